From an optimization exercise on the open Yosys and OpenROAD flow, aimed at small area, a short achievable clock period and few clock cycles; shortcuts taken in it are not production practice. At most, simulation tests tie the RTL to the original design; equivalence was not proved. Order is by start time. A run may have started before the one above it ended, and the first run may already hold edits. The series may have gaps, and a smaller design here may also do less where the tests do not look. Function not checked in runs 4 to 7, 11, 17 and 22: the RTL went through the layout flow alone.

[flow/config.mk]
export PLATFORM = sky130hd
export DESIGN_NAME = framecore_tx
export DESIGN_NICKNAME = framecore_tx
export VERILOG_FILES = /design/flow/design.v
export SDC_FILE = /design/flow/constraint.sdc
export NUM_CORES = 4
export LEC_CHECK = 0
export CAP_MARGIN = 20
export CORE_MARGIN = 2
export CORE_UTILIZATION = 40
export SLEW_MARGIN = 20
[flow/constraint.sdc]
create_clock -name core_clock -period 5.0 [get_ports {clk}]
set_input_delay 1.0000 -clock core_clock [delete_from_list [all_inputs] [get_ports {clk}]]
set_output_delay 1.0000 -clock core_clock [all_outputs]
set_load 0.01 [all_outputs]
[flow/design.v]
module framecore_tx (
    input  wire        clk,
    input  wire        rst,             
    input  wire        cmd_valid,
    output wire        cmd_ready,
    input  wire [2:0]  cmd_op,
    input  wire [6:0]  cmd_len,
    input  wire        cmd_scheme,      
    input  wire [32:0] cmd_gen,
    input  wire [7:0]  cmd_tag_start,
    input  wire [7:0]  cmd_tag_stop,
    input  wire [7:0]  cmd_tag_esc,
    input  wire        in_valid,
    output wire        in_ready,
    input  wire [7:0]  in_data,
    output wire        out_valid,
    input  wire        out_ready,
    output wire [7:0]  out_data,
    output reg         done,
    output reg  [3:0]  res_result,
    output reg  [3:0]  res_errcode,
    output reg  [31:0] res_rem,
    output reg  [7:0]  res_olen
);
    localparam OP_NOP  = 3'd0;
    localparam OP_CENC = 3'd1;
    localparam OP_CVAL = 3'd2;
    localparam OP_PENC = 3'd3;
    localparam OP_PVAL = 3'd4;
    localparam OP_STUF = 3'd5;
    localparam OP_BLD  = 3'd6;
    localparam RES_OK      = 4'd0;
    localparam RES_ICF     = 4'd5;
    localparam RES_CMD_ERR = 4'd6;
    localparam ERR_NONE    = 4'd0;
    localparam ERR_ILLOP   = 4'd1;
    localparam ERR_RSVD    = 4'd2;
    localparam ERR_BADLEN  = 4'd3;
    localparam ERR_BADGEN  = 4'd4;
    localparam ERR_BADTAGS = 4'd5;
    localparam S_IDLE  = 4'd0;
    localparam S_START = 4'd1;    
    localparam S_GET   = 4'd2;    
    localparam S_DIV   = 4'd3;    
    localparam S_EMIT  = 4'd4;    
    localparam S_PAD   = 4'd5;    
    localparam S_CODE  = 4'd6;    
    localparam S_STOP  = 4'd7;    
    localparam S_DONE  = 4'd8;    
    localparam S_LOADC = 4'd9;    
    reg  [3:0]  state;
    reg  [2:0]  op;
    reg  [6:0]  len;
    reg         scheme;
    reg  [32:0] gen;
    reg  [7:0]  t_start, t_stop, t_esc;
    reg         rejected;
    reg  [3:0]  errcode;
    reg  [6:0]  cnt;         
    reg  [7:0]  cur;         
    reg  [2:0]  bitn;        
    reg  [5:0]  padn;        
    reg         esc_sent;    
    reg  [32:0] rem;         
    reg         par;         
    reg  [31:0] code;        
    reg  [7:0]  olen;        
    function [5:0] degree(input [32:0] g);
        integer i;
        begin
            degree = 6'd0;
            for (i = 0; i < 33; i = i + 1)
                if (g[i]) degree = i[5:0];
        end
    endfunction
    function [32:0] div_step(input [32:0] r, input b, input [32:0] g, input [5:0] d);
        reg [32:0] t;
        begin
            t = {r[31:0], b};
            if (t[d]) t = t ^ g;
            div_step = t;
        end
    endfunction
    function is_tag(input [7:0] b, input [7:0] s0, input [7:0] s1, input [7:0] s2);
        is_tag = (b == s0) || (b == s1) || (b == s2);
    endfunction
    wire        c_takes_len = (cmd_op >= OP_CENC) && (cmd_op <= OP_BLD);
    wire        c_uses_gen  = (cmd_op == OP_CENC) || (cmd_op == OP_CVAL) ||
                              ((cmd_op == OP_BLD) && !cmd_scheme);
    wire        c_uses_tags = (cmd_op == OP_STUF) || (cmd_op == OP_BLD);
    wire        c_tags_ok   = (cmd_tag_start != cmd_tag_stop) &&
                              (cmd_tag_start != cmd_tag_esc) &&
                              (cmd_tag_stop  != cmd_tag_esc);
    wire        c_gen_ok    = (cmd_gen[32:1] != 32'd0);
    reg  [3:0]  c_err;
    always @(*) begin
        if (cmd_op == 3'd7)                          c_err = ERR_ILLOP;
        else if (!c_takes_len && cmd_len != 7'd0)    c_err = ERR_RSVD;
        else if (c_takes_len && cmd_len > 7'd64)     c_err = ERR_BADLEN;
        else if (c_uses_gen && !c_gen_ok)            c_err = ERR_BADGEN;
        else if (c_uses_tags && !c_tags_ok)          c_err = ERR_BADTAGS;
        else                                         c_err = ERR_NONE;
    end
    wire        use_crc   = (op == OP_CENC) || (op == OP_CVAL) || ((op == OP_BLD) && !scheme);
    wire        emit_pay  = (op == OP_STUF) || (op == OP_BLD);
    wire        has_code  = (op == OP_CENC) || (op == OP_PENC) || (op == OP_BLD);
    wire        do_stuff  = emit_pay;
    wire [5:0]  d         = degree(gen);
    wire [5:0]  d_plus7   = d + 6'd7;
    wire [2:0]  code_len  = use_crc ? d_plus7[5:3] : 3'd1;        
    wire [31:0] code_init = use_crc ? (rem[31:0] << (6'd32 - d)) : {7'd0, par, 24'd0};
    wire [6:0]  cnt_next  = cnt + 7'd1;
    reg         o_valid;
    reg  [7:0]  o_data;
    always @(*) begin
        o_valid = 1'b0;
        o_data  = 8'd0;
        case (state)
            S_START: begin o_valid = 1'b1; o_data = t_start; end
            S_STOP:  begin o_valid = 1'b1; o_data = t_stop;  end
            S_EMIT, S_CODE: begin
                o_valid = 1'b1;
                if (do_stuff && !esc_sent && is_tag(cur, t_start, t_stop, t_esc))
                    o_data = t_esc;
                else
                    o_data = cur;
            end
            default: ;
        endcase
    end
    assign out_valid = o_valid;
    assign out_data  = o_data;
    assign cmd_ready = (state == S_IDLE);
    assign in_ready  = (state == S_GET) && (cnt != len);
    wire o_fire    = o_valid && out_ready;
    wire o_escfire = o_fire && do_stuff && !esc_sent && is_tag(cur, t_start, t_stop, t_esc);
    reg [3:0] after_payload;
    always @(*) begin
        if (use_crc && has_code) after_payload = S_PAD;
        else if (has_code)       after_payload = S_LOADC;
        else                     after_payload = S_DONE;
    end
    always @(posedge clk) begin
        done <= 1'b0;
        if (rst) begin
            state       <= S_IDLE;
            res_result  <= RES_OK;
            res_errcode <= ERR_NONE;
            res_rem     <= 32'd0;
            res_olen    <= 8'd0;
            op          <= OP_NOP;
            len         <= 7'd0;
            scheme      <= 1'b0;
            gen         <= 33'd0;
            t_start     <= 8'd0;
            t_stop      <= 8'd0;
            t_esc       <= 8'd0;
            rejected    <= 1'b0;
            errcode     <= ERR_NONE;
            cnt         <= 7'd0;
            cur         <= 8'd0;
            bitn        <= 3'd0;
            padn        <= 6'd0;
            esc_sent    <= 1'b0;
            rem         <= 33'd0;
            par         <= 1'b0;
            code        <= 32'd0;
            olen        <= 8'd0;
        end else begin
            case (state)
                S_IDLE: if (cmd_valid) begin
                    op       <= cmd_op;
                    len      <= cmd_len;
                    scheme   <= cmd_scheme;
                    gen      <= cmd_gen;
                    t_start  <= cmd_tag_start;
                    t_stop   <= cmd_tag_stop;
                    t_esc    <= cmd_tag_esc;
                    errcode  <= c_err;
                    rejected <= (c_err != ERR_NONE);
                    cnt      <= 7'd0;
                    rem      <= 33'd0;
                    par      <= 1'b0;
                    olen     <= 8'd0;
                    esc_sent <= 1'b0;
                    if (c_err != ERR_NONE || cmd_op == OP_NOP)
                        state <= S_DONE;
                    else if (cmd_op == OP_BLD)
                        state <= S_START;
                    else
                        state <= S_GET;
                end
                S_START: if (o_fire) begin
                    olen  <= olen + 8'd1;
                    state <= S_GET;
                end
                S_GET: begin
                    if (cnt == len)
                        state <= after_payload;
                    else if (in_valid) begin
                        cur  <= in_data;
                        par  <= par ^ (^in_data);
                        cnt  <= cnt_next;
                        bitn <= 3'd0;
                        if (use_crc)
                            state <= S_DIV;
                        else if (emit_pay)
                            state <= S_EMIT;
                    end
                end
                S_DIV: begin
                    rem  <= div_step(rem, cur[3'd7 - bitn], gen, d);
                    bitn <= bitn + 3'd1;
                    if (bitn == 3'd7) begin
                        state <= emit_pay ? S_EMIT : S_GET;
                    end
                end
                S_EMIT: if (o_fire) begin
                    olen <= olen + 8'd1;
                    if (o_escfire)
                        esc_sent <= 1'b1;
                    else begin
                        esc_sent <= 1'b0;
                        state    <= S_GET;
                    end
                end
                S_PAD: begin
                    if (padn == d) begin
                        padn  <= 6'd0;
                        state <= S_LOADC;
                    end else begin
                        rem  <= div_step(rem, 1'b0, gen, d);
                        padn <= padn + 6'd1;
                    end
                end
                S_LOADC: begin
                    code  <= code_init;
                    cur   <= code_init[31:24];
                    bitn  <= 3'd0;
                    state <= S_CODE;
                end
                S_CODE: begin
                    if (o_fire) begin
                        olen <= olen + 8'd1;
                        if (o_escfire)
                            esc_sent <= 1'b1;
                        else begin
                            esc_sent <= 1'b0;
                            bitn     <= bitn + 3'd1;
                            code     <= code << 8;
                            cur      <= code[23:16];
                            if (bitn + 3'd1 == code_len)
                                state <= (op == OP_BLD) ? S_STOP : S_DONE;
                        end
                    end
                end
                S_STOP: if (o_fire) begin
                    olen  <= olen + 8'd1;
                    state <= S_DONE;
                end
                S_DONE: begin
                    done  <= 1'b1;
                    state <= S_IDLE;
                    if (rejected) begin
                        res_result  <= RES_CMD_ERR;
                        res_errcode <= errcode;
                    end else begin
                        res_errcode <= ERR_NONE;
                        res_result  <= RES_OK;
                        case (op)
                            OP_CENC: begin res_rem <= rem[31:0]; res_olen <= olen; end
                            OP_CVAL: begin
                                res_rem  <= rem[31:0];
                                res_olen <= 8'd0;
                                if (rem != 33'd0) res_result <= RES_ICF;
                            end
                            OP_PENC: begin res_rem <= {31'd0, par}; res_olen <= olen; end
                            OP_PVAL: begin
                                res_rem  <= {31'd0, par};
                                res_olen <= 8'd0;
                                if (par) res_result <= RES_ICF;
                            end
                            OP_STUF: res_olen <= olen;
                            OP_BLD: begin
                                res_rem  <= scheme ? {31'd0, par} : rem[31:0];
                                res_olen <= olen;
                            end
                            default: ;
                        endcase
                    end
                end
                default: state <= S_IDLE;
            endcase
        end
    end
endmodule
[flow/run.sh]
#!/bin/bash
# synth_recipe.tcl (not shown) runs the flow's synth.tcl, then flattens the netlist and writes it again
# the make line also repeats each setting of config.mk as NAME=value (left out here)
make -C /OpenROAD-flow-scripts/flow DESIGN_CONFIG=/design/flow/config.mk WORK_HOME=/design/flow/orfs CLKGATE_MAP_FILE= SYNTH_SCRIPT=/design/flow/synth_recipe.tcl finish
==> impl_metrics.csv, run 1 <==
group,metric,value,unit
grt,gr-total-overflow,0,
synthesis,synth-edff-count,0,
sta,drv_slew,0,
synthesis,synth.avg_cell_area,8.11,um2
critical_path,rrSetupSlack,0.52,ns
placed_design,placed_area,15000,um2
clock_tree,cts_setup_buffers,0,
clock_tree,cts_tree,"built",
synthesis,synth_comb_area_leader,"simple AND/OR/NAND/NOR gates",
worst_hold_path,worst_hold_path.num_cells,2,
die,initial_core_util,40.3,%
detailed_routing,firstDrtPassIters,5,
synthesis,yosysWarnings,1,
die,fp.dieW,187,um
synthesis,synthTopCellsByArea,"dfxtp_1 32%, nand2_1 7.9%, mux4_2 5.5%, a21oi_1 5.3%, mux2i_1 4.7%",
worst_hold_path,holdPathEnd,"res_olen[4]",
critical_path,crit_fanout,13,
critical_path,end_kind,"flop",
grt,grt_pass1_vias,12182,
grt,grt.total_usage,24.9,%
clock_tree,root_buffer,"clkbuf_16",
critical_path,critPathLaunchType,"flop",
synthesis,synth_top_cell_area_share,31.9,%
sta,max_freq,223,MHz
sta,relSlewSlack,37.8,%
layout,final_area,15800,um2
synthesis,yosysSeqAreaShare,31.9,%
layout,regArea,4280,um2
sta,fin_crit_sh,89.6,%
critical_path,reg2regPathDepth,13,
sta,rsz0062_at_grt,"no",
layout,num_antenna_cells,0,
critical_path,cp.required,5.38,ns
clock_tree,cts_buffers,25,
synthesis,synth_cell_types,87,
status,status,"complete, no violations",
clock_tree,clk_pin_slew_worst_paths,0.06,ns
sta,finalHoldViolCount,0,
layout,multi_input_area,8390,um2
clock_tree,ctsResizeCount,0,
die,boundaryPins,141,
critical_path,cp.arrival,4.86,ns
worst_hold_path,hold_start,"res_olen[4]",
die,dieArea,35000,um2
sta,fin_hold_ws,0.445,ns
synthesis,syn-cell-area,13400,um2
synthesis,synth_ff_type,"dfxtp_1",
synthesis,synthMuxAreaShare,11.6,%
synthesis,ys_ff_latch,214,
grt,grt_pass1_wl,70600,um
clock_tree,clockBufferDepth,3,
sta,period_minus_slack,4.48,ns
synthesis,synth-compound-area-share,20.7,%
grt,grt_max_degree,77,
detailed_routing,wl_met3,3210,um
synthesis,synthAdderAreaFrac,0.560,%
layout,drive_gt1_share,10.6,%
detailed_routing,routedWlPerCell,20.7,um
clock_tree,hold_buffers,0,
grt,antenna_found_initial,0,
clock_tree,insertion_delay,0.53,ns
synthesis,ys_async_sr_fraction,0,%
die,core-area,33300,um2
sta,fin_skew,0.0142,ns
detailed_routing,vias,12900,
detailed_routing,highest_layer,"met4",
critical_path,rr_endpoint,"cur[1]",
critical_path,reg2reg_from,"gen[18]",
die,dieHeight,187,um
layout,areaGrowthSynthToFinish,18.1,%
synthesis,yosys.area_share.simple,23.5,%
placed_design,hpwlAfterDp,31300,um
clock_tree,cts.htree.levels,1,
detailed_routing,wl_met1,19500,um
layout,final.fill_count,3238,
placed_design,routabilityCongestion,0.903,
synthesis,synth_xor_xnor_area_share,5.88,%
job,drv_cap,0,
detailed_routing,drtAntennaViolNets,0,
die,num_rows,67,
sta,tightest_slew,0.931,ns
synthesis,synthCells,1654,
layout,nets,1791,
synthesis,yosysTopAreaCell,"dfxtp_1",
sta,finalSetupViolCount,0,
detailed_routing,drc_errors,0,
clock_tree,cts_num_sinks,214,
detailed_routing,vias_per_cell,5.95,
worst_hold_path,min_path_type,"flop to flop",
detailed_routing,routed_wl,45000,um
detailed_routing,wl_met2,20700,um
critical_path,worstSetupPathType,"flop to flop",
detailed_routing,first_iter_violations,946,
sta,setup_tns,0,ns
placed_design,port_buffers,138,
[layout by cell type (no fill, tap or decap), types with 7 or more instances in the layout]
| cell type | instances |
|---|---|
| nand2_1 | 282 |
| nor2b_1 | 34 |
| xor2_1 | 64 |
| a32oi_1 | 29 |
| nand3_1 | 61 |
| dfxtp_1 | 214 |
| nor2_1 | 110 |
| mux2i_1 | 63 |
| clkdlybuf4s50_1 | 137 |
| a211oi_1 | 25 |
| xnor2_1 | 21 |
| mux4_2 | 33 |
| a222oi_1 | 7 |
| buf_4 | 33 |
| o211ai_1 | 12 |
| or4_1 | 9 |
| a221oi_1 | 14 |
| inv_1 | 28 |
| clkbuf_16 | 25 |
| o21ai_0 | 18 |
| o22ai_1 | 11 |
| nand4_1 | 8 |
| mux2_2 | 14 |
| a21oi_1 | 141 |
| nand2b_1 | 10 |
| nor4_1 | 37 |
| or3_1 | 40 |
| a31oi_1 | 13 |
| a22oi_1 | 16 |
| nor3_1 | 35 |
| o211ai_2 | 30 |
| and2_1 | 9 |
| and3_1 | 10 |
[through the flow]
step | setup slack [ns] | util [%] | instances
final | 0.520 | 47.6 | 2168
after global routing | 0.226 | 47.6 | 2168
after CTS | 0.554 | 47.6 | 2168
after detailed placement | 0.607 | 45.1 | 2125
after global placement | 0.647 | 45.1 | 2125
after floorplan | 0.626 | - | 1655
[cells in the mapped netlist, types with 13 or more instances]
cell type  instances
nor2_1           110
xnor2_1           21
a211oi_1          25
o21ai_0           18
dfxtp_1          214
clkbuf_1         121
xor2_1            64
nand2_1          283
mux4_2            33
or3_1             40
a32oi_1           29
a221oi_1          14
a21oi_1          142
nor3_1            35
o211ai_2          30
a22oi_1           17
mux2_2            14
nand3_1           61
a31oi_1           13
nor4_1            37
inv_1             28
mux2i_1           63
nor2b_1           34
[per-layer routing]
metal,global-route usage [%],vias to the layer above
met5,0,-
met4,7.51,0
met3,3.92,98
met2,41.2,492
met1,33.5,6202
li1,-,6108
[sequential cells by signal, indices dropped and copies added, names as in the netlist, 24 cells and up]
register  cells
code         24
res_rem      32
gen          33
rem          33
[logic make-up after synthesis]
family	count (synthesis)
AO/OA/AOI/OAI	387
XOR/XNOR	87
adder cells (fa/ha/maj)	6
buffers and inverters	179
flip-flops	214
multiplexers	112
other	1
AND/OR/NAND/NOR	668
[worst max-delay path, cell delays in order, from the launching register on]
cell and delay [ns]:
dfxtp_1 0.35, or4_4 0.59, o221ai_1 0.36, nand2_1 0.28, o211a_4 0.26, clkinv_4 0.08
ha_1 0.28, inv_1 0.41, mux4_2 0.41, mux2_2 0.31, mux2_2 0.28, mux2_2 0.27
a222oi_1 0.32, a211oi_1 0.12
[how the worst max path moves through the flow]
| stage | from | endpoint |
|---|---|---|
| global route | gen[18] | cur[4] |
| finish | gen[18] | cur[1] |
| detailed placement | gen[18] | cur[7] |
| global placement | gen[18] | cur[7] |
| CTS | gen[18] | cur[7] |
| floorplan | gen[12] | cur[7] |
[final cells by class]
cell class,count,area share (%)
clock buffers,32,4.43
clock inverters,11,0.908
inverters,30,0.758
multi-input cells,1262,53.0
flip-flops and latches,214,27.0
well taps,448,3.54
repair buffers,171,10.3
Testbench counts, summed over its fixed seeds: cycles 61,520.
Power of run 1 is not shown: the default activity estimate is doubtful for this run.
==> run 2: changes to the inputs <==
==> flow/design.v (replaced) <==
module framecore_tx (
    input  wire        clk,
    input  wire        rst,             
    input  wire        cmd_valid,
    output wire        cmd_ready,
    input  wire [2:0]  cmd_op,
    input  wire [6:0]  cmd_len,
    input  wire        cmd_scheme,      
    input  wire [32:0] cmd_gen,
    input  wire [7:0]  cmd_tag_start,
    input  wire [7:0]  cmd_tag_stop,
    input  wire [7:0]  cmd_tag_esc,
    input  wire        in_valid,
    output wire        in_ready,
    input  wire [7:0]  in_data,
    output wire        out_valid,
    input  wire        out_ready,
    output wire [7:0]  out_data,
    output reg         done,
    output reg  [3:0]  res_result,
    output reg  [3:0]  res_errcode,
    output reg  [31:0] res_rem,
    output reg  [7:0]  res_olen
);
    localparam OP_NOP  = 3'd0;
    localparam OP_CENC = 3'd1;
    localparam OP_CVAL = 3'd2;
    localparam OP_PENC = 3'd3;
    localparam OP_PVAL = 3'd4;
    localparam OP_STUF = 3'd5;
    localparam OP_BLD  = 3'd6;
    localparam ERR_NONE    = 3'd0;
    localparam ERR_ILLOP   = 3'd1;
    localparam ERR_RSVD    = 3'd2;
    localparam ERR_BADLEN  = 3'd3;
    localparam ERR_BADGEN  = 3'd4;
    localparam ERR_BADTAGS = 3'd5;
    localparam S_IDLE  = 3'd0;
    localparam S_REJ   = 3'd1;    
    localparam S_START = 3'd2;    
    localparam S_PAY   = 3'd3;    
    localparam S_VTAIL = 3'd4;    
    localparam S_FIN   = 3'd5;    
    localparam S_CODE  = 3'd6;    
    localparam S_STOP  = 3'd7;    
    reg  [2:0]  st;
    reg  [2:0]  op;
    reg  [2:0]  errc;
    reg  [6:0]  cnt;         
    reg  [31:0] R;           
    reg  [31:0] G;           
    reg  [2:0]  k;
    reg  [1:0]  lm1;         
    reg  [1:0]  ci;          
    reg  [7:0]  t_start, t_stop, t_esc;
    reg  [7:0]  prev;        
    reg         esc_sent;
    reg         scheme;
    reg  [7:0]  olen;
    function [5:0] degree(input [32:0] g);
        integer i;
        begin
            degree = 6'd0;
            for (i = 0; i < 33; i = i + 1)
                if (g[i]) degree = i[5:0];
        end
    endfunction
    function [31:0] div_byte(input [31:0] r, input [31:0] g, input [1:0] lm,
                             input [7:0] b, input direct);
        reg [7:0]  t, gt, h, q;
        reg [31:0] w;
        integer i, j;
        begin
            case (lm)
                2'd0: begin t = r[7:0];   gt = g[7:0];   end
                2'd1: begin t = r[15:8];  gt = g[15:8];  end
                2'd2: begin t = r[23:16]; gt = g[23:16]; end
                default: begin t = r[31:24]; gt = g[31:24]; end
            endcase
            if (direct) t = t ^ b;
            h[0] = 1'b1;
            for (i = 1; i < 8; i = i + 1) begin
                h[i] = 1'b0;
                for (j = 1; j <= i; j = j + 1)
                    h[i] = h[i] ^ (gt[8 - j] & h[i - j]);
            end
            for (i = 0; i < 8; i = i + 1) begin
                q[i] = 1'b0;
                for (j = i; j < 8; j = j + 1)
                    q[i] = q[i] ^ (t[j] & h[j - i]);
            end
            w = {r[23:0], direct ? 8'd0 : b};
            for (i = 0; i < 8; i = i + 1)
                if (q[i]) w = w ^ (g << i);
            case (lm)
                2'd0: w = {24'd0, w[7:0]};
                2'd1: w = {16'd0, w[15:0]};
                2'd2: w = {8'd0,  w[23:0]};
                default: ;
            endcase
            div_byte = w;
        end
    endfunction
    function is_tag(input [7:0] b, input [7:0] s0, input [7:0] s1, input [7:0] s2);
        is_tag = (b == s0) || (b == s1) || (b == s2);
    endfunction
    wire        c_takes_len = (cmd_op >= OP_CENC) && (cmd_op <= OP_BLD);
    wire        c_uses_gen  = (cmd_op == OP_CENC) || (cmd_op == OP_CVAL) ||
                              ((cmd_op == OP_BLD) && !cmd_scheme);
    wire        c_uses_par  = (cmd_op == OP_PENC) || (cmd_op == OP_PVAL) ||
                              ((cmd_op == OP_BLD) && cmd_scheme);
    wire        c_uses_tags = (cmd_op == OP_STUF) || (cmd_op == OP_BLD);
    wire        c_tags_ok   = (cmd_tag_start != cmd_tag_stop) &&
                              (cmd_tag_start != cmd_tag_esc) &&
                              (cmd_tag_stop  != cmd_tag_esc);
    wire        c_gen_ok    = (cmd_gen[32:1] != 32'd0);
    reg  [2:0]  c_err;
    always @(*) begin
        if (cmd_op == 3'd7)                          c_err = ERR_ILLOP;
        else if (!c_takes_len && cmd_len != 7'd0)    c_err = ERR_RSVD;
        else if (c_takes_len && cmd_len > 7'd64)     c_err = ERR_BADLEN;
        else if (c_uses_gen && !c_gen_ok)            c_err = ERR_BADGEN;
        else if (c_uses_tags && !c_tags_ok)          c_err = ERR_BADTAGS;
        else                                         c_err = ERR_NONE;
    end
    wire [5:0]  c_d    = degree(cmd_gen);
    wire [5:0]  c_dm1  = c_d - 6'd1;
    wire [2:0]  c_k    = 3'd0 - c_d[2:0];
    wire [1:0]  c_lm1  = c_dm1[4:3];
    wire [32:0] c_gs   = cmd_gen << c_k;
    wire        c_out  = (cmd_op == OP_CENC) || (cmd_op == OP_PENC) || (cmd_op == OP_BLD) ||
                         ((cmd_op == OP_STUF) && (cmd_len != 7'd0));
    wire        emits    = (op == OP_STUF) || (op == OP_BLD);
    wire        is_val   = (op == OP_CVAL);
    wire        is_par   = (op == OP_PENC) || (op == OP_PVAL) || ((op == OP_BLD) && scheme);
    wire        is_crc   = !is_par && (op != OP_STUF);
    reg  [7:0]  code_b;
    always @(*) begin
        case (ci)
            2'd0: code_b = R[7:0];
            2'd1: code_b = R[15:8];
            2'd2: code_b = R[23:16];
            default: code_b = R[31:24];
        endcase
    end
    wire [7:0]  cand     = (st == S_CODE) ? code_b : in_data;
    wire        need_esc = ((st == S_PAY) || (st == S_CODE)) && emits && !esc_sent && is_tag(cand, t_start, t_stop, t_esc);
    reg         o_valid;
    reg  [7:0]  o_data;
    always @(*) begin
        case (st)
            S_START: begin o_valid = 1'b1;              o_data = t_start; end
            S_STOP:  begin o_valid = 1'b1;              o_data = t_stop;  end
            S_PAY:   begin o_valid = emits && in_valid; o_data = need_esc ? t_esc : cand; end
            S_CODE:  begin o_valid = 1'b1;              o_data = need_esc ? t_esc : cand; end
            default: begin o_valid = 1'b0;              o_data = cand; end
        endcase
    end
    assign out_valid = o_valid;
    assign out_data  = o_data;
    wire        send  = o_valid && out_ready;
    wire        take  = (st == S_PAY) && in_valid && (!emits || (out_ready && !need_esc));
    assign in_ready   = (st == S_PAY) && (!emits || (out_ready && !need_esc));
    wire        last  = (cnt == 7'd1);
    wire        fin   = (st == S_REJ) || (st == S_FIN) ||
                        ((st == S_PAY) && (op == OP_STUF) && take && last) ||
                        ((st == S_CODE) && send && !need_esc && (ci == 2'd0) && (op != OP_BLD)) ||
                        ((st == S_STOP) && out_ready);
    assign cmd_ready = (st == S_IDLE) || fin;
    wire        acc   = cmd_valid && cmd_ready;
    wire [2:0]  m      = 3'd0 - k;                        
    wire [7:0]  fcur   = (st == S_PAY) ? in_data : 8'd0;
    wire [15:0] fpair  = {prev, fcur};
    wire [7:0]  fbyte  = fpair >> m;                      
    wire [7:0]  dbyte  = is_val ? fbyte : in_data;
    wire [31:0] r_div  = div_byte(R, G, lm1, dbyte, !is_val);
    always @(*) begin
        done        = fin;
        res_errcode = {1'b0, errc};
        if (errc != ERR_NONE)
            res_result = 4'd6;
        else if ((op == OP_CVAL && R != 32'd0) || (op == OP_PVAL && R[0]))
            res_result = 4'd5;
        else
            res_result = 4'd0;
        res_rem  = R >> k;
        res_olen = olen;
    end
    always @(posedge clk) begin
        if (rst) begin
            st   <= S_IDLE;
            R    <= 32'd0;
            olen <= 8'd0;
        end else begin
            if (send && !fin) olen <= olen + 8'd1;
            if (send) esc_sent <= need_esc;
            case (st)
                S_START: if (send) st <= (cnt != 7'd0) ? S_PAY : S_CODE;
                S_PAY: if (take) begin
                    cnt  <= cnt - 7'd1;
                    prev <= in_data;
                    if (is_par)
                        R <= {31'd0, R[0] ^ (^in_data)};
                    else if (is_crc)
                        R <= r_div;
                    if (last) begin
                        case (op)
                            OP_CVAL: st <= (m != 3'd0) ? S_VTAIL : S_FIN;
                            OP_PVAL: st <= S_FIN;
                            OP_STUF: st <= S_IDLE;
                            default: st <= S_CODE;
                        endcase
                    end
                end
                S_VTAIL: begin
                    R  <= r_div;
                    st <= S_FIN;
                end
                S_CODE: if (send && !need_esc) begin
                    ci <= ci - 2'd1;
                    if (ci == 2'd0) st <= (op == OP_BLD) ? S_STOP : S_IDLE;
                end
                default: if (fin) st <= S_IDLE;
            endcase
            if (acc) begin
                op       <= (c_err != ERR_NONE) ? OP_NOP : cmd_op;
                scheme   <= cmd_scheme;
                errc     <= c_err;
                cnt      <= cmd_len;
                t_start  <= cmd_tag_start;
                t_stop   <= cmd_tag_stop;
                t_esc    <= cmd_tag_esc;
                prev     <= 8'd0;
                esc_sent <= 1'b0;
                if (c_err != ERR_NONE || cmd_op == OP_NOP)
                    st <= S_REJ;
                else begin
                    olen <= {7'd0, c_out};
                    if (c_uses_gen) begin
                        R   <= 32'd0;
                        G   <= c_gs[31:0];
                        k   <= c_k;
                        lm1 <= c_lm1;
                        ci  <= c_lm1;
                    end else begin
                        ci  <= 2'd0;
                    end
                    if (c_uses_par) begin
                        R   <= 32'd0;
                        k   <= 3'd0;
                        lm1 <= 2'd0;
                    end
                    if (cmd_op == OP_BLD)
                        st <= S_START;
                    else if (cmd_len != 7'd0)
                        st <= S_PAY;
                    else if (cmd_op == OP_CENC || cmd_op == OP_PENC)
                        st <= S_CODE;
                    else
                        st <= S_FIN;
                end
            end
        end
    end
endmodule
==> run 2 against run 1 <==
Flip-flop and latch count decreased by 86. Fmax decreased by 6.9%. First-iteration DRC count increased by 58%. Clock-buffer cell count decreased by 11. Global-route usage increased by 0.82 points. Largest cell class unchanged. Die area increased by 4.8%.
==> impl_metrics.csv, run 2 <==
group,metric,value,unit
detailed_routing,drtAntennaViolNets,0,
critical_path,worstSetupPathType,"flop to output port",
layout,final.fill_count,3328,
synthesis,synth_top_cell_area_share,18.1,%
grt,antenna_found_initial,0,
sta,finalSetupViolCount,0,
critical_path,critPathSlowestCell,"edfxtp_1",
layout,num_antenna_cells,0,
layout,drive_gt1_share,14.7,%
critical_path,end_kind,"output port",
grt,gr-total-overflow,0,
layout,final_common_cell,"nand2_1",
critical_path,max_stage_delay,0.51,ns
critical_path,path_buf_inv,4,
sta,fin_crit_sh,96.3,%
synthesis,synthAdderAreaFrac,1.07,%
clock_tree,root_buffer,"clkbuf_16",
synthesis,synth_xor_xnor_area_share,20.2,%
die,core-area,34500,um2
critical_path,cp.required,4.00,ns
clock_tree,cts_num_sinks,128,
synthesis,synthTopCellsByArea,"edfxtp_1 18%, xnor2_1 14%, nand2_1 9.2%, mux4_2 7.5%, dfxtp_1 6.1%",
synthesis,yosysWarnings,1,
synthesis,synth-compound-area-share,17.0,%
critical_path,crit_cells,15,
clock_tree,cts.htree.levels,4,
synthesis,synth_ff_type,"edfxtp_1",
synthesis,synthCells,1690,
clock_tree,cts_buffers,17,
placed_design,routabilityCongestion,0.903,
detailed_routing,vias,13211,
placed_design,port_buffers,138,
clock_tree,clockBufferDepth,2,
layout,final_area,17000,um2
synthesis,synth.avg_cell_area,8.32,um2
synthesis,synth.cells.most_frequent,"345 x nand2_1, 231 x xnor2_1, 95 x nor2_1, 88 x clkbuf_1, 85 x edfxtp_1",
grt,grt.total_usage,25.8,%
critical_path,worstPathCellList,"buf_4 > ha_4 > a22oi_2 > nand2_1 > a22oi_2 > xnor2_1 > nor4_1 > buf_4 > nand3_1 > a311oi_4 > a21boi_4 > buf_6 > a222oi_1 > o22ai_1 > clkbuf_2",
status,status,"complete, no violations",
die,fp.dieW,192,um
layout,nets,1915,
grt,grt_pass1_vias,12867,
layout,final_cell_mix,"344 x nand2_1, 230 x xnor2_1, 128 x clkdlybuf4s50_1",
detailed_routing,firstDrtPassIters,8,
detailed_routing,routed_wl,46800,um
clock_tree,clk_pin_slew_worst_paths,0.07,ns
synthesis,yosysSeqAreaShare,24.3,%
synthesis,ys_async_sr_fraction,0,%
die,dieHeight,192,um
clock_tree,insertion_delay,0.44,ns
die,num_rows,68,
detailed_routing,first_iter_violations,1492,
synthesis,yosysTopAreaCell,"edfxtp_1",
critical_path,crit_fanout,8,
synthesis,syn-cell-area,14100,um2
sta,period_minus_slack,4.81,ns
synthesis,synth_comb_area_leader,"XOR/XNOR gates",
layout,top_regs,"G: 32 flops, R: 32 flops",
die,boundaryPins,141,
sta,relSlewSlack,41.9,%
critical_path,critPathLaunchType,"flop",
placed_design,hpwlAfterDp,35000,um
synthesis,synth-edff-count,85,
worst_hold_path,worst_hold_path.num_cells,2,
synthesis,synthMuxAreaShare,13.5,%
synthesis,synth_most_common_cell,"nand2_1",
sta,finalHoldViolCount,0,
detailed_routing,vias_per_cell,5.77,
placed_design,placed_cells,2251,
die,initial_core_util,40.7,%
critical_path,cp_top_family,"compound AO/OA/AOI/OAI gates",
synthesis,synth_cell_types,81,
sta,tightest_slew,0.872,ns
grt,grt_pass1_wl,73400,um
critical_path,cp.arrival,3.81,ns
sta,max_freq,208,MHz
synthesis,yosys.area_share.simple,18.5,%
layout,areaGrowthSynthToFinish,20.8,%
die,dieArea,36700,um2
clock_tree,cts_tree,"built",
detailed_routing,routedWlPerCell,20.4,um
sta,drv_slew,0,
sta,fin_skew,0.0243,ns
critical_path,reg2regPathDepth,16,
detailed_routing,drc_errors,0,
job,drv_cap,0,
layout,instances_no_fill,2290,
worst_hold_path,min_path_type,"flop to flop",
synthesis,ys_ff_latch,128,
placed_design,placed_area,16300,um2
grt,grt_max_degree,51,
## run 2: cell type report
| class | count | area (um2) | share of cell area (%) |
|---|---|---|---|
| flip-flops and latches | 128 | 3410 | 20.1 |
| clock buffers | 21 | 504 | 2.97 |
| multi-input cells | 1387 | 10000 | 59.0 |
| inverters | 45 | 169 | 0.994 |
| clock inverters | 11 | 106 | 0.626 |
| well taps | 455 | 569 | 3.35 |
| repair buffers | 243 | 2210 | 13.0 |
## run 2: stage by stage
stage	setup slack [ns]	util, %	setup TNS [ns]	hold WS, ns
after CTS	0.0217	49.0	0	0.525
after global placement	0.00627	47.1	0	0.512
after global routing	-0.00540	49.2	-0.00540	0.568
after detailed placement	-0.0752	47.1	-0.327	0.510
after floorplan	0.403	-	0	0.483
final	0.187	49.2	0	0.529
## run 2: worst register-to-register path, delay by kind of cell (launching register included)
kind | cells | cell delay, ns
AOI/OAI and AO/OA | 4 | 0.64
xor gates and xnor gates | 3 | 0.76
adders and majority gates | 1 | 0.38
buffers and inverters | 2 | 0.38
DFF | 1 | 0.45
muxes | 1 | 0.58
and+or+nand+nor | 5 | 1.33
## run 2: cell families after synthesis
kind of cell,after synthesis
simple gates,594
mux,127
other cells,1
flops,128
compound gates,343
buf+inv,176
xor+xnor,309
fa+ha+maj,12
## run 2: what timing repair did
item                       4_1_cts  5_1_grt
pin swaps                        6       15
hold endpoints to repair         0        0
setup endpoints to repair       10       11
hold buffers                     0        0
setup buffers                    4        3
gates resized for setup         16       31
## run 2: worst paths after layout
check             slack, ns     from           to
setup reg to reg       0.39   lm1[0]         R[1]
setup / recovery       0.19    ci[0]  out_data[5]
hold / removal         0.53  olen[1]      olen[1]
hold reg to reg        0.53  olen[1]      olen[1]
## run 2: metal layers
| layer | share of wire (%) | GRT usage (%) | routed length (um) |
|---|---|---|---|
| met3 | 8.3 | 4.08 | 3860 |
| met2 | 45 | 39.9 | 21000 |
| met5 | 0 | 0 | 0 |
| met4 | 2.4 | 8.05 | 1130 |
| met1 | 45 | 36.6 | 20900 |
Testbench counts for the RTL of run 2, summed over its fixed seeds: cycles 11,439.
Power of run 2 is not shown: the default activity estimate is doubtful for this run.
==> run 3: changes to the inputs <==
==> flow/design.v (replaced) <==
module framecore_tx (
    input  wire        clk,
    input  wire        rst,             
    input  wire        cmd_valid,
    output wire        cmd_ready,
    input  wire [2:0]  cmd_op,
    input  wire [6:0]  cmd_len,
    input  wire        cmd_scheme,      
    input  wire [32:0] cmd_gen,
    input  wire [7:0]  cmd_tag_start,
    input  wire [7:0]  cmd_tag_stop,
    input  wire [7:0]  cmd_tag_esc,
    input  wire        in_valid,
    output wire        in_ready,
    input  wire [7:0]  in_data,
    output wire        out_valid,
    input  wire        out_ready,
    output wire [7:0]  out_data,
    output reg         done,
    output reg  [3:0]  res_result,
    output reg  [3:0]  res_errcode,
    output reg  [31:0] res_rem,
    output reg  [7:0]  res_olen
);
    localparam OP_NOP  = 3'd0;
    localparam OP_CENC = 3'd1;
    localparam OP_CVAL = 3'd2;
    localparam OP_PENC = 3'd3;
    localparam OP_PVAL = 3'd4;
    localparam OP_STUF = 3'd5;
    localparam OP_BLD  = 3'd6;
    localparam ERR_NONE    = 3'd0;
    localparam ERR_ILLOP   = 3'd1;
    localparam ERR_RSVD    = 3'd2;
    localparam ERR_BADLEN  = 3'd3;
    localparam ERR_BADGEN  = 3'd4;
    localparam ERR_BADTAGS = 3'd5;
    localparam S_IDLE  = 3'd0;
    localparam S_REJ   = 3'd1;    
    localparam S_START = 3'd2;    
    localparam S_PAY   = 3'd3;    
    localparam S_VTAIL = 3'd4;    
    localparam S_FIN   = 3'd5;    
    localparam S_CODE  = 3'd6;    
    localparam S_STOP  = 3'd7;    
    reg  [2:0]  st;
    reg  [2:0]  op;
    reg         scheme;
    reg  [2:0]  errc;
    reg  [6:0]  cnt;         
    reg  [31:0] R;           
    reg  [31:0] G;           
    reg  [7:1]  h;           
    reg  [2:0]  k;
    reg  [1:0]  lm1;         
    reg  [1:0]  ci;          
    reg  [7:0]  t_start, t_stop, t_esc;
    reg  [7:0]  b;           
    reg         bv;          
    reg         pend;        
    reg  [7:0]  prev;        
    reg         ov;
    reg  [7:0]  od;
    reg         dp;          
    reg         first;       
    reg         r5, r6;
    reg  [2:0]  re;
    function [5:0] degree(input [32:0] g);
        integer i;
        begin
            degree = 6'd0;
            for (i = 0; i < 33; i = i + 1)
                if (g[i]) degree = i[5:0];
        end
    endfunction
    function [7:1] recip(input [7:0] gt);
        reg [7:0] hh;
        integer i, j;
        begin
            hh[0] = 1'b1;
            for (i = 1; i < 8; i = i + 1) begin
                hh[i] = 1'b0;
                for (j = 1; j <= i; j = j + 1)
                    hh[i] = hh[i] ^ (gt[8 - j] & hh[i - j]);
            end
            recip = hh[7:1];
        end
    endfunction
    function [31:0] div_byte(input [31:0] r, input [31:0] g, input [7:1] hr,
                             input [1:0] lm, input [7:0] bd, input [7:0] ba,
                             input direct);
        reg [7:0]  t, hh, q;
        reg [31:0] w;
        integer i, j;
        begin
            case (lm)
                2'd0: t = r[7:0];
                2'd1: t = r[15:8];
                2'd2: t = r[23:16];
                default: t = r[31:24];
            endcase
            t = t ^ bd;
            hh = {hr, 1'b1};
            for (i = 0; i < 8; i = i + 1) begin
                q[i] = 1'b0;
                for (j = i; j < 8; j = j + 1)
                    q[i] = q[i] ^ (t[j] & hh[j - i]);
            end
            w = {r[23:0], ba};
            case (lm)
                2'd0: w[15:8]  = w[15:8]  ^ bd;
                2'd1: w[23:16] = w[23:16] ^ bd;
                2'd2: w[31:24] = w[31:24] ^ bd;
                default: ;
            endcase
            for (i = 0; i < 8; i = i + 1)
                if (q[i]) w = w ^ (g << i);
            div_byte = w;
        end
    endfunction
    function is_tag(input [7:0] x, input [7:0] s0, input [7:0] s1, input [7:0] s2);
        is_tag = (x == s0) || (x == s1) || (x == s2);
    endfunction
    wire        c_takes_len = (cmd_op >= OP_CENC) && (cmd_op <= OP_BLD);
    wire        c_uses_gen  = (cmd_op == OP_CENC) || (cmd_op == OP_CVAL) ||
                              ((cmd_op == OP_BLD) && !cmd_scheme);
    wire        c_uses_par  = (cmd_op == OP_PENC) || (cmd_op == OP_PVAL) ||
                              ((cmd_op == OP_BLD) && cmd_scheme);
    wire        c_uses_tags = (cmd_op == OP_STUF) || (cmd_op == OP_BLD);
    wire        c_tags_ok   = (cmd_tag_start != cmd_tag_stop) &&
                              (cmd_tag_start != cmd_tag_esc) &&
                              (cmd_tag_stop  != cmd_tag_esc);
    wire        c_gen_ok    = (cmd_gen[32:1] != 32'd0);
    reg  [2:0]  c_err;
    always @(*) begin
        if (cmd_op == 3'd7)                          c_err = ERR_ILLOP;
        else if (!c_takes_len && cmd_len != 7'd0)    c_err = ERR_RSVD;
        else if (c_takes_len && cmd_len > 7'd64)     c_err = ERR_BADLEN;
        else if (c_uses_gen && !c_gen_ok)            c_err = ERR_BADGEN;
        else if (c_uses_tags && !c_tags_ok)          c_err = ERR_BADTAGS;
        else                                         c_err = ERR_NONE;
    end
    wire [5:0]  c_d    = degree(cmd_gen);
    wire [5:0]  c_dm1  = c_d - 6'd1;
    wire [2:0]  c_k    = 3'd0 - c_d[2:0];
    wire [1:0]  c_lm1  = c_dm1[4:3];
    wire [32:0] c_gs   = cmd_gen << c_k;
    wire        emits  = (op == OP_STUF) || (op == OP_BLD);
    wire        is_val = (op == OP_CVAL);
    wire        is_par = (op == OP_PENC) || (op == OP_PVAL) || ((op == OP_BLD) && scheme);
    wire        is_crc = (op == OP_CENC) || (op == OP_CVAL) || ((op == OP_BLD) && !scheme);
    reg  [7:0]  code_b;
    always @(*) begin
        case (ci)
            2'd0: code_b = R[7:0];
            2'd1: code_b = R[15:8];
            2'd2: code_b = R[23:16];
            default: code_b = R[31:24];
        endcase
    end
    wire [7:0]  cand   = (st == S_CODE) ? code_b : in_data;
    wire        esc    = emits && is_tag(cand, t_start, t_stop, t_esc);
    assign      out_valid = ov;
    assign      out_data  = od;
    wire        oslot  = !ov || out_ready;           
    wire        ofree  = oslot && !pend;             
    wire        fin_ok = !dp || ofree;               
    wire        take   = (st == S_PAY) && in_valid && !pend && (!emits || oslot);
    assign      in_ready = (st == S_PAY) && !pend && (!emits || oslot);
    wire        last   = (cnt == 7'd1);
    wire        start_ld = (st == S_START) && ofree;
    wire        code_ld  = (st == S_CODE) && !bv && ofree;
    wire        stop_ld  = (st == S_STOP) && ofree;
    wire        pay_ld   = take && emits;
    wire        ld       = start_ld || code_ld || stop_ld || pay_ld;
    wire        fin = ((st == S_REJ) && fin_ok) ||
                      ((st == S_FIN) && !bv && fin_ok) ||
                      (take && last && (op == OP_STUF)) ||
                      (code_ld && (ci == 2'd0) && (op != OP_BLD)) ||
                      stop_ld;
    assign cmd_ready = (st == S_IDLE) || fin;
    wire        acc    = cmd_valid && cmd_ready;
    wire        vt_step = (st == S_VTAIL) && !bv;
    wire [2:0]  m       = 3'd0 - k;                   
    wire [7:0]  fcur    = vt_step ? 8'd0 : b;
    wire [15:0] fpair   = {prev, fcur};
    wire [7:0]  fbyte   = fpair >> m;                 
    wire [31:0] r_div   = div_byte(R, G, h, lm1,
                                   is_val ? 8'd0 : b,
                                   is_val ? fbyte : 8'd0,
                                   !is_val);
    wire [31:0] r_sh    = R >> k;
    always @(*) begin
        done       = dp && ofree;
        res_result = {1'b0, r5 | r6, r6, r5};
        res_errcode = {1'b0, re};
    end
    always @(posedge clk) begin
        h <= recip(G[8*lm1 +: 8]);
        if (rst) begin
            st      <= S_IDLE;
            ov      <= 1'b0;
            pend    <= 1'b0;
            bv      <= 1'b0;
            dp      <= 1'b0;
            res_rem <= 32'd0;
            res_olen <= 8'd0;
        end else begin
            if (ld) begin
                ov <= 1'b1;
                if (start_ld)     od <= t_start;
                else if (stop_ld) od <= t_stop;
                else if (esc)     od <= t_esc;
                else              od <= cand;
                if (esc && !start_ld && !stop_ld) begin
                    b    <= cand;
                    pend <= 1'b1;
                end
                res_olen <= (first ? 8'd0 : res_olen) +
                            ((esc && !start_ld && !stop_ld) ? 8'd2 : 8'd1);
                first <= 1'b0;
            end else if (pend && oslot) begin
                ov   <= 1'b1;
                od   <= b;
                pend <= 1'b0;
            end else if (out_ready)
                ov <= 1'b0;
            if (done) dp <= 1'b0;
            if (bv || vt_step) begin
                R    <= r_div;
                prev <= b;
            end
            bv <= take && is_crc;
            case (st)
                S_START: if (start_ld) st <= (cnt != 7'd0) ? S_PAY : S_CODE;
                S_PAY: if (take) begin
                    cnt <= cnt - 7'd1;
                    if (!emits) b <= in_data;
                    if (is_par) R[0] <= R[0] ^ (^in_data);
                    if (last) begin
                        case (op)
                            OP_CVAL: st <= (m != 3'd0) ? S_VTAIL : S_FIN;
                            OP_PVAL: st <= S_FIN;
                            OP_STUF: st <= S_IDLE;
                            default: st <= S_CODE;
                        endcase
                    end
                end
                S_VTAIL: if (vt_step) st <= S_FIN;
                S_CODE: if (code_ld) begin
                    ci <= ci - 2'd1;
                    if (ci == 2'd0) st <= (op == OP_BLD) ? S_STOP : S_IDLE;
                end
                default: if (fin) st <= S_IDLE;
            endcase
            if (take && emits && !esc) b <= in_data;
            if (fin) begin
                dp <= 1'b1;
                re <= errc;
                r6 <= (errc != ERR_NONE);
                r5 <= (errc == ERR_NONE) &&
                      ((is_val && R != 32'd0) || (op == OP_PVAL && R[0]));
                if (errc == ERR_NONE && op != OP_NOP) begin
                    if (op != OP_STUF) res_rem <= r_sh;
                    if (st == S_FIN) res_olen <= 8'd0;
                end
            end
            if (acc) begin
                op       <= (c_err != ERR_NONE) ? OP_NOP : cmd_op;
                scheme   <= cmd_scheme;
                errc     <= c_err;
                cnt      <= cmd_len;
                t_start  <= cmd_tag_start;
                t_stop   <= cmd_tag_stop;
                t_esc    <= cmd_tag_esc;
                prev     <= 8'd0;
                first    <= 1'b1;
                if (c_err != ERR_NONE || cmd_op == OP_NOP)
                    st <= S_REJ;
                else begin
                    if (c_uses_gen) begin
                        R   <= 32'd0;
                        G   <= c_gs[31:0];
                        k   <= c_k;
                        lm1 <= c_lm1;
                        ci  <= c_lm1;
                    end else
                        ci  <= 2'd0;
                    if (c_uses_par) begin
                        R   <= 32'd0;
                        k   <= 3'd0;
                    end
                    if (cmd_op == OP_BLD)
                        st <= S_START;
                    else if (cmd_len != 7'd0)
                        st <= S_PAY;
                    else if (cmd_op == OP_CENC || cmd_op == OP_PENC)
                        st <= S_CODE;
                    else
                        st <= S_FIN;
                end
            end
        end
    end
endmodule
==> run 3 against run 2 <==
Critical path depth fell by 7. Clock-buffer cell count decreased by 4. Register-to-register slack better by 0.10 ns. Hold slack worse by 0.080 ns. Routed wire length increased by 14%. Cell count grew 15%. Sequential share of layout area grew 6.6 points. Core utilization decreased by 2.3 points. Fmax increased by 5.6%. Critical path type is now primary input to output port. Worst setup slack better by 0.26 ns.
==> impl_metrics.csv, run 3 <==
group,metric,value,unit
status,status,"complete, no violations",
die,boundaryPins,141,
clock_tree,cts_num_sinks,192,
grt,grt_use_met1,33.5,%
critical_path,worstSetupPathType,"primary input to output port",
worst_hold_path,holdPathEnd,"re[0]",
critical_path,cp.arrival,3.56,ns
critical_path,critPathLaunchType,"primary input",
sta,fin_crit_sh,91.1,%
placed_design,placed_area,19000,um2
clock_tree,cts_tree,"built",
worst_hold_path,hold_start,"errc[0]",
synthesis,synthCells,2002,
layout,drive_gt1_share,9.77,%
sta,max_freq,219,MHz
detailed_routing,firstDrtPassIters,8,
clock_tree,cts_buffers,17,
die,num_rows,75,
critical_path,cp.required,4.00,ns
grt,gr-total-overflow,0,
sta,period_minus_slack,4.56,ns
clock_tree,hold_buffers,0,
detailed_routing,drtAntennaViolNets,0,
synthesis,yosysSeqAreaShare,31.0,%
sta,relSlewSlack,31.7,%
layout,final_common_cell,"nand2_1",
placed_design,routabilityCongestion,0.895,
job,drv_cap,0,
synthesis,synth_cell_types,82,
detailed_routing,first_iter_violations,1549,
die,dieHeight,209,um
critical_path,crit_fanout,5,
synthesis,yosysWarnings,1,
grt,met3_usage,3.16,%
die,core-area,41800,um2
die,initial_core_util,40.4,%
grt,grt.total_usage,24.5,%
synthesis,ys_async_sr_fraction,0,%
critical_path,rr_endpoint,"res_olen[4]",
worst_hold_path,worst_hold_path.num_cells,0,
sta,finalHoldViolCount,0,
detailed_routing,routed_wl,53500,um
sta,fin_hold_ws,0.449,ns
layout,areaGrowthSynthToFinish,16.2,%
sta,rsz0062_at_grt,"no",
layout,final_core_util,46.9,%
detailed_routing,vias_per_cell,5.68,
detailed_routing,routedWlPerCell,20.3,um
grt,met2_usage,40.5,%
grt,grt_pass1_wl,83700,um
clock_tree,cts.htree.levels,4,
detailed_routing,vias,14985,
synthesis,syn-cell-area,16900,um2
synthesis,synth_top_cell_area_share,24.6,%
placed_design,port_buffers,138,
critical_path,reg2regPathDepth,19,
synthesis,synth.cells.most_frequent,"391 x nand2_1, 278 x xnor2_1, 158 x nor2_1, 138 x edfxtp_1, 113 x clkbuf_1",
sta,setup_tns,0,ns
placed_design,hpwlAfterDp,39900,um
layout,final_area,19600,um2
clock_tree,insertion_delay,0.46,ns
critical_path,rrSetupSlack,0.49,ns
clock_tree,clockBufferDepth,2,
synthesis,synth_most_common_cell,"nand2_1",
grt,antenna_found_initial,0,
layout,nets,2181,
die,fp.dieW,209,um
grt,grt_pass1_vias,14350,
worst_hold_path,min_path_type,"flop to flop",
grt,grt-busiest-layer,"met2",
layout,num_antenna_cells,0,
synthesis,synth_ff_type,"edfxtp_1",
synthesis,synth.avg_cell_area,8.42,um2
sta,finalSetupViolCount,0,
layout,final_cell_mix,"391 x nand2_1, 277 x xnor2_1, 157 x nor2_1",
sta,drv_slew,0,
critical_path,reg2reg_from,"ci[0]",
clock_tree,clk_pin_slew_worst_paths,0.08,ns
sta,fin_skew,0.0127,ns
synthesis,synthTopCellsByArea,"edfxtp_1 25%, xnor2_1 14%, nand2_1 8.7%, dfxtp_1 6.4%, mux2i_1 5.6%",
synthesis,synth-edff-count,138,
clock_tree,root_buffer,"clkbuf_16",
detailed_routing,drc_errors,0,
die,dieArea,43800,um2
synthesis,ys_ff_latch,192,
grt,grt_max_degree,54,
critical_path,end_kind,"output port",
sta,tightest_slew,1.02,ns
synthesis,yosysTopAreaCell,"edfxtp_1",
layout,top_regs,"G: 32 flops, R: 32 flops, res_rem: 32 flops",
==> run 3: cell count changes in the layout (fill, tap and decap cells not counted), moves of 20 or more <==
cell / change
mux2i_1: +49
nand2_1: +47
nor2_1: +63
o21ai_0: +28
mux4_2: -20
o2bb2ai_1: -29
xnor2_1: +47
buf_4: -21
a21oi_1: +20
edfxtp_1: +53
a211oi_1: +58
a32oi_1: -23
==> run 3: how the worst max path moves through the flow <==
stage	cells past startpoint	to	start	slack, ns
final	8	cmd_ready	out_ready	0.44
after global routing	23	res_olen[7]	ci[0]	0.009
after CTS	8	cmd_ready	out_ready	0.44
after detailed placement	16	G[10]	cmd_gen[3]	0.01
after global placement	16	G[7]	cmd_gen[2]	0.06
after floorplan	16	G[24]	cmd_gen[1]	0.002
==> run 3: area by class of cell <==
type	count	area, um2
clock inverter	15	170
sequential	192	5230
clock buffer	17	425
multi-input combinational	1609	10900
fill	4054	22200
tap	539	674
timing repair buffer	219	2050
inverter	47	176
==> run 3: cells by family after synthesis <==
logic type      synth area share (%)
flops                           31.0
compound gates                  14.2
mux                             11.4
other cells                   0.0222
buf+inv                         4.94
simple gates                    18.3
fa+ha+maj                       1.14
xor+xnor                        19.0
==> run 3: routing by layer <==
metal,wire length [um],part of all wire (%),vias to the layer above
li1,-,-,7144
met1,23600,44,7163
met2,24800,46,587
met3,3570,6.7,91
met4,1530,2.9,0
met5,0,0,-
==> run 3: what timing repair did <==
| action | 4_1_cts | 5_1_grt |
|---|---|---|
| gates resized for setup | 0 | 1 |
| setup buffers | 0 | 0 |
| setup endpoints to repair | 0 | 1 |
==> run 3: through the flow <==
stage,setup WS (ns),instances
2_1_floorplan,0.00198,2003
3_3_place_gp,0.0645,2606
3_5_place_dp,0.00951,2606
4_1_cts,0.438,2638
5_1_grt,0.00940,2638
6_report,0.444,2638
==> run 3: critical path: stages <==
cell and delay (ns):
clkdlybuf4s50_1 0.46, nor2b_1 0.10, nand3_1 0.10, nor4bb_1 0.63, nand4_1 0.24, o31a_1 0.35
nand2_1 0.13, clkdlybuf4s50_1 0.55
Testbench counts for the RTL of run 3, summed over its fixed seeds: cycles 11,623.
Power of run 3 is not shown: the default activity estimate is doubtful for this run.
==> run 4: changes to the inputs <==
==> flow/design.v (replaced) <==
module framecore_tx (
    input  wire        clk,
    input  wire        rst,             
    input  wire        cmd_valid,
    output wire        cmd_ready,
    input  wire [2:0]  cmd_op,
    input  wire [6:0]  cmd_len,
    input  wire        cmd_scheme,      
    input  wire [32:0] cmd_gen,
    input  wire [7:0]  cmd_tag_start,
    input  wire [7:0]  cmd_tag_stop,
    input  wire [7:0]  cmd_tag_esc,
    input  wire        in_valid,
    output wire        in_ready,
    input  wire [7:0]  in_data,
    output wire        out_valid,
    input  wire        out_ready,
    output wire [7:0]  out_data,
    output reg         done,
    output reg  [3:0]  res_result,
    output reg  [3:0]  res_errcode,
    output reg  [31:0] res_rem,
    output reg  [7:0]  res_olen
);
    localparam OP_NOP  = 3'd0;
    localparam OP_CENC = 3'd1;
    localparam OP_CVAL = 3'd2;
    localparam OP_PENC = 3'd3;
    localparam OP_PVAL = 3'd4;
    localparam OP_STUF = 3'd5;
    localparam OP_BLD  = 3'd6;
    localparam ERR_NONE    = 3'd0;
    localparam ERR_ILLOP   = 3'd1;
    localparam ERR_RSVD    = 3'd2;
    localparam ERR_BADLEN  = 3'd3;
    localparam ERR_BADGEN  = 3'd4;
    localparam ERR_BADTAGS = 3'd5;
    localparam IDLE  = 0;
    localparam REJ   = 1;    
    localparam START = 2;    
    localparam PAY   = 3;    
    localparam VTAIL = 4;    
    localparam FIN   = 5;    
    localparam CODE  = 6;    
    localparam STOP  = 7;    
    reg  [7:0]  s;
    reg         o_stuff, o_bld, o_val, o_pval, o_emit, o_crc, o_par;
    reg  [2:0]  errc;
    reg  [6:0]  cnt;         
    reg         last;        
    reg  [31:0] R;           
    reg  [31:0] G;           
    reg  [7:1]  h;           
    reg  [2:0]  k;
    reg  [1:0]  lm1;         
    reg  [1:0]  cl;          
    reg  [7:0]  t_start, t_stop, t_esc;    
    reg  [7:0]  b;           
    reg         bv;          
    reg         pend;        
    reg  [7:0]  olen;
    function [2:0] lzc8(input [7:0] x);
        begin
            casez (x)
                8'b1???????: lzc8 = 3'd0;
                8'b01??????: lzc8 = 3'd1;
                8'b001?????: lzc8 = 3'd2;
                8'b0001????: lzc8 = 3'd3;
                8'b00001???: lzc8 = 3'd4;
                8'b000001??: lzc8 = 3'd5;
                8'b0000001?: lzc8 = 3'd6;
                default:     lzc8 = 3'd7;
            endcase
        end
    endfunction
    function [7:1] recip(input [7:0] gt);
        reg [7:0] hh;
        integer i, j;
        begin
            hh[0] = 1'b1;
            for (i = 1; i < 8; i = i + 1) begin
                hh[i] = 1'b0;
                for (j = 1; j <= i; j = j + 1)
                    hh[i] = hh[i] ^ (gt[8 - j] & hh[i - j]);
            end
            recip = hh[7:1];
        end
    endfunction
    function [31:0] div_byte(input [31:0] r, input [31:0] g, input [7:1] hr,
                             input [1:0] lm, input [7:0] bd, input [7:0] ba);
        reg [7:0]  t, hh, q;
        reg [31:0] w;
        integer i, j;
        begin
            t = r[31:24] ^ bd;
            hh = {hr, 1'b1};
            for (i = 0; i < 8; i = i + 1) begin
                q[i] = 1'b0;
                for (j = i; j < 8; j = j + 1)
                    q[i] = q[i] ^ (t[j] & hh[j - i]);
            end
            w = {r[23:0], 8'd0};
            case (lm)
                2'd0: w[31:24] = ba;
                2'd1: w[23:16] = ba;
                2'd2: w[15:8]  = ba;
                default: w[7:0] = ba;
            endcase
            for (i = 0; i < 8; i = i + 1)
                if (q[i]) w = w ^ (g << i);
            div_byte = w;
        end
    endfunction
    function is_tag(input [7:0] x, input [7:0] s0, input [7:0] s1, input [7:0] s2);
        is_tag = (x == s0) || (x == s1) || (x == s2);
    endfunction
    wire        c_takes_len = (cmd_op >= OP_CENC) && (cmd_op <= OP_BLD);
    wire        c_uses_gen  = (cmd_op == OP_CENC) || (cmd_op == OP_CVAL) ||
                              ((cmd_op == OP_BLD) && !cmd_scheme);
    wire        c_uses_par  = (cmd_op == OP_PENC) || (cmd_op == OP_PVAL) ||
                              ((cmd_op == OP_BLD) && cmd_scheme);
    wire        c_uses_tags = (cmd_op == OP_STUF) || (cmd_op == OP_BLD);
    wire        c_tags_ok   = (cmd_tag_start != cmd_tag_stop) &&
                              (cmd_tag_start != cmd_tag_esc) &&
                              (cmd_tag_stop  != cmd_tag_esc);
    wire        c_gen_ok    = (cmd_gen[32:1] != 32'd0);
    reg  [2:0]  c_err;
    always @(*) begin
        if (cmd_op == 3'd7)                          c_err = ERR_ILLOP;
        else if (!c_takes_len && cmd_len != 7'd0)    c_err = ERR_RSVD;
        else if (c_takes_len && cmd_len > 7'd64)     c_err = ERR_BADLEN;
        else if (c_uses_gen && !c_gen_ok)            c_err = ERR_BADGEN;
        else if (c_uses_tags && !c_tags_ok)          c_err = ERR_BADTAGS;
        else                                         c_err = ERR_NONE;
    end
    wire        c_rej = (c_err != ERR_NONE) || (cmd_op == OP_NOP);
    wire        nz4   = |cmd_gen[32:25];
    wire        nz3   = |cmd_gen[24:17];
    wire        nz2   = |cmd_gen[16:9];
    wire [1:0]  c_lm1 = nz4 ? 2'd3 : nz3 ? 2'd2 : nz2 ? 2'd1 : 2'd0;
    wire [2:0]  c_k   = nz4 ? lzc8(cmd_gen[32:25]) : nz3 ? lzc8(cmd_gen[24:17]) :
                        nz2 ? lzc8(cmd_gen[16:9])  : lzc8(cmd_gen[8:1]);
    reg  [7:0]  code_b;
    always @(*) begin
        case (cl)
            2'd0: code_b = R[7:0];
            2'd1: code_b = R[15:8];
            2'd2: code_b = R[23:16];
            default: code_b = R[31:24];
        endcase
    end
    wire        code_rdy = s[CODE] && !bv;
    wire [7:0]  cand   = s[CODE] ? code_b : in_data;
    wire        esc    = o_emit && is_tag(cand, t_start, t_stop, t_esc);
    reg         o_valid;
    reg  [7:0]  o_data;
    always @(*) begin
        if (pend) begin
            o_valid = 1'b1;
            o_data  = b;
        end else begin
            o_valid = s[START] || s[STOP] || code_rdy || (s[PAY] && o_emit && in_valid);
            if (s[START])     o_data = t_start;
            else if (s[STOP]) o_data = t_stop;
            else if (esc)     o_data = t_esc;
            else              o_data = cand;
        end
    end
    assign out_valid = o_valid;
    assign out_data  = o_data;
    wire        send      = o_valid && out_ready;
    wire        take      = s[PAY] && in_valid && !pend && (!o_emit || out_ready);
    assign      in_ready  = s[PAY] && !pend && (!o_emit || out_ready);
    wire        code_send = code_rdy && !pend && out_ready;
    wire        lastc     = (cl == ~lm1);
    wire        stash     = esc && ((take && o_emit) || code_send);
    wire        fin = s[REJ] ||
                      (s[FIN] && !bv && (!pend || out_ready)) ||
                      (take && last && o_stuff && !esc) ||
                      (code_send && lastc && !o_bld) ||
                      (s[STOP] && !pend && out_ready);
    assign cmd_ready = s[IDLE] || fin;
    wire        acc    = cmd_valid && cmd_ready;
    wire [4:0]  sh      = {~lm1, k};                  
    wire [31:0] gs      = G << sh;                    
    wire        vt_step = s[VTAIL] && !bv;
    wire [2:0]  m       = 3'd0 - k;                   
    wire [7:0]  fcur    = vt_step ? 8'd0 : t_start;
    wire [15:0] fpair   = {t_stop, fcur};
    wire [7:0]  fbyte   = fpair >> m;                 
    wire [31:0] r_div   = div_byte(R, gs, h, lm1, b, o_val ? fbyte : 8'd0);
    always @(*) begin
        done        = fin;
        res_errcode = {1'b0, errc};
        if (errc != ERR_NONE)
            res_result = 4'd6;
        else if ((o_val && R != 32'd0) || (o_pval && R[24]))
            res_result = 4'd5;
        else
            res_result = 4'd0;
        res_rem  = R >> sh;
        res_olen = olen;
    end
    always @(posedge clk) begin
        h <= recip(gs[31:24]);
        if (rst) begin
            s    <= 8'd1 << IDLE;
            pend <= 1'b0;
            bv   <= 1'b0;
            R    <= 32'd0;
            olen <= 8'd0;
        end else begin
            if (send && !fin) olen <= olen + 8'd1;
            if (pend && out_ready) pend <= 1'b0;
            if (stash) pend <= 1'b1;
            if (take || stash) b <= o_val ? 8'd0 : cand;
            if (bv || vt_step) R <= r_div;
            if ((bv || vt_step) && o_val) t_stop <= t_start;
            bv <= take && o_crc;
            if (take && o_par) R[24] <= R[24] ^ (^in_data);
            if (take && o_val) t_start <= in_data;
            if (take) begin
                cnt  <= cnt - 7'd1;
                last <= (cnt == 7'd2);
            end
            if (code_send) cl <= cl - 2'd1;
            if (s[START] && !pend && out_ready) begin
                s[START] <= 1'b0;
                if (cnt != 7'd0) s[PAY] <= 1'b1; else s[CODE] <= 1'b1;
            end
            if (take && last) begin
                s[PAY] <= 1'b0;
                if (o_val) begin
                    if (m != 3'd0) s[VTAIL] <= 1'b1; else s[FIN] <= 1'b1;
                end else if (o_pval || (o_stuff && esc))
                    s[FIN] <= 1'b1;
                else if (!o_stuff)
                    s[CODE] <= 1'b1;
            end
            if (vt_step) begin
                s[VTAIL] <= 1'b0;
                s[FIN]   <= 1'b1;
            end
            if (code_send && lastc) begin
                s[CODE] <= 1'b0;
                if (o_bld) s[STOP] <= 1'b1;
            end
            if (fin) s <= 8'd1 << IDLE;
            if (acc) begin
                o_stuff  <= (cmd_op == OP_STUF);
                o_bld    <= (cmd_op == OP_BLD);
                o_val    <= (cmd_op == OP_CVAL);
                o_pval   <= (cmd_op == OP_PVAL);
                o_emit   <= c_uses_tags;
                o_crc    <= c_uses_gen;
                o_par    <= c_uses_par;
                errc     <= c_err;
                cnt      <= cmd_len;
                last     <= (cmd_len == 7'd1);
                t_start  <= cmd_tag_start;
                t_stop   <= (cmd_op == OP_CVAL) ? 8'd0 : cmd_tag_stop;
                t_esc    <= cmd_tag_esc;
                cl       <= 2'd3;
                if (c_rej)
                    s <= 8'd1 << REJ;
                else begin
                    olen <= {7'd0, c_uses_tags && (cmd_op == OP_BLD || cmd_len != 7'd0) ||
                                   cmd_op == OP_CENC || cmd_op == OP_PENC};
                    if (c_uses_gen) begin
                        G   <= cmd_gen[31:0];
                        k   <= c_k;
                        lm1 <= c_lm1;
                    end
                    if (c_uses_par) begin
                        k   <= 3'd0;
                        lm1 <= 2'd0;
                    end
                    if (c_uses_gen || c_uses_par) R <= 32'd0;
                    if (cmd_op == OP_BLD)
                        s <= 8'd1 << START;
                    else if (cmd_len != 7'd0)
                        s <= 8'd1 << PAY;
                    else if (cmd_op == OP_CENC || cmd_op == OP_PENC)
                        s <= 8'd1 << CODE;
                    else
                        s <= 8'd1 << FIN;
                end
            end
        end
    end
endmodule
--- a/flow/config.mk
+++ b/flow/config.mk
@@ -8,4 +8,5 @@
 export CAP_MARGIN = 20
 export CORE_MARGIN = 2
 export CORE_UTILIZATION = 40
+export SETUP_SLACK_MARGIN = 1.0
 export SLEW_MARGIN = 20
==> run 4 against run 3 <==
Still clean on timing, DRC and antenna. Flip-flop and latch count decreased by 46. Synthesized cell count decreased by 7.2%. Sequential share of layout area decreased by 6.3 points. Global-route usage increased by 2.1 points. Fmax decreased by 0.16%. Core utilization increased by 2.8 points. Die area decreased by 9.2%. Via count decreased by 4.1%. Worst setup slack got worse by 0.0073 ns. Design area decreased by 4.4%.
==> impl_metrics.csv, run 4 <==
group,metric,value,unit
grt,grt_max_degree,63,
grt,grt.total_usage,26.6,%
sta,fin_skew,0.0176,ns
synthesis,yosysSeqAreaShare,25.0,%
critical_path,critPathCapture,"out_data[6]",
clock_tree,cts_tree,"built",
sta,finalHoldViolCount,0,
sta,period_minus_slack,4.56,ns
detailed_routing,first_iter_violations,1234,
synthesis,synth_ff_type,"edfxtp_1",
placed_design,port_buffers,138,
synthesis,synth_cell_types,81,
synthesis,synth.avg_cell_area,8.23,um2
layout,top_regs,"G: 32 flops, R: 32 flops",
critical_path,worstPathCellList,"inv_2 > ha_4 > buf_6 > a22oi_2 > a31oi_2 > buf_4 > xnor2_2 > nand4_1 > nor4_4 > o31ai_4 > buf_6 > buf_6 > nand2_1 > o21ai_0 > a21oi_1 > buf_2",
clock_tree,cts_num_sinks,146,
detailed_routing,drc_errors,0,
synthesis,yosysTopAreaCell,"edfxtp_1",
critical_path,cp.required,4.00,ns
grt,antenna_found_initial,0,
die,dieHeight,199,um
layout,final.fill_count,3646,
grt,gr-total-overflow,0,
sta,drv_slew,0,
layout,final_cell_mix,"290 x nor2_1, 264 x nand2_1, 210 x xnor2_1",
critical_path,critPathSlowestCell,"edfxtp_1",
synthesis,ys_async_sr_fraction,0,%
critical_path,rr_endpoint,"t_stop[7]",
clock_tree,insertion_delay,0.46,ns
layout,drive_gt1_share,16.4,%
placed_design,hpwlAfterDp,40400,um
die,core-area,37700,um2
layout,final_common_cell,"nor2_1",
die,initial_core_util,40.6,%
layout,nets,2111,
worst_hold_path,min_path_type,"flop to flop",
die,fp.dieW,199,um
sta,finalSetupViolCount,0,
placed_design,routabilityCongestion,0.968,
critical_path,cpMostUsedCell,"buf_6",
detailed_routing,wl_met3,3980,um
clock_tree,cts_buffers,17,
layout,areaGrowthSynthToFinish,22.5,%
grt,grt_pass1_wl,80000,um
critical_path,reg2reg_from,"cl[0]",
clock_tree,clk_pin_slew_worst_paths,0.07,ns
die,boundaryPins,141,
critical_path,crit_fanout,5,
synthesis,synthCells,1858,
critical_path,reg2regPathDepth,14,
critical_path,worstSetupPathType,"flop to output port",
detailed_routing,highest_layer,"met4",
clock_tree,root_buffer,"clkbuf_16",
critical_path,max_stage_delay,0.50,ns
detailed_routing,vias,14377,
detailed_routing,drtAntennaViolNets,0,
synthesis,yosysWarnings,1,
synthesis,ys_ff_latch,146,
critical_path,critPathLaunchType,"flop",
sta,fin_crit_sh,91.3,%
synthesis,synth.cells.most_frequent,"293 x nor2_1, 268 x nand2_1, 216 x xnor2_1, 105 x xor2_1, 95 x a21oi_1",
critical_path,end_kind,"output port",
die,num_rows,71,
sta,rsz0062_at_grt,"yes",
sta,max_freq,219,MHz
detailed_routing,firstDrtPassIters,5,
grt,grt_pass1_vias,13303,
synthesis,synth_most_common_cell,"nor2_1",
job,drv_cap,0,
sta,relSlewSlack,24.8,%
detailed_routing,wl_met2,23300,um
detailed_routing,routed_wl,53600,um
critical_path,rrSetupSlack,0.86,ns
die,dieArea,39800,um2
layout,final_area,18700,um2
placed_design,placed_area,17400,um2
clock_tree,cts.htree.levels,4,
detailed_routing,wl_met1,24400,um
layout,num_antenna_cells,0,
detailed_routing,routedWlPerCell,21.1,um
clock_tree,clockBufferDepth,2,
detailed_routing,vias_per_cell,5.66,
critical_path,critPathLaunch,"cl[0]",
synthesis,syn-cell-area,15300,um2
synthesis,synth_top_cell_area_share,17.5,%
synthesis,synth-edff-count,89,
synthesis,synthTopCellsByArea,"edfxtp_1 17%, xnor2_1 12%, dfxtp_1 7.5%, nor2_1 7.2%, mux4_2 7.1%",
critical_path,cp.arrival,3.56,ns
status,status,"complete, no violations",
sta,tightest_slew,1.11,ns
## run 4: worst min-delay path by stage
stage,startpoint,end,slack [ns],cells after the start
final,olen[7],olen[7],0.53,2
after global routing,o_crc,bv,0.57,1
after CTS,olen[7],olen[7],0.54,2
after detailed placement,olen[7],olen[7],0.52,2
after global placement,o_crc,bv,0.50,1
after floorplan,s[7],s[7],0.48,2
## run 4: worst max-delay path: cells and delay by family (launching register included)
kind,cells,cell delay (ns)
flops,1,0.50
buf+inv,6,0.86
xor+xnor,1,0.14
fa+ha+maj,1,0.20
compound gates,5,0.74
simple gates,3,0.65
## run 4: repair_timing
action                                  4_1_cts  5_1_grt
gates cloned                                  1        2
hold buffers                                  0        0
gates resized for setup                      87       48
pin swaps                                    19       16
endpoints found under the setup margin      140      157
setup buffers                                21       12
## run 4: cell families (layout without fill, tap and decap cells)
| kind of cell | Yosys count | in the layout | synth area share (%) |
|---|---|---|---|
| adders and majority gates | 13 | 13 | 1.06 |
| muxes | 143 | 143 | 13.6 |
| AOI/OAI and AO/OA | 341 | 341 | 14.8 |
| xor gates and xnor gates | 342 | 342 | 21.1 |
| other | 1 | 2 | 0.0245 |
| DFF | 146 | 146 | 25.0 |
| and+or+nand+nor | 713 | 713 | 19.7 |
| buffers and inverters | 159 | 330 | 4.79 |
## run 4: final cells by class
cell class              count  area [um2]  share of cell area [%]
multi-input cells        1554       11100                    59.4
flip-flops and latches    146        3810                    20.4
inverters                  44         166                   0.889
clock inverters            12         121                   0.648
well taps                 511         639                    3.41
clock buffers              20         447                    2.39
repair buffers            254        2410                    12.9
## run 4: layer usage
| layer | vias to the layer above | track usage, % |
|---|---|---|
| met5 | - | 0 |
| met4 | 0 | 11.0 |
| met3 | 99 | 3.44 |
| met2 | 610 | 39.7 |
| met1 | 6851 | 38.7 |
| li1 | 6817 | - |
## run 4: per-stage QoR
stage / hold slack [ns] / cells / utilization, % / TNS, ns / worst slack (ns)
floorplan: 0.477 / 1859 / - / 0 / 1.01
global placement: 0.499 / 2473 / 46.3 / 0 / 0.00614
detailed placement: 0.522 / 2473 / 46.3 / -0.0735 / -0.0398
CTS: 0.540 / 2527 / 48.7 / 0 / 0.582
global route: 0.568 / 2541 / 49.7 / 0 / 0.361
finish: 0.532 / 2541 / 49.7 / 0 / 0.436
Power of run 4 is not shown: the default activity estimate is doubtful for this run.
==> run 5: changes to the inputs <==
--- a/flow/config.mk
+++ b/flow/config.mk
@@ -8,5 +8,4 @@
 export CAP_MARGIN = 20
 export CORE_MARGIN = 2
 export CORE_UTILIZATION = 40
-export SETUP_SLACK_MARGIN = 1.0
 export SLEW_MARGIN = 20
==> run 5 against run 4 <==
Synthesized cell count unchanged. Cell count decreased by 1.7%. First-iteration DRC count increased by 8.8%. Critical endpoint is now out_data[4]. Highest routed layer unchanged.
==> impl_metrics.csv, run 5 <==
group,metric,value,unit
placed_design,placed_area,17300,um2
placed_design,pre_cts_slack,0.0759,ns
status,status,"complete, no violations",
die,fp.dieW,199,um
detailed_routing,routedWlPerCell,20.6,um
grt,grt.total_usage,26.1,%
die,dieArea,39800,um2
grt,antenna_found_initial,0,
critical_path,cpMostUsedCell,"clkdlybuf4s50_1",
critical_path,end_kind,"output port",
worst_hold_path,min_path_type,"flop to flop",
critical_path,crit_fanout,16,
layout,areaGrowthSynthToFinish,17.7,%
sta,finalHoldViolCount,0,
sta,fin_skew,0.0165,ns
die,dieHeight,199,um
clock_tree,cts_num_sinks,146,
clock_tree,clockBufferDepth,2,
layout,final_cell_mix,"293 x nor2_1, 268 x nand2_1, 216 x xnor2_1",
clock_tree,cts.htree.levels,4,
grt,grt_pass1_vias,13136,
critical_path,cp_top_family,"buffers and inverters",
critical_path,max_stage_delay,0.57,ns
detailed_routing,routed_wl,51500,um
sta,drv_slew,0,
synthesis,synth.cells.most_frequent,"293 x nor2_1, 268 x nand2_1, 216 x xnor2_1, 105 x xor2_1, 95 x a21oi_1",
critical_path,critPathSlowestCell,"clkdlybuf4s50_1",
sta,period_minus_slack,4.90,ns
sta,fin_crit_sh,98.0,%
sta,tightest_slew,1.05,ns
grt,grt_max_degree,65,
synthesis,synth_ff_type,"edfxtp_1",
layout,final_common_cell,"nor2_1",
detailed_routing,vias_per_cell,5.62,
critical_path,path_buf_inv,3,
layout,nets,2068,
placed_design,routabilityCongestion,0.952,
detailed_routing,first_iter_violations,1343,
die,boundaryPins,141,
layout,instances_no_fill,2498,
synthesis,synth_top_cell_area_share,17.5,%
die,num_rows,71,
detailed_routing,vias,14040,
critical_path,worstPathCellList,"clkdlybuf4s50_1 > o22ai_1 > a31oi_2 > xnor2_1 > nand4_1 > nor4_2 > o31ai_2 > buf_12 > nand2_1 > o2111ai_1 > a21oi_1 > clkdlybuf4s50_1",
clock_tree,insertion_delay,0.45,ns
sta,max_freq,204,MHz
die,initial_core_util,40.6,%
synthesis,synthTopCellsByArea,"edfxtp_1 17%, xnor2_1 12%, dfxtp_1 7.5%, nor2_1 7.2%, mux4_2 7.1%",
layout,drive_gt1_share,11.9,%
synthesis,synth.avg_cell_area,8.23,um2
clock_tree,cts_tree,"built",
critical_path,cp.arrival,3.90,ns
critical_path,cp.required,4.00,ns
grt,grt_pass1_wl,78600,um
synthesis,synthCells,1858,
clock_tree,cts_buffers,17,
layout,top_regs,"G: 32 flops, R: 32 flops",
detailed_routing,drtAntennaViolNets,0,
critical_path,worstSetupPathType,"primary input to output port",
sta,relSlewSlack,29.8,%
clock_tree,clk_pin_slew_worst_paths,0.07,ns
synthesis,yosysTopAreaCell,"edfxtp_1",
sta,finalSetupViolCount,0,
layout,num_antenna_cells,0,
synthesis,ys_ff_latch,146,
sta,fin_hold_ws,0.528,ns
placed_design,port_buffers,138,
synthesis,yosysWarnings,1,
detailed_routing,firstDrtPassIters,6,
placed_design,hpwlAfterDp,39600,um
job,drv_cap,0,
synthesis,syn-cell-area,15300,um2
layout,final_area,18000,um2
clock_tree,root_buffer,"clkbuf_16",
layout,final.fill_count,3715,
die,core-area,37700,um2
sta,setup_ws,0.102,ns
synthesis,synth_most_common_cell,"nor2_1",
placed_design,placed_cells,2463,
synthesis,yosysSeqAreaShare,25.0,%
critical_path,critPathLaunchType,"primary input",
synthesis,ys_async_sr_fraction,0,%
detailed_routing,drc_errors,0,
grt,gr-total-overflow,0,
synthesis,synth_cell_types,81,
synthesis,synth-edff-count,89,
==> run 5: cell counts after synthesis <==
Identical to the previous run, type by type.
==> run 5: kinds of logic (layout without fill, tap and decap cells) <==
family	after synthesis	after routing	share of synthesized area, %
adder cells (fa/ha/maj)	13	13	1.06
other	1	2	0.0245
flip-flops	146	146	25.0
multiplexers	143	143	13.6
AND/OR/NAND/NOR	713	713	19.7
buffers and inverters	159	287	4.79
XOR/XNOR	342	342	21.1
AO/OA/AOI/OAI	341	341	14.8
==> run 5: worst reg2reg max path, delay by kind of cell, from the launching register on <==
kind	cells	cell delay [ns]
buf+inv	1	0.51
flops	1	0.89
xor+xnor	3	0.94
compound gates	2	1.02
simple gates	5	1.00
==> run 5: final cells by class <==
type                    count  area (um2)  share of cell area (%)
clock inverters            15         164                   0.911
multi-input cells        1554       10800                    60.2
inverters                  44         165                   0.918
repair buffers            211        1950                    10.9
clock buffers              17         425                    2.36
flip-flops and latches    146        3810                    21.2
well taps                 511         639                    3.55
==> run 5: worst paths after layout <==
path | startpoint | endpoint | slack, ns | cells after the start
setup / recovery | in_data[1] | out_data[4] | 0.10 | 12
hold / removal | olen[7] | olen[7] | 0.53 | 2
setup reg to reg | k[2] | R[24] | 0.59 | 11
hold reg to reg | olen[7] | olen[7] | 0.53 | 2
==> run 5: stage by stage <==
| step | TNS, ns | utilization (%) |
|---|---|---|
| finish | 0 | 47.8 |
| global route | -0.163 | 47.8 |
| CTS | 0 | 47.6 |
| detailed placement | 0 | 46.0 |
| global placement | 0 | 46.0 |
| floorplan | 0 | - |
==> run 5: repair_timing <==
action / in CTS / in global routing
hold buffers: 0 / 0
resized for setup: 0 / 12
setup endpoints to repair: 0 / 9
setup buffers: 0 / 3
==> run 5: per-layer routing <==
metal	wire, um	global-route usage, %	up-vias	part of all wire, %
met5	0	0	-	0
met4	1040	7.08	0	2.0
met3	4490	4.95	61	8.7
met2	22900	39.9	601	45
met1	23100	37.6	6663	45
li1	-	-	6715	-
Power of run 5 is not shown: the default activity estimate is doubtful for this run.
==> run 6: changes to the inputs <==
--- a/flow/design.v
+++ b/flow/design.v
@@ -53,7 +53,9 @@
     reg  [7:1]  h;           
     reg  [2:0]  k;
     reg  [1:0]  lm1;         
-    reg  [1:0]  cl;          
+    reg  [3:0]  ln;          
+    reg  [1:0]  cr;          
+    reg         lastc;       
     reg  [7:0]  t_start, t_stop, t_esc;    
     reg  [7:0]  b;           
     reg         bv;          
@@ -140,46 +142,35 @@
     wire [1:0]  c_lm1 = nz4 ? 2'd3 : nz3 ? 2'd2 : nz2 ? 2'd1 : 2'd0;
     wire [2:0]  c_k   = nz4 ? lzc8(cmd_gen[32:25]) : nz3 ? lzc8(cmd_gen[24:17]) :
                         nz2 ? lzc8(cmd_gen[16:9])  : lzc8(cmd_gen[8:1]);
-    reg  [7:0]  code_b;
+    wire [7:0]  code_b = ({8{ln[3]}} & R[31:24]) | ({8{ln[2]}} & R[23:16]) |
+                         ({8{ln[1]}} & R[15:8])  | ({8{ln[0]}} & R[7:0]);
+    wire        code_rdy = s[CODE] && !bv;
+    wire        esc_i  = is_tag(in_data, t_start, t_stop, t_esc);    
+    wire        esc_c  = o_emit && is_tag(code_b, t_start, t_stop, t_esc);
+    wire        sel_i  = s[PAY] && !pend;
+    reg  [7:0]  o_reg;
     always @(*) begin
-        case (cl)
-            2'd0: code_b = R[7:0];
-            2'd1: code_b = R[15:8];
-            2'd2: code_b = R[23:16];
-            default: code_b = R[31:24];
-        endcase
-    end
-    wire        code_rdy = s[CODE] && !bv;
-    wire [7:0]  cand   = s[CODE] ? code_b : in_data;
-    wire        esc    = o_emit && is_tag(cand, t_start, t_stop, t_esc);
-    reg         o_valid;
-    reg  [7:0]  o_data;
-    always @(*) begin
-        if (pend) begin
-            o_valid = 1'b1;
-            o_data  = b;
-        end else begin
-            o_valid = s[START] || s[STOP] || code_rdy || (s[PAY] && o_emit && in_valid);
-            if (s[START])     o_data = t_start;
-            else if (s[STOP]) o_data = t_stop;
-            else if (esc)     o_data = t_esc;
-            else              o_data = cand;
-        end
-    end
-    assign out_valid = o_valid;
-    assign out_data  = o_data;
-    wire        send      = o_valid && out_ready;
+        if (pend)         o_reg = b;
+        else if (s[START]) o_reg = t_start;
+        else if (s[STOP])  o_reg = t_stop;
+        else if (esc_c)    o_reg = t_esc;
+        else               o_reg = code_b;
+    end
+    assign out_data  = sel_i ? (esc_i ? t_esc : in_data) : o_reg;
+    assign out_valid = pend || s[START] || s[STOP] || code_rdy ||
+                       (s[PAY] && o_emit && in_valid);
+    wire        send      = out_valid && out_ready;
     wire        take      = s[PAY] && in_valid && !pend && (!o_emit || out_ready);
     assign      in_ready  = s[PAY] && !pend && (!o_emit || out_ready);
     wire        code_send = code_rdy && !pend && out_ready;
-    wire        lastc     = (cl == ~lm1);
-    wire        stash     = esc && ((take && o_emit) || code_send);
+    wire        stash     = (take && o_emit && esc_i) || (code_send && esc_c);
     wire        fin = s[REJ] ||
                       (s[FIN] && !bv && (!pend || out_ready)) ||
-                      (take && last && o_stuff && !esc) ||
+                      (take && last && o_stuff && !esc_i) ||
                       (code_send && lastc && !o_bld) ||
                       (s[STOP] && !pend && out_ready);
     assign cmd_ready = s[IDLE] || fin;
+    wire        g_free = !o_crc || !(s[PAY] || s[START] || s[VTAIL] || bv);
     wire        acc    = cmd_valid && cmd_ready;
     wire [4:0]  sh      = {~lm1, k};                  
     wire [31:0] gs      = G << sh;                    
@@ -213,7 +204,8 @@
             if (send && !fin) olen <= olen + 8'd1;
             if (pend && out_ready) pend <= 1'b0;
             if (stash) pend <= 1'b1;
-            if (take || stash) b <= o_val ? 8'd0 : cand;
+            if (take)           b <= o_val ? 8'd0 : in_data;
+            else if (stash)     b <= code_b;
             if (bv || vt_step) R <= r_div;
             if ((bv || vt_step) && o_val) t_stop <= t_start;
             bv <= take && o_crc;
@@ -223,7 +215,11 @@
                 cnt  <= cnt - 7'd1;
                 last <= (cnt == 7'd2);
             end
-            if (code_send) cl <= cl - 2'd1;
+            if (code_send) begin
+                ln    <= ln >> 1;
+                cr    <= cr - 2'd1;
+                lastc <= (cr == 2'd1);
+            end
             if (s[START] && !pend && out_ready) begin
                 s[START] <= 1'b0;
                 if (cnt != 7'd0) s[PAY] <= 1'b1; else s[CODE] <= 1'b1;
@@ -232,7 +228,7 @@
                 s[PAY] <= 1'b0;
                 if (o_val) begin
                     if (m != 3'd0) s[VTAIL] <= 1'b1; else s[FIN] <= 1'b1;
-                end else if (o_pval || (o_stuff && esc))
+                end else if (o_pval || (o_stuff && esc_i))
                     s[FIN] <= 1'b1;
                 else if (!o_stuff)
                     s[CODE] <= 1'b1;
@@ -246,6 +242,7 @@
                 if (o_bld) s[STOP] <= 1'b1;
             end
             if (fin) s <= 8'd1 << IDLE;
+            if (cmd_valid && g_free) G <= cmd_gen[31:0];
             if (acc) begin
                 o_stuff  <= (cmd_op == OP_STUF);
                 o_bld    <= (cmd_op == OP_BLD);
@@ -260,14 +257,15 @@
                 t_start  <= cmd_tag_start;
                 t_stop   <= (cmd_op == OP_CVAL) ? 8'd0 : cmd_tag_stop;
                 t_esc    <= cmd_tag_esc;
-                cl       <= 2'd3;
+                ln       <= 4'b1000;
+                cr       <= c_uses_gen ? c_lm1 : 2'd0;
+                lastc    <= !c_uses_gen || (c_lm1 == 2'd0);
                 if (c_rej)
                     s <= 8'd1 << REJ;
                 else begin
                     olen <= {7'd0, c_uses_tags && (cmd_op == OP_BLD || cmd_len != 7'd0) ||
                                    cmd_op == OP_CENC || cmd_op == OP_PENC};
                     if (c_uses_gen) begin
-                        G   <= cmd_gen[31:0];
                         k   <= c_k;
                         lm1 <= c_lm1;
                     end
==> run 6 against run 5 <==
Still clean. Die area is 7.0% higher. Clock-buffer cell count is 5 higher. Register-to-register slack better by 0.22 ns.
==> impl_metrics.csv, run 6 <==
group,metric,value,unit
critical_path,worstSetupPathType,"flop to output port",
layout,final_cell_mix,"292 x nor2_1, 231 x nand2_1, 194 x xnor2_1",
synthesis,synth_cell_types,92,
synthesis,synth_top_cell_area_share,17.2,%
detailed_routing,first_iter_violations,1813,
job,drv_cap,0,
synthesis,synth_ff_type,"edfxtp_1",
detailed_routing,vias,15508,
sta,drv_slew,0,
detailed_routing,drc_errors,0,
detailed_routing,routedWlPerCell,23.0,um
synthesis,synth_most_common_cell,"nor2_1",
grt,grt_max_degree,78,
clock_tree,cts.htree.levels,4,
layout,instances_no_fill,2608,
sta,relSlewSlack,28.4,%
sta,max_freq,209,MHz
clock_tree,clk_pin_slew_worst_paths,0.06,ns
sta,finalSetupViolCount,0,
critical_path,crit_fanout,9,
clock_tree,insertion_delay,0.45,ns
die,num_rows,74,
detailed_routing,routed_wl,59900,um
synthesis,ys_async_sr_fraction,0,%
synthesis,yosysWarnings,1,
detailed_routing,vias_per_cell,5.95,
sta,setup_tns,0,ns
layout,areaGrowthSynthToFinish,17.0,%
critical_path,end_kind,"output port",
placed_design,routabilityCongestion,0.960,
synthesis,synth.cells.most_frequent,"292 x nor2_1, 231 x nand2_1, 195 x xnor2_1, 117 x a21oi_1, 94 x edfxtp_1",
die,dieArea,42600,um2
layout,num_antenna_cells,0,
synthesis,synth-edff-count,94,
die,dieHeight,206,um
worst_hold_path,min_path_type,"flop to flop",
critical_path,cp.required,4.00,ns
grt,grt_pass1_vias,14539,
synthesis,synthTopCellsByArea,"edfxtp_1 17%, xnor2_1 10%, dfxtp_1 7.0%, mux4_2 6.7%, nor2_1 6.7%",
clock_tree,root_buffer,"clkbuf_16",
layout,final_common_cell,"nor2_1",
critical_path,cp.arrival,3.79,ns
sta,tightest_slew,1.07,ns
placed_design,port_buffers,138,
grt,grt-busiest-layer,"met2",
clock_tree,cts_buffers,17,
die,core-area,40600,um2
grt,grt.total_usage,28.2,%
die,initial_core_util,40.3,%
sta,finalHoldViolCount,0,
synthesis,yosysSeqAreaShare,24.2,%
clock_tree,cts_num_sinks,151,
placed_design,placed_cells,2572,
clock_tree,cts_tree,"built",
synthesis,synthCells,1948,
sta,period_minus_slack,4.79,ns
layout,top_regs,"G: 32 flops, R: 32 flops",
critical_path,critPathLaunchType,"flop",
status,status,"complete, no violations",
grt,met2_usage,43.0,%
clock_tree,clockBufferDepth,2,
grt,grt_use_met1,39.7,%
sta,fin_hold_ws,0.527,ns
placed_design,hpwlAfterDp,45600,um
detailed_routing,firstDrtPassIters,6,
synthesis,syn-cell-area,16400,um2
grt,gr-total-overflow,0,
layout,final_area,19200,um2
layout,final.fill_count,3927,
synthesis,ys_ff_latch,151,
die,fp.dieW,206,um
sta,rsz0062_at_grt,"no",
die,boundaryPins,141,
grt,met3_usage,4.92,%
grt,antenna_found_initial,0,
clock_tree,hold_buffers,0,
layout,nets,2154,
sta,fin_crit_sh,95.9,%
grt,grt_pass1_wl,90300,um
layout,drive_gt1_share,13.0,%
synthesis,synth.avg_cell_area,8.41,um2
detailed_routing,drtAntennaViolNets,0,
synthesis,yosysTopAreaCell,"edfxtp_1",
sta,fin_skew,0.0176,ns
placed_design,placed_area,18400,um2
-- run 6: cell count changes in the layout (fill, tap and decap cells not counted), moves of 14 or more --
cell and change:
mux2i_1 +19, nand2_1 -37, buf_4 +15, xor2_1 -22
xnor3_1 +18, and3_1 +27, a21oi_1 +22, a22oi_2 +14
xnor2_1 -22
-- run 6: final timing paths --
kind         startpoint           to  slack [ns]  cells after the start
max               ln[3]  out_data[6]        0.21                     11
min             olen[7]      olen[7]        0.53                      2
max reg2reg        k[2]         h[7]        0.81                     13
min reg2reg     olen[7]      olen[7]        0.53                      2
-- run 6: logic make-up (layout without fill, tap and decap cells) --
group	Yosys count	after routing	share of synthesized area, %
AOI/OAI and AO/OA	369	369	14.8
xor gates and xnor gates	315	315	19.8
adders and majority gates	10	10	0.764
buffers and inverters	170	297	4.90
DFF	151	151	24.2
muxes	165	165	14.2
other	1	2	0.0229
and+or+nand+nor	767	767	21.4
-- run 6: timing repair --
item,in CTS,in global routing
endpoints found under the setup margin,2,8
setup buffers,0,3
gates resized for setup,1,16
hold endpoints to repair,0,0
pin swaps,0,6
-- run 6: final cells by class --
| class | instances | area, um2 | share of cell area, % |
|---|---|---|---|
| Clock buffer | 22 | 507 | 2.64 |
| Multi-Input combinational cell | 1628 | 11700 | 61.2 |
| Sequential cell | 151 | 3960 | 20.7 |
| Inverter | 40 | 150 | 0.783 |
| Timing Repair Buffer | 225 | 2050 | 10.7 |
| Clock inverter | 10 | 103 | 0.535 |
| Tap cell | 532 | 666 | 3.47 |
-- run 6: critical path: stages (launching register included) --
cell	delay, ns
edfxtp_1	0.58
a22oi_2	0.43
and3_1	0.22
nor4_1	0.05
and4_1	0.20
o31ai_1	0.26
buf_4	0.26
mux2i_1	0.22
o21ai_0	0.10
a221oi_1	0.44
a21oi_1	0.07
clkdlybuf4s50_1	0.50
-- run 6: routing by layer --
layer	wire length (um)	vias to the layer above
li1	-	7165
met1	25700	7449
met2	26600	766
met3	5530	128
met4	2030	0
met5	0	-
-- run 6: through the flow --
step | worst slack (ns) | util, %
6_report | 0.207 | 47.2
3_3_place_gp | 0.329 | 45.4
2_1_floorplan | 1.08 | -
4_1_cts | 0.00702 | 46.9
5_1_grt | 0.00240 | 47.2
3_5_place_dp | 0.317 | 45.4
Power of run 6 is not shown: the default activity estimate is doubtful for this run.
==> run 7: changes to the inputs <==
--- a/flow/config.mk
+++ b/flow/config.mk
@@ -8,4 +8,5 @@
 export CAP_MARGIN = 20
 export CORE_MARGIN = 2
 export CORE_UTILIZATION = 40
+export SETUP_SLACK_MARGIN = 1.0
 export SLEW_MARGIN = 20
==> run 7 against run 6 <==
Register-to-register slack improved by 0.31 ns. Routed wire length rose by 2.9%. Core utilization rose by 1.4 points. Clock-buffer cell count did not move. Area after synthesis did not move. Hold slack got worse by 0.0017 ns. Global-route usage rose by 0.62 points. Non-clock buffer count rose by 39.
==> impl_metrics.csv, run 7 <==
group,metric,value,unit
status,status,"complete, no violations",
critical_path,rr_endpoint,"h[7]",
clock_tree,cts_tree,"built",
die,dieArea,42600,um2
grt,antenna_found_initial,0,
critical_path,critPathLaunchType,"flop",
clock_tree,hold_buffers,0,
synthesis,synthCells,1948,
detailed_routing,first_iter_violations,1897,
clock_tree,cts.htree.levels,4,
detailed_routing,routed_wl,61700,um
sta,finalHoldViolCount,0,
die,num_rows,74,
critical_path,rrSetupSlack,1.12,ns
critical_path,cp.required,4.00,ns
critical_path,worstPathCellList,"buf_12 > a22oi_2 > buf_4 > and3_4 > nor4_4 > and4_4 > o31ai_4 > buf_6 > buf_6 > mux2i_1 > o21ai_1 > a221oi_2 > a21oi_1 > buf_2",
synthesis,synth_cell_types,92,
clock_tree,cts_num_sinks,151,
critical_path,reg2reg_from,"k[1]",
layout,final_common_cell,"nor2_1",
sta,max_freq,232,MHz
clock_tree,clk_pin_slew_worst_paths,0.06,ns
detailed_routing,drc_errors,0,
synthesis,synth.cells.most_frequent,"292 x nor2_1, 231 x nand2_1, 195 x xnor2_1, 117 x a21oi_1, 94 x edfxtp_1",
layout,areaGrowthSynthToFinish,20.4,%
clock_tree,insertion_delay,0.45,ns
sta,drv_slew,0,
placed_design,hpwlAfterDp,45600,um
grt,grt_pass1_vias,14932,
detailed_routing,drtAntennaViolNets,0,
synthesis,syn-cell-area,16400,um2
grt,grt_pass1_wl,92300,um
critical_path,reg2regPathDepth,15,
synthesis,yosysSeqAreaShare,24.2,%
layout,multi_input_area,11900,um2
placed_design,routabilityCongestion,0.960,
sta,fin_crit_sh,86.2,%
sta,relSlewSlack,27.0,%
job,drv_cap,0,
critical_path,cpMostUsedCell,"buf_6",
die,initial_core_util,40.3,%
layout,final.fill_count,3907,
placed_design,port_buffers,138,
worst_hold_path,min_path_type,"flop to flop",
synthesis,synth_most_common_cell,"nor2_1",
grt,grt_max_degree,58,
sta,setup_tns,0,ns
sta,fin_skew,0.0149,ns
clock_tree,clockBufferDepth,2,
die,boundaryPins,141,
synthesis,yosysWarnings,1,
worst_hold_path,holdPathEnd,"olen[7]",
synthesis,yosysTopAreaCell,"edfxtp_1",
critical_path,path_buf_inv,5,
detailed_routing,vias_per_cell,5.95,
critical_path,crit_fanout,8,
synthesis,ys_ff_latch,151,
sta,finalSetupViolCount,0,
synthesis,synth_ff_type,"edfxtp_1",
die,dieHeight,206,um
synthesis,synth-edff-count,94,
worst_hold_path,worst_hold_path.num_cells,2,
layout,top_regs,"G: 32 flops, R: 32 flops",
layout,nets,2193,
critical_path,cp.arrival,3.31,ns
layout,regArea,3960,um2
worst_hold_path,hold_start,"olen[7]",
detailed_routing,routedWlPerCell,23.3,um
detailed_routing,vias,15749,
clock_tree,root_buffer,"clkbuf_16",
clock_tree,cts_buffers,17,
critical_path,end_kind,"output port",
layout,final_cell_mix,"292 x nor2_1, 230 x nand2_1, 193 x xnor2_1",
die,core-area,40600,um2
critical_path,worstSetupPathType,"flop to output port",
sta,tightest_slew,1.09,ns
synthesis,synth.avg_cell_area,8.41,um2
synthesis,synthTopCellsByArea,"edfxtp_1 17%, xnor2_1 10%, dfxtp_1 7.0%, mux4_2 6.7%, nor2_1 6.7%",
grt,grt.total_usage,28.8,%
critical_path,cp_top_family,"compound AO/OA/AOI/OAI gates",
critical_path,max_stage_delay,0.44,ns
sta,rsz0062_at_grt,"yes",
grt,gr-total-overflow,0,
critical_path,critPathSlowestCell,"edfxtp_1",
synthesis,synth_top_cell_area_share,17.2,%
layout,drive_gt1_share,16.4,%
detailed_routing,firstDrtPassIters,6,
die,fp.dieW,206,um
synthesis,ys_async_sr_fraction,0,%
layout,num_antenna_cells,0,
sta,period_minus_slack,4.31,ns
-- run 7: cell types whose count changed in the layout (fill, tap and decap cells not counted), sizes merged --
cell | before | now
buf | 87 | 131
bufbuf | 0 | 2
dlygate4sd2 | 0 | 9
clkdlybuf4s50 | 138 | 115
dlymetal6s2s | 0 | 5
clkbuf | 22 | 24
-- run 7: cell families after synthesis --
group | Yosys count | synth area share, %
AND/OR/NAND/NOR | 767 | 21.4
AO/OA/AOI/OAI | 369 | 14.8
XOR/XNOR | 315 | 19.8
buffers and inverters | 170 | 4.90
multiplexers | 165 | 14.2
flip-flops | 151 | 24.2
adder cells (fa/ha/maj) | 10 | 0.764
other | 1 | 0.0229
-- run 7: worst max-delay path by stage --
stage | startpoint | to | slack (ns) | depth (start not counted)
after floorplan | k[0] | R[7] | 1.08 | 16
after global placement | in_data[7] | out_data[6] | 0.33 | 8
after detailed placement | in_data[7] | out_data[3] | 0.32 | 8
after CTS | ln[1] | out_data[2] | 0.79 | 14
after global routing | ln[1] | out_data[0] | 0.51 | 14
final | ln[1] | out_data[1] | 0.69 | 14
-- run 7: area by class of cell --
class | count | share of cell area (%)
clock inverters | 10 | 0.520
repair buffers | 264 | 12.3
inverters | 40 | 0.774
well taps | 532 | 3.37
clock buffers | 22 | 2.57
flip-flops and latches | 151 | 20.1
multi-input cells | 1628 | 60.4
-- run 7: routing by layer --
metal,GRT usage (%),part of all wire (%)
met1,40.2,42
met2,43.9,44
met3,5.27,9.6
met4,11.6,3.7
met5,0,0
-- run 7: per-stage QoR --
stage / hold slack, ns / std cells / util [%] / worst slack (ns) / instance area, um2
floorplan: 0.478 / 1949 / - / 1.08 / 16400
global placement: 0.506 / 2572 / 45.4 / 0.329 / 18400
finish: 0.525 / 2647 / 48.5 / 0.692 / 19700
global route: 0.560 / 2647 / 48.5 / 0.507 / 19700
detailed placement: 0.512 / 2572 / 45.4 / 0.317 / 18400
CTS: 0.532 / 2641 / 48.0 / 0.791 / 19500
-- run 7: timing repair --
item / in CTS / in global routing
pin swaps: 28 / 14
endpoints found under the setup margin: 41 / 44
resized for setup: 91 / 38
setup buffers: 34 / 4
cloned: 3 / 1
-- run 7: worst min-delay path: stages (launching register included) --
cell,delay [ns]
dfxtp_1,0.34
xor2_1,0.07
nor2_1,0.07
Power of run 7 is not shown: the default activity estimate is doubtful for this run.
==> run 8: changes to the inputs <==
==> flow/design.v: back to that of run 2 <==
==> flow/flow/run.sh (new file) <==
#!/bin/bash
set -euo pipefail
export BUFFER_PORTS_ARGS="-buffer_cell sky130_fd_sc_hd__buf_2"
bash standard.sh > standard_flow.log 2>&1
==> flow/standard.sh (new file) <==
#!/bin/bash
# synth_recipe.tcl (not shown) runs the flow's synth.tcl, then flattens the netlist and writes it again
# the make line also repeats each setting of config.mk as NAME=value (left out here)
make -C /OpenROAD-flow-scripts/flow DESIGN_CONFIG=/design/flow/config.mk WORK_HOME=/design/flow/orfs CLKGATE_MAP_FILE= SYNTH_SCRIPT=/design/flow/synth_recipe.tcl "${@:-finish}"
--- a/flow/config.mk
+++ b/flow/config.mk
@@ -8,5 +8,4 @@
 export CAP_MARGIN = 20
 export CORE_MARGIN = 2
 export CORE_UTILIZATION = 40
-export SETUP_SLACK_MARGIN = 1.0
 export SLEW_MARGIN = 20
removed: flow/run.sh
==> run 8 against run 7 <==
Critical path type unchanged. Global-route usage fell by 4.1 points. Fmax is 13% lower. Routed wire length shrank 26%. Still clean.
==> impl_metrics.csv, run 8 <==
group,metric,value,unit
detailed_routing,routed_wl,45900,um
detailed_routing,firstDrtPassIters,5,
layout,drive_gt1_share,20.7,%
critical_path,max_stage_delay,0.53,ns
synthesis,synthCells,1690,
synthesis,synth_ff_type,"edfxtp_1",
synthesis,synth_comb_area_leader,"XOR/XNOR gates",
critical_path,path_buf_inv,5,
clock_tree,insertion_delay,0.44,ns
die,num_rows,68,
die,dieHeight,192,um
sta,finalSetupViolCount,0,
layout,num_antenna_cells,0,
grt,grt_pass1_wl,70800,um
clock_tree,cts_num_sinks,128,
synthesis,synth_most_common_cell,"nand2_1",
job,drv_cap,0,
clock_tree,clk_pin_slew_worst_paths,0.07,ns
grt,antenna_found_initial,0,
layout,final_common_cell,"nand2_1",
layout,instances_no_fill,2258,
synthesis,synthAdderAreaFrac,1.07,%
grt,gr-total-overflow,0,
placed_design,port_buffers,138,
synthesis,ys_async_sr_fraction,0,%
grt,grt.total_usage,24.8,%
synthesis,syn-cell-area,14100,um2
sta,fin_crit_sh,98.8,%
die,initial_core_util,40.7,%
synthesis,synth_cell_types,81,
synthesis,synth-edff-count,85,
grt,grt_max_degree,51,
clock_tree,cts_buffers,17,
placed_design,hpwlAfterDp,33400,um
sta,max_freq,202,MHz
status,status,"complete, no violations",
sta,drv_slew,0,
critical_path,cp.arrival,3.94,ns
sta,tightest_slew,1.11,ns
die,core-area,34500,um2
layout,nets,1883,
synthesis,synth_top_cell_area_share,18.1,%
synthesis,yosysSeqAreaShare,24.3,%
die,fp.dieW,192,um
detailed_routing,drtAntennaViolNets,0,
synthesis,synth_xor_xnor_area_share,20.2,%
synthesis,synth.avg_cell_area,8.32,um2
clock_tree,cts_tree,"built",
die,boundaryPins,141,
sta,setup_ws,0.0617,ns
layout,final.fill_count,3444,
clock_tree,hold_buffers,0,
clock_tree,cts.htree.levels,4,
critical_path,cp_top_family,"simple AND/OR/NAND/NOR gates",
critical_path,critPathSlowestCell,"edfxtp_1",
placed_design,routabilityCongestion,0.908,
synthesis,synth-compound-area-share,17.0,%
placed_design,pre_cts_slack,0.0646,ns
clock_tree,clockBufferDepth,2,
synthesis,yosysTopAreaCell,"edfxtp_1",
clock_tree,root_buffer,"clkbuf_16",
synthesis,synth.cells.most_frequent,"345 x nand2_1, 231 x xnor2_1, 95 x nor2_1, 88 x clkbuf_1, 85 x edfxtp_1",
synthesis,yosysWarnings,1,
detailed_routing,drc_errors,0,
synthesis,ys_ff_latch,128,
layout,final_cell_mix,"345 x nand2_1, 229 x xnor2_1, 138 x buf_2",
sta,finalHoldViolCount,0,
detailed_routing,vias,13196,
critical_path,end_kind,"output port",
worst_hold_path,min_path_type,"flop to flop",
critical_path,worstPathCellList,"buf_6 > ha_4 > a22oi_1 > nand2_1 > a22oi_4 > buf_4 > xnor2_1 > nor4_2 > nand3_1 > a311oi_4 > buf_4 > buf_4 > o22ai_4 > or2_2 > buf_2",
placed_design,placed_cells,2209,
critical_path,cp.required,4.00,ns
critical_path,crit_fanout,8,
detailed_routing,routedWlPerCell,20.3,um
sta,setup_tns,0,ns
layout,top_regs,"G: 32 flops, R: 32 flops",
critical_path,cpMostUsedCell,"buf_4",
critical_path,critPathLaunchType,"flop",
detailed_routing,first_iter_violations,1232,
sta,relSlewSlack,25.7,%
synthesis,synthTopCellsByArea,"edfxtp_1 18%, xnor2_1 14%, nand2_1 9.2%, mux4_2 7.5%, dfxtp_1 6.1%",
critical_path,worstSetupPathType,"flop to output port",
die,dieArea,36700,um2
layout,areaGrowthSynthToFinish,14.1,%
synthesis,yosys.area_share.simple,18.5,%
detailed_routing,vias_per_cell,5.84,
sta,period_minus_slack,4.94,ns
sta,fin_skew,0.0182,ns
grt,grt_pass1_vias,12408,
synthesis,synthMuxAreaShare,13.5,%
critical_path,rrSetupSlack,0.39,ns
run 8: changes by cell type after synthesis, sizes merged, moves of 21 or more:
| cell | delta |
|---|---|
| xnor2 | +34 |
| and3 | -23 |
| xnor3 | -21 |
| nand2 | +112 |
| mux2i | -43 |
| a32oi | +23 |
| nand3 | -21 |
| a211oi | -34 |
| a21oi | -47 |
| o2bb2ai | +31 |
| nor2 | -204 |
run 8: path summary, 6_finish.rpt:
check           from   endpoint  depth (start not counted)
max            ci[1]  cmd_ready                         15
min          olen[7]    olen[7]                          2
max reg2reg   lm1[0]      R[10]                         16
min reg2reg  olen[7]    olen[7]                          2
run 8: what timing repair did:
| action | 4_1_cts | 5_1_grt |
|---|---|---|
| setup buffers | 0 | 16 |
| gates resized for setup | 6 | 21 |
| pin swaps | 0 | 12 |
| gates cloned | 0 | 1 |
| setup endpoints to repair | 9 | 9 |
run 8: final cells by class:
type,instances,area [um2],share of cell area [%]
clock buffer,19,475,2.96
clock inverter,13,111,0.694
inverter,45,169,1.05
multi-input combinational,1387,10100,62.6
sequential,128,3420,21.3
tap,455,569,3.55
timing repair buffer,211,1260,7.84
run 8: routing by layer:
metal,GRT usage [%],vias up,routed length [um]
li1,-,6180,-
met1,35.0,6321,20300
met2,38.7,629,20800
met3,3.65,66,3740
met4,8.05,0,1080
met5,0,-,0
run 8: cells by family (layout without fill, tap and decap cells):
logic type	after synthesis	after routing
compound gates	343	343
fa+ha+maj	12	12
xor+xnor	309	309
mux	127	127
other cells	1	2
flops	128	128
buf+inv	176	288
simple gates	594	594
run 8: tightest hold or removal path: cells and delay by family, from the launching register on:
kind          cells  cell delay [ns]
flops             1             0.36
xor+xnor          1             0.07
simple gates      1             0.07
run 8: stage by stage:
step                      hold slack [ns]  instance area, um2  util, %
final                               0.531               16100     46.5
after global routing                0.554               16100     46.5
after CTS                           0.526               15800     45.8
after detailed placement            0.513               15200     44.0
after global placement              0.501               15200     44.0
after floorplan                     0.483               14100        -
Testbench counts for the RTL of run 8, summed over its fixed seeds: cycles 11,439.
Power of run 8 is not shown: the default activity estimate is doubtful for this run.
==> run 9: changes to the inputs <==
==> flow/design.v (replaced) <==
module framecore_tx (
    input  wire        clk,
    input  wire        rst,             
    input  wire        cmd_valid,
    output wire        cmd_ready,
    input  wire [2:0]  cmd_op,
    input  wire [6:0]  cmd_len,
    input  wire        cmd_scheme,      
    input  wire [32:0] cmd_gen,
    input  wire [7:0]  cmd_tag_start,
    input  wire [7:0]  cmd_tag_stop,
    input  wire [7:0]  cmd_tag_esc,
    input  wire        in_valid,
    output wire        in_ready,
    input  wire [7:0]  in_data,
    output wire        out_valid,
    input  wire        out_ready,
    output wire [7:0]  out_data,
    output reg         done,
    output reg  [3:0]  res_result,
    output reg  [3:0]  res_errcode,
    output reg  [31:0] res_rem,
    output reg  [7:0]  res_olen
);
    localparam OP_NOP  = 3'd0;
    localparam OP_CENC = 3'd1;
    localparam OP_CVAL = 3'd2;
    localparam OP_PENC = 3'd3;
    localparam OP_PVAL = 3'd4;
    localparam OP_STUF = 3'd5;
    localparam OP_BLD  = 3'd6;
    localparam ERR_NONE    = 3'd0;
    localparam ERR_ILLOP   = 3'd1;
    localparam ERR_RSVD    = 3'd2;
    localparam ERR_BADLEN  = 3'd3;
    localparam ERR_BADGEN  = 3'd4;
    localparam ERR_BADTAGS = 3'd5;
    localparam IDLE  = 0;
    localparam REJ   = 1;    
    localparam START = 2;    
    localparam PAY   = 3;    
    localparam VTAIL = 4;    
    localparam FIN   = 5;    
    localparam CODE  = 6;    
    localparam STOP  = 7;    
    reg  [7:0]  s;
    reg         o_stuff, o_bld, o_val, o_pval, o_emit, o_crc, o_par;
    reg  [2:0]  errc;
    reg  [6:0]  cnt;         
    reg         last;        
    reg  [31:0] R;           
    reg  [31:0] G;           
    reg  [7:1]  h;           
    reg  [2:0]  k;
    reg  [1:0]  lm1;         
    reg  [3:0]  ln;          
    reg  [1:0]  cr;          
    reg         lastc;       
    reg         cdone;       
    reg         besc;        
    reg  [7:0]  t_start, t_stop, t_esc;    
    reg  [7:0]  b;           
    reg         bv;          
    reg         pend;        
    reg  [7:0]  olen;
    function [2:0] lzc8(input [7:0] x);
        begin
            casez (x)
                8'b1???????: lzc8 = 3'd0;
                8'b01??????: lzc8 = 3'd1;
                8'b001?????: lzc8 = 3'd2;
                8'b0001????: lzc8 = 3'd3;
                8'b00001???: lzc8 = 3'd4;
                8'b000001??: lzc8 = 3'd5;
                8'b0000001?: lzc8 = 3'd6;
                default:     lzc8 = 3'd7;
            endcase
        end
    endfunction
    function [7:1] recip(input [7:0] gt);
        reg [7:0] hh;
        integer i, j;
        begin
            hh[0] = 1'b1;
            for (i = 1; i < 8; i = i + 1) begin
                hh[i] = 1'b0;
                for (j = 1; j <= i; j = j + 1)
                    hh[i] = hh[i] ^ (gt[8 - j] & hh[i - j]);
            end
            recip = hh[7:1];
        end
    endfunction
    function [31:0] div_byte(input [31:0] r, input [31:0] g, input [7:1] hr,
                             input [1:0] lm, input [7:0] bd, input [7:0] ba);
        reg [7:0]  t, hh, q;
        reg [31:0] w;
        integer i, j;
        begin
            t = r[31:24] ^ bd;
            hh = {hr, 1'b1};
            for (i = 0; i < 8; i = i + 1) begin
                q[i] = 1'b0;
                for (j = i; j < 8; j = j + 1)
                    q[i] = q[i] ^ (t[j] & hh[j - i]);
            end
            w = {r[23:0], 8'd0};
            case (lm)
                2'd0: w[31:24] = ba;
                2'd1: w[23:16] = ba;
                2'd2: w[15:8]  = ba;
                default: w[7:0] = ba;
            endcase
            for (i = 0; i < 8; i = i + 1)
                if (q[i]) w = w ^ (g << i);
            div_byte = w;
        end
    endfunction
    function is_tag(input [7:0] x, input [7:0] s0, input [7:0] s1, input [7:0] s2);
        is_tag = (x == s0) || (x == s1) || (x == s2);
    endfunction
    wire        c_takes_len = (cmd_op >= OP_CENC) && (cmd_op <= OP_BLD);
    wire        c_uses_gen  = (cmd_op == OP_CENC) || (cmd_op == OP_CVAL) ||
                              ((cmd_op == OP_BLD) && !cmd_scheme);
    wire        c_uses_par  = (cmd_op == OP_PENC) || (cmd_op == OP_PVAL) ||
                              ((cmd_op == OP_BLD) && cmd_scheme);
    wire        c_uses_tags = (cmd_op == OP_STUF) || (cmd_op == OP_BLD);
    wire        c_tags_ok   = (cmd_tag_start != cmd_tag_stop) &&
                              (cmd_tag_start != cmd_tag_esc) &&
                              (cmd_tag_stop  != cmd_tag_esc);
    wire        c_gen_ok    = (cmd_gen[32:1] != 32'd0);
    reg  [2:0]  c_err;
    always @(*) begin
        if (cmd_op == 3'd7)                          c_err = ERR_ILLOP;
        else if (!c_takes_len && cmd_len != 7'd0)    c_err = ERR_RSVD;
        else if (c_takes_len && cmd_len > 7'd64)     c_err = ERR_BADLEN;
        else if (c_uses_gen && !c_gen_ok)            c_err = ERR_BADGEN;
        else if (c_uses_tags && !c_tags_ok)          c_err = ERR_BADTAGS;
        else                                         c_err = ERR_NONE;
    end
    wire        c_rej = (c_err != ERR_NONE) || (cmd_op == OP_NOP);
    wire        nz4   = |cmd_gen[32:25];
    wire        nz3   = |cmd_gen[24:17];
    wire        nz2   = |cmd_gen[16:9];
    wire [1:0]  c_lm1 = nz4 ? 2'd3 : nz3 ? 2'd2 : nz2 ? 2'd1 : 2'd0;
    wire [2:0]  c_k   = nz4 ? lzc8(cmd_gen[32:25]) : nz3 ? lzc8(cmd_gen[24:17]) :
                        nz2 ? lzc8(cmd_gen[16:9])  : lzc8(cmd_gen[8:1]);
    wire [7:0]  code_b = ({8{ln[3]}} & R[31:24]) | ({8{ln[2]}} & R[23:16]) |
                         ({8{ln[1]}} & R[15:8])  | ({8{ln[0]}} & R[7:0]);
    wire        esc_i  = is_tag(in_data, t_start, t_stop, t_esc);    
    wire        esc_c  = o_emit && is_tag(code_b, t_start, t_stop, t_esc);
    wire        sel_i  = s[PAY] && !pend;
    reg  [7:0]  o_reg;
    always @(*) begin
        if (pend)          o_reg = besc ? t_esc : b;
        else if (s[START]) o_reg = t_start;
        else               o_reg = t_stop;
    end
    assign out_data  = sel_i ? (esc_i ? t_esc : in_data) : o_reg;
    assign out_valid = pend || s[START] || s[STOP] || (s[PAY] && o_emit && in_valid);
    wire        send      = out_valid && out_ready;
    wire        take      = s[PAY] && in_valid && !pend && (!o_emit || out_ready);
    assign      in_ready  = s[PAY] && !pend && (!o_emit || out_ready);
    wire        b_free    = !pend || (out_ready && !besc);    
    wire        cload     = s[CODE] && !bv && !cdone && b_free;
    wire        code_end  = s[CODE] && cdone && pend && !besc && out_ready;
    wire        stash     = take && o_emit && esc_i;
    wire        fin = s[REJ] ||
                      (s[FIN] && !bv && (!pend || out_ready)) ||
                      (take && last && o_stuff && !esc_i) ||
                      (code_end && !o_bld) ||
                      (s[STOP] && !pend && out_ready);
    assign cmd_ready = s[IDLE] || fin;
    wire        g_free = !o_crc || !(s[PAY] || s[START] || s[VTAIL] || bv);
    wire        acc    = cmd_valid && cmd_ready;
    wire [4:0]  sh      = {~lm1, k};                  
    wire [31:0] gs      = G << sh;                    
    wire        vt_step = s[VTAIL] && !bv;
    wire [2:0]  m       = 3'd0 - k;                   
    wire [7:0]  fcur    = vt_step ? 8'd0 : t_start;
    wire [15:0] fpair   = {t_stop, fcur};
    wire [7:0]  fbyte   = fpair >> m;                 
    wire [31:0] r_div   = div_byte(R, gs, h, lm1, b, o_val ? fbyte : 8'd0);
    always @(*) begin
        done        = fin;
        res_errcode = {1'b0, errc};
        if (errc != ERR_NONE)
            res_result = 4'd6;
        else if ((o_val && R != 32'd0) || (o_pval && R[24]))
            res_result = 4'd5;
        else
            res_result = 4'd0;
        res_rem  = R >> sh;
        res_olen = olen;
    end
    always @(posedge clk) begin
        h <= recip(gs[31:24]);
        if (rst) begin
            s    <= 8'd1 << IDLE;
            pend <= 1'b0;
            besc <= 1'b0;
            bv   <= 1'b0;
            R    <= 32'd0;
            olen <= 8'd0;
        end else begin
            if (send && !fin) olen <= olen + 8'd1;
            if (pend && out_ready) begin
                if (besc) besc <= 1'b0; else pend <= 1'b0;
            end
            if (stash) pend <= 1'b1;
            if (take) b <= o_val ? 8'd0 : in_data;
            if (cload) begin
                b     <= code_b;
                besc  <= esc_c;
                pend  <= 1'b1;
                cdone <= lastc;
            end
            if (bv || vt_step) R <= r_div;
            if ((bv || vt_step) && o_val) t_stop <= t_start;
            bv <= take && o_crc;
            if (take && o_par) R[24] <= R[24] ^ (^in_data);
            if (take && o_val) t_start <= in_data;
            if (take) begin
                cnt  <= cnt - 7'd1;
                last <= (cnt == 7'd2);
            end
            if (cload) begin
                ln    <= ln >> 1;
                cr    <= cr - 2'd1;
                lastc <= (cr == 2'd1);
            end
            if (s[START] && !pend && out_ready) begin
                s[START] <= 1'b0;
                if (cnt != 7'd0) s[PAY] <= 1'b1; else s[CODE] <= 1'b1;
            end
            if (take && last) begin
                s[PAY] <= 1'b0;
                if (o_val) begin
                    if (m != 3'd0) s[VTAIL] <= 1'b1; else s[FIN] <= 1'b1;
                end else if (o_pval || (o_stuff && esc_i))
                    s[FIN] <= 1'b1;
                else if (!o_stuff)
                    s[CODE] <= 1'b1;
            end
            if (vt_step) begin
                s[VTAIL] <= 1'b0;
                s[FIN]   <= 1'b1;
            end
            if (code_end) begin
                s[CODE] <= 1'b0;
                if (o_bld) s[STOP] <= 1'b1;
            end
            if (fin) s <= 8'd1 << IDLE;
            if (cmd_valid && g_free) G <= cmd_gen[31:0];
            if (acc) begin
                o_stuff  <= (cmd_op == OP_STUF);
                o_bld    <= (cmd_op == OP_BLD);
                o_val    <= (cmd_op == OP_CVAL);
                o_pval   <= (cmd_op == OP_PVAL);
                o_emit   <= c_uses_tags;
                o_crc    <= c_uses_gen;
                o_par    <= c_uses_par;
                errc     <= c_err;
                cnt      <= cmd_len;
                last     <= (cmd_len == 7'd1);
                t_start  <= cmd_tag_start;
                t_stop   <= (cmd_op == OP_CVAL) ? 8'd0 : cmd_tag_stop;
                t_esc    <= cmd_tag_esc;
                ln       <= 4'b1000;
                cr       <= c_uses_gen ? c_lm1 : 2'd0;
                lastc    <= !c_uses_gen || (c_lm1 == 2'd0);
                cdone    <= 1'b0;
                if (c_rej)
                    s <= 8'd1 << REJ;
                else begin
                    olen <= {7'd0, c_uses_tags && (cmd_op == OP_BLD || cmd_len != 7'd0) ||
                                   cmd_op == OP_CENC || cmd_op == OP_PENC};
                    if (c_uses_gen) begin
                        k   <= c_k;
                        lm1 <= c_lm1;
                    end
                    if (c_uses_par) begin
                        k   <= 3'd0;
                        lm1 <= 2'd0;
                    end
                    if (c_uses_gen || c_uses_par) R <= 32'd0;
                    if (cmd_op == OP_BLD)
                        s <= 8'd1 << START;
                    else if (cmd_len != 7'd0)
                        s <= 8'd1 << PAY;
                    else if (cmd_op == OP_CENC || cmd_op == OP_PENC)
                        s <= 8'd1 << CODE;
                    else
                        s <= 8'd1 << FIN;
                end
            end
        end
    end
endmodule
--- a/flow/config.mk
+++ b/flow/config.mk
@@ -8,4 +8,5 @@
 export CAP_MARGIN = 20
 export CORE_MARGIN = 2
 export CORE_UTILIZATION = 40
+export SETUP_SLACK_MARGIN = 1.5
 export SLEW_MARGIN = 20
==> run 9 against run 8 <==
Highest routed layer unchanged. Clock-buffer cell count down 1. Area after synthesis up 13%. Synthesized cell count up 14%. Flip-flop and latch count up 25. Cell count up 15%. Still clean on timing, DRC and antenna. Non-clock buffer count up 48. Die area up 13%. Sequential share of layout area down 0.51 points. Clock skew up 0.00085 ns. Global-route usage up 1.2 points.
==> impl_metrics.csv, run 9 <==
group,metric,value,unit
critical_path,cp.required,4.00,ns
clock_tree,root_buffer,"clkbuf_16",
critical_path,end_kind,"output port",
critical_path,max_stage_delay,0.40,ns
clock_tree,cts_tree,"built",
sta,fin_skew,0.0190,ns
placed_design,port_buffers,138,
grt,grt.total_usage,26.0,%
detailed_routing,wl_met1,24800,um
synthesis,synth_comb_area_leader,"XOR/XNOR gates",
synthesis,yosys.area_share.simple,20.0,%
synthesis,synth.avg_cell_area,8.27,um2
die,num_rows,73,
layout,drive_gt1_share,25.2,%
detailed_routing,highest_layer,"met4",
critical_path,critPathLaunchType,"primary input",
job,drv_cap,0,
sta,max_freq,257,MHz
layout,areaGrowthSynthToFinish,21.5,%
critical_path,critPathSlowestCell,"nor4_2",
detailed_routing,drc_errors,0,
clock_tree,clockBufferDepth,2,
synthesis,synth_most_common_cell,"nor2_1",
layout,regArea,4020,um2
grt,grt_pass1_wl,84100,um
detailed_routing,wl_met3,4680,um
synthesis,synth_cell_types,84,
status,status,"complete, no violations",
layout,num_antenna_cells,0,
sta,rsz0062_at_grt,"yes",
placed_design,hpwlAfterDp,39900,um
die,core-area,39500,um2
die,boundaryPins,141,
synthesis,yosysTopAreaCell,"edfxtp_1",
sta,setup_tns,0,ns
grt,grt_max_degree,57,
detailed_routing,routedWlPerCell,21.4,um
critical_path,cp_top_family,"simple AND/OR/NAND/NOR gates",
synthesis,yosysWarnings,1,
synthesis,synthCells,1927,
placed_design,routabilityCongestion,0.957,
critical_path,worstPathCellList,"buf_12 > xor2_1 > nor4_2 > nand2_1 > o211ai_1 > buf_4 > mux2_4 > a211oi_2 > a21oi_2 > buf_2",
synthesis,synth-edff-count,95,
detailed_routing,vias_per_cell,5.82,
detailed_routing,firstDrtPassIters,5,
clock_tree,insertion_delay,0.45,ns
critical_path,path_buf_inv,3,
clock_tree,clk_pin_slew_worst_paths,0.06,ns
synthesis,synth-compound-area-share,13.6,%
synthesis,synth_top_cell_area_share,17.9,%
synthesis,syn-cell-area,15900,um2
layout,top_regs,"G: 32 flops, R: 32 flops",
critical_path,cp.arrival,2.89,ns
die,fp.dieW,204,um
detailed_routing,drtAntennaViolNets,0,
synthesis,ys_ff_latch,153,
critical_path,worstSetupPathType,"primary input to output port",
clock_tree,cts_num_sinks,153,
sta,fin_hold_ws,0.519,ns
sta,period_minus_slack,3.89,ns
synthesis,synthTopCellsByArea,"edfxtp_1 18%, xnor2_1 14%, nor2_1 8.2%, dfxtp_1 7.3%, mux2i_1 5.5%",
synthesis,yosysSeqAreaShare,25.2,%
sta,fin_crit_sh,77.7,%
layout,multi_input_area,11900,um2
layout,final.fill_count,3741,
die,dieArea,41400,um2
layout,final_common_cell,"nor2_1",
die,initial_core_util,40.3,%
detailed_routing,routed_wl,55800,um
detailed_routing,vias,15163,
synthesis,synthMuxAreaShare,14.5,%
grt,antenna_found_initial,0,
sta,drv_slew,0,
sta,finalHoldViolCount,0,
clock_tree,cts_buffers,17,
die,dieHeight,204,um
synthesis,synthAdderAreaFrac,0.707,%
clock_tree,hold_buffers,0,
grt,grt_pass1_vias,14197,
detailed_routing,first_iter_violations,1616,
layout,final_cell_mix,"342 x nor2_1, 246 x xnor2_1, 205 x nand2_1",
critical_path,crit_fanout,6,
layout,nets,2158,
synthesis,ys_async_sr_fraction,0,%
clock_tree,cts.htree.levels,4,
detailed_routing,wl_met2,24800,um
synthesis,synth.cells.most_frequent,"350 x nor2_1, 257 x xnor2_1, 211 x nand2_1, 95 x edfxtp_1, 90 x clkbuf_1",
grt,gr-total-overflow,0,
sta,relSlewSlack,28.1,%
synthesis,synth_xor_xnor_area_share,21.3,%
sta,tightest_slew,1.07,ns
sta,finalSetupViolCount,0,
synthesis,synth_ff_type,"edfxtp_1",
worst_hold_path,min_path_type,"flop to flop",
-- run 9: repair_timing --
action	CTS	global route
pin swaps	9	30
setup buffers	22	41
endpoints found under the hold margin	0	0
cloned	4	7
endpoints found under the setup margin	87	85
gates resized for setup	64	128
-- run 9: final timing paths --
path	start	endpoint	slack (ns)	cells past startpoint
setup / recovery	in_data[5]	out_data[6]	1.11	10
hold / removal	olen[7]	olen[7]	0.52	2
setup reg to reg	k[0]	R[17]	1.50	14
hold reg to reg	olen[7]	olen[7]	0.52	2
-- run 9: through the flow --
step	instance area (um2)	utilization (%)	worst slack [ns]	instances
detailed placement	17300	43.6	0.805	2500
global placement	17300	43.6	0.840	2500
global route	19400	48.9	1.03	2606
CTS	18400	46.4	1.24	2558
floorplan	16300	-	1.42	1928
finish	19400	48.9	1.11	2606
-- run 9: kinds of logic after synthesis --
kind of cell | Yosys count
AO/OA/AOI/OAI | 325
XOR/XNOR | 359
adder cells (fa/ha/maj) | 9
buffers and inverters | 171
flip-flops | 153
multiplexers | 168
other | 1
AND/OR/NAND/NOR | 741
-- run 9: worst register-to-register path: stages (launching register included) --
cell	delay (ns)
edfxtp_1	0.39
buf_6	0.12
buf_4	0.10
clkinvlp_4	0.11
buf_4	0.17
buf_4	0.17
or3_1	0.42
o211ai_1	0.17
nand3_1	0.39
nor2_1	0.25
xor2_1	0.25
xnor2_2	0.12
xnor2_2	0.23
xnor2_1	0.13
a211oi_1	0.36
-- run 9: metal layers --
metal / vias to the layer above / global-route usage [%]
met1: 7276 / 38.0
met4: 0 / 7.30
met5: - / 0
li1: 7006 / -
met3: 107 / 4.12
met2: 774 / 39.5
-- run 9: final cells by class --
cell class	count	area share (%)
timing repair buffer	259	10.7
clock buffer	18	2.22
sequential	153	20.8
clock inverter	14	0.595
tap	525	3.39
inverter	33	0.731
multi-input combinational	1604	61.6
Testbench counts for the RTL of run 9, summed over its fixed seeds: cycles 11,828.
Power of run 9 is not shown: the default activity estimate is doubtful for this run.
==> run 10: changes to the inputs <==
--- a/flow/design.v
+++ b/flow/design.v
@@ -155,7 +155,9 @@
         else if (s[START]) o_reg = t_start;
         else               o_reg = t_stop;
     end
-    assign out_data  = sel_i ? (esc_i ? t_esc : in_data) : o_reg;
+    wire [7:0]  o_esc  = sel_i ? t_esc   : o_reg;
+    wire [7:0]  o_pass = sel_i ? in_data : o_reg;
+    assign out_data  = esc_i ? o_esc : o_pass;
     assign out_valid = pend || s[START] || s[STOP] || (s[PAY] && o_emit && in_valid);
     wire        send      = out_valid && out_ready;
     wire        take      = s[PAY] && in_valid && !pend && (!o_emit || out_ready);
@@ -173,7 +175,7 @@
     wire        g_free = !o_crc || !(s[PAY] || s[START] || s[VTAIL] || bv);
     wire        acc    = cmd_valid && cmd_ready;
     wire [4:0]  sh      = {~lm1, k};                  
-    wire [31:0] gs      = G << sh;                    
+    wire [31:0] gs      = G;
     wire        vt_step = s[VTAIL] && !bv;
     wire [2:0]  m       = 3'd0 - k;                   
     wire [7:0]  fcur    = vt_step ? 8'd0 : t_start;
@@ -250,7 +252,7 @@
                 if (o_bld) s[STOP] <= 1'b1;
             end
             if (fin) s <= 8'd1 << IDLE;
-            if (cmd_valid && g_free) G <= cmd_gen[31:0];
+            if (cmd_valid && g_free) G <= cmd_gen[31:0] << {~c_lm1, c_k};
             if (acc) begin
                 o_stuff  <= (cmd_op == OP_STUF);
                 o_bld    <= (cmd_op == OP_BLD);
--- a/flow/config.mk
+++ b/flow/config.mk
@@ -8,5 +8,5 @@
 export CAP_MARGIN = 20
 export CORE_MARGIN = 2
 export CORE_UTILIZATION = 40
-export SETUP_SLACK_MARGIN = 1.5
+export SETUP_SLACK_MARGIN = 1.25
 export SLEW_MARGIN = 20
==> run 10 against run 9 <==
Clock skew down 0.0066 ns. Flip-flop and latch count unchanged. Core utilization down 3.7 points. Area after synthesis down 0.24%. Design area down 7.7%. Synthesized cell count up 0.52%. Cell count down 3.2%. Die area down 0.24%. First-iteration DRC count down 12%.
==> impl_metrics.csv, run 10 <==
group,metric,value,unit
die,initial_core_util,40.3,%
worst_hold_path,worst_hold_path.num_cells,2,
die,dieArea,41300,um2
placed_design,port_buffers,138,
grt,grt_pass1_vias,13251,
synthesis,synth_top_cell_area_share,18.0,%
synthesis,synth.cells.most_frequent,"363 x nand2_1, 223 x xnor2_1, 142 x nor2_1, 135 x mux2i_1, 103 x clkbuf_1",
job,drv_cap,0,
clock_tree,root_buffer,"clkbuf_16",
layout,drive_gt1_share,16.6,%
worst_hold_path,hold_start,"olen[7]",
die,num_rows,73,
synthesis,synth-edff-count,95,
detailed_routing,routedWlPerCell,20.7,um
clock_tree,insertion_delay,0.44,ns
synthesis,synthTopCellsByArea,"edfxtp_1 18%, xnor2_1 12%, nand2_1 8.6%, mux2i_1 8.5%, dfxtp_1 7.3%",
die,dieHeight,203,um
synthesis,synth_cell_types,73,
clock_tree,cts.htree.levels,4,
critical_path,critPathLaunchType,"primary input",
layout,final_common_cell,"nand2_1",
critical_path,reg2reg_from,"k[0]",
synthesis,yosysTopAreaCell,"edfxtp_1",
detailed_routing,drc_errors,0,
detailed_routing,first_iter_violations,1416,
grt,grt.total_usage,24.6,%
status,status,"complete, no violations",
layout,nets,2075,
detailed_routing,vias,14497,
placed_design,routabilityCongestion,0.931,
detailed_routing,firstDrtPassIters,7,
sta,tightest_slew,1.04,ns
clock_tree,cts_buffers,17,
grt,antenna_found_initial,1,
detailed_routing,drtAntennaViolNets,0,
clock_tree,hold_buffers,0,
synthesis,syn-cell-area,15900,um2
clock_tree,clockBufferDepth,2,
sta,finalSetupViolCount,0,
synthesis,synth_ff_type,"edfxtp_1",
critical_path,rrSetupSlack,1.33,ns
worst_hold_path,min_path_type,"flop to flop",
layout,areaGrowthSynthToFinish,12.4,%
layout,final_core_util,45.3,%
sta,rsz0062_at_grt,"yes",
sta,relSlewSlack,30.6,%
grt,grt_max_degree,57,
layout,num_antenna_cells,0,
die,fp.dieW,203,um
sta,period_minus_slack,3.73,ns
layout,top_regs,"G: 32 flops, R: 32 flops",
synthesis,synth.avg_cell_area,8.20,um2
grt,gr-total-overflow,0,
synthesis,yosysWarnings,1,
sta,setup_tns,0,ns
clock_tree,cts_num_sinks,153,
layout,final_cell_mix,"362 x nand2_1, 221 x xnor2_1, 141 x nor2_1",
critical_path,reg2regPathDepth,10,
synthesis,ys_async_sr_fraction,0,%
sta,fin_skew,0.0124,ns
clock_tree,cts_tree,"built",
grt,grt_pass1_wl,79500,um
critical_path,worstSetupPathType,"primary input to output port",
detailed_routing,routed_wl,52200,um
placed_design,hpwlAfterDp,38500,um
sta,fin_hold_ws,0.500,ns
synthesis,yosysSeqAreaShare,25.3,%
synthesis,ys_ff_latch,153,
synthesis,synthCells,1937,
sta,finalHoldViolCount,0,
critical_path,crit_fanout,7,
detailed_routing,vias_per_cell,5.75,
critical_path,cp.arrival,2.73,ns
critical_path,cp.required,4.00,ns
clock_tree,clk_pin_slew_worst_paths,0.08,ns
die,core-area,39500,um2
sta,fin_crit_sh,74.5,%
worst_hold_path,holdPathEnd,"olen[7]",
critical_path,end_kind,"output port",
die,boundaryPins,141,
synthesis,synth_most_common_cell,"nand2_1",
sta,max_freq,268,MHz
critical_path,rr_endpoint,"R[24]",
sta,drv_slew,0,
==> run 10: changes by cell type after synthesis, sizes merged, moves of 19 or more <==
cell and change:
xnor2 -36, mux4 -19, nor2 -211, nand2 +151
mux2i +47, nand3 +25
==> run 10: critical path, cell delays in order <==
cell and delay, ns:
buf_6 0.13, xnor2_1 0.13, nand4_1 0.15, o22ai_2 0.12
a21oi_2 0.21, buf_6 0.18, mux2_2 0.35, a211oi_2 0.21
a21oi_1 0.07, buf_2 0.18
==> run 10: worst max-delay path by stage <==
| stage | start | to | slack, ns | cells after the start |
|---|---|---|---|---|
| floorplan | k[0] | R[16] | 1.21 | 14 |
| global placement | cmd_gen[21] | G[31] | 0.74 | 11 |
| detailed placement | cmd_gen[21] | G[31] | 0.71 | 11 |
| CTS | R[30] | R[24] | 1.15 | 11 |
| global route | k[0] | R[24] | 1.12 | 10 |
| finish | in_data[3] | out_data[2] | 1.27 | 10 |
==> run 10: cell type report <==
cell class,instances,area [um2]
fillers,3959,21600
inverters,45,174
flip-flops and latches,153,4020
repair buffers,190,1190
clock inverters,14,141
multi-input cells,1577,11200
clock buffers,18,450
repair inverters,1,5.00
well taps,525,657
==> run 10: kinds of logic after synthesis <==
| family | count (synthesis) | share of synthesized area (%) |
|---|---|---|
| muxes | 189 | 14.1 |
| other | 1 | 0.0236 |
| xor gates and xnor gates | 326 | 20.6 |
| and+or+nand+nor | 700 | 19.2 |
| AOI/OAI and AO/OA | 351 | 14.4 |
| buffers and inverters | 208 | 5.74 |
| adders and majority gates | 9 | 0.709 |
| DFF | 153 | 25.3 |
==> run 10: what timing repair did <==
item	4_1_cts	5_1_grt
cloned	1	2
setup buffers	1	7
pin swaps	2	11
setup endpoints to repair	46	75
resized for setup	20	52
==> run 10: per-layer routing <==
layer	wire [um]	share of wire (%)	GRT usage (%)
met5	13	0.025	0
met2	23600	45	38.6
met1	23200	44	35.3
met3	4080	7.8	3.63
met4	1290	2.5	6.75
==> run 10: stage by stage <==
| step | worst slack, ns | instances | cell area [um2] |
|---|---|---|---|
| 2_1_floorplan | 1.21 | 1938 | 15900 |
| 3_3_place_gp | 0.742 | 2480 | 16900 |
| 3_5_place_dp | 0.706 | 2480 | 16900 |
| 4_1_cts | 1.15 | 2514 | 17600 |
| 5_1_grt | 1.12 | 2523 | 17900 |
| 6_report | 1.27 | 2523 | 17900 |
Testbench counts for the RTL of run 10, summed over its fixed seeds: cycles 11,828.
Power of run 10 is not shown: the default activity estimate is doubtful for this run.
==> run 11: changes to the inputs <==
--- a/flow/design.v
+++ b/flow/design.v
@@ -50,19 +50,25 @@
     reg         last;        
     reg  [31:0] R;           
     reg  [31:0] G;           
+    reg  [2:0]  rk;          
+    reg  [1:0]  rlm;
+    reg         rz;          
     reg  [7:1]  h;           
     reg  [2:0]  k;
     reg  [1:0]  lm1;         
     reg  [3:0]  ln;          
     reg  [1:0]  cr;          
-    reg         lastc;       
-    reg         cdone;       
-    reg         besc;        
-    reg  [7:0]  t_start, t_stop, t_esc;    
+    reg         ci0;         
+    reg  [7:0]  t_start, t_stop, t_esc;
     reg  [7:0]  b;           
     reg         bv;          
     reg         pend;        
-    reg  [7:0]  olen;
+    reg         ov;
+    reg  [7:0]  od;
+    reg         dp;          
+    reg         first;       
+    reg         r5, r6;
+    reg  [2:0]  re;
     function [2:0] lzc8(input [7:0] x);
         begin
             casez (x)
@@ -146,33 +152,29 @@
                         nz2 ? lzc8(cmd_gen[16:9])  : lzc8(cmd_gen[8:1]);
     wire [7:0]  code_b = ({8{ln[3]}} & R[31:24]) | ({8{ln[2]}} & R[23:16]) |
                          ({8{ln[1]}} & R[15:8])  | ({8{ln[0]}} & R[7:0]);
-    wire        esc_i  = is_tag(in_data, t_start, t_stop, t_esc);    
+    wire        esc_i  = is_tag(in_data, t_start, t_stop, t_esc);   
     wire        esc_c  = o_emit && is_tag(code_b, t_start, t_stop, t_esc);
-    wire        sel_i  = s[PAY] && !pend;
-    reg  [7:0]  o_reg;
-    always @(*) begin
-        if (pend)          o_reg = besc ? t_esc : b;
-        else if (s[START]) o_reg = t_start;
-        else               o_reg = t_stop;
-    end
-    wire [7:0]  o_esc  = sel_i ? t_esc   : o_reg;
-    wire [7:0]  o_pass = sel_i ? in_data : o_reg;
-    assign out_data  = esc_i ? o_esc : o_pass;
-    assign out_valid = pend || s[START] || s[STOP] || (s[PAY] && o_emit && in_valid);
-    wire        send      = out_valid && out_ready;
-    wire        take      = s[PAY] && in_valid && !pend && (!o_emit || out_ready);
-    assign      in_ready  = s[PAY] && !pend && (!o_emit || out_ready);
-    wire        b_free    = !pend || (out_ready && !besc);    
-    wire        cload     = s[CODE] && !bv && !cdone && b_free;
-    wire        code_end  = s[CODE] && cdone && pend && !besc && out_ready;
-    wire        stash     = take && o_emit && esc_i;
-    wire        fin = s[REJ] ||
-                      (s[FIN] && !bv && (!pend || out_ready)) ||
-                      (take && last && o_stuff && !esc_i) ||
-                      (code_end && !o_bld) ||
-                      (s[STOP] && !pend && out_ready);
+    assign      out_valid = ov;
+    assign      out_data  = od;
+    wire        oslot  = !ov || out_ready;           
+    wire        ofree  = oslot && !pend;             
+    wire        fin_ok = !dp || ofree;               
+    wire        take     = s[PAY] && in_valid && !pend && oslot;
+    assign      in_ready = s[PAY] && !pend && oslot;
+    wire        start_ld = s[START] && ofree;
+    wire        code_ld  = s[CODE] && !bv && !rz && ofree;
+    wire        stop_ld  = s[STOP] && ofree;
+    wire        pay_ld   = take && o_emit;
+    wire        ld       = start_ld || code_ld || stop_ld || pay_ld;
+    wire        pend_ld  = pend && oslot;
+    wire        cesc     = (pay_ld && esc_i) || (code_ld && esc_c);
+    wire        f_b = s[REJ] || (s[FIN] && !bv && !rz);
+    wire        f_c = s[PAY] && o_stuff && last && !pend;
+    wire        f_d = !pend && ((s[CODE] && !bv && !rz && ci0 && !o_bld) || s[STOP]);
+    wire        fin = (f_b && !dp) || (oslot && ((f_b && !pend) || f_d || (f_c && in_valid)));
     assign cmd_ready = s[IDLE] || fin;
     wire        g_free = !o_crc || !(s[PAY] || s[START] || s[VTAIL] || bv);
+    wire        clr    = rz && fin_ok;               
     wire        acc    = cmd_valid && cmd_ready;
     wire [4:0]  sh      = {~lm1, k};                  
     wire [31:0] gs      = G;
@@ -181,56 +183,65 @@
     wire [7:0]  fcur    = vt_step ? 8'd0 : t_start;
     wire [15:0] fpair   = {t_stop, fcur};
     wire [7:0]  fbyte   = fpair >> m;                 
-    wire [31:0] r_div   = div_byte(R, gs, h, lm1, b, o_val ? fbyte : 8'd0);
+    wire [31:0] r_div   = div_byte(R, gs, h, lm1, b,
+                                   o_val ? fbyte : 8'd0);
+    wire [7:0]  gt      = gs[31:24];
     always @(*) begin
-        done        = fin;
-        res_errcode = {1'b0, errc};
-        if (errc != ERR_NONE)
-            res_result = 4'd6;
-        else if ((o_val && R != 32'd0) || (o_pval && R[24]))
-            res_result = 4'd5;
-        else
-            res_result = 4'd0;
-        res_rem  = R >> sh;
-        res_olen = olen;
+        done        = dp && ofree;
+        res_result  = {1'b0, r5 | r6, r6, r5};
+        res_errcode = {1'b0, re};
+        res_rem     = R >> {~rlm, rk};
     end
     always @(posedge clk) begin
-        h <= recip(gs[31:24]);
+        h <= recip(gt);
         if (rst) begin
-            s    <= 8'd1 << IDLE;
-            pend <= 1'b0;
-            besc <= 1'b0;
-            bv   <= 1'b0;
-            R    <= 32'd0;
-            olen <= 8'd0;
+            s        <= 8'd1 << IDLE;
+            ov       <= 1'b0;
+            pend     <= 1'b0;
+            bv       <= 1'b0;
+            dp       <= 1'b0;
+            R        <= 32'd0;
+            rz       <= 1'b0;
+            res_olen <= 8'd0;
         end else begin
-            if (send && !fin) olen <= olen + 8'd1;
-            if (pend && out_ready) begin
-                if (besc) besc <= 1'b0; else pend <= 1'b0;
-            end
-            if (stash) pend <= 1'b1;
-            if (take) b <= o_val ? 8'd0 : in_data;
-            if (cload) begin
-                b     <= code_b;
-                besc  <= esc_c;
-                pend  <= 1'b1;
-                cdone <= lastc;
+            if (ld) begin
+                ov <= 1'b1;
+                if (start_ld)     od <= t_start;
+                else if (stop_ld) od <= t_stop;
+                else if (pay_ld)  od <= esc_i ? t_esc : in_data;
+                else              od <= esc_c ? t_esc : code_b;
+                first <= 1'b0;
+            end else if (pend_ld) begin
+                ov <= 1'b1;
+                od <= b;
+            end else if (out_ready)
+                ov <= 1'b0;
+            if (ld || pend_ld)
+                res_olen <= (ld && first) ? 8'd1 : res_olen + 8'd1;
+            if (pend_ld) pend <= 1'b0;
+            if (cesc) pend <= 1'b1;
+            if (take)         b <= o_val ? 8'd0 : in_data;
+            else if (cesc)    b <= code_b;
+            if (take && o_val) t_start <= in_data;
+            if (done) dp <= 1'b0;
+            if (clr) begin
+                R  <= 32'd0;
+                rz <= 1'b0;
             end
             if (bv || vt_step) R <= r_div;
             if ((bv || vt_step) && o_val) t_stop <= t_start;
             bv <= take && o_crc;
-            if (take && o_par) R[24] <= R[24] ^ (^in_data);
-            if (take && o_val) t_start <= in_data;
+            if (take && o_par) R[24] <= (R[24] && !rz) ^ (^in_data);
             if (take) begin
                 cnt  <= cnt - 7'd1;
                 last <= (cnt == 7'd2);
             end
-            if (cload) begin
-                ln    <= ln >> 1;
-                cr    <= cr - 2'd1;
-                lastc <= (cr == 2'd1);
+            if (code_ld) begin
+                ln  <= ln >> 1;
+                cr  <= cr - 2'd1;
+                ci0 <= (cr == 2'd1);
             end
-            if (s[START] && !pend && out_ready) begin
+            if (start_ld) begin
                 s[START] <= 1'b0;
                 if (cnt != 7'd0) s[PAY] <= 1'b1; else s[CODE] <= 1'b1;
             end
@@ -238,7 +249,7 @@
                 s[PAY] <= 1'b0;
                 if (o_val) begin
                     if (m != 3'd0) s[VTAIL] <= 1'b1; else s[FIN] <= 1'b1;
-                end else if (o_pval || (o_stuff && esc_i))
+                end else if (o_pval)
                     s[FIN] <= 1'b1;
                 else if (!o_stuff)
                     s[CODE] <= 1'b1;
@@ -247,11 +258,25 @@
                 s[VTAIL] <= 1'b0;
                 s[FIN]   <= 1'b1;
             end
-            if (code_end) begin
+            if (code_ld && ci0) begin
                 s[CODE] <= 1'b0;
                 if (o_bld) s[STOP] <= 1'b1;
             end
-            if (fin) s <= 8'd1 << IDLE;
+            if (fin) begin
+                s        <= 8'd1 << IDLE;
+                dp <= 1'b1;
+                re <= errc;
+                r6 <= (errc != ERR_NONE);
+                r5 <= (errc == ERR_NONE) &&
+                      ((o_val && R != 32'd0) || (o_pval && R[24]));
+                if (!s[REJ]) begin
+                    if (!o_stuff) begin
+                        rk  <= k;
+                        rlm <= lm1;
+                    end
+                    if (s[FIN])   res_olen <= 8'd0;
+                end
+            end
             if (cmd_valid && g_free) G <= cmd_gen[31:0] << {~c_lm1, c_k};
             if (acc) begin
                 o_stuff  <= (cmd_op == OP_STUF);
@@ -267,33 +292,29 @@
                 t_start  <= cmd_tag_start;
                 t_stop   <= (cmd_op == OP_CVAL) ? 8'd0 : cmd_tag_stop;
                 t_esc    <= cmd_tag_esc;
+                first    <= 1'b1;
                 ln       <= 4'b1000;
                 cr       <= c_uses_gen ? c_lm1 : 2'd0;
-                lastc    <= !c_uses_gen || (c_lm1 == 2'd0);
-                cdone    <= 1'b0;
+                ci0      <= !c_uses_gen || (c_lm1 == 2'd0);
+                if (c_uses_gen) begin
+                    k   <= c_k;
+                    lm1 <= c_lm1;
+                end
+                if (c_uses_par) begin
+                    k   <= 3'd0;
+                    lm1 <= 2'd0;
+                end
+                rz       <= !c_rej && (c_uses_gen || c_uses_par);
                 if (c_rej)
                     s <= 8'd1 << REJ;
-                else begin
-                    olen <= {7'd0, c_uses_tags && (cmd_op == OP_BLD || cmd_len != 7'd0) ||
-                                   cmd_op == OP_CENC || cmd_op == OP_PENC};
-                    if (c_uses_gen) begin
-                        k   <= c_k;
-                        lm1 <= c_lm1;
-                    end
-                    if (c_uses_par) begin
-                        k   <= 3'd0;
-                        lm1 <= 2'd0;
-                    end
-                    if (c_uses_gen || c_uses_par) R <= 32'd0;
-                    if (cmd_op == OP_BLD)
-                        s <= 8'd1 << START;
-                    else if (cmd_len != 7'd0)
-                        s <= 8'd1 << PAY;
-                    else if (cmd_op == OP_CENC || cmd_op == OP_PENC)
-                        s <= 8'd1 << CODE;
-                    else
-                        s <= 8'd1 << FIN;
-                end
+                else if (cmd_op == OP_BLD)
+                    s <= 8'd1 << START;
+                else if (cmd_len != 7'd0)
+                    s <= 8'd1 << PAY;
+                else if (cmd_op == OP_CENC || cmd_op == OP_PENC)
+                    s <= 8'd1 << CODE;
+                else
+                    s <= 8'd1 << FIN;
             end
         end
     end
--- a/flow/config.mk
+++ b/flow/config.mk
@@ -8,5 +8,5 @@
 export CAP_MARGIN = 20
 export CORE_MARGIN = 2
 export CORE_UTILIZATION = 40
-export SETUP_SLACK_MARGIN = 1.25
+export SETUP_SLACK_MARGIN = 1.5
 export SLEW_MARGIN = 20
==> run 11 against run 10 <==
Flip-flop and latch count up 20. Critical endpoint is now G[24]. Fmax up 4.9%. Non-clock buffer count up 37. Clock skew up 0.0052 ns. Via count up 1.0%. Register-to-register slack better by 0.27 ns. Highest routed layer is now met4. Core utilization up 1.9 points.
==> impl_metrics.csv, run 11 <==
group,metric,value,unit
critical_path,path_buf_inv,2,
critical_path,end_kind,"flop",
synthesis,synthCells,1927,
die,num_rows,73,
detailed_routing,drc_errors,0,
placed_design,placed_cells,2474,
critical_path,critPathLaunchType,"primary input",
sta,fin_skew,0.0176,ns
layout,num_antenna_cells,0,
critical_path,cp.arrival,3.74,ns
die,dieHeight,205,um
synthesis,ys_ff_latch,173,
sta,fin_crit_sh,71.0,%
critical_path,crit_fanout,12,
sta,period_minus_slack,3.55,ns
job,drv_cap,0,
die,core-area,39900,um2
synthesis,synth-edff-count,113,
layout,final.fill_count,3794,
clock_tree,root_buffer,"clkbuf_16",
synthesis,synth.avg_cell_area,8.42,um2
die,initial_core_util,40.7,%
clock_tree,cts_tree,"built",
detailed_routing,drtAntennaViolNets,0,
clock_tree,clockBufferDepth,2,
critical_path,reg2reg_from,"R[29]",
layout,final_area,18800,um2
sta,relSlewSlack,37.8,%
synthesis,synth_cell_types,81,
clock_tree,cts_num_sinks,173,
grt,grt.total_usage,24.0,%
clock_tree,clk_pin_slew_worst_paths,0.08,ns
critical_path,worstSetupPathType,"primary input to flop",
placed_design,routabilityCongestion,0.938,
grt,gr-total-overflow,0,
worst_hold_path,hold_start,"errc[1]",
grt,grt_pass1_wl,79100,um
sta,setup_tns,0,ns
detailed_routing,routedWlPerCell,20.2,um
synthesis,synth_most_common_cell,"nand2_1",
sta,finalHoldViolCount,0,
layout,regArea,4600,um2
synthesis,yosysWarnings,1,
worst_hold_path,min_path_type,"flop to flop",
clock_tree,insertion_delay,0.45,ns
layout,areaGrowthSynthToFinish,16.0,%
critical_path,critPathSlowestCell,"or4_1",
layout,instances_no_fill,2562,
critical_path,worstPathCellList,"buf_4 > or4_1 > o21ai_0 > a31oi_1 > o21ai_4 > buf_4 > mux2_2 > nor2b_1 > a211o_1",
critical_path,rr_endpoint,"R[16]",
worst_hold_path,holdPathEnd,"re[1]",
sta,finalSetupViolCount,0,
worst_hold_path,worst_hold_path.num_cells,0,
detailed_routing,vias_per_cell,5.72,
critical_path,cp.required,5.19,ns
critical_path,cpMostUsedCell,"buf_4",
die,boundaryPins,141,
placed_design,hpwlAfterDp,37500,um
placed_design,port_buffers,138,
sta,tightest_slew,0.932,ns
layout,top_regs,"G: 32 flops, R: 32 flops",
synthesis,yosysTopAreaCell,"edfxtp_1",
clock_tree,cts.htree.levels,4,
detailed_routing,vias,14647,
grt,grt_max_degree,39,
grt,grt_pass1_vias,13657,
critical_path,max_stage_delay,0.51,ns
critical_path,rrSetupSlack,1.60,ns
die,dieArea,42200,um2
synthesis,synth_ff_type,"edfxtp_1",
synthesis,syn-cell-area,16200,um2
critical_path,reg2regPathDepth,10,
layout,final_cell_mix,"403 x nand2_1, 229 x xnor2_1, 124 x buf_2",
placed_design,placed_area,17200,um2
sta,drv_slew,0,
synthesis,synth_top_cell_area_share,20.9,%
layout,final_common_cell,"nand2_1",
status,status,"complete, no violations",
detailed_routing,firstDrtPassIters,5,
sta,max_freq,282,MHz
die,fp.dieW,205,um
grt,antenna_found_initial,0,
synthesis,ys_async_sr_fraction,0,%
synthesis,yosysSeqAreaShare,28.3,%
detailed_routing,first_iter_violations,1401,
synthesis,synthTopCellsByArea,"edfxtp_1 21%, xnor2_1 13%, nand2_1 9.3%, mux2i_1 7.6%, dfxtp_1 7.4%",
sta,rsz0062_at_grt,"yes",
layout,nets,2115,
detailed_routing,routed_wl,51700,um
critical_path,cp_top_family,"compound AO/OA/AOI/OAI gates",
synthesis,synth.cells.most_frequent,"403 x nand2_1, 232 x xnor2_1, 126 x nor2_1, 123 x mux2i_1",
layout,multi_input_area,11200,um2
layout,final_core_util,47.2,%
clock_tree,cts_buffers,17,
layout,drive_gt1_share,20.4,%
clock_tree,hold_buffers,0,
-- run 11: cell count changes in the layout (fill, tap and decap cells not counted), sizes merged, moves of 15 or more --
cell	previous run	this run
edfxtp	95	113
nand3	56	24
a211oi	61	15
xor2	73	116
nor2	142	127
a22o	2	31
nand2	363	404
a21oi	79	59
buf	189	227
xnor3	29	8
-- run 11: per-stage QoR --
stage / hold slack [ns] / setup WS (ns)
2_1_floorplan: 0.417 / 1.45
3_3_place_gp: 0.447 / 0.381
3_5_place_dp: 0.461 / 0.344
4_1_cts: 0.474 / 1.49
5_1_grt: 0.494 / 1.38
6_report: 0.479 / 1.45
-- run 11: metal layers --
layer | track usage, % | up-vias | routed length [um]
li1 | - | 6879 | -
met1 | 34.1 | 7036 | 23200
met2 | 38.6 | 655 | 23800
met3 | 3.41 | 77 | 3810
met4 | 5.16 | 0 | 919
met5 | 0 | - | 0
-- run 11: timing repair --
action	4_1_cts	5_1_grt
gates resized for setup	29	111
endpoints found under the setup margin	91	58
pin swaps	10	18
setup buffers	26	27
endpoints found under the hold margin	0	0
gates cloned	1	0
-- run 11: final cells by class --
type,count,share of cell area [%]
clock inverters,11,0.591
repair buffers,227,8.47
inverters,33,0.718
well taps,525,3.49
multi-input cells,1572,59.7
flip-flops and latches,173,24.4
clock buffers,21,2.62
-- run 11: worst max-delay path by stage --
stage / startpoint / endpoint / slack [ns] / cells after the start
floorplan: cmd_gen[21] / G[30] / 1.45 / 11
global placement: cmd_gen[17] / G[31] / 0.38 / 10
detailed placement: cmd_gen[17] / G[31] / 0.34 / 10
CTS: cmd_gen[14] / G[30] / 1.49 / 14
global route: cmd_gen[25] / G[24] / 1.38 / 13
finish: cmd_gen[9] / G[24] / 1.45 / 9
-- run 11: cells by family (layout without fill, tap and decap cells) --
| kind of cell | count (synthesis) | count (layout) | share of synthesized area, % |
|---|---|---|---|
| other | 1 | 2 | 0.0231 |
| DFF | 173 | 173 | 28.3 |
| and+or+nand+nor | 710 | 710 | 19.2 |
| muxes | 177 | 177 | 13.1 |
| buffers and inverters | 184 | 292 | 5.10 |
| AOI/OAI and AO/OA | 312 | 313 | 13.1 |
| adders and majority gates | 10 | 10 | 0.771 |
| xor gates and xnor gates | 360 | 360 | 20.4 |
-- run 11: worst reg2reg max path: stages, from the launching register on --
cell	delay [ns]
dfxtp_1	0.58
xor2_2	0.37
nand2_1	0.10
xnor3_1	0.41
xnor2_2	0.64
nand2_1	0.16
xor2_1	0.18
xnor2_1	0.30
xnor2_1	0.23
xnor2_1	0.12
a22o_1	0.19
Power of run 11 is not shown: the default activity estimate is doubtful for this run.
==> run 12: changes to the inputs <==
--- a/flow/design.v
+++ b/flow/design.v
@@ -56,9 +56,7 @@
     reg  [7:1]  h;           
     reg  [2:0]  k;
     reg  [1:0]  lm1;         
-    reg  [3:0]  ln;          
-    reg  [1:0]  cr;          
-    reg         ci0;         
+    reg  [1:0]  cl;          
     reg  [7:0]  t_start, t_stop, t_esc;
     reg  [7:0]  b;           
     reg         bv;          
@@ -150,10 +148,17 @@
     wire [1:0]  c_lm1 = nz4 ? 2'd3 : nz3 ? 2'd2 : nz2 ? 2'd1 : 2'd0;
     wire [2:0]  c_k   = nz4 ? lzc8(cmd_gen[32:25]) : nz3 ? lzc8(cmd_gen[24:17]) :
                         nz2 ? lzc8(cmd_gen[16:9])  : lzc8(cmd_gen[8:1]);
-    wire [7:0]  code_b = ({8{ln[3]}} & R[31:24]) | ({8{ln[2]}} & R[23:16]) |
-                         ({8{ln[1]}} & R[15:8])  | ({8{ln[0]}} & R[7:0]);
-    wire        esc_i  = is_tag(in_data, t_start, t_stop, t_esc);   
-    wire        esc_c  = o_emit && is_tag(code_b, t_start, t_stop, t_esc);
+    reg  [7:0]  code_b;
+    always @(*) begin
+        case (cl)
+            2'd0: code_b = R[7:0];
+            2'd1: code_b = R[15:8];
+            2'd2: code_b = R[23:16];
+            default: code_b = R[31:24];
+        endcase
+    end
+    wire [7:0]  cand   = s[CODE] ? code_b : in_data;
+    wire        esc    = o_emit && is_tag(cand, t_start, t_stop, t_esc);
     assign      out_valid = ov;
     assign      out_data  = od;
     wire        oslot  = !ov || out_ready;           
@@ -161,13 +166,14 @@
     wire        fin_ok = !dp || ofree;               
     wire        take     = s[PAY] && in_valid && !pend && oslot;
     assign      in_ready = s[PAY] && !pend && oslot;
+    wire        ci0      = (cl == ~lm1);              
     wire        start_ld = s[START] && ofree;
     wire        code_ld  = s[CODE] && !bv && !rz && ofree;
     wire        stop_ld  = s[STOP] && ofree;
     wire        pay_ld   = take && o_emit;
     wire        ld       = start_ld || code_ld || stop_ld || pay_ld;
     wire        pend_ld  = pend && oslot;
-    wire        cesc     = (pay_ld && esc_i) || (code_ld && esc_c);
+    wire        cesc     = esc && (code_ld || pay_ld);
     wire        f_b = s[REJ] || (s[FIN] && !bv && !rz);
     wire        f_c = s[PAY] && o_stuff && last && !pend;
     wire        f_d = !pend && ((s[CODE] && !bv && !rz && ci0 && !o_bld) || s[STOP]);
@@ -208,8 +214,8 @@
                 ov <= 1'b1;
                 if (start_ld)     od <= t_start;
                 else if (stop_ld) od <= t_stop;
-                else if (pay_ld)  od <= esc_i ? t_esc : in_data;
-                else              od <= esc_c ? t_esc : code_b;
+                else if (esc)     od <= t_esc;
+                else              od <= cand;
                 first <= 1'b0;
             end else if (pend_ld) begin
                 ov <= 1'b1;
@@ -220,8 +226,7 @@
                 res_olen <= (ld && first) ? 8'd1 : res_olen + 8'd1;
             if (pend_ld) pend <= 1'b0;
             if (cesc) pend <= 1'b1;
-            if (take)         b <= o_val ? 8'd0 : in_data;
-            else if (cesc)    b <= code_b;
+            if (take || cesc) b <= o_val ? 8'd0 : cand;
             if (take && o_val) t_start <= in_data;
             if (done) dp <= 1'b0;
             if (clr) begin
@@ -236,11 +241,7 @@
                 cnt  <= cnt - 7'd1;
                 last <= (cnt == 7'd2);
             end
-            if (code_ld) begin
-                ln  <= ln >> 1;
-                cr  <= cr - 2'd1;
-                ci0 <= (cr == 2'd1);
-            end
+            if (code_ld) cl <= cl - 2'd1;
             if (start_ld) begin
                 s[START] <= 1'b0;
                 if (cnt != 7'd0) s[PAY] <= 1'b1; else s[CODE] <= 1'b1;
@@ -293,9 +294,7 @@
                 t_stop   <= (cmd_op == OP_CVAL) ? 8'd0 : cmd_tag_stop;
                 t_esc    <= cmd_tag_esc;
                 first    <= 1'b1;
-                ln       <= 4'b1000;
-                cr       <= c_uses_gen ? c_lm1 : 2'd0;
-                ci0      <= !c_uses_gen || (c_lm1 == 2'd0);
+                cl       <= 2'd3;
                 if (c_uses_gen) begin
                     k   <= c_k;
                     lm1 <= c_lm1;
==> run 12 against run 11 <==
Non-clock buffer count is 5 higher. Die area down 1.2%. Fmax increased by 2.3%. Highest routed layer unchanged. Critical path depth fell by 1. Clock skew shrank 0.0029 ns. Cell count up 1.3%. Design area shrank 1.9%. Sequential share of layout area is 0.35 points lower. Hold slack got worse by 0.0045 ns. Worst setup slack improved by 0.081 ns. Critical path type is now flop to output port.
==> impl_metrics.csv, run 12 <==
group,metric,value,unit
status,status,"complete, no violations",
die,core-area,39600,um2
synthesis,synth_comb_area_leader,"simple AND/OR/NAND/NOR gates",
clock_tree,clk_pin_slew_worst_paths,0.07,ns
sta,tightest_slew,1.05,ns
synthesis,synth.avg_cell_area,8.24,um2
critical_path,max_stage_delay,0.50,ns
critical_path,cpMostUsedCell,"buf_12",
sta,fin_skew,0.0148,ns
synthesis,synth_ff_type,"edfxtp_1",
layout,top_regs,"G: 32 flops, R: 32 flops",
critical_path,cp.arrival,2.47,ns
synthesis,synthCells,1947,
critical_path,reg2regPathDepth,12,
detailed_routing,first_iter_violations,1411,
critical_path,rrSetupSlack,1.63,ns
clock_tree,cts_num_sinks,168,
clock_tree,hold_buffers,0,
critical_path,end_kind,"output port",
layout,areaGrowthSynthToFinish,15.2,%
grt,antenna_found_initial,0,
synthesis,synthTopCellsByArea,"edfxtp_1 20%, xnor2_1 14%, nand2_1 10%, dfxtp_1 7.5%, mux2i_1 7.2%",
layout,drive_gt1_share,19.6,%
detailed_routing,vias_per_cell,5.65,
synthesis,yosysWarnings,1,
sta,finalHoldViolCount,0,
critical_path,critPathCapture,"res_rem[1]",
grt,grt.total_usage,24.0,%
grt,grt_max_degree,40,
layout,final_common_cell,"nand2_1",
critical_path,reg2reg_from,"cl[0]",
sta,finalSetupViolCount,0,
synthesis,yosys.area_share.simple,19.7,%
synthesis,synth_top_cell_area_share,20.2,%
critical_path,worstPathCellList,"buf_12 > buf_12 > buf_12 > mux4_2 > mux4_2 > nand2_2 > o21ai_1 > buf_2",
die,dieArea,41700,um2
critical_path,worstSetupPathType,"flop to output port",
clock_tree,cts_tree,"built",
die,fp.dieW,204,um
clock_tree,clockBufferDepth,2,
sta,rsz0062_at_grt,"yes",
job,drv_cap,0,
synthesis,yosysSeqAreaShare,27.7,%
synthesis,synth-edff-count,108,
synthesis,synth_cell_types,89,
detailed_routing,drc_errors,0,
die,num_rows,73,
layout,final_core_util,46.6,%
sta,period_minus_slack,3.47,ns
detailed_routing,drtAntennaViolNets,0,
layout,final_cell_mix,"436 x nand2_1, 247 x xnor2_1, 136 x buf_2",
grt,gr-total-overflow,0,
synthesis,ys_async_sr_fraction,0,%
critical_path,crit_cells,8,
synthesis,synthAdderAreaFrac,0.936,%
sta,setup_tns,0,ns
clock_tree,insertion_delay,0.45,ns
synthesis,yosysTopAreaCell,"edfxtp_1",
sta,drv_slew,0,
detailed_routing,routed_wl,51000,um
grt,grt_pass1_vias,13793,
synthesis,synth.cells.most_frequent,"438 x nand2_1, 250 x xnor2_1, 120 x nor2_1, 116 x mux2i_1, 110 x o21ai_0",
layout,num_antenna_cells,0,
synthesis,synth_most_common_cell,"nand2_1",
synthesis,synth_xor_xnor_area_share,18.9,%
die,boundaryPins,141,
detailed_routing,firstDrtPassIters,6,
layout,nets,2150,
clock_tree,cts.htree.levels,4,
die,dieHeight,204,um
worst_hold_path,min_path_type,"flop to flop",
placed_design,routabilityCongestion,0.934,
detailed_routing,vias,14672,
sta,fin_crit_sh,69.4,%
die,initial_core_util,40.5,%
sta,relSlewSlack,30.1,%
synthesis,synthMuxAreaShare,12.9,%
critical_path,rr_endpoint,"b[7]",
critical_path,critPathLaunchType,"flop",
synthesis,synth-compound-area-share,14.9,%
critical_path,critPathLaunch,"rk[0]",
placed_design,hpwlAfterDp,37700,um
detailed_routing,routedWlPerCell,19.6,um
critical_path,critPathSlowestCell,"mux4_2",
synthesis,ys_ff_latch,168,
sta,max_freq,288,MHz
critical_path,cp.required,4.00,ns
synthesis,syn-cell-area,16000,um2
critical_path,crit_fanout,6,
clock_tree,cts_buffers,17,
critical_path,path_buf_inv,4,
clock_tree,root_buffer,"clkbuf_16",
grt,grt_pass1_wl,78900,um
placed_design,port_buffers,138,
critical_path,cp_top_family,"multiplexers",
run 12: cell types whose count changed after synthesis, sizes merged, moves of 11 or more:
| cell | change |
|---|---|
| nand2 | +36 |
| xnor2 | +18 |
| clkbuf | +14 |
| o21ai | +54 |
| a22o | +13 |
| xor2 | -32 |
| buf | -22 |
| mux2 | -11 |
| a22oi | -19 |
run 12: repair_timing:
item                       4_1_cts  5_1_grt
gates cloned                     1        0
setup buffers                   43       20
gates resized for setup         27       56
setup endpoints to repair       99       79
hold endpoints to repair         0        0
pin swaps                        8       14
run 12: per-layer routing:
layer / share of wire (%) / vias up / track usage, % / routed length, um
met3: 6.2 / 86 / 3.00 / 3160
met1: 45 / 7026 / 33.1 / 22900
met5: 0 / - / 0 / 0
met2: 46 / 567 / 38.9 / 23700
met4: 2.5 / 0 / 8.20 / 1270
li1: - / 6993 / - / -
run 12: logic make-up after synthesis:
family                   Yosys count
AND/OR/NAND/NOR                  726
AO/OA/AOI/OAI                    359
XOR/XNOR                         338
buffers and inverters            179
flip-flops                       168
multiplexers                     164
adder cells (fa/ha/maj)           12
other                              1
run 12: through the flow:
step | instances | instance area, um2 | hold WS (ns) | setup WS [ns]
3_5_place_dp | 2499 | 17000 | 0.441 | 0.516
6_report | 2595 | 18500 | 0.475 | 1.53
3_3_place_gp | 2499 | 17000 | 0.460 | 0.583
5_1_grt | 2595 | 18500 | 0.498 | 1.43
4_1_cts | 2575 | 18100 | 0.470 | 1.42
2_1_floorplan | 1948 | 16100 | 0.417 | 1.44
run 12: worst register-to-register path, delay by kind of cell, from the launching register on:
family	cells	cell delay, ns
AOI/OAI and AO/OA	4	1.11
xor gates and xnor gates	1	0.20
adders and majority gates	1	0.24
buffers and inverters	1	0.09
DFF	1	0.44
muxes	1	0.34
and+or+nand+nor	4	0.63
run 12: worst min path at each step:
stage            start    end  slack (ns)  depth (start not counted)
2_1_floorplan  errc[2]  re[2]        0.42                          0
3_3_place_gp   errc[2]  re[2]        0.46                          0
3_5_place_dp   errc[2]  re[2]        0.44                          0
4_1_cts        errc[2]  re[2]        0.47                          0
5_1_grt        errc[2]  re[2]        0.50                          0
6_report       errc[0]  re[0]        0.47                          0
run 12: area by class of cell:
| class | count | area (um2) |
|---|---|---|
| Inverter | 36 | 141 |
| Clock buffer | 18 | 450 |
| Tap cell | 525 | 657 |
| Sequential cell | 168 | 4450 |
| Fill cell | 3867 | 21200 |
| Timing Repair Buffer | 232 | 1510 |
| Multi-Input combinational cell | 1602 | 11100 |
| Clock inverter | 14 | 129 |
Testbench counts for the RTL of run 12, summed over its fixed seeds: cycles 11,623.
Power of run 12 is not shown: the default activity estimate is doubtful for this run.
==> run 13: changes to the inputs <==
--- a/flow/config.mk
+++ b/flow/config.mk
@@ -7,6 +7,6 @@
 export LEC_CHECK = 0
 export CAP_MARGIN = 20
 export CORE_MARGIN = 2
-export CORE_UTILIZATION = 40
+export CORE_UTILIZATION = 50
 export SETUP_SLACK_MARGIN = 1.5
 export SLEW_MARGIN = 20
==> run 13 against run 12 <==
Critical path depth is 4 higher. Sequential share of layout area barely moved. Still clean. Non-clock buffer count is 11 higher. First-iteration DRC count is 8.9% higher. Area after synthesis stayed put. Flip-flop and latch count is the same. Design area up 0.14%. Cell count shrank 4.2%. Largest cell class unchanged. Core utilization increased by 12 points. Worst setup slack got worse by 0.012 ns. Routed wire length increased by 1.1%. Critical endpoint is now G[28]. Die area down 20%.
==> impl_metrics.csv, run 13 <==
group,metric,value,unit
status,status,"complete, no violations",
die,num_rows,65,
grt,met3_usage,3.89,%
clock_tree,clockBufferDepth,2,
clock_tree,insertion_delay,0.44,ns
die,boundaryPins,141,
sta,rsz0062_at_grt,"yes",
synthesis,synth_ff_type,"edfxtp_1",
grt,grt_use_met1,43.1,%
clock_tree,cts_buffers,17,
sta,max_freq,287,MHz
sta,fin_skew,0.00886,ns
sta,drv_slew,0,
critical_path,reg2reg_from,"cl[0]",
synthesis,yosysTopAreaCell,"edfxtp_1",
die,dieHeight,183,um
layout,final.fill_count,2942,
critical_path,crit_fanout,7,
grt,antenna_found_initial,0,
synthesis,synthTopCellsByArea,"edfxtp_1 20%, xnor2_1 14%, nand2_1 10%, dfxtp_1 7.5%, mux2i_1 7.2%",
layout,regArea,4450,um2
synthesis,synthCells,1947,
synthesis,synth.cells.most_frequent,"438 x nand2_1, 250 x xnor2_1, 120 x nor2_1, 116 x mux2i_1, 110 x o21ai_0",
die,initial_core_util,50.8,%
critical_path,cp.arrival,3.75,ns
detailed_routing,drtAntennaViolNets,0,
critical_path,cp.required,5.27,ns
synthesis,yosysWarnings,1,
sta,relSlewSlack,39.0,%
sta,tightest_slew,0.915,ns
critical_path,critPathCapture,"G[28]",
synthesis,syn-cell-area,16000,um2
layout,multi_input_area,11200,um2
layout,final_cell_mix,"437 x nand2_1, 244 x xnor2_1, 140 x buf_2",
job,drv_cap,0,
synthesis,ys_ff_latch,168,
sta,finalSetupViolCount,0,
placed_design,routabilityCongestion,0.951,
grt,gr-total-overflow,0,
layout,final_common_cell,"nand2_1",
layout,areaGrowthSynthToFinish,15.3,%
synthesis,synth_cell_types,89,
detailed_routing,vias_per_cell,5.99,
synthesis,ys_async_sr_fraction,0,%
detailed_routing,drc_errors,0,
die,core-area,31600,um2
placed_design,hpwlAfterDp,37200,um
synthesis,synth.avg_cell_area,8.24,um2
placed_design,port_buffers,138,
critical_path,rrSetupSlack,1.57,ns
clock_tree,cts_num_sinks,168,
critical_path,critPathLaunchType,"primary input",
grt,grt_pass1_vias,13639,
synthesis,synth_top_cell_area_share,20.2,%
sta,setup_tns,0,ns
detailed_routing,routedWlPerCell,20.7,um
detailed_routing,vias,14899,
grt,grt_pass1_wl,78800,um
worst_hold_path,worst_hold_path.num_cells,0,
synthesis,yosysSeqAreaShare,27.7,%
detailed_routing,routed_wl,51500,um
die,fp.dieW,183,um
grt,grt-busiest-layer,"met2",
detailed_routing,first_iter_violations,1536,
critical_path,critPathLaunch,"cmd_gen[28]",
grt,grt.total_usage,30.1,%
critical_path,rr_endpoint,"b[7]",
critical_path,worstSetupPathType,"primary input to flop",
sta,period_minus_slack,3.48,ns
clock_tree,cts.htree.levels,4,
sta,finalHoldViolCount,0,
layout,drive_gt1_share,19.7,%
sta,fin_crit_sh,69.7,%
layout,nets,2164,
clock_tree,root_buffer,"clkbuf_16",
clock_tree,clk_pin_slew_worst_paths,0.07,ns
critical_path,end_kind,"flop",
clock_tree,cts_tree,"built",
detailed_routing,firstDrtPassIters,7,
die,dieArea,33500,um2
critical_path,reg2regPathDepth,12,
worst_hold_path,min_path_type,"flop to flop",
layout,top_regs,"G: 32 flops, R: 32 flops",
synthesis,synth_most_common_cell,"nand2_1",
grt,grt_max_degree,42,
grt,met2_usage,48.5,%
layout,num_antenna_cells,0,
synthesis,synth-edff-count,108,
==> run 13: cell counts after synthesis <==
Identical to the previous run, type by type.
==> run 13: cell type report <==
cell class	instances	share of cell area [%]
Timing Repair Buffer	243	8.32
Multi-Input combinational cell	1605	60.6
Sequential cell	168	24.0
Tap cell	402	2.72
Clock inverter	15	1.27
Clock buffer	17	2.30
Inverter	36	0.778
==> run 13: per-layer routing <==
| layer | vias to the layer above | share of wire [%] |
|---|---|---|
| li1 | 7038 | - |
| met1 | 7171 | 44 |
| met2 | 618 | 47 |
| met3 | 72 | 7.1 |
| met4 | 0 | 1.9 |
| met5 | - | 0 |
==> run 13: critical path, cell delays in order <==
cell and delay (ns):
buf_2 0.13, or4_4 0.59, nor2b_4 0.21, o41ai_1 0.15, o21bai_4 0.25, buf_4 0.21
buf_4 0.15, mux2i_1 0.30, mux2_2 0.26, nor2_1 0.06, a31oi_1 0.21, a2bb2oi_1 0.22
==> run 13: repair_timing <==
item / 4_1_cts / 5_1_grt
gates resized for setup: 29 / 47
cloned: 2 / 2
hold buffers: 0 / 0
endpoints found under the setup margin: 113 / 76
pin swaps: 10 / 14
setup buffers: 44 / 27
==> run 13: worst min path at each step <==
stage / startpoint / end / slack [ns]
6_report: errc[2] / re[2] / 0.46
5_1_grt: errc[2] / re[2] / 0.47
4_1_cts: errc[2] / re[2] / 0.46
3_5_place_dp: errc[2] / re[2] / 0.43
3_3_place_gp: errc[2] / re[2] / 0.43
2_1_floorplan: errc[2] / re[2] / 0.42
==> run 13: cells by family (layout without fill, tap and decap cells) <==
kind of cell	count (synthesis)	count (layout)	share of synthesized area (%)
muxes	164	164	12.9
xor gates and xnor gates	338	339	18.9
AOI/OAI and AO/OA	359	360	14.9
and+or+nand+nor	726	728	19.7
buffers and inverters	179	311	4.97
other	1	2	0.0234
adders and majority gates	12	12	0.936
DFF	168	168	27.7
==> run 13: stage by stage <==
step	worst slack, ns	cells	cell area [um2]	utilization, %	hold WS, ns
after global placement	0.674	2378	16900	53.6	0.430
after detailed placement	0.555	2379	16900	53.6	0.430
final	1.52	2486	18500	58.6	0.457
after floorplan	1.44	1948	16100	-	0.417
after global routing	1.46	2486	18500	58.6	0.469
after CTS	1.50	2457	18100	57.2	0.460
Power of run 13 is not shown: the default activity estimate is doubtful for this run.
==> run 14: changes to the inputs <==
--- a/flow/design.v
+++ b/flow/design.v
@@ -65,7 +65,8 @@
     reg  [7:0]  od;
     reg         dp;          
     reg         first;       
-    reg         r5, r6;
+    reg         r6;          
+    reg         rv, rp;      
     reg  [2:0]  re;
     function [2:0] lzc8(input [7:0] x);
         begin
@@ -174,17 +175,18 @@
     wire        ld       = start_ld || code_ld || stop_ld || pay_ld;
     wire        pend_ld  = pend && oslot;
     wire        cesc     = esc && (code_ld || pay_ld);
-    wire        f_b = s[REJ] || (s[FIN] && !bv && !rz);
-    wire        f_c = s[PAY] && o_stuff && last && !pend;
+    wire        f_b = s[REJ] || (s[FIN] && !rz) || (s[VTAIL] && !bv);
+    wire        f_c = s[PAY] && (o_stuff || o_pval) && last && !pend;
     wire        f_d = !pend && ((s[CODE] && !bv && !rz && ci0 && !o_bld) || s[STOP]);
     wire        fin = (f_b && !dp) || (oslot && ((f_b && !pend) || f_d || (f_c && in_valid)));
     assign cmd_ready = s[IDLE] || fin;
-    wire        g_free = !o_crc || !(s[PAY] || s[START] || s[VTAIL] || bv);
+    wire        g_free = !o_crc || !(s[PAY] || s[START] || s[VTAIL] || bv) ||
+                         s[FIN] || vt_step;         
     wire        clr    = rz && fin_ok;               
     wire        acc    = cmd_valid && cmd_ready;
     wire [4:0]  sh      = {~lm1, k};                  
-    wire [31:0] gs      = G;
-    wire        vt_step = s[VTAIL] && !bv;
+    wire [31:0] gs      = G << k;
+    wire        vt_step = s[VTAIL] && !bv && fin_ok;
     wire [2:0]  m       = 3'd0 - k;                   
     wire [7:0]  fcur    = vt_step ? 8'd0 : t_start;
     wire [15:0] fpair   = {t_stop, fcur};
@@ -192,8 +194,10 @@
     wire [31:0] r_div   = div_byte(R, gs, h, lm1, b,
                                    o_val ? fbyte : 8'd0);
     wire [7:0]  gt      = gs[31:24];
+    reg         r5;
     always @(*) begin
         done        = dp && ofree;
+        r5          = (rv && R != 32'd0) || (rp && R[24]);
         res_result  = {1'b0, r5 | r6, r6, r5};
         res_errcode = {1'b0, re};
         res_rem     = R >> {~rlm, rk};
@@ -250,15 +254,9 @@
                 s[PAY] <= 1'b0;
                 if (o_val) begin
                     if (m != 3'd0) s[VTAIL] <= 1'b1; else s[FIN] <= 1'b1;
-                end else if (o_pval)
-                    s[FIN] <= 1'b1;
-                else if (!o_stuff)
+                end else if (!o_stuff && !o_pval)
                     s[CODE] <= 1'b1;
             end
-            if (vt_step) begin
-                s[VTAIL] <= 1'b0;
-                s[FIN]   <= 1'b1;
-            end
             if (code_ld && ci0) begin
                 s[CODE] <= 1'b0;
                 if (o_bld) s[STOP] <= 1'b1;
@@ -268,17 +266,17 @@
                 dp <= 1'b1;
                 re <= errc;
                 r6 <= (errc != ERR_NONE);
-                r5 <= (errc == ERR_NONE) &&
-                      ((o_val && R != 32'd0) || (o_pval && R[24]));
+                rv <= (errc == ERR_NONE) && o_val;
+                rp <= (errc == ERR_NONE) && o_pval;
                 if (!s[REJ]) begin
                     if (!o_stuff) begin
                         rk  <= k;
                         rlm <= lm1;
                     end
-                    if (s[FIN])   res_olen <= 8'd0;
+                    if (s[FIN] || o_val || o_pval) res_olen <= 8'd0;
                 end
             end
-            if (cmd_valid && g_free) G <= cmd_gen[31:0] << {~c_lm1, c_k};
+            if (cmd_valid && g_free) G <= cmd_gen[31:0] << {~c_lm1, 3'd0};
             if (acc) begin
                 o_stuff  <= (cmd_op == OP_STUF);
                 o_bld    <= (cmd_op == OP_BLD);
--- a/flow/config.mk
+++ b/flow/config.mk
@@ -7,6 +7,6 @@
 export LEC_CHECK = 0
 export CAP_MARGIN = 20
 export CORE_MARGIN = 2
-export CORE_UTILIZATION = 50
-export SETUP_SLACK_MARGIN = 1.5
+export CORE_UTILIZATION = 40
+export SETUP_SLACK_MARGIN = 1.75
 export SLEW_MARGIN = 20
==> run 14 against run 13 <==
Worst setup slack improved by 0.047 ns. Cell count increased by 0.32%. Non-clock buffer count decreased by 3. Register-to-register slack improved by 0.15 ns. Hold slack improved by 0.018 ns. Area after synthesis decreased by 1.8%. Clock-buffer cell count increased by 7. Die area increased by 22%. Sequential share of layout area decreased by 0.39 points. Clock skew increased by 0.0064 ns. Critical endpoint is now res_rem[4]. Largest cell class unchanged.
==> impl_metrics.csv, run 14 <==
group,metric,value,unit
synthesis,synth.cells.most_frequent,"320 x nor2_1, 200 x xnor2_1, 141 x nand2_1, 109 x edfxtp_1, 102 x xor2_1",
synthesis,yosysSeqAreaShare,28.4,%
status,status,"complete, no violations",
die,fp.dieW,202,um
clock_tree,clk_pin_slew_worst_paths,0.07,ns
synthesis,ys_async_sr_fraction,0,%
grt,grt_pass1_wl,76600,um
clock_tree,clockBufferDepth,2,
grt,antenna_found_initial,0,
layout,areaGrowthSynthToFinish,20.4,%
detailed_routing,routedWlPerCell,20.5,um
sta,finalHoldViolCount,0,
detailed_routing,drtAntennaViolNets,0,
clock_tree,insertion_delay,0.45,ns
clock_tree,cts_num_sinks,169,
sta,finalSetupViolCount,0,
sta,setup_tns,0,ns
sta,rsz0062_at_grt,"yes",
clock_tree,cts_tree,"built",
worst_hold_path,min_path_type,"flop to flop",
sta,period_minus_slack,3.44,ns
critical_path,critPathLaunchType,"flop",
detailed_routing,drc_errors,0,
critical_path,critPathLaunch,"rk[0]",
job,drv_cap,0,
synthesis,synth_most_common_cell,"nor2_1",
die,core-area,38700,um2
placed_design,hpwlAfterDp,36200,um
layout,nets,2055,
sta,fin_crit_sh,68.7,%
detailed_routing,firstDrtPassIters,7,
synthesis,syn-cell-area,15800,um2
layout,drive_gt1_share,24.6,%
detailed_routing,routed_wl,51200,um
clock_tree,root_buffer,"clkbuf_16",
detailed_routing,vias_per_cell,5.83,
layout,num_antenna_cells,0,
die,dieHeight,202,um
layout,final_area,19000,um2
clock_tree,cts_buffers,17,
synthesis,yosysWarnings,1,
grt,grt_pass1_vias,13390,
layout,final_common_cell,"nor2_1",
die,boundaryPins,141,
sta,relSlewSlack,27.7,%
grt,gr-total-overflow,0,
detailed_routing,first_iter_violations,1525,
synthesis,synth_ff_type,"edfxtp_1",
critical_path,cp.required,4.00,ns
detailed_routing,vias,14538,
layout,top_regs,"G: 32 flops, R: 32 flops",
grt,grt_max_degree,46,
clock_tree,hold_buffers,0,
sta,fin_skew,0.0153,ns
synthesis,synth_top_cell_area_share,20.8,%
synthesis,synth_cell_types,76,
placed_design,routabilityCongestion,0.934,
critical_path,cp.arrival,2.44,ns
synthesis,synthTopCellsByArea,"edfxtp_1 21%, xnor2_1 11%, dfxtp_1 7.6%, nor2_1 7.6%, mux4_2 7.4%",
clock_tree,cts.htree.levels,4,
synthesis,synth.avg_cell_area,8.70,um2
sta,tightest_slew,1.08,ns
critical_path,end_kind,"output port",
synthesis,ys_ff_latch,169,
sta,drv_slew,0,
die,dieArea,41000,um2
layout,final_cell_mix,"314 x nor2_1, 187 x xnor2_1, 139 x nand2_1",
critical_path,worstSetupPathType,"flop to output port",
synthesis,yosysTopAreaCell,"edfxtp_1",
critical_path,crit_fanout,5,
synthesis,synth-edff-count,109,
die,initial_core_util,40.7,%
worst_hold_path,hold_start,"errc[2]",
grt,grt.total_usage,23.7,%
die,num_rows,72,
placed_design,port_buffers,138,
critical_path,reg2reg_from,"cl[1]",
placed_design,placed_area,16900,um2
sta,max_freq,291,MHz
synthesis,synthCells,1811,
[run 14: changes by cell type in the layout (fill, tap and decap cells not counted), moves of 17 or more]
cell / change
nand2_1: -298
nor2_1: +196
xnor2_1: -57
o21ai_0: -52
nor3_1: +47
mux2i_1: -43
a21oi_1: +27
mux4_2: +26
a22oi_1: +24
xor2_1: +17
[run 14: logic make-up after synthesis]
logic type,Yosys count,synth area share (%)
flops,169,28.4
buf+inv,157,4.19
simple gates,666,18.7
compound gates,322,13.5
mux,164,14.8
other cells,1,0.0238
xor+xnor,320,19.4
fa+ha+maj,12,0.937
[run 14: layout make-up]
| cell class | instances | area (um2) |
|---|---|---|
| fillers | 3632 | 19800 |
| clock inverters | 8 | 82.6 |
| well taps | 518 | 648 |
| clock buffers | 24 | 505 |
| flip-flops and latches | 169 | 4490 |
| multi-input cells | 1489 | 11500 |
| inverters | 46 | 179 |
| repair buffers | 240 | 1620 |
[run 14: repair_timing]
action / CTS / global route
pin swaps: 8 / 39
setup buffers: 31 / 38
setup endpoints to repair: 82 / 97
gates cloned: 2 / 4
resized for setup: 75 / 112
[run 14: through the flow]
step	hold WS, ns	setup WS, ns	std cells	util [%]
2_1_floorplan	0.417	1.76	1812	-
4_1_cts	0.474	1.57	2452	46.6
3_5_place_dp	0.450	1.34	2387	43.6
3_3_place_gp	0.456	1.39	2387	43.6
6_report	0.475	1.56	2494	49.0
5_1_grt	0.480	1.47	2494	49.0
[run 14: critical path, cell delays in order, from the launching register on]
cell and delay [ns]:
edfxtp_1 0.46, buf_6 0.17, mux4_2 0.53, mux2_4 0.28, nand2_1 0.08, o21ai_2 0.06, mux2_4 0.28, buf_6 0.12
[run 14: routing by layer]
metal | up-vias | track usage [%] | wire (um)
li1 | 6739 | - | -
met1 | 7037 | 34.8 | 23000
met2 | 660 | 36.5 | 22900
met3 | 102 | 3.68 | 4100
met4 | 0 | 5.58 | 1190
met5 | - | 0 | 0
[run 14: path summary, 6_finish.rpt]
check / to / slack [ns] / cells after the start
worst max-delay path: res_rem[4] / 1.56 / 7
worst min-delay path: re[2] / 0.48 / 0
worst max register to register: b[6] / 1.72 / 9
worst min register to register: re[2] / 0.48 / 0
Testbench counts for the RTL of run 14, summed over its fixed seeds: cycles 11,556.
Power of run 14 is not shown: the default activity estimate is doubtful for this run.
==> run 15: changes to the inputs <==
--- a/flow/config.mk
+++ b/flow/config.mk
@@ -8,5 +8,5 @@
 export CAP_MARGIN = 20
 export CORE_MARGIN = 2
 export CORE_UTILIZATION = 40
-export SETUP_SLACK_MARGIN = 1.75
+export SETUP_SLACK_MARGIN = 1.5
 export SLEW_MARGIN = 20
==> run 15 against run 14 <==
Die area stayed put. Area after synthesis stayed put. Non-clock buffer count is 45 lower. Cell count is 1.9% lower. Hold slack worse by 0.0051 ns. Via count is 3.8% lower. Worst setup slack worse by 0.038 ns. Clock skew is 0.0019 ns higher. Core utilization is 2.6 points lower. Flip-flop and latch count stayed put. Still clean. Register-to-register slack worse by 0.19 ns. Sequential share of layout area is 1.3 points higher.
==> impl_metrics.csv, run 15 <==
group,metric,value,unit
layout,final.fill_count,3843,
layout,multi_input_area,10800,um2
synthesis,synth-edff-count,109,
die,fp.dieW,202,um
detailed_routing,vias_per_cell,5.72,
critical_path,rr_endpoint,"b[0]",
clock_tree,clockBufferDepth,2,
synthesis,synth_ff_type,"edfxtp_1",
job,drv_cap,0,
synthesis,synthMuxAreaShare,14.8,%
sta,relSlewSlack,29.6,%
clock_tree,clk_pin_slew_worst_paths,0.07,ns
critical_path,rrSetupSlack,1.53,ns
synthesis,yosysWarnings,1,
layout,regArea,4480,um2
detailed_routing,vias,13981,
layout,top_regs,"G: 32 flops, R: 32 flops",
detailed_routing,firstDrtPassIters,8,
synthesis,yosysSeqAreaShare,28.4,%
clock_tree,insertion_delay,0.44,ns
synthesis,synthTopCellsByArea,"edfxtp_1 21%, xnor2_1 11%, dfxtp_1 7.6%, nor2_1 7.6%, mux4_2 7.4%",
synthesis,synthCells,1811,
synthesis,synth_cell_types,76,
sta,finalSetupViolCount,0,
clock_tree,hold_buffers,0,
layout,final_area,18000,um2
die,num_rows,72,
die,initial_core_util,40.7,%
die,dieArea,41000,um2
synthesis,synth_top_cell_area_share,20.8,%
sta,rsz0062_at_grt,"yes",
critical_path,worstSetupPathType,"flop to flop",
grt,grt_pass1_wl,76400,um
critical_path,cp.arrival,3.63,ns
synthesis,yosysTopAreaCell,"edfxtp_1",
layout,nets,2007,
synthesis,synth-compound-area-share,13.5,%
detailed_routing,drtAntennaViolNets,0,
worst_hold_path,holdPathEnd,"re[1]",
sta,setup_tns,0,ns
worst_hold_path,worst_hold_path.num_cells,0,
critical_path,cp.required,5.16,ns
layout,drive_gt1_share,18.0,%
layout,areaGrowthSynthToFinish,14.0,%
die,core-area,38700,um2
grt,grt.total_usage,23.4,%
detailed_routing,routed_wl,48400,um
grt,gr-total-overflow,0,
placed_design,routabilityCongestion,0.900,
critical_path,worstPathCellList,"inv_1 > ha_1 > a222oi_1 > mux2i_1 > mux2i_4 > xor2_1 > nand4_1 > or4_4 > a211o_1 > a21oi_4 > buf_12",
synthesis,synth_xor_xnor_area_share,19.4,%
synthesis,syn-cell-area,15800,um2
critical_path,end_kind,"flop",
critical_path,reg2regPathDepth,11,
detailed_routing,routedWlPerCell,19.8,um
sta,max_freq,288,MHz
synthesis,synth_comb_area_leader,"XOR/XNOR gates",
synthesis,ys_async_sr_fraction,0,%
critical_path,crit_fanout,8,
layout,num_antenna_cells,0,
placed_design,placed_area,16900,um2
grt,grt_max_degree,46,
synthesis,synth.avg_cell_area,8.70,um2
sta,tightest_slew,1.05,ns
worst_hold_path,hold_start,"errc[1]",
clock_tree,cts_buffers,17,
sta,fin_crit_sh,69.5,%
critical_path,critPathLaunchType,"flop",
detailed_routing,drc_errors,0,
die,dieHeight,202,um
layout,final_core_util,46.4,%
die,boundaryPins,141,
sta,setup_ws,1.53,ns
critical_path,reg2reg_from,"cl[0]",
layout,final_common_cell,"nor2_1",
sta,finalHoldViolCount,0,
critical_path,max_stage_delay,0.62,ns
synthesis,yosys.area_share.simple,18.7,%
sta,drv_slew,0,
grt,grt_pass1_vias,13366,
layout,final_cell_mix,"319 x nor2_1, 196 x xnor2_1, 140 x nand2_1",
placed_design,pre_cts_slack,1.10,ns
synthesis,synth_most_common_cell,"nor2_1",
detailed_routing,first_iter_violations,1160,
placed_design,hpwlAfterDp,36600,um
synthesis,synthAdderAreaFrac,0.937,%
placed_design,port_buffers,138,
clock_tree,root_buffer,"clkbuf_16",
clock_tree,cts_tree,"built",
sta,period_minus_slack,3.47,ns
status,status,"complete, no violations",
sta,fin_skew,0.0172,ns
critical_path,critPathSlowestCell,"or4_4",
worst_hold_path,min_path_type,"flop to flop",
clock_tree,cts.htree.levels,4,
clock_tree,cts_num_sinks,169,
grt,antenna_found_initial,0,
synthesis,ys_ff_latch,169,
synthesis,synth.cells.most_frequent,"320 x nor2_1, 200 x xnor2_1, 141 x nand2_1, 109 x edfxtp_1, 102 x xor2_1",
-- run 15: cell count changes in the layout (fill, tap and decap cells not counted), sizes merged --
cell,previous run,this run
buf,238,194
clkbuf,26,24
clkinv,6,4
inv,45,47
xnor3,20,18
bufinv,1,2
o211a,5,4
-- run 15: final cells by class --
type / instances / share of cell area [%]
timing repair buffer: 195 / 6.77
multi-input combinational: 1486 / 60.3
inverter: 46 / 0.997
tap: 518 / 3.61
clock inverter: 9 / 0.620
clock buffer: 23 / 2.75
sequential: 169 / 24.9
-- run 15: layer usage --
layer | GRT usage [%] | wire [um] | part of all wire, % | vias to the layer above
met5 | 0 | 0 | 0 | -
met4 | 5.40 | 645 | 1.3 | 0
met3 | 2.68 | 3240 | 6.7 | 49
met2 | 36.5 | 21900 | 45 | 539
met1 | 34.7 | 22600 | 47 | 6738
li1 | - | - | - | 6655
-- run 15: critical path, delay by kind of cell, from the launching register on --
family | cells | cell delay, ns
flops | 1 | 0.42
simple gates | 2 | 0.81
fa+ha+maj | 1 | 0.30
buf+inv | 2 | 0.24
mux | 2 | 0.39
xor+xnor | 1 | 0.17
compound gates | 3 | 0.86
-- run 15: worst max-delay path by stage --
stage | end | from | slack [ns] | cells after the start
finish | b[0] | cl[0] | 1.53 | 11
global route | h[7] | k[0] | 1.36 | 11
CTS | res_rem[0] | rk[0] | 1.48 | 7
detailed placement | b[6] | cl[0] | 1.10 | 10
global placement | b[6] | cl[0] | 1.23 | 10
floorplan | k[0] | out_ready | 1.55 | 8
-- run 15: cell families (layout without fill, tap and decap cells) --
| logic type | count (synthesis) | count (layout) |
|---|---|---|
| and+or+nand+nor | 666 | 666 |
| xor gates and xnor gates | 320 | 320 |
| buffers and inverters | 157 | 273 |
| muxes | 164 | 164 |
| AOI/OAI and AO/OA | 322 | 322 |
| adders and majority gates | 12 | 12 |
| other | 1 | 2 |
| DFF | 169 | 169 |
-- run 15: repair_timing --
item,4_1_cts,5_1_grt
setup buffers,11,10
resized for setup,14,34
endpoints found under the setup margin,56,51
pin swaps,1,3
gates cloned,0,1
-- run 15: per-stage QoR --
stage	hold WS, ns	std cells
global placement	0.459	2392
CTS	0.480	2435
finish	0.470	2446
detailed placement	0.446	2392
global route	0.492	2446
floorplan	0.417	1812
Power of run 15 is not shown: the default activity estimate is doubtful for this run.
==> run 16: changes to the inputs <==
--- a/flow/config.mk
+++ b/flow/config.mk
@@ -5,6 +5,7 @@
 export SDC_FILE = /design/flow/constraint.sdc
 export NUM_CORES = 4
 export LEC_CHECK = 0
+export ABC_AREA = 1
 export CAP_MARGIN = 20
 export CORE_MARGIN = 2
 export CORE_UTILIZATION = 40
==> run 16 against run 15 <==
Still clean on timing, DRC and antenna. Global-route usage rose by 4.3 points. Design area rose by 8.2%. Sequential share of layout area fell by 1.9 points. Area after synthesis rose by 10%. Critical endpoint is now res_rem[2]. Highest routed layer unchanged.
==> impl_metrics.csv, run 16 <==
group,metric,value,unit
status,status,"complete, no violations",
synthesis,synth.avg_cell_area,6.19,um2
clock_tree,cts_buffers,17,
detailed_routing,routedWlPerCell,18.0,um
synthesis,yosysSeqAreaShare,25.8,%
clock_tree,root_buffer,"clkbuf_16",
synthesis,yosys.area_share.simple,37.6,%
layout,final.fill_count,4543,
clock_tree,insertion_delay,0.46,ns
synthesis,synthTopCellsByArea,"edfxtp_1 19%, nand2_1 19%, inv_1 7.0%, dfxtp_1 6.9%, nor2_1 6.7%",
clock_tree,hold_buffers,0,
synthesis,synth_most_common_cell,"nand2_1",
synthesis,yosysWarnings,1,
synthesis,synthMuxAreaShare,2.02,%
critical_path,critPathLaunchType,"flop",
synthesis,synthAdderAreaFrac,0.794,%
synthesis,yosysTopAreaCell,"edfxtp_1",
layout,final_cell_mix,"854 x nand2_1, 313 x inv_1, 310 x nor2_1",
critical_path,rr_endpoint,"R[16]",
layout,areaGrowthSynthToFinish,12.0,%
die,boundaryPins,141,
clock_tree,cts.htree.levels,4,
sta,finalHoldViolCount,0,
layout,top_regs,"G: 32 flops, R: 32 flops",
detailed_routing,vias_per_cell,5.45,
sta,relSlewSlack,38.8,%
critical_path,cp.arrival,2.47,ns
detailed_routing,firstDrtPassIters,7,
synthesis,synth.cells.most_frequent,"860 x nand2_1, 321 x inv_1, 310 x nor2_1, 195 x nand3_1, 183 x o21ai_0",
sta,fin_hold_ws,0.449,ns
clock_tree,clockBufferDepth,2,
detailed_routing,drtAntennaViolNets,0,
synthesis,synth_comb_area_leader,"simple AND/OR/NAND/NOR gates",
critical_path,worstSetupPathType,"flop to output port",
detailed_routing,first_iter_violations,1854,
placed_design,hpwlAfterDp,48600,um
grt,grt_pass1_wl,96700,um
detailed_routing,drc_errors,0,
sta,finalSetupViolCount,0,
sta,tightest_slew,0.914,ns
critical_path,critPathCapture,"res_rem[2]",
placed_design,port_buffers,138,
sta,fin_crit_sh,69.3,%
sta,drv_slew,0,
sta,period_minus_slack,3.47,ns
die,core-area,42900,um2
critical_path,end_kind,"output port",
detailed_routing,vias,19060,
die,dieHeight,212,um
sta,rsz0062_at_grt,"yes",
sta,max_freq,289,MHz
placed_design,routabilityCongestion,0.955,
synthesis,synthCells,2803,
placed_design,placed_area,18400,um2
critical_path,rrSetupSlack,1.69,ns
grt,grt_pass1_vias,17324,
synthesis,synth_top_cell_area_share,18.9,%
layout,num_antenna_cells,0,
grt,gr-total-overflow,0,
critical_path,cp.required,4.00,ns
synthesis,synth_ff_type,"edfxtp_1",
grt,antenna_found_initial,0,
sta,setup_ws,1.53,ns
critical_path,reg2regPathDepth,15,
die,fp.dieW,212,um
grt,grt_max_degree,55,
job,drv_cap,0,
synthesis,synth-edff-count,109,
die,dieArea,45000,um2
die,initial_core_util,40.4,%
clock_tree,clk_pin_slew_worst_paths,0.07,ns
layout,nets,2992,
layout,drive_gt1_share,11.5,%
synthesis,synth_xor_xnor_area_share,8.87,%
synthesis,ys_ff_latch,169,
synthesis,syn-cell-area,17300,um2
critical_path,reg2reg_from,"k[0]",
layout,final_common_cell,"nand2_1",
synthesis,ys_async_sr_fraction,0,%
detailed_routing,routed_wl,63100,um
grt,grt.total_usage,27.7,%
die,num_rows,76,
critical_path,crit_fanout,14,
critical_path,critPathLaunch,"rk[0]",
layout,final_area,19400,um2
sta,fin_skew,0.0154,ns
synthesis,synth_cell_types,64,
sta,setup_tns,0,ns
synthesis,synth-compound-area-share,14.2,%
worst_hold_path,min_path_type,"flop to flop",
clock_tree,cts_num_sinks,169,
placed_design,pre_cts_slack,0.828,ns
clock_tree,cts_tree,"built",
## run 16: metrics by stage
stage          utilization [%]  cells
6_report                  45.3   3498
5_1_grt                   45.3   3498
4_1_cts                   44.8   3491
3_5_place_dp              42.9   3439
3_3_place_gp              42.9   3439
2_1_floorplan                -   2804
## run 16: cell families after synthesis
family          after synthesis
flops                       169
mux                          35
other cells                   1
simple gates               1539
compound gates              420
xor+xnor                    173
fa+ha+maj                    11
buf+inv                     455
## run 16: worst min path at each step
| stage | startpoint | end | depth (start not counted) |
|---|---|---|---|
| after floorplan | errc[2] | re[2] | 0 |
| after global placement | errc[1] | re[1] | 0 |
| after detailed placement | errc[1] | re[1] | 0 |
| after CTS | errc[1] | re[1] | 0 |
| after global routing | errc[1] | re[1] | 0 |
| final | errc[1] | re[1] | 0 |
## run 16: final cells by class
class	instances	area, um2	share of cell area, %
Inverter	342	1330	6.82
Timing Repair inverter	4	27.5	0.142
Sequential cell	169	4480	23.1
Multi-Input combinational cell	2180	11200	57.4
Tap cell	585	732	3.77
Clock inverter	11	93.8	0.483
Timing Repair Buffer	186	1120	5.77
Clock buffer	21	492	2.53
## run 16: what timing repair did
action,in CTS,in global routing
gates resized for setup,23,69
setup buffers,17,5
endpoints found under the hold margin,0,0
setup endpoints to repair,87,111
gates cloned,3,2
pin swaps,0,0
## run 16: worst max-delay path: stages (launching register included)
cell and delay [ns]:
edfxtp_1 0.51, buf_4 0.25, o21ai_0 0.17, mux2i_1 0.24
nor2_1 0.06, o311ai_0 0.47, o21ai_1 0.14, buf_2 0.17
## run 16: routing by layer
metal,global-route usage [%],up-vias,wire length (um)
met5,0,-,0
met4,8.98,0,1910
met3,3.57,114,4360
met2,45.5,732,29000
met1,37.6,8938,27900
li1,-,9276,-
Power of run 16 is not shown: the default activity estimate is doubtful for this run.
==> run 17: changes to the inputs <==
--- a/flow/design.v
+++ b/flow/design.v
@@ -56,7 +56,9 @@
     reg  [7:1]  h;           
     reg  [2:0]  k;
     reg  [1:0]  lm1;         
-    reg  [1:0]  cl;          
+    reg  [3:0]  ln;          
+    reg  [1:0]  cr;          
+    reg         ci0;         
     reg  [7:0]  t_start, t_stop, t_esc;
     reg  [7:0]  b;           
     reg         bv;          
@@ -149,17 +151,10 @@
     wire [1:0]  c_lm1 = nz4 ? 2'd3 : nz3 ? 2'd2 : nz2 ? 2'd1 : 2'd0;
     wire [2:0]  c_k   = nz4 ? lzc8(cmd_gen[32:25]) : nz3 ? lzc8(cmd_gen[24:17]) :
                         nz2 ? lzc8(cmd_gen[16:9])  : lzc8(cmd_gen[8:1]);
-    reg  [7:0]  code_b;
-    always @(*) begin
-        case (cl)
-            2'd0: code_b = R[7:0];
-            2'd1: code_b = R[15:8];
-            2'd2: code_b = R[23:16];
-            default: code_b = R[31:24];
-        endcase
-    end
-    wire [7:0]  cand   = s[CODE] ? code_b : in_data;
-    wire        esc    = o_emit && is_tag(cand, t_start, t_stop, t_esc);
+    wire [7:0]  code_b = ({8{ln[3]}} & R[31:24]) | ({8{ln[2]}} & R[23:16]) |
+                         ({8{ln[1]}} & R[15:8])  | ({8{ln[0]}} & R[7:0]);
+    wire        esc_i  = is_tag(in_data, t_start, t_stop, t_esc);   
+    wire        esc_c  = o_emit && is_tag(code_b, t_start, t_stop, t_esc);
     assign      out_valid = ov;
     assign      out_data  = od;
     wire        oslot  = !ov || out_ready;           
@@ -167,14 +162,13 @@
     wire        fin_ok = !dp || ofree;               
     wire        take     = s[PAY] && in_valid && !pend && oslot;
     assign      in_ready = s[PAY] && !pend && oslot;
-    wire        ci0      = (cl == ~lm1);              
     wire        start_ld = s[START] && ofree;
     wire        code_ld  = s[CODE] && !bv && !rz && ofree;
     wire        stop_ld  = s[STOP] && ofree;
     wire        pay_ld   = take && o_emit;
     wire        ld       = start_ld || code_ld || stop_ld || pay_ld;
     wire        pend_ld  = pend && oslot;
-    wire        cesc     = esc && (code_ld || pay_ld);
+    wire        cesc     = (pay_ld && esc_i) || (code_ld && esc_c);
     wire        f_b = s[REJ] || (s[FIN] && !rz) || (s[VTAIL] && !bv);
     wire        f_c = s[PAY] && (o_stuff || o_pval) && last && !pend;
     wire        f_d = !pend && ((s[CODE] && !bv && !rz && ci0 && !o_bld) || s[STOP]);
@@ -218,8 +212,8 @@
                 ov <= 1'b1;
                 if (start_ld)     od <= t_start;
                 else if (stop_ld) od <= t_stop;
-                else if (esc)     od <= t_esc;
-                else              od <= cand;
+                else if (pay_ld)  od <= esc_i ? t_esc : in_data;
+                else              od <= esc_c ? t_esc : code_b;
                 first <= 1'b0;
             end else if (pend_ld) begin
                 ov <= 1'b1;
@@ -230,7 +224,8 @@
                 res_olen <= (ld && first) ? 8'd1 : res_olen + 8'd1;
             if (pend_ld) pend <= 1'b0;
             if (cesc) pend <= 1'b1;
-            if (take || cesc) b <= o_val ? 8'd0 : cand;
+            if (take)         b <= o_val ? 8'd0 : in_data;
+            else if (cesc)    b <= code_b;
             if (take && o_val) t_start <= in_data;
             if (done) dp <= 1'b0;
             if (clr) begin
@@ -245,7 +240,11 @@
                 cnt  <= cnt - 7'd1;
                 last <= (cnt == 7'd2);
             end
-            if (code_ld) cl <= cl - 2'd1;
+            if (code_ld) begin
+                ln  <= ln >> 1;
+                cr  <= cr - 2'd1;
+                ci0 <= (cr == 2'd1);
+            end
             if (start_ld) begin
                 s[START] <= 1'b0;
                 if (cnt != 7'd0) s[PAY] <= 1'b1; else s[CODE] <= 1'b1;
@@ -292,7 +291,9 @@
                 t_stop   <= (cmd_op == OP_CVAL) ? 8'd0 : cmd_tag_stop;
                 t_esc    <= cmd_tag_esc;
                 first    <= 1'b1;
-                cl       <= 2'd3;
+                ln       <= 4'b1000;
+                cr       <= c_uses_gen ? c_lm1 : 2'd0;
+                ci0      <= !c_uses_gen || (c_lm1 == 2'd0);
                 if (c_uses_gen) begin
                     k   <= c_k;
                     lm1 <= c_lm1;
--- a/flow/config.mk
+++ b/flow/config.mk
@@ -5,7 +5,6 @@
 export SDC_FILE = /design/flow/constraint.sdc
 export NUM_CORES = 4
 export LEC_CHECK = 0
-export ABC_AREA = 1
 export CAP_MARGIN = 20
 export CORE_MARGIN = 2
 export CORE_UTILIZATION = 40
==> run 17 against run 16 <==
Die area decreased by 3.4%. Still clean. Clock skew down 0.0028 ns. Critical path depth up 8. Routed wire length fell by 12%. Clock-buffer cell count down 4. Sequential share of layout area grew 0.69 points. Hold slack gained 0.010 ns. Fmax down 5.8%. Critical path type is now flop to flop.
==> impl_metrics.csv, run 17 <==
group,metric,value,unit
detailed_routing,first_iter_violations,1654,
critical_path,worstSetupPathType,"flop to flop",
synthesis,synth.cells.most_frequent,"365 x nor2_1, 205 x xnor2_1, 162 x nand2_1, 114 x edfxtp_1, 91 x mux2i_1",
synthesis,synth.avg_cell_area,8.70,um2
sta,finalHoldViolCount,0,
die,boundaryPins,141,
critical_path,critPathLaunchType,"flop",
critical_path,reg2regPathDepth,15,
sta,drv_slew,0,
clock_tree,cts_buffers,17,
status,status,"complete, no violations",
sta,setup_tns,0,ns
placed_design,routabilityCongestion,0.937,
layout,areaGrowthSynthToFinish,16.7,%
grt,grt_max_degree,50,
synthesis,yosysWarnings,1,
die,dieHeight,209,um
detailed_routing,drtAntennaViolNets,0,
synthesis,synthCells,1924,
synthesis,syn-cell-area,16700,um2
grt,grt_pass1_vias,14380,
grt,gr-total-overflow,0,
detailed_routing,firstDrtPassIters,5,
sta,period_minus_slack,3.68,ns
detailed_routing,vias,15161,
critical_path,rrSetupSlack,1.32,ns
clock_tree,cts_tree,"built",
placed_design,hpwlAfterDp,40700,um
grt,grt.total_usage,25.2,%
layout,final.fill_count,3960,
synthesis,synth-edff-count,114,
layout,top_regs,"G: 32 flops, R: 32 flops",
detailed_routing,vias_per_cell,5.87,
detailed_routing,routed_wl,55900,um
synthesis,synth_top_cell_area_share,20.5,%
detailed_routing,drc_errors,0,
critical_path,rr_endpoint,"h[6]",
layout,final_common_cell,"nor2_1",
clock_tree,insertion_delay,0.46,ns
synthesis,synthTopCellsByArea,"edfxtp_1 20%, xnor2_1 11%, nor2_1 8.2%, dfxtp_1 7.2%, mux4_2 6.6%",
synthesis,ys_async_sr_fraction,0,%
critical_path,cp.required,5.38,ns
synthesis,yosysSeqAreaShare,27.6,%
clock_tree,cts.htree.levels,4,
layout,drive_gt1_share,21.6,%
detailed_routing,routedWlPerCell,21.6,um
clock_tree,root_buffer,"clkbuf_16",
clock_tree,clk_pin_slew_worst_paths,0.07,ns
worst_hold_path,hold_start,"errc[1]",
sta,fin_hold_ws,0.459,ns
die,num_rows,74,
sta,relSlewSlack,27.1,%
synthesis,synth_most_common_cell,"nor2_1",
sta,finalSetupViolCount,0,
clock_tree,clockBufferDepth,2,
grt,grt_pass1_wl,85700,um
worst_hold_path,worst_hold_path.num_cells,0,
layout,nets,2130,
die,initial_core_util,40.8,%
critical_path,crit_fanout,7,
synthesis,yosysTopAreaCell,"edfxtp_1",
layout,num_antenna_cells,0,
synthesis,synth_cell_types,75,
sta,rsz0062_at_grt,"yes",
sta,fin_crit_sh,73.6,%
worst_hold_path,min_path_type,"flop to flop",
sta,tightest_slew,1.06,ns
layout,final_cell_mix,"361 x nor2_1, 202 x xnor2_1, 157 x nand2_1",
synthesis,synth_ff_type,"edfxtp_1",
critical_path,reg2reg_from,"k[1]",
critical_path,cp.arrival,4.06,ns
sta,fin_skew,0.0126,ns
worst_hold_path,holdPathEnd,"re[1]",
sta,max_freq,272,MHz
critical_path,end_kind,"flop",
synthesis,ys_ff_latch,174,
job,drv_cap,0,
grt,antenna_found_initial,0,
die,dieArea,43500,um2
placed_design,port_buffers,138,
clock_tree,cts_num_sinks,174,
die,core-area,41000,um2
die,fp.dieW,209,um
## run 17: repair_timing
item | in CTS | in global routing
gates cloned | 1 | 2
endpoints found under the setup margin | 63 | 50
pin swaps | 4 | 19
hold buffers | 0 | 0
setup buffers | 26 | 23
resized for setup | 65 | 67
## run 17: through the flow
| stage | instance area [um2] | instances | worst slack, ns | utilization (%) |
|---|---|---|---|---|
| after global placement | 17900 | 2500 | 0.987 | 43.7 |
| after floorplan | 16900 | 1925 | 1.24 | - |
| final | 19500 | 2584 | 1.32 | 47.6 |
| after CTS | 19100 | 2559 | 1.32 | 46.6 |
| after global routing | 19500 | 2584 | 1.19 | 47.6 |
| after detailed placement | 17900 | 2500 | 0.862 | 43.7 |
## run 17: worst max-delay path by stage
stage | from | to | slack (ns) | depth (start not counted)
floorplan | k[1] | h[6] | 1.24 | 16
global placement | out_ready | R[5] | 0.99 | 12
detailed placement | k[1] | h[6] | 0.86 | 14
CTS | k[1] | h[6] | 1.32 | 17
global route | k[0] | R[31] | 1.19 | 11
finish | k[1] | h[6] | 1.32 | 15
## run 17: final cells by class
cell class,count,area [um2],area share [%]
multi-input combinational,1582,11900,61.0
clock inverter,15,208,1.06
sequential,174,4640,23.7
tap,532,666,3.41
timing repair buffer,227,1520,7.80
inverter,37,151,0.775
clock buffer,17,425,2.18
## run 17: worst max-delay path, stage by stage, from the launching register on
cell	delay (ns)
edfxtp_1	0.35
buf_6	0.14
mux4_2	0.57
mux2i_4	0.23
buf_6	0.13
inv_4	0.03
ha_4	0.15
nor2_4	0.12
ha_4	0.24
mux2_4	0.34
o311ai_4	0.32
nor4_1	0.08
a211o_1	0.30
or4_1	0.40
nand3_1	0.09
xnor2_1	0.11
## run 17: logic make-up (layout without fill, tap and decap cells)
group | after synthesis | after routing | synth area share (%)
AOI/OAI and AO/OA | 329 | 329 | 12.9
xor gates and xnor gates | 315 | 315 | 20.5
adders and majority gates | 11 | 11 | 0.808
buffers and inverters | 169 | 296 | 4.12
DFF | 174 | 174 | 27.6
muxes | 169 | 169 | 14.0
other | 1 | 2 | 0.0224
and+or+nand+nor | 756 | 756 | 20.1
## run 17: layer usage
metal / wire length (um) / share of wire (%) / GRT usage [%] / vias to the layer above
met5: 0 / 0 / 0 / -
met4: 1520 / 2.7 / 8.04 / 0
met3: 3940 / 7.0 / 2.97 / 77
met2: 25800 / 46 / 40.3 / 653
met1: 24600 / 44 / 35.7 / 7376
li1: - / - / - / 7055
Power of run 17 is not shown: the default activity estimate is doubtful for this run.
==> run 18: changes to the inputs <==
==> flow/design.v: back to that of run 14 <==
--- a/flow/config.mk
+++ b/flow/config.mk
@@ -8,5 +8,6 @@
 export CAP_MARGIN = 20
 export CORE_MARGIN = 2
 export CORE_UTILIZATION = 40
+export CTS_BUF_LIST = sky130_fd_sc_hd__clkbuf_4 sky130_fd_sc_hd__clkbuf_8
 export SETUP_SLACK_MARGIN = 1.5
 export SLEW_MARGIN = 20
==> run 18 against run 17 <==
Still clean. Design area shrank 9.1%. Global-route usage decreased by 1.9 points. Fmax rose by 5.9%. Critical endpoint is now res_rem[0]. Critical path depth shrank 9. Synthesized cell count is 5.9% lower.
==> impl_metrics.csv, run 18 <==
group,metric,value,unit
die,dieHeight,202,um
grt,antenna_found_initial,0,
status,status,"complete, no violations",
critical_path,max_stage_delay,0.52,ns
worst_hold_path,hold_start,"errc[0]",
detailed_routing,wl_met3,3440,um
job,drv_cap,0,
synthesis,yosysSeqAreaShare,28.4,%
synthesis,synthTopCellsByArea,"edfxtp_1 21%, xnor2_1 11%, dfxtp_1 7.6%, nor2_1 7.6%, mux4_2 7.4%",
sta,setup_tns,0,ns
synthesis,yosysTopAreaCell,"edfxtp_1",
layout,final_common_cell,"nor2_1",
sta,finalHoldViolCount,0,
grt,grt_pass1_vias,13351,
die,initial_core_util,40.7,%
clock_tree,clk_pin_slew_worst_paths,0.09,ns
synthesis,synth.avg_cell_area,8.70,um2
critical_path,critPathLaunch,"rk[0]",
grt,grt.total_usage,23.4,%
clock_tree,root_buffer,"clkbuf_8",
detailed_routing,wl_met2,21600,um
layout,drive_gt1_share,18.4,%
detailed_routing,drc_errors,0,
synthesis,synth.cells.most_frequent,"320 x nor2_1, 200 x xnor2_1, 141 x nand2_1, 109 x edfxtp_1, 102 x xor2_1",
sta,fin_hold_ws,0.479,ns
die,fp.dieW,202,um
placed_design,hpwlAfterDp,36600,um
detailed_routing,routed_wl,48300,um
synthesis,synthCells,1811,
synthesis,ys_ff_latch,169,
synthesis,ys_async_sr_fraction,0,%
layout,nets,2005,
clock_tree,cts_tree,"built",
placed_design,pre_cts_slack,1.10,ns
sta,finalSetupViolCount,0,
clock_tree,cts_buffers,17,
die,core-area,38700,um2
detailed_routing,firstDrtPassIters,7,
critical_path,cpMostUsedCell,"mux4_2",
synthesis,synth-edff-count,109,
critical_path,critPathLaunchType,"flop",
critical_path,end_kind,"output port",
synthesis,syn-cell-area,15800,um2
synthesis,yosysWarnings,1,
layout,num_antenna_cells,0,
sta,fin_skew,0.0196,ns
grt,grt_max_degree,46,
die,dieArea,41000,um2
detailed_routing,wl_met1,22400,um
detailed_routing,routedWlPerCell,19.7,um
sta,max_freq,288,MHz
critical_path,worstPathCellList,"buf_6 > mux4_2 > mux4_2 > nand2_1 > o21ai_0 > buf_2",
detailed_routing,first_iter_violations,1205,
synthesis,synth_ff_type,"edfxtp_1",
clock_tree,cts.htree.levels,4,
sta,relSlewSlack,29.5,%
synthesis,synth_top_cell_area_share,20.8,%
critical_path,reg2reg_from,"R[30]",
critical_path,critPathSlowestCell,"mux4_2",
layout,final_cell_mix,"319 x nor2_1, 196 x xnor2_1, 140 x nand2_1",
critical_path,worstSetupPathType,"flop to output port",
layout,areaGrowthSynthToFinish,12.7,%
detailed_routing,highest_layer,"met4",
synthesis,synth_cell_types,76,
critical_path,cp.arrival,2.48,ns
sta,period_minus_slack,3.48,ns
critical_path,cp.required,4.00,ns
sta,fin_crit_sh,69.5,%
layout,top_regs,"G: 32 flops, R: 32 flops",
sta,rsz0062_at_grt,"yes",
grt,grt_pass1_wl,76300,um
sta,tightest_slew,1.05,ns
die,num_rows,72,
clock_tree,cts_num_sinks,169,
worst_hold_path,min_path_type,"flop to flop",
placed_design,port_buffers,138,
detailed_routing,vias_per_cell,5.71,
critical_path,crit_fanout,12,
grt,gr-total-overflow,0,
synthesis,synth_most_common_cell,"nor2_1",
clock_tree,clockBufferDepth,2,
clock_tree,hold_buffers,0,
die,boundaryPins,141,
sta,setup_ws,1.52,ns
detailed_routing,drtAntennaViolNets,0,
detailed_routing,vias,13958,
clock_tree,insertion_delay,0.49,ns
placed_design,routabilityCongestion,0.900,
sta,drv_slew,0,
run 18: changes by cell type after synthesis, sizes merged, moves of 10 or more:
cell / delta
a22o: +31
a22oi: -17
and2: -11
buf: +10
clkbuf: -31
nand2: -21
nand3: -16
nand4: -12
nor2: -44
nor3: +34
o21ai: -16
o311a: -10
xnor3: -28
xor2: +39
run 18: layer usage:
layer,up-vias,GRT usage [%]
met1,6698,34.8
met4,0,5.45
met5,-,0
li1,6641,-
met3,65,2.50
met2,554,36.4
run 18: timing repair:
action                     in CTS  in global routing
pin swaps                       1                  2
setup buffers                  11                  9
setup endpoints to repair      57                 51
gates resized for setup        18                 31
run 18: cell families (layout without fill, tap and decap cells):
kind of cell | after synthesis | in the layout | synth area share (%)
compound gates | 322 | 322 | 13.5
mux | 164 | 164 | 14.8
buf+inv | 157 | 271 | 4.19
fa+ha+maj | 12 | 12 | 0.937
simple gates | 666 | 666 | 18.7
other cells | 1 | 2 | 0.0238
flops | 169 | 169 | 28.4
xor+xnor | 320 | 320 | 19.4
run 18: critical path, delay by kind of cell (launching register included):
family / cells / cell delay, ns
simple gates: 1 / 0.07
buf+inv: 2 / 0.38
mux: 2 / 1.00
compound gates: 1 / 0.10
flops: 1 / 0.44
run 18: cell type report:
| cell class | instances | area, um2 |
|---|---|---|
| well taps | 518 | 648 |
| repair buffers | 193 | 1170 |
| clock buffers | 21 | 264 |
| inverters | 46 | 179 |
| flip-flops and latches | 169 | 4480 |
| multi-input cells | 1486 | 10800 |
| clock inverters | 11 | 171 |
| fillers | 3876 | 21000 |
run 18: final timing paths:
check | slack (ns) | end | cells after the start
worst max-delay path | 1.52 | res_rem[0] | 6
worst min-delay path | 0.48 | re[0] | 0
worst max register to register | 1.62 | R[29] | 10
worst min register to register | 0.48 | re[0] | 0
run 18: stage by stage:
stage	area, um2	instances	util, %
after global placement	16900	2392	43.7
after CTS	17600	2435	45.4
after global routing	17800	2444	45.8
final	17800	2444	45.8
after detailed placement	16900	2392	43.7
after floorplan	15800	1812	-
Testbench counts for the RTL of run 18, summed over its fixed seeds: cycles 11,556.
Power of run 18 is not shown: the default activity estimate is doubtful for this run.
==> run 19: changes to the inputs <==
--- a/flow/config.mk
+++ b/flow/config.mk
@@ -11,3 +11,4 @@
 export CTS_BUF_LIST = sky130_fd_sc_hd__clkbuf_4 sky130_fd_sc_hd__clkbuf_8
 export SETUP_SLACK_MARGIN = 1.5
 export SLEW_MARGIN = 20
+export TNS_END_PERCENT = 10
==> run 19 against run 18 <==
Still clean on timing, DRC and antenna. Routed wire length up 2.7%. Fmax down 1.9%. Sequential share of layout area down 0.20 points. Clock skew up 0.0011 ns. Hold slack better by 0.014 ns. Via count up 1.3%. Cell count up 0.45%. Highest routed layer unchanged.
==> impl_metrics.csv, run 19 <==
group,metric,value,unit
grt,gr-total-overflow,0,
critical_path,crit_fanout,34,
synthesis,yosysTopAreaCell,"edfxtp_1",
clock_tree,clockBufferDepth,2,
grt,grt_pass1_vias,12970,
layout,final_cell_mix,"319 x nor2_1, 196 x xnor2_1, 140 x nand2_1",
synthesis,yosysSeqAreaShare,28.4,%
die,fp.dieW,202,um
sta,relSlewSlack,34.4,%
die,dieHeight,202,um
clock_tree,root_buffer,"clkbuf_8",
grt,grt_max_degree,46,
placed_design,routabilityCongestion,0.956,
synthesis,syn-cell-area,15800,um2
synthesis,synth.avg_cell_area,8.70,um2
critical_path,cp.arrival,3.98,ns
die,initial_core_util,40.7,%
layout,top_regs,"G: 32 flops, R: 32 flops",
detailed_routing,routed_wl,49500,um
detailed_routing,routedWlPerCell,20.2,um
grt,grt_pass1_wl,76200,um
synthesis,synth_cell_types,76,
synthesis,synth_top_cell_area_share,20.8,%
job,drv_cap,0,
critical_path,rrSetupSlack,1.46,ns
detailed_routing,vias,14136,
worst_hold_path,min_path_type,"flop to flop",
layout,final_common_cell,"nor2_1",
clock_tree,insertion_delay,0.50,ns
synthesis,synth-edff-count,109,
sta,drv_slew,0,
die,boundaryPins,141,
placed_design,port_buffers,138,
synthesis,synthTopCellsByArea,"edfxtp_1 21%, xnor2_1 11%, dfxtp_1 7.6%, nor2_1 7.6%, mux4_2 7.4%",
sta,rsz0062_at_grt,"yes",
clock_tree,cts_num_sinks,169,
synthesis,synth_ff_type,"edfxtp_1",
synthesis,ys_async_sr_fraction,0,%
detailed_routing,first_iter_violations,1502,
layout,nets,2016,
die,core-area,38700,um2
layout,num_antenna_cells,0,
detailed_routing,drc_errors,0,
synthesis,yosysWarnings,1,
critical_path,end_kind,"flop",
die,dieArea,41000,um2
clock_tree,cts_tree,"built",
sta,fin_crit_sh,70.9,%
sta,max_freq,282,MHz
clock_tree,clk_pin_slew_worst_paths,0.10,ns
detailed_routing,drtAntennaViolNets,0,
synthesis,synthCells,1811,
layout,areaGrowthSynthToFinish,13.6,%
grt,antenna_found_initial,1,
clock_tree,cts_buffers,17,
clock_tree,cts.htree.levels,4,
critical_path,cp.required,5.43,ns
die,num_rows,72,
grt,grt.total_usage,23.6,%
placed_design,hpwlAfterDp,37000,um
clock_tree,hold_buffers,0,
status,status,"complete, no violations",
critical_path,worstSetupPathType,"flop to flop",
sta,finalSetupViolCount,0,
sta,finalHoldViolCount,0,
synthesis,synth.cells.most_frequent,"320 x nor2_1, 200 x xnor2_1, 141 x nand2_1, 109 x edfxtp_1, 102 x xor2_1",
sta,period_minus_slack,3.54,ns
synthesis,synth_most_common_cell,"nor2_1",
sta,setup_tns,0,ns
sta,fin_skew,0.0207,ns
detailed_routing,firstDrtPassIters,6,
sta,tightest_slew,0.982,ns
layout,drive_gt1_share,19.9,%
detailed_routing,vias_per_cell,5.76,
critical_path,critPathLaunchType,"flop",
synthesis,ys_ff_latch,169,
==> run 19: cell count changes in the layout (fill, tap and decap cells not counted), sizes merged <==
| cell | previous run | this run |
|---|---|---|
| bufinv | 4 | 2 |
| inv | 47 | 50 |
| clkbuf | 21 | 20 |
| buf | 193 | 204 |
==> run 19: what timing repair did <==
| item | 4_1_cts | 5_1_grt |
|---|---|---|
| setup buffers | 19 | 12 |
| pin swaps | 1 | 10 |
| setup endpoints to repair | 71 | 68 |
| gates resized for setup | 40 | 36 |
==> run 19: path summary, 6_finish.rpt <==
check	startpoint	to	cells after the start
min	errc[1]	re[1]	0
min reg2reg	errc[1]	re[1]	0
max	k[1]	R[7]	9
max reg2reg	k[1]	R[7]	9
==> run 19: cell type report <==
cell class                      instances  area, um2
Fill cell                            3823      20800
Multi-Input combinational cell       1486      10900
Sequential cell                       169       4480
Timing Repair Buffer                  204       1250
Tap cell                              518        648
Clock buffer                           20        263
Inverter                               46        183
Clock inverter                         12        138
==> run 19: through the flow <==
| step | std cells | util [%] | area [um2] | setup WS [ns] | hold WS (ns) |
|---|---|---|---|---|---|
| final | 2455 | 46.2 | 17900 | 1.46 | 0.493 |
| after global routing | 2455 | 46.2 | 17900 | 1.33 | 0.518 |
| after CTS | 2443 | 45.5 | 17600 | 1.45 | 0.490 |
| after detailed placement | 2392 | 43.7 | 16900 | 0.929 | 0.463 |
| after global placement | 2392 | 43.7 | 16900 | 0.998 | 0.465 |
| after floorplan | 1812 | - | 15800 | 1.39 | 0.417 |
==> run 19: cell families (layout without fill, tap and decap cells) <==
logic type	after synthesis	count (layout)	synth area share [%]
AND/OR/NAND/NOR	666	666	18.7
AO/OA/AOI/OAI	322	322	13.5
XOR/XNOR	320	320	19.4
flip-flops	169	169	28.4
multiplexers	164	164	14.8
buffers and inverters	157	282	4.19
adder cells (fa/ha/maj)	12	12	0.937
other	1	2	0.0238
==> run 19: routing by layer <==
layer	share of wire (%)	vias to the layer above	GRT usage, %
met5	0	-	0
met4	1.4	0	5.81
met3	7.2	59	2.99
met2	44	591	35.2
met1	47	6826	36.0
li1	-	6660	-
==> run 19: critical path: stages (launching register included) <==
cell	delay, ns
edfxtp_1	0.34
buf_4	0.37
inv_1	0.12
ha_2	0.55
mux4_2	0.55
a22oi_1	0.55
nor2b_1	0.11
xnor3_1	0.39
xnor2_1	0.30
a22o_1	0.18
Power of run 19 is not shown: the default activity estimate is doubtful for this run.
==> run 20: changes to the inputs <==
--- a/flow/config.mk
+++ b/flow/config.mk
@@ -7,8 +7,7 @@
 export LEC_CHECK = 0
 export CAP_MARGIN = 20
 export CORE_MARGIN = 2
-export CORE_UTILIZATION = 40
+export CORE_UTILIZATION = 55
 export CTS_BUF_LIST = sky130_fd_sc_hd__clkbuf_4 sky130_fd_sc_hd__clkbuf_8
 export SETUP_SLACK_MARGIN = 1.5
 export SLEW_MARGIN = 20
-export TNS_END_PERCENT = 10
==> run 20 against run 19 <==
Non-clock buffer count decreased by 7. Clock-buffer cell count decreased by 3. Critical path depth unchanged. Clock skew increased by 0.0059 ns. Register-to-register slack improved by 0.10 ns. Largest cell class unchanged. Die area decreased by 27%. Hold slack got worse by 0.042 ns. Design area decreased by 0.82%. Core utilization increased by 17 points.
==> impl_metrics.csv, run 20 <==
group,metric,value,unit
clock_tree,clk_pin_slew_worst_paths,0.10,ns
detailed_routing,routed_wl,49600,um
synthesis,synth_ff_type,"edfxtp_1",
sta,tightest_slew,0.979,ns
detailed_routing,first_iter_violations,1655,
clock_tree,insertion_delay,0.48,ns
job,drv_cap,0,
sta,finalSetupViolCount,0,
grt,antenna_found_initial,0,
clock_tree,hold_buffers,0,
synthesis,ys_ff_latch,169,
critical_path,end_kind,"output port",
synthesis,synth-edff-count,109,
synthesis,synth_cell_types,76,
critical_path,crit_fanout,5,
clock_tree,root_buffer,"clkbuf_8",
critical_path,critPathLaunchType,"flop",
detailed_routing,routedWlPerCell,21.5,um
grt,grt_pass1_wl,76500,um
sta,fin_crit_sh,70.8,%
grt,grt-busiest-layer,"met2",
grt,grt.total_usage,32.1,%
sta,max_freq,282,MHz
synthesis,synth_top_cell_area_share,20.8,%
detailed_routing,firstDrtPassIters,8,
die,initial_core_util,56.3,%
critical_path,worstSetupPathType,"flop to output port",
sta,fin_skew,0.0266,ns
clock_tree,clockBufferDepth,2,
worst_hold_path,min_path_type,"flop to flop",
die,dieArea,30000,um2
placed_design,routabilityCongestion,0.906,
grt,grt_max_degree,46,
detailed_routing,vias_per_cell,6.26,
synthesis,synth_most_common_cell,"nor2_1",
die,dieHeight,173,um
layout,nets,2010,
critical_path,cp.arrival,2.54,ns
die,fp.dieW,173,um
sta,rsz0062_at_grt,"yes",
placed_design,port_buffers,138,
synthesis,syn-cell-area,15800,um2
layout,areaGrowthSynthToFinish,12.7,%
synthesis,yosysSeqAreaShare,28.4,%
grt,met3_usage,4.08,%
layout,drive_gt1_share,19.8,%
synthesis,synthCells,1811,
synthesis,synth.avg_cell_area,8.70,um2
grt,grt_use_met1,44.6,%
sta,setup_tns,0,ns
synthesis,yosysWarnings,1,
synthesis,synth.cells.most_frequent,"320 x nor2_1, 200 x xnor2_1, 141 x nand2_1, 109 x edfxtp_1, 102 x xor2_1",
detailed_routing,vias,14455,
clock_tree,cts_num_sinks,169,
grt,met2_usage,52.4,%
sta,drv_slew,0,
layout,final_cell_mix,"319 x nor2_1, 195 x xnor2_1, 140 x nand2_1",
synthesis,ys_async_sr_fraction,0,%
grt,grt_pass1_vias,13566,
clock_tree,cts_tree,"built",
die,core-area,28000,um2
die,boundaryPins,141,
clock_tree,cts.htree.levels,4,
layout,num_antenna_cells,0,
layout,top_regs,"G: 32 flops, R: 32 flops",
synthesis,yosysTopAreaCell,"edfxtp_1",
placed_design,hpwlAfterDp,35900,um
sta,relSlewSlack,32.9,%
detailed_routing,drtAntennaViolNets,0,
layout,final_common_cell,"nor2_1",
clock_tree,cts_buffers,17,
grt,gr-total-overflow,0,
synthesis,synthTopCellsByArea,"edfxtp_1 21%, xnor2_1 11%, dfxtp_1 7.6%, nor2_1 7.6%, mux4_2 7.4%",
die,num_rows,61,
critical_path,cp.required,4.00,ns
sta,period_minus_slack,3.54,ns
sta,finalHoldViolCount,0,
detailed_routing,drc_errors,0,
status,status,"complete, no violations",
run 20: area by class of cell:
cell class	instances	area [um2]
tap	378	473
multi-input combinational	1487	11000
timing repair buffer	197	1190
clock buffer	17	234
fill	2510	10300
sequential	169	4480
clock inverter	15	165
inverter	46	179
run 20: worst paths after layout:
check                     to  slack (ns)    start  cells past startpoint
setup / recovery  res_rem[6]        1.46    rk[0]                      9
hold / removal         re[2]        0.45  errc[2]                      0
setup reg to reg        b[6]        1.56    cl[1]                     10
hold reg to reg        re[2]        0.45  errc[2]                      0
run 20: cells by family (layout without fill, tap and decap cells):
family          after synthesis  after routing  synth area share [%]
simple gates                666            666                  18.7
xor+xnor                    320            320                  19.4
buf+inv                     157            275                  4.19
mux                         164            164                  14.8
compound gates              322            323                  13.5
flops                       169            169                  28.4
other cells                   1              2                0.0238
fa+ha+maj                    12             12                 0.937
run 20: worst max-delay path: stages (launching register included):
cell and delay [ns]:
edfxtp_1 0.51, buf_6 0.17, buf_4 0.13, mux4_2 0.54, nand2_2 0.10, o21ai_2 0.07, nand2_1 0.08, o21ai_0 0.10
a21bo_2 0.24, buf_2 0.13
run 20: per-layer routing:
metal / part of all wire, % / up-vias
met2: 47 / 709
li1: - / 6648
met3: 7.9 / 116
met4: 3.1 / 0
met5: 0 / -
met1: 42 / 6982
run 20: repair_timing:
action / in CTS / in global routing
endpoints found under the setup margin: 59 / 95
cloned: 1 / 1
gates resized for setup: 24 / 60
setup buffers: 16 / 13
pin swaps: 1 / 11
run 20: per-stage QoR:
stage | area [um2] | instances | hold WS, ns | util (%) | setup slack [ns]
after floorplan | 15800 | 1812 | 0.417 | - | 1.55
after global placement | 16700 | 2246 | 0.430 | 59.6 | 1.13
after detailed placement | 16700 | 2246 | 0.436 | 59.6 | 1.04
after CTS | 17400 | 2295 | 0.454 | 61.9 | 1.47
after global routing | 17800 | 2309 | 0.489 | 63.4 | 1.38
final | 17800 | 2309 | 0.451 | 63.4 | 1.46
Power of run 20 is not shown: the default activity estimate is doubtful for this run.
==> run 21: changes to the inputs <==
--- a/flow/config.mk
+++ b/flow/config.mk
@@ -7,7 +7,7 @@
 export LEC_CHECK = 0
 export CAP_MARGIN = 20
 export CORE_MARGIN = 2
-export CORE_UTILIZATION = 55
+export CORE_UTILIZATION = 40
 export CTS_BUF_LIST = sky130_fd_sc_hd__clkbuf_4 sky130_fd_sc_hd__clkbuf_8
-export SETUP_SLACK_MARGIN = 1.5
+export SETUP_SLACK_MARGIN = 1.65
 export SLEW_MARGIN = 20
==> run 21 against run 20 <==
Die area is 37% higher. Critical endpoint is now res_rem[0]. Synthesized cell count did not move. Sequential share of layout area decreased by 0.71 points. Cell count rose by 6.9%.
==> impl_metrics.csv, run 21 <==
group,metric,value,unit
job,drv_cap,0,
synthesis,yosysWarnings,1,
sta,fin_crit_sh,69.3,%
synthesis,synth_top_cell_area_share,20.8,%
clock_tree,cts.htree.levels,4,
synthesis,ys_async_sr_fraction,0,%
sta,tightest_slew,1.08,ns
detailed_routing,drtAntennaViolNets,0,
detailed_routing,vias,14175,
critical_path,critPathLaunchType,"flop",
synthesis,syn-cell-area,15800,um2
critical_path,worstSetupPathType,"flop to output port",
sta,drv_slew,0,
grt,antenna_found_initial,0,
detailed_routing,vias_per_cell,5.74,
clock_tree,clockBufferDepth,2,
die,dieArea,41000,um2
layout,final.fill_count,3727,
critical_path,max_stage_delay,0.52,ns
layout,drive_gt1_share,22.7,%
clock_tree,root_buffer,"clkbuf_8",
critical_path,worstPathCellList,"buf_6 > mux2_2 > nor2_1 > a21oi_1 > mux4_2 > nand2_1 > o21ai_1 > buf_2",
synthesis,ys_ff_latch,169,
status,status,"complete, no violations",
clock_tree,insertion_delay,0.49,ns
clock_tree,cts_num_sinks,169,
worst_hold_path,min_path_type,"flop to flop",
synthesis,yosysSeqAreaShare,28.4,%
clock_tree,clk_pin_slew_worst_paths,0.10,ns
clock_tree,cts_tree,"built",
sta,rsz0062_at_grt,"yes",
die,dieHeight,202,um
sta,setup_tns,0,ns
critical_path,end_kind,"output port",
sta,fin_skew,0.0267,ns
layout,final_cell_mix,"318 x nor2_1, 194 x xnor2_1, 137 x nand2_1",
clock_tree,cts_buffers,17,
synthesis,synthCells,1811,
detailed_routing,firstDrtPassIters,6,
die,fp.dieW,202,um
die,initial_core_util,40.7,%
placed_design,routabilityCongestion,0.970,
synthesis,synth.avg_cell_area,8.70,um2
detailed_routing,first_iter_violations,1413,
synthesis,synth_most_common_cell,"nor2_1",
synthesis,synth_ff_type,"edfxtp_1",
placed_design,port_buffers,138,
placed_design,hpwlAfterDp,36200,um
layout,areaGrowthSynthToFinish,16.2,%
synthesis,synthTopCellsByArea,"edfxtp_1 21%, xnor2_1 11%, dfxtp_1 7.6%, nor2_1 7.6%, mux4_2 7.4%",
grt,grt_max_degree,45,
sta,finalHoldViolCount,0,
synthesis,synth-edff-count,109,
detailed_routing,routedWlPerCell,20.1,um
die,boundaryPins,141,
detailed_routing,drc_errors,0,
detailed_routing,routed_wl,49600,um
critical_path,cp.required,4.00,ns
layout,nets,2030,
sta,period_minus_slack,3.46,ns
layout,top_regs,"G: 32 flops, R: 32 flops",
critical_path,critPathSlowestCell,"edfxtp_1",
synthesis,yosysTopAreaCell,"edfxtp_1",
synthesis,synth_cell_types,76,
critical_path,cp.arrival,2.46,ns
die,core-area,38700,um2
layout,final_common_cell,"nor2_1",
grt,gr-total-overflow,0,
grt,grt_pass1_vias,13309,
synthesis,synth.cells.most_frequent,"320 x nor2_1, 200 x xnor2_1, 141 x nand2_1, 109 x edfxtp_1, 102 x xor2_1",
clock_tree,hold_buffers,0,
die,num_rows,72,
grt,grt_pass1_wl,75900,um
sta,relSlewSlack,27.7,%
grt,grt.total_usage,23.2,%
sta,max_freq,289,MHz
layout,num_antenna_cells,0,
sta,finalSetupViolCount,0,
critical_path,crit_fanout,6,
run 21: cell counts after synthesis:
Identical to the previous run, type by type.
run 21: final cells by class:
| cell class | count | area, um2 | share of cell area, % |
|---|---|---|---|
| multi-input combinational | 1487 | 11200 | 61.1 |
| tap | 518 | 648 | 3.54 |
| clock buffer | 17 | 234 | 1.28 |
| clock inverter | 15 | 173 | 0.943 |
| inverter | 46 | 183 | 0.998 |
| sequential | 169 | 4490 | 24.5 |
| timing repair buffer | 217 | 1390 | 7.61 |
run 21: kinds of logic after synthesis:
group                    synth area share [%]
flip-flops                               28.4
multiplexers                             14.8
adder cells (fa/ha/maj)                 0.937
buffers and inverters                    4.19
other                                  0.0238
AO/OA/AOI/OAI                            13.5
XOR/XNOR                                 19.4
AND/OR/NAND/NOR                          18.7
run 21: metrics by stage:
stage	instance area (um2)	worst slack, ns	util (%)	hold WS [ns]	instances
5_1_grt	18300	1.46	47.3	0.504	2469
4_1_cts	17800	1.52	45.8	0.483	2447
3_5_place_dp	16900	0.961	43.7	0.452	2391
6_report	18300	1.54	47.3	0.485	2469
2_1_floorplan	15800	1.66	-	0.417	1812
3_3_place_gp	16900	1.02	43.7	0.457	2391
run 21: routing by layer:
layer / up-vias / wire length (um) / GRT usage, %
li1: 6685 / - / -
met1: 6750 / 22500 / 34.4
met2: 670 / 22100 / 35.7
met3: 70 / 4110 / 3.50
met4: 0 / 818 / 5.06
met5: - / 0 / 0
run 21: path summary, 6_finish.rpt:
kind,startpoint,endpoint,slack (ns),cells past startpoint
setup / recovery,rk[1],res_rem[0],1.54,8
hold / removal,errc[0],re[0],0.49,0
setup reg to reg,cl[1],b[4],1.64,10
hold reg to reg,errc[0],re[0],0.49,0
run 21: worst max-delay path, delay by kind of cell (launching register included):
kind | cells | cell delay, ns
mux | 2 | 0.82
buf+inv | 2 | 0.32
compound gates | 2 | 0.15
simple gates | 2 | 0.19
flops | 1 | 0.52
run 21: what timing repair did:
action / in CTS / in global routing
gates resized for setup: 62 / 91
setup buffers: 24 / 20
pin swaps: 5 / 21
gates cloned: 0 / 2
endpoints found under the setup margin: 161 / 110
Power of run 21 is not shown: the default activity estimate is doubtful for this run.
==> run 22: changes to the inputs <==
--- a/flow/design.v
+++ b/flow/design.v
@@ -57,6 +57,7 @@
     reg  [2:0]  k;
     reg  [1:0]  lm1;         
     reg  [1:0]  cl;          
+    reg         ci0;         
     reg  [7:0]  t_start, t_stop, t_esc;
     reg  [7:0]  b;           
     reg         bv;          
@@ -167,7 +168,6 @@
     wire        fin_ok = !dp || ofree;               
     wire        take     = s[PAY] && in_valid && !pend && oslot;
     assign      in_ready = s[PAY] && !pend && oslot;
-    wire        ci0      = (cl == ~lm1);              
     wire        start_ld = s[START] && ofree;
     wire        code_ld  = s[CODE] && !bv && !rz && ofree;
     wire        stop_ld  = s[STOP] && ofree;
@@ -245,7 +245,10 @@
                 cnt  <= cnt - 7'd1;
                 last <= (cnt == 7'd2);
             end
-            if (code_ld) cl <= cl - 2'd1;
+            if (code_ld) begin
+                cl  <= cl - 2'd1;
+                ci0 <= (cl - 2'd1 == ~lm1);
+            end
             if (start_ld) begin
                 s[START] <= 1'b0;
                 if (cnt != 7'd0) s[PAY] <= 1'b1; else s[CODE] <= 1'b1;
@@ -293,6 +296,7 @@
                 t_esc    <= cmd_tag_esc;
                 first    <= 1'b1;
                 cl       <= 2'd3;
+                ci0      <= !c_uses_gen || (c_lm1 == 2'd0);
                 if (c_uses_gen) begin
                     k   <= c_k;
                     lm1 <= c_lm1;
--- a/flow/config.mk
+++ b/flow/config.mk
@@ -9,5 +9,5 @@
 export CORE_MARGIN = 2
 export CORE_UTILIZATION = 40
 export CTS_BUF_LIST = sky130_fd_sc_hd__clkbuf_4 sky130_fd_sc_hd__clkbuf_8
-export SETUP_SLACK_MARGIN = 1.65
+export SETUP_SLACK_MARGIN = 1.5
 export SLEW_MARGIN = 20
==> run 22 against run 21 <==
Still clean on timing, DRC and antenna. Fmax fell by 1.6%. Sequential share of layout area rose by 0.23 points. Non-clock buffer count fell by 9. Synthesized cell count rose by 1.3%. Clock-buffer cell count did not move. Routed wire length rose by 2.5%. Cell count rose by 0.69%. Worst setup slack got worse by 0.055 ns. Die area rose by 1.5%. First-iteration DRC count fell by 0.64%. Critical endpoint unchanged. Highest routed layer is now met5.
==> impl_metrics.csv, run 22 <==
group,metric,value,unit
layout,areaGrowthSynthToFinish,14.0,%
layout,final_common_cell,"nor2_1",
detailed_routing,vias,14345,
sta,period_minus_slack,3.52,ns
sta,fin_hold_ws,0.475,ns
synthesis,yosys.area_share.simple,19.2,%
sta,rsz0062_at_grt,"yes",
grt,grt.total_usage,24.1,%
layout,nets,2040,
detailed_routing,drc_errors,0,
sta,setup_ws,1.48,ns
job,drv_cap,0,
grt,gr-total-overflow,0,
clock_tree,cts_buffers,17,
synthesis,ys_async_sr_fraction,0,%
worst_hold_path,min_path_type,"flop to flop",
synthesis,synth-edff-count,110,
die,num_rows,73,
sta,fin_crit_sh,70.4,%
grt,grt_use_met1,34.8,%
detailed_routing,firstDrtPassIters,6,
layout,final_cell_mix,"407 x nor2_1, 150 x nand2_1, 144 x xnor2_1",
synthesis,synth.avg_cell_area,8.72,um2
synthesis,synth_most_common_cell,"nor2_1",
clock_tree,root_buffer,"clkbuf_8",
detailed_routing,vias_per_cell,5.77,
layout,num_antenna_cells,0,
die,dieArea,41600,um2
detailed_routing,routedWlPerCell,20.5,um
clock_tree,cts_num_sinks,170,
synthesis,synthMuxAreaShare,14.0,%
die,fp.dieW,204,um
clock_tree,hold_buffers,0,
grt,met2_usage,36.1,%
synthesis,ys_ff_latch,170,
synthesis,synth.cells.most_frequent,"411 x nor2_1, 153 x xnor2_1, 151 x nand2_1, 110 x edfxtp_1, 104 x mux2i_1",
critical_path,end_kind,"output port",
placed_design,routabilityCongestion,0.912,
clock_tree,cts.htree.levels,4,
sta,fin_skew,0.0285,ns
synthesis,yosysSeqAreaShare,28.1,%
synthesis,synthCells,1835,
clock_tree,insertion_delay,0.50,ns
die,initial_core_util,40.4,%
synthesis,synthTopCellsByArea,"edfxtp_1 21%, nor2_1 9.6%, xnor2_1 8.4%, dfxtp_1 7.5%, xnor3_1 7.0%",
synthesis,yosysTopAreaCell,"edfxtp_1",
worst_hold_path,worst_hold_path.num_cells,0,
layout,top_regs,"G: 32 flops, R: 32 flops",
clock_tree,clockBufferDepth,2,
grt,grt_pass1_wl,78100,um
synthesis,synth_cell_types,73,
critical_path,worstSetupPathType,"flop to output port",
sta,relSlewSlack,31.0,%
critical_path,cp.arrival,2.52,ns
sta,setup_tns,0,ns
sta,tightest_slew,1.03,ns
critical_path,crit_fanout,5,
synthesis,synth_xor_xnor_area_share,20.3,%
critical_path,cp.required,4.00,ns
synthesis,synth_ff_type,"edfxtp_1",
grt,grt-busiest-layer,"met2",
sta,finalHoldViolCount,0,
synthesis,synth_comb_area_leader,"XOR/XNOR gates",
sta,finalSetupViolCount,0,
die,dieHeight,204,um
die,core-area,39600,um2
grt,grt_pass1_vias,13548,
detailed_routing,drtAntennaViolNets,0,
synthesis,syn-cell-area,16000,um2
grt,antenna_found_initial,2,
critical_path,critPathLaunchType,"flop",
grt,met3_usage,4.40,%
synthesis,synth_top_cell_area_share,20.6,%
layout,drive_gt1_share,19.8,%
detailed_routing,first_iter_violations,1404,
sta,drv_slew,0,
clock_tree,cts_tree,"built",
placed_design,pre_cts_slack,0.964,ns
synthesis,synth-compound-area-share,12.9,%
placed_design,hpwlAfterDp,36900,um
synthesis,synthAdderAreaFrac,0.860,%
die,boundaryPins,141,
placed_design,port_buffers,138,
status,status,"complete, no violations",
critical_path,reg2regPathDepth,13,
sta,max_freq,284,MHz
clock_tree,clk_pin_slew_worst_paths,0.10,ns
detailed_routing,routed_wl,50800,um
grt,grt_max_degree,50,
synthesis,yosysWarnings,1,
## run 22: logic make-up (layout without fill, tap and decap cells)
group	after synthesis	in the layout
AOI/OAI and AO/OA	312	312
xor gates and xnor gates	287	289
other	1	2
muxes	168	168
buffers and inverters	167	290
and+or+nand+nor	719	719
adders and majority gates	11	11
DFF	170	170
## run 22: final timing paths
kind | end | slack, ns | from
max | res_rem[0] | 1.48 | rk[1]
min | re[0] | 0.47 | errc[0]
max reg2reg | R[31] | 1.60 | b[7]
min reg2reg | re[0] | 0.47 | errc[0]
## run 22: worst max-delay path, cell delays in order, from the launching register on
cell and delay [ns]:
edfxtp_1 0.48, buf_4 0.20, mux2_2 0.35, nor2_1 0.10, a21oi_1 0.09, mux4_2 0.49, nand2_1 0.07, o21ai_0 0.10
buf_2 0.16
## run 22: timing repair
action	in CTS	in global routing
endpoints found under the setup margin	72	58
pin swaps	6	7
gates resized for setup	38	51
cloned	2	0
setup buffers	18	10
## run 22: layer usage
metal | share of wire [%] | vias to the layer above
met5 | 0.026 | -
met4 | 3.3 | 2
met3 | 8.7 | 117
met2 | 44 | 668
met1 | 44 | 6888
li1 | - | 6670
## run 22: area by class of cell
type | instances | area [um2]
clock buffer | 17 | 234
clock inverter | 15 | 150
fill | 3881 | 21400
inverter | 50 | 199
multi-input combinational | 1501 | 11200
sequential | 170 | 4510
tap | 525 | 657
timing repair buffer | 208 | 1300
## run 22: per-stage QoR
stage | instance area, um2 | cells | utilization, %
finish | 18200 | 2486 | 46.0
floorplan | 16000 | 1836 | -
global placement | 17200 | 2424 | 43.4
CTS | 17900 | 2476 | 45.2
detailed placement | 17200 | 2424 | 43.4
global route | 18200 | 2486 | 46.0
Power of run 22 is not shown: the default activity estimate is doubtful for this run.
==> run 23: changes to the inputs <==
--- a/flow/design.v
+++ b/flow/design.v
@@ -57,7 +57,6 @@
     reg  [2:0]  k;
     reg  [1:0]  lm1;         
     reg  [1:0]  cl;          
-    reg         ci0;         
     reg  [7:0]  t_start, t_stop, t_esc;
     reg  [7:0]  b;           
     reg         bv;          
@@ -168,6 +167,7 @@
     wire        fin_ok = !dp || ofree;               
     wire        take     = s[PAY] && in_valid && !pend && oslot;
     assign      in_ready = s[PAY] && !pend && oslot;
+    wire        ci0      = (cl == ~lm1);              
     wire        start_ld = s[START] && ofree;
     wire        code_ld  = s[CODE] && !bv && !rz && ofree;
     wire        stop_ld  = s[STOP] && ofree;
@@ -245,10 +245,7 @@
                 cnt  <= cnt - 7'd1;
                 last <= (cnt == 7'd2);
             end
-            if (code_ld) begin
-                cl  <= cl - 2'd1;
-                ci0 <= (cl - 2'd1 == ~lm1);
-            end
+            if (code_ld) cl <= cl - 2'd1;
             if (start_ld) begin
                 s[START] <= 1'b0;
                 if (cnt != 7'd0) s[PAY] <= 1'b1; else s[CODE] <= 1'b1;
@@ -296,7 +293,6 @@
                 t_esc    <= cmd_tag_esc;
                 first    <= 1'b1;
                 cl       <= 2'd3;
-                ci0      <= !c_uses_gen || (c_lm1 == 2'd0);
                 if (c_uses_gen) begin
                     k   <= c_k;
                     lm1 <= c_lm1;
--- a/flow/config.mk
+++ b/flow/config.mk
@@ -9,5 +9,5 @@
 export CORE_MARGIN = 2
 export CORE_UTILIZATION = 40
 export CTS_BUF_LIST = sky130_fd_sc_hd__clkbuf_4 sky130_fd_sc_hd__clkbuf_8
-export SETUP_SLACK_MARGIN = 1.5
+export SETUP_SLACK_MARGIN = 1.4
 export SLEW_MARGIN = 20
==> run 23 against run 22 <==
Cell count down 1.7%. Fmax rose by 0.96%. Core utilization fell by 0.37 points. Still clean on timing, DRC and antenna. Via count is 3.1% lower. Register-to-register slack got worse by 0.03 ns. Design area is 3.1% lower. Routed wire length is 5.2% lower. Synthesized cell count fell by 1.3%. First-iteration DRC count down 15%. Die area is 1.5% lower.
==> impl_metrics.csv, run 23 <==
group,metric,value,unit
grt,grt_pass1_wl,76300,um
clock_tree,clockBufferDepth,2,
synthesis,synth.cells.most_frequent,"320 x nor2_1, 200 x xnor2_1, 141 x nand2_1, 109 x edfxtp_1, 102 x xor2_1",
die,num_rows,72,
detailed_routing,first_iter_violations,1198,
clock_tree,cts.htree.levels,4,
sta,drv_slew,0,
clock_tree,hold_buffers,0,
die,initial_core_util,40.7,%
synthesis,synth_top_cell_area_share,20.8,%
layout,areaGrowthSynthToFinish,12.2,%
clock_tree,root_buffer,"clkbuf_8",
sta,fin_crit_sh,69.7,%
layout,final_common_cell,"nor2_1",
synthesis,synth_most_common_cell,"nor2_1",
synthesis,synthAdderAreaFrac,0.937,%
placed_design,placed_area,16900,um2
detailed_routing,routed_wl,48200,um
worst_hold_path,min_path_type,"flop to flop",
synthesis,syn-cell-area,15800,um2
critical_path,crit_fanout,12,
sta,finalSetupViolCount,0,
layout,multi_input_area,10800,um2
die,dieArea,41000,um2
layout,final_cell_mix,"319 x nor2_1, 197 x xnor2_1, 140 x nand2_1",
placed_design,port_buffers,138,
critical_path,cp_top_family,"multiplexers",
layout,top_regs,"G: 32 flops, R: 32 flops",
synthesis,synthCells,1811,
grt,grt.total_usage,23.4,%
layout,drive_gt1_share,17.8,%
synthesis,ys_async_sr_fraction,0,%
critical_path,path_buf_inv,2,
grt,antenna_found_initial,0,
grt,gr-total-overflow,0,
clock_tree,insertion_delay,0.49,ns
synthesis,synth.avg_cell_area,8.70,um2
sta,fin_skew,0.0185,ns
critical_path,critPathLaunchType,"flop",
synthesis,synthMuxAreaShare,14.8,%
grt,met2_usage,36.4,%
die,dieHeight,202,um
synthesis,synth_ff_type,"edfxtp_1",
detailed_routing,vias,13905,
synthesis,synth_comb_area_leader,"XOR/XNOR gates",
detailed_routing,routedWlPerCell,19.7,um
sta,tightest_slew,1.04,ns
layout,nets,2005,
job,drv_cap,0,
grt,grt_use_met1,34.8,%
critical_path,end_kind,"output port",
placed_design,hpwlAfterDp,36600,um
clock_tree,cts_num_sinks,169,
placed_design,routabilityCongestion,0.900,
synthesis,yosysTopAreaCell,"edfxtp_1",
detailed_routing,drc_errors,0,
sta,relSlewSlack,30.3,%
synthesis,synthTopCellsByArea,"edfxtp_1 21%, xnor2_1 11%, dfxtp_1 7.6%, nor2_1 7.6%, mux4_2 7.4%",
layout,final.fill_count,3892,
grt,grt_pass1_vias,13325,
die,boundaryPins,141,
critical_path,cpMostUsedCell,"mux4_2",
critical_path,cp.arrival,2.48,ns
clock_tree,cts_tree,"built",
sta,finalHoldViolCount,0,
critical_path,worstPathCellList,"buf_6 > mux4_2 > mux4_2 > nand2_1 > o21ai_0 > buf_2",
die,core-area,38700,um2
grt,met3_usage,2.44,%
synthesis,synth_cell_types,76,
detailed_routing,drtAntennaViolNets,0,
synthesis,yosysSeqAreaShare,28.4,%
grt,grt_max_degree,46,
layout,num_antenna_cells,0,
synthesis,yosys.area_share.simple,18.7,%
grt,grt-busiest-layer,"met2",
synthesis,synth_xor_xnor_area_share,19.4,%
critical_path,max_stage_delay,0.51,ns
synthesis,synth-edff-count,109,
critical_path,cp.required,4.00,ns
synthesis,ys_ff_latch,169,
layout,regArea,4480,um2
critical_path,worstSetupPathType,"flop to output port",
detailed_routing,vias_per_cell,5.69,
clock_tree,clk_pin_slew_worst_paths,0.09,ns
synthesis,synth-compound-area-share,13.5,%
sta,setup_tns,0,ns
die,fp.dieW,202,um
sta,max_freq,287,MHz
detailed_routing,firstDrtPassIters,6,
critical_path,critPathSlowestCell,"mux4_2",
clock_tree,cts_buffers,17,
sta,rsz0062_at_grt,"yes",
layout,final_area,17700,um2
status,status,"complete, no violations",
synthesis,yosysWarnings,1,
sta,period_minus_slack,3.48,ns
[run 23: cell count changes in the layout (fill, tap and decap cells not counted), sizes merged, moves of 16 or more]
| cell | previous run | this run |
|---|---|---|
| a22oi | 46 | 30 |
| xnor2 | 155 | 200 |
| a22o | 18 | 40 |
| xnor3 | 53 | 18 |
| xor2 | 81 | 102 |
| nor2 | 415 | 322 |
| nor3 | 19 | 71 |
[run 23: timing repair]
action / CTS / global route
pin swaps: 1 / 1
resized for setup: 10 / 19
gates cloned: 0 / 0
endpoints found under the setup margin: 42 / 43
setup buffers: 8 / 12
endpoints found under the hold margin: 0 / 0
[run 23: layer usage]
metal	share of wire (%)	wire length, um	vias to the layer above
met5	0	0	-
met3	6.7	3220	47
met2	45	21700	557
met1	47	22700	6659
li1	-	-	6642
met4	1.3	643	0
[run 23: cell type report]
cell class / count / area share, %
Multi-Input combinational cell: 1486 / 61.0
Sequential cell: 169 / 25.3
Timing Repair Buffer: 193 / 6.56
Tap cell: 518 / 3.67
Clock buffer: 21 / 1.49
Inverter: 46 / 1.01
Clock inverter: 11 / 0.969
[run 23: cells by family after synthesis]
| logic type | count (synthesis) |
|---|---|
| other | 1 |
| muxes | 164 |
| DFF | 169 |
| adders and majority gates | 12 |
| and+or+nand+nor | 666 |
| buffers and inverters | 157 |
| xor gates and xnor gates | 320 |
| AOI/OAI and AO/OA | 322 |
[run 23: stage by stage]
step	hold slack, ns	utilization (%)	setup slack [ns]	instances
6_report	0.481	45.6	1.52	2444
5_1_grt	0.503	45.6	1.36	2444
3_5_place_dp	0.446	43.7	1.10	2392
4_1_cts	0.486	45.2	1.40	2432
3_3_place_gp	0.459	43.7	1.23	2392
2_1_floorplan	0.417	-	1.55	1812
[run 23: worst paths after layout]
kind	from	slack, ns	depth (start not counted)	end
max	rk[0]	1.52	6	res_rem[0]
min	errc[0]	0.48	0	re[0]
max reg2reg	cl[1]	1.57	11	b[6]
min reg2reg	errc[0]	0.48	0	re[0]
[run 23: worst register-to-register path, cell delays in order (launching register included)]
cell      delay (ns)
edfxtp_1        0.43
inv_1           0.09
ha_1            0.29
a222oi_1        0.38
mux2i_1         0.19
mux2i_4         0.24
xor2_1          0.17
nand4_1         0.13
or4_4           0.60
a211o_1         0.35
a21oi_4         0.16
buf_12          0.15
Testbench counts for the RTL of run 23, summed over its fixed seeds: cycles 11,556.
Power of run 23 is not shown: the default activity estimate is doubtful for this run.
==> run 24: changes to the inputs <==
--- a/flow/config.mk
+++ b/flow/config.mk
@@ -7,7 +7,7 @@
 export LEC_CHECK = 0
 export CAP_MARGIN = 20
 export CORE_MARGIN = 2
-export CORE_UTILIZATION = 40
+export CORE_UTILIZATION = 45
 export CTS_BUF_LIST = sky130_fd_sc_hd__clkbuf_4 sky130_fd_sc_hd__clkbuf_8
-export SETUP_SLACK_MARGIN = 1.4
+export SETUP_SLACK_MARGIN = 1.5
 export SLEW_MARGIN = 20
==> run 24 against run 23 <==
Sequential share of layout area is essentially flat. First-iteration DRC count grew 21%. Routed wire length grew 1.9%. Die area shrank 11%. Register-to-register slack lost 0.02 ns. Synthesized cell count is the same. Clock-buffer cell count shrank 3. Design area is essentially flat. Critical endpoint unchanged. Highest routed layer unchanged.
==> impl_metrics.csv, run 24 <==
group,metric,value,unit
grt,grt_pass1_wl,75600,um
clock_tree,cts_tree,"built",
sta,rsz0062_at_grt,"yes",
placed_design,port_buffers,138,
worst_hold_path,min_path_type,"flop to flop",
worst_hold_path,hold_start,"errc[1]",
sta,setup_tns,0,ns
layout,areaGrowthSynthToFinish,12.2,%
synthesis,synth_top_cell_area_share,20.8,%
synthesis,yosysWarnings,1,
critical_path,end_kind,"output port",
clock_tree,root_buffer,"clkbuf_8",
job,drv_cap,0,
layout,final_common_cell,"nor2_1",
sta,drv_slew,0,
synthesis,synth_most_common_cell,"nor2_1",
layout,num_antenna_cells,0,
detailed_routing,vias,14207,
layout,top_regs,"G: 32 flops, R: 32 flops",
clock_tree,clockBufferDepth,2,
die,dieArea,36500,um2
synthesis,synthCells,1811,
critical_path,rrSetupSlack,1.55,ns
layout,nets,2013,
grt,gr-total-overflow,0,
grt,grt_pass1_vias,13159,
synthesis,synthTopCellsByArea,"edfxtp_1 21%, xnor2_1 11%, dfxtp_1 7.6%, nor2_1 7.6%, mux4_2 7.4%",
critical_path,worstSetupPathType,"flop to output port",
die,boundaryPins,141,
clock_tree,cts_num_sinks,169,
sta,fin_skew,0.0166,ns
critical_path,reg2regPathDepth,10,
critical_path,reg2reg_from,"cl[1]",
synthesis,synth_ff_type,"edfxtp_1",
synthesis,synth_cell_types,76,
status,status,"complete, no violations",
detailed_routing,vias_per_cell,5.95,
synthesis,synth.cells.most_frequent,"320 x nor2_1, 200 x xnor2_1, 141 x nand2_1, 109 x edfxtp_1, 102 x xor2_1",
critical_path,crit_fanout,12,
layout,final_cell_mix,"319 x nor2_1, 196 x xnor2_1, 140 x nand2_1",
detailed_routing,routedWlPerCell,20.6,um
layout,drive_gt1_share,18.8,%
detailed_routing,routed_wl,49100,um
detailed_routing,first_iter_violations,1449,
clock_tree,insertion_delay,0.48,ns
worst_hold_path,holdPathEnd,"re[1]",
sta,tightest_slew,1.06,ns
sta,fin_crit_sh,69.7,%
critical_path,rr_endpoint,"b[5]",
critical_path,cp.arrival,2.48,ns
grt,antenna_found_initial,1,
sta,relSlewSlack,28.5,%
die,dieHeight,191,um
synthesis,ys_async_sr_fraction,0,%
worst_hold_path,worst_hold_path.num_cells,0,
synthesis,ys_ff_latch,169,
sta,finalHoldViolCount,0,
detailed_routing,drc_errors,0,
sta,period_minus_slack,3.48,ns
die,num_rows,68,
detailed_routing,drtAntennaViolNets,0,
synthesis,synth-edff-count,109,
layout,final_core_util,51.2,%
die,initial_core_util,45.6,%
grt,grt_max_degree,45,
detailed_routing,firstDrtPassIters,8,
critical_path,cp.required,4.00,ns
critical_path,critPathLaunchType,"flop",
clock_tree,cts.htree.levels,4,
sta,max_freq,287,MHz
placed_design,pre_cts_slack,1.17,ns
grt,grt.total_usage,26.5,%
sta,finalSetupViolCount,0,
placed_design,routabilityCongestion,0.962,
clock_tree,clk_pin_slew_worst_paths,0.09,ns
sta,setup_ws,1.52,ns
synthesis,syn-cell-area,15800,um2
clock_tree,cts_buffers,17,
placed_design,hpwlAfterDp,36700,um
synthesis,yosysTopAreaCell,"edfxtp_1",
die,core-area,34500,um2
synthesis,yosysSeqAreaShare,28.4,%
die,fp.dieW,191,um
synthesis,synth.avg_cell_area,8.70,um2
[run 24: kinds of logic (layout without fill, tap and decap cells)]
kind of cell / Yosys count / count (layout) / synth area share, %
flip-flops: 169 / 169 / 28.4
multiplexers: 164 / 164 / 14.8
XOR/XNOR: 320 / 320 / 19.4
adder cells (fa/ha/maj): 12 / 12 / 0.937
other: 1 / 2 / 0.0238
AO/OA/AOI/OAI: 322 / 322 / 13.5
AND/OR/NAND/NOR: 666 / 666 / 18.7
buffers and inverters: 157 / 279 / 4.19
[run 24: how the worst max path moves through the flow]
stage                    from          to  slack, ns  cells past startpoint
floorplan           out_ready        k[0]       1.55                      8
global placement    out_ready      cnt[3]       1.29                     10
detailed placement      cl[0]        b[4]       1.17                     10
CTS                     rk[0]  res_rem[0]       1.51                      7
global route            rk[0]  res_rem[6]       1.39                      7
finish                  rk[0]  res_rem[0]       1.52                      7
[run 24: area by class of cell]
type                            instances  area [um2]
Timing Repair Buffer                  201        1190
Clock buffer                           18         241
Inverter                               46         178
Clock inverter                         14         134
Multi-Input combinational cell       1486       10900
Fill cell                            3277       16900
Tap cell                              455         569
Sequential cell                       169        4480
[run 24: worst max-delay path, cell delays in order (launching register included)]
cell and delay [ns]:
edfxtp_1 0.42, buf_6 0.17, inv_1 0.30, mux2i_1 0.36, mux2i_1 0.17, mux2_2 0.29, o21ai_0 0.15, buf_2 0.15
[run 24: what timing repair did]
action / in CTS / in global routing
setup endpoints to repair: 52 / 69
pin swaps: 1 / 6
resized for setup: 17 / 37
hold endpoints to repair: 0 / 0
setup buffers: 16 / 5
hold buffers: 0 / 0
[run 24: stage by stage]
| step | cells | instance area (um2) | hold WS (ns) |
|---|---|---|---|
| after floorplan | 1812 | 15800 | 0.417 |
| after global placement | 2336 | 16900 | 0.445 |
| after detailed placement | 2336 | 16900 | 0.434 |
| after CTS | 2384 | 17500 | 0.468 |
| after global routing | 2389 | 17700 | 0.473 |
| final | 2389 | 17700 | 0.471 |
[run 24: per-layer routing]
metal | global-route usage, % | up-vias | part of all wire (%)
li1 | - | 6653 | -
met1 | 38.2 | 6816 | 45
met2 | 41.5 | 653 | 45
met3 | 3.91 | 85 | 7.8
met4 | 7.22 | 0 | 2.3
met5 | 0 | - | 0
Power of run 24 is not shown: the default activity estimate is doubtful for this run.
==> run 25: changes to the inputs <==
--- a/flow/config.mk
+++ b/flow/config.mk
@@ -7,7 +7,8 @@
 export LEC_CHECK = 0
 export CAP_MARGIN = 20
 export CORE_MARGIN = 2
-export CORE_UTILIZATION = 45
+export CORE_UTILIZATION = 40
 export CTS_BUF_LIST = sky130_fd_sc_hd__clkbuf_4 sky130_fd_sc_hd__clkbuf_8
+export CTS_CLUSTER_SIZE = 30
 export SETUP_SLACK_MARGIN = 1.5
 export SLEW_MARGIN = 20
==> run 25 against run 24 <==
Still clean. Via count fell by 1.8%. Routed wire length down 1.8%. Hold slack improved by 0.0084 ns. Flip-flop and latch count unchanged. First-iteration DRC count shrank 17%. Worst setup slack gained 0.0075 ns.
==> impl_metrics.csv, run 25 <==
group,metric,value,unit
grt,grt_pass1_vias,13351,
clock_tree,cts_buffers,17,
synthesis,synth-edff-count,109,
critical_path,cp.required,4.00,ns
sta,drv_slew,0,
placed_design,routabilityCongestion,0.900,
sta,period_minus_slack,3.48,ns
layout,final_cell_mix,"319 x nor2_1, 196 x xnor2_1, 140 x nand2_1",
synthesis,yosysWarnings,1,
critical_path,reg2reg_from,"R[30]",
sta,rsz0062_at_grt,"yes",
synthesis,yosysTopAreaCell,"edfxtp_1",
critical_path,cp.arrival,2.48,ns
synthesis,synth_most_common_cell,"nor2_1",
detailed_routing,firstDrtPassIters,7,
placed_design,hpwlAfterDp,36600,um
layout,regArea,4480,um2
synthesis,synthTopCellsByArea,"edfxtp_1 21%, xnor2_1 11%, dfxtp_1 7.6%, nor2_1 7.6%, mux4_2 7.4%",
sta,finalSetupViolCount,0,
grt,antenna_found_initial,0,
sta,fin_hold_ws,0.479,ns
critical_path,critPathSlowestCell,"mux4_2",
synthesis,synth.cells.most_frequent,"320 x nor2_1, 200 x xnor2_1, 141 x nand2_1, 109 x edfxtp_1, 102 x xor2_1",
clock_tree,cts_tree,"built",
layout,instances_no_fill,2444,
synthesis,syn-cell-area,15800,um2
critical_path,rr_endpoint,"R[29]",
layout,final.fill_count,3876,
critical_path,critPathLaunchType,"flop",
detailed_routing,vias,13958,
sta,finalHoldViolCount,0,
worst_hold_path,hold_start,"errc[0]",
critical_path,worstPathCellList,"buf_6 > mux4_2 > mux4_2 > nand2_1 > o21ai_0 > buf_2",
clock_tree,cts_num_sinks,169,
synthesis,synthCells,1811,
sta,max_freq,288,MHz
clock_tree,insertion_delay,0.49,ns
die,fp.dieW,202,um
synthesis,ys_ff_latch,169,
clock_tree,root_buffer,"clkbuf_8",
layout,nets,2005,
layout,top_regs,"G: 32 flops, R: 32 flops",
critical_path,max_stage_delay,0.52,ns
placed_design,port_buffers,138,
grt,grt_pass1_wl,76300,um
worst_hold_path,worst_hold_path.num_cells,0,
critical_path,end_kind,"output port",
die,initial_core_util,40.7,%
die,core-area,38700,um2
layout,num_antenna_cells,0,
layout,final_common_cell,"nor2_1",
clock_tree,cts.htree.levels,4,
status,status,"complete, no violations",
detailed_routing,drc_errors,0,
detailed_routing,routedWlPerCell,19.7,um
detailed_routing,routed_wl,48300,um
synthesis,synth_ff_type,"edfxtp_1",
critical_path,rrSetupSlack,1.62,ns
critical_path,cpMostUsedCell,"mux4_2",
grt,grt_max_degree,46,
die,dieHeight,202,um
die,dieArea,41000,um2
synthesis,yosysSeqAreaShare,28.4,%
critical_path,reg2regPathDepth,10,
die,boundaryPins,141,
layout,drive_gt1_share,18.4,%
synthesis,ys_async_sr_fraction,0,%
synthesis,synth.avg_cell_area,8.70,um2
sta,setup_tns,0,ns
detailed_routing,vias_per_cell,5.71,
clock_tree,clockBufferDepth,2,
detailed_routing,first_iter_violations,1205,
sta,fin_skew,0.0196,ns
layout,areaGrowthSynthToFinish,12.7,%
synthesis,synth_top_cell_area_share,20.8,%
placed_design,placed_cells,2392,
clock_tree,clk_pin_slew_worst_paths,0.09,ns
grt,gr-total-overflow,0,
critical_path,worstSetupPathType,"flop to output port",
sta,tightest_slew,1.05,ns
worst_hold_path,min_path_type,"flop to flop",
job,drv_cap,0,
worst_hold_path,holdPathEnd,"re[0]",
die,num_rows,72,
critical_path,crit_fanout,12,
sta,relSlewSlack,29.5,%
grt,grt.total_usage,23.4,%
sta,fin_crit_sh,69.5,%
layout,multi_input_area,10800,um2
synthesis,synth_cell_types,76,
detailed_routing,drtAntennaViolNets,0,
-- run 25: cell counts after synthesis --
No cell type changed its count.
-- run 25: kinds of logic after synthesis --
logic type | synth area share (%)
flops | 28.4
fa+ha+maj | 0.937
other cells | 0.0238
mux | 14.8
buf+inv | 4.19
compound gates | 13.5
xor+xnor | 19.4
simple gates | 18.7
-- run 25: area by class of cell --
class	count	area share, %
sequential	169	25.2
multi-input combinational	1486	61.1
clock inverter	11	0.965
clock buffer	21	1.49
timing repair buffer	193	6.59
tap	518	3.65
inverter	46	1.01
-- run 25: critical path: cells and delay by family, from the launching register on --
| family | cells | cell delay, ns |
|---|---|---|
| flip-flops | 1 | 0.44 |
| buffers and inverters | 2 | 0.38 |
| AO/OA/AOI/OAI | 1 | 0.10 |
| multiplexers | 2 | 1.00 |
| AND/OR/NAND/NOR | 1 | 0.07 |
-- run 25: through the flow --
stage          area [um2]  util [%]  worst slack (ns)
4_1_cts             17600      45.4              1.50
5_1_grt             17800      45.8              1.41
3_3_place_gp        16900      43.7              1.23
3_5_place_dp        16900      43.7              1.10
2_1_floorplan       15800         -              1.55
6_report            17800      45.8              1.52
-- run 25: timing repair --
action	CTS	global route
setup buffers	11	9
resized for setup	18	31
hold buffers	0	0
pin swaps	1	2
endpoints found under the setup margin	57	51
-- run 25: how the worst max path moves through the flow --
| stage | startpoint | end | slack [ns] | depth (start not counted) |
|---|---|---|---|---|
| finish | rk[0] | res_rem[0] | 1.52 | 6 |
| global route | rk[2] | res_rem[4] | 1.41 | 6 |
| detailed placement | cl[0] | b[6] | 1.10 | 10 |
| global placement | cl[0] | b[6] | 1.23 | 10 |
| CTS | rk[1] | res_rem[0] | 1.50 | 8 |
| floorplan | out_ready | k[0] | 1.55 | 8 |
-- run 25: routing by layer --
layer / part of all wire, % / GRT usage [%] / wire length [um] / vias up
met2: 45 / 36.4 / 21600 / 554
met3: 7.1 / 2.50 / 3440 / 65
met1: 46 / 34.8 / 22400 / 6698
met4: 1.6 / 5.45 / 772 / 0
met5: 0 / 0 / 0 / -
li1: - / - / - / 6641
Power of run 25 is not shown: the default activity estimate is doubtful for this run.
==> run 26: changes to the inputs <==
==> flow/flow/run.sh (replaced) <==
#!/bin/bash
set -euo pipefail
export BUFFER_PORTS_ARGS="-buffer_cell sky130_fd_sc_hd__buf_1"
bash standard.sh > standard_flow.log 2>&1
--- a/flow/config.mk
+++ b/flow/config.mk
@@ -9,6 +9,5 @@
 export CORE_MARGIN = 2
 export CORE_UTILIZATION = 40
 export CTS_BUF_LIST = sky130_fd_sc_hd__clkbuf_4 sky130_fd_sc_hd__clkbuf_8
-export CTS_CLUSTER_SIZE = 30
 export SETUP_SLACK_MARGIN = 1.5
 export SLEW_MARGIN = 20
==> run 26 against run 25 <==
Still clean on timing, DRC and antenna. Die area did not move. Sequential share of layout area up 0.096 points. Worst setup slack got worse by 0.050 ns. Clock skew up 0.0061 ns. Global-route usage down 0.13 points. Register-to-register slack is essentially flat. Non-clock buffer count is 6 higher. Core utilization is 0.16 points lower. Fmax is 1.4% lower. Largest cell class unchanged. Highest routed layer unchanged.
==> impl_metrics.csv, run 26 <==
group,metric,value,unit
placed_design,hpwlAfterDp,36500,um
sta,period_minus_slack,3.53,ns
detailed_routing,vias,13990,
layout,final_core_util,45.7,%
worst_hold_path,worst_hold_path.num_cells,0,
die,dieHeight,202,um
die,boundaryPins,141,
layout,final_cell_mix,"319 x nor2_1, 196 x xnor2_1, 140 x nand2_1",
layout,multi_input_area,10900,um2
clock_tree,clockBufferDepth,2,
synthesis,yosysWarnings,1,
critical_path,cp.required,4.00,ns
clock_tree,root_buffer,"clkbuf_8",
sta,fin_skew,0.0257,ns
grt,grt.total_usage,23.2,%
detailed_routing,first_iter_violations,1415,
worst_hold_path,hold_start,"errc[2]",
critical_path,critPathSlowestCell,"mux4_2",
clock_tree,insertion_delay,0.51,ns
grt,grt_pass1_vias,13097,
die,initial_core_util,40.7,%
grt,antenna_found_initial,1,
sta,relSlewSlack,19.3,%
grt,grt_pass1_wl,75300,um
layout,top_regs,"G: 32 flops, R: 32 flops",
sta,rsz0062_at_grt,"yes",
clock_tree,clk_pin_slew_worst_paths,0.10,ns
worst_hold_path,min_path_type,"flop to flop",
sta,drv_slew,0,
sta,finalSetupViolCount,0,
layout,num_antenna_cells,0,
sta,finalHoldViolCount,0,
synthesis,ys_ff_latch,169,
detailed_routing,drtAntennaViolNets,0,
sta,tightest_slew,1.20,ns
detailed_routing,routed_wl,48700,um
sta,setup_tns,0,ns
clock_tree,cts.htree.levels,4,
critical_path,critPathLaunch,"rk[0]",
grt,grt_max_degree,46,
synthesis,synthTopCellsByArea,"edfxtp_1 21%, xnor2_1 11%, dfxtp_1 7.6%, nor2_1 7.6%, mux4_2 7.4%",
job,drv_cap,0,
synthesis,synthCells,1811,
critical_path,end_kind,"output port",
layout,regArea,4480,um2
sta,max_freq,284,MHz
status,status,"complete, no violations",
clock_tree,cts_buffers,17,
critical_path,max_stage_delay,0.51,ns
synthesis,synth-edff-count,109,
critical_path,worstPathCellList,"buf_6 > buf_4 > mux4_2 > mux2i_1 > mux2i_1 > mux2_2 > buf_2",
die,num_rows,72,
detailed_routing,vias_per_cell,5.71,
synthesis,synth_top_cell_area_share,20.8,%
critical_path,critPathLaunchType,"flop",
detailed_routing,routedWlPerCell,19.9,um
detailed_routing,drc_errors,0,
placed_design,port_buffers,138,
sta,setup_ws,1.47,ns
detailed_routing,firstDrtPassIters,10,
synthesis,synth_most_common_cell,"nor2_1",
placed_design,pre_cts_slack,1.19,ns
layout,areaGrowthSynthToFinish,12.3,%
synthesis,synth_cell_types,76,
clock_tree,hold_buffers,0,
placed_design,routabilityCongestion,0.968,
clock_tree,cts_num_sinks,169,
critical_path,crit_fanout,7,
layout,final.fill_count,3815,
die,core-area,38700,um2
layout,nets,2012,
synthesis,syn-cell-area,15800,um2
placed_design,placed_cells,2392,
die,dieArea,41000,um2
critical_path,reg2reg_from,"R[25]",
die,fp.dieW,202,um
critical_path,cpMostUsedCell,"mux2i_1",
synthesis,yosysTopAreaCell,"edfxtp_1",
critical_path,worstSetupPathType,"flop to output port",
critical_path,cp.arrival,2.53,ns
critical_path,reg2regPathDepth,9,
clock_tree,cts_tree,"built",
synthesis,yosysSeqAreaShare,28.4,%
layout,final_common_cell,"nor2_1",
synthesis,synth_ff_type,"edfxtp_1",
layout,instances_no_fill,2451,
synthesis,ys_async_sr_fraction,0,%
layout,drive_gt1_share,13.2,%
synthesis,synth.avg_cell_area,8.70,um2
synthesis,synth.cells.most_frequent,"320 x nor2_1, 200 x xnor2_1, 141 x nand2_1, 109 x edfxtp_1, 102 x xor2_1",
sta,fin_crit_sh,70.5,%
grt,gr-total-overflow,0,
run 26: cell count changes in the layout (fill, tap and decap cells not counted), sizes merged:
cell / before / now
clkinvlp: 2 / 3
inv: 47 / 48
clkinv: 4 / 5
bufinv: 4 / 3
clkbuf: 21 / 24
buf: 193 / 195
run 26: worst paths after layout:
path | end | slack (ns)
max | res_rem[4] | 1.47
min reg2reg | re[2] | 0.47
min | re[2] | 0.47
max reg2reg | R[29] | 1.62
run 26: cells by family after synthesis:
family	Yosys count	share of synthesized area [%]
other cells	1	0.0238
compound gates	322	13.5
simple gates	666	18.7
fa+ha+maj	12	0.937
buf+inv	157	4.19
flops	169	28.4
xor+xnor	320	19.4
mux	164	14.8
run 26: metrics by stage:
| step | hold WS [ns] | instance area [um2] |
|---|---|---|
| 2_1_floorplan | 0.417 | 15800 |
| 3_3_place_gp | 0.454 | 16700 |
| 3_5_place_dp | 0.452 | 16700 |
| 4_1_cts | 0.475 | 17400 |
| 5_1_grt | 0.483 | 17700 |
| 6_report | 0.468 | 17700 |
run 26: what timing repair did:
action                                  4_1_cts  5_1_grt
pin swaps                                     1        8
cloned                                        0        1
setup buffers                                15       11
endpoints found under the setup margin       57       54
gates resized for setup                      29       59
run 26: metal layers:
metal	GRT usage [%]	wire, um	share of wire (%)	vias up
met2	35.7	21900	45	576
met5	0	0	0	-
met4	6.05	618	1.3	0
met1	34.6	22700	47	6710
li1	-	-	-	6652
met3	2.73	3400	7.0	52
run 26: critical path: cells and delay by family, from the launching register on:
kind                   cells  cell delay (ns)
buffers and inverters      3             0.47
DFF                        1             0.47
muxes                      4             1.09
run 26: cell type report:
cell class                 instances  share of cell area, %
multi-input combinational       1486                   61.8
sequential                       169                   25.3
timing repair buffer             199                   5.88
tap                              518                   3.66
clock buffer                      20                   1.48
inverter                          46                   1.01
clock inverter                    12                  0.834
timing repair inverter             1                 0.0283
Power of run 26 is not shown: the default activity estimate is doubtful for this run.

## port drivers added, routing unchanged
The flow's constraints put no driver on any port. The routed layouts listed below were extracted and timed again, unchanged, in two steps.
Step 1 sets driving cells, clkbuf_16 on the clock port and buf_2 on the other inputs (assumed; they add their load-dependent delay and slew).
Step 2, shift: input delay + t, output delay - t, t = (earliest + latest rising clock arrival at the registers) / 2. This alone moves slack from input paths to output paths.
a / b / c = ideal / step 1 / step 2; a / b = the first two.
| run | t, ns | setup slack, ns | worst setup path at the end |
|---|---|---|---|
| run 1 | 0.575 | 0.520 / 0.520 / 0.520 | register to register |
| run 2 | 0.475 | 0.187 / 0.138 / 0.193 | input to output |
| run 3 | 0.508 | 0.444 / 0.416 / 0.039 | input to register |
| run 4 | 0.505 | 0.436 / 0.382 / 0.539 | input to register |
| run 5 | 0.500 | 0.102 / 0.071 / 0.071 | input to output |
| run 6 | 0.500 | 0.207 / 0.150 / 0.229 | input to output |
| run 7 | 0.494 | 0.692 / 0.638 / 0.767 | input to register |
| run 8 | 0.484 | 0.062 / 0.010 / 0.393 | register to register |
| run 9 | 0.492 | 1.115 / 1.064 / 1.025 | input to register |
| run 10 | 0.486 | 1.273 / 1.238 / 0.900 | input to register |
| run 11 | 0.492 | 1.448 / 1.429 / 0.983 | input to register |
| run 12 | 0.494 | 1.529 / 1.480 / 1.108 | input to register |
| run 13 | 0.487 | 1.517 / 1.506 / 1.062 | input to register |
| run 14 | 0.494 | 1.563 / 1.515 / 1.494 | input to register |
| run 15 | 0.480 | 1.525 / 1.493 / 1.378 | input to register |
| run 16 | 0.510 | 1.534 / 1.475 / 1.177 | input to register |
| run 17 | 0.508 | 1.320 / 1.320 / 1.243 | input to register |
| run 18 | 0.524 | 1.524 / 1.481 / 1.424 | input to register |
| run 19 | 0.534 | 1.455 / 1.427 / 1.174 | input to register |
| run 20 | 0.520 | 1.460 / 1.410 / 1.347 | input to register |
| run 21 | 0.516 | 1.537 / 1.494 / 1.301 | input to register |
| run 22 | 0.544 | 1.482 / 1.428 / 1.225 | input to register |
| run 23 | 0.526 | 1.515 / 1.472 / 1.436 | input to register |
| run 24 | 0.521 | 1.517 / 1.471 / 1.382 | input to register |
| run 25 | 0.524 | 1.524 / 1.481 / 1.424 | input to register |
| run 26 | 0.542 | 1.474 / 1.431 / 1.459 | input to register |
After both steps setup and hold are still met in every run listed. For run 11, which loses most, drivers alone change the setup slack by -0.019 ns; drivers and shift together by -0.465 ns.
